This design comes from an exercise in tuning for small area, a short achievable clock period and few clock cycles per item on the open sky130 flow, not from production work.
RTL that was checked went through simulation tests only; none was proved equivalent to the original.
Order is by start time. A run may have started before the one above it ended, and the first run may already hold edits.
The series may have gaps, and a smaller design here may also do less where the tests do not look.
Function not checked in runs 3 to 7 and 9 to 16: the RTL went through the layout flow alone.
Power is estimated from default activity; no workload was simulated.

--- flow/run.sh ---
#!/bin/bash
# synth_recipe.tcl (not shown) runs the flow's synth.tcl, then flattens the netlist and writes it again
# the make line also repeats each setting of config.mk as NAME=value (left out here)
make -C /OpenROAD-flow-scripts/flow DESIGN_CONFIG=/design/flow/config.mk WORK_HOME=/design/flow/orfs CLKGATE_MAP_FILE= SYNTH_SCRIPT=/design/flow/synth_recipe.tcl finish
--- flow/config.mk ---
export PLATFORM = sky130hd
export DESIGN_NAME = ssaf_chdec
export DESIGN_NICKNAME = ssaf_chdec
export VERILOG_FILES = /design/flow/design.v
export SDC_FILE = /design/flow/constraint.sdc
export NUM_CORES = 4
export LEC_CHECK = 0
export CAP_MARGIN = 20
export CORE_MARGIN = 2
export CORE_UTILIZATION = 40
export PLACE_DENSITY = 0.6
export SLEW_MARGIN = 20
--- flow/design.v ---
module ssaf_chdec (
    input  wire        clk,
    input  wire        rst,         
    input  wire        cmd_valid,
    output wire        cmd_ready,
    input  wire [31:0] cmd_s,
    input  wire [31:0] cmd_d,
    input  wire        k_valid,
    output wire        k_ready,
    input  wire [5:0]  k_data,
    input  wire        d_valid,
    output wire        d_ready,
    input  wire [31:0] d_off,
    input  wire [31:0] d_len,
    input  wire        in_valid,
    output wire        in_ready,
    input  wire [31:0] in_data,
    output reg         out_valid,
    input  wire        out_ready,
    output reg  [31:0] out_data,
    output reg         out_last
);
    localparam ST_IDLE  = 3'd0;
    localparam ST_STEP  = 3'd1;
    localparam ST_DESC  = 3'd2;
    localparam ST_K     = 3'd3;
    localparam ST_UNARY = 3'd4;
    localparam ST_REM   = 3'd5;
    reg [2:0]  state;
    reg [31:0] s_left;       
    reg [31:0] d_left;       
    reg [31:0] pos;          
    reg [11:0] cidx;         
    reg        have_desc;
    reg [31:0] cur_off;
    reg [31:0] cur_len;
    reg [5:0]  k;
    reg [5:0]  remcnt;
    reg [31:0] z;
    reg [31:0] bitbuf;
    reg [5:0]  bitcnt;
    reg [1:0]  idx;          
    reg [31:0] y1;           
    reg [31:0] y2;           
    wire bit_in   = bitbuf[31];
    wire bit_av   = (bitcnt != 6'd0);
    wire out_free = !out_valid || out_ready;
    assign cmd_ready = (state == ST_IDLE);
    assign k_ready   = (state == ST_K);
    assign d_ready   = (state == ST_DESC);
    assign in_ready  = ((state == ST_UNARY) || (state == ST_REM)) && !bit_av;
    wire [31:0] z_rem  = {z[30:0], bit_in};
    reg  [31:0] zfin;
    reg         emit_zero;
    always @(*) begin
        if (state == ST_UNARY)
            zfin = z;
        else
            zfin = z_rem;
    end
    wire [31:0] resid = emit_zero ? 32'd0 : ((zfin >> 1) ^ {32{zfin[0]}});
    wire [31:0] pred  = {y1[30:0], 1'b0} - y2;
    wire [31:0] sum   = pred + resid;
    wire [31:0] ynew  = (idx < 2'd2) ? resid : {{16{sum[15]}}, sum[15:0]};
    wire at_run    = have_desc && (pos == cur_off);
    wire rice_done = bit_av && (((state == ST_UNARY) && !bit_in && (k == 6'd0)) ||
                                ((state == ST_REM) && (remcnt == 6'd1)));
    wire zero_go   = (state == ST_STEP) && at_run && (cur_len != 32'd0);
    wire emit      = out_free && (rice_done || zero_go);
    always @(*) emit_zero = (state == ST_STEP);
    always @(posedge clk) begin
        if (rst) begin
            state     <= ST_IDLE;
            out_valid <= 1'b0;
            bitcnt    <= 6'd0;
            have_desc <= 1'b0;
        end else begin
            if (out_valid && out_ready)
                out_valid <= 1'b0;
            if (emit) begin
                out_valid <= 1'b1;
                out_data  <= ynew;
                out_last  <= (s_left == 32'd1);
                s_left    <= s_left - 32'd1;
                pos       <= pos + 32'd1;
                y2        <= y1;
                y1        <= ynew;
                if (idx != 2'd2)
                    idx <= idx + 2'd1;
            end
            case (state)
            ST_IDLE: begin
                if (cmd_valid) begin
                    s_left    <= cmd_s;
                    d_left    <= cmd_d;
                    pos       <= 32'd0;
                    cidx      <= 12'd0;
                    idx       <= 2'd0;
                    have_desc <= 1'b0;
                    bitcnt    <= 6'd0;    
                    state     <= ST_STEP;
                end
            end
            ST_STEP: begin
                if (!have_desc && (d_left != 32'd0)) begin
                    state <= ST_DESC;
                end else if (at_run) begin
                    if (cur_len == 32'd0) begin
                        have_desc <= 1'b0;
                    end else if (out_free) begin
                        cur_len <= cur_len - 32'd1;
                        cur_off <= cur_off + 32'd1;
                        if (cur_len == 32'd1)
                            have_desc <= 1'b0;
                    end
                end else if (s_left == 32'd0) begin
                    state <= ST_IDLE;
                end else begin
                    z <= 32'd0;
                    if (cidx == 12'd0)
                        state <= ST_K;
                    else
                        state <= ST_UNARY;
                end
            end
            ST_DESC: begin
                if (d_valid) begin
                    cur_off   <= d_off;
                    cur_len   <= d_len;
                    have_desc <= 1'b1;
                    d_left    <= d_left - 32'd1;
                    state     <= ST_STEP;
                end
            end
            ST_K: begin
                if (k_valid) begin
                    k     <= k_data;
                    state <= ST_UNARY;
                end
            end
            ST_UNARY: begin
                if (!bit_av) begin
                    if (in_valid) begin
                        bitbuf <= in_data;
                        bitcnt <= 6'd32;
                    end
                end else if (bit_in) begin
                    z      <= z + 32'd1;
                    bitbuf <= {bitbuf[30:0], 1'b0};
                    bitcnt <= bitcnt - 6'd1;
                end else if (k != 6'd0) begin
                    remcnt <= k;
                    bitbuf <= {bitbuf[30:0], 1'b0};
                    bitcnt <= bitcnt - 6'd1;
                    state  <= ST_REM;
                end else if (emit) begin
                    bitbuf <= {bitbuf[30:0], 1'b0};
                    bitcnt <= bitcnt - 6'd1;
                    cidx   <= cidx + 12'd1;
                    state  <= ST_STEP;
                end
            end
            ST_REM: begin
                if (!bit_av) begin
                    if (in_valid) begin
                        bitbuf <= in_data;
                        bitcnt <= 6'd32;
                    end
                end else if (remcnt != 6'd1) begin
                    z      <= z_rem;
                    remcnt <= remcnt - 6'd1;
                    bitbuf <= {bitbuf[30:0], 1'b0};
                    bitcnt <= bitcnt - 6'd1;
                end else if (emit) begin
                    bitbuf <= {bitbuf[30:0], 1'b0};
                    bitcnt <= bitcnt - 6'd1;
                    cidx   <= cidx + 12'd1;
                    state  <= ST_STEP;
                end
            end
            default: state <= ST_IDLE;
            endcase
        end
    end
endmodule
--- flow/constraint.sdc ---
create_clock -name core_clock -period 10.0 [get_ports {clk}]
set_input_delay 2.0000 -clock core_clock [delete_from_list [all_inputs] [get_ports {clk}]]
set_output_delay 2.0000 -clock core_clock [all_outputs]
set_load 0.01 [all_outputs]
==> results of run 1 <==
==> power by group <==
group	internal [W]	switching [W]	total [W]
registers	0.00184	0.000275	0.00211
logic	0.000734	0.00109	0.00183
clock network	0.000769	0.000568	0.00134
total	0.00334	0.00194	0.00527
==> cells by family (layout without fill, tap and decap cells) <==
kind of cell               Yosys count  in the layout  share of synthesized area
DFF                                310            310                      0.470
adders and majority gates           46             46                     0.0351
buffers and inverters              210            402                     0.0412
xor gates and xnor gates           186            186                     0.0832
AOI/OAI and AO/OA                  416            416                      0.132
other                                0              1                          0
muxes                               82             82                     0.0424
and+or+nand+nor                    780            780                      0.197
==> cells in the final DEF, fill, tap and decap left out, types with 28 or more instances in the layout <==
master	count
nand4_1	54
ha_1	31
nand2_1	266
buf_4	30
nand3_1	83
xor2_1	78
nor4_1	28
nor2_1	135
clkdlybuf4s50_1	209
edfxtp_1	299
o21ai_0	175
clkbuf_16	39
or3_1	31
nor3_1	52
mux2i_1	74
inv_1	89
a21oi_1	83
xnor2_1	108
o2bb2ai_1	31
==> sequential cells by signal (all words and copies together), names as in the netlist <==
signal / cells
out_last: 1
cur_len: 32
d_left: 32
state: 3
cidx: 12
bitbuf: 32
out_data: 32
bitcnt: 6
y2: 16
remcnt: 6
cur_off: 32
k: 6
have_desc: 1
idx: 2
pos: 32
z: 32
out_valid: 1
s_left: 32
==> cell type report <==
type	count	share of cell area
repair buffers	241	0.0991
clock inverters	22	0.00724
flip-flops and latches	310	0.392
well taps	622	0.0331
clock buffers	47	0.0428
multi-input cells	1510	0.411
inverters	92	0.0147
diodes	1	0.000107
==> worst register-to-register path: cells and delay by family (launching register included) <==
family          cells  cell delay (ns)
xor+xnor            1             0.20
compound gates      4             1.12
mux                 1             0.34
buf+inv             4             1.08
flops               1             0.72
fa+ha+maj           3             1.01
simple gates        5             1.14
==> Yosys cell counts (all sizes together), types with 5 or more instances <==
cell type and instances:
edfxtp 299, nand2 267, o21ai 176, nor2 137
xnor2 108, clkbuf 103, inv 92, a21oi 83
nand3 83, xor2 78, mux2i 75, nand4 54
nor3 53, or3 32, ha 31, o2bb2ai 31
nor4 30, a31oi 22, or4 21, and3 20
o31ai 16, buf 15, fa 15, nand2b 14
a211oi 13, o211ai 13, and4 12, dfxtp 11
nor2b 10, and2 9, o41ai 9, nand3b 8
a2111oi 7, mux2 7, nor4b 7, or2 7
or4b 7, a32oi 5, nor3b 5, o2111ai 5
==> through the flow <==
step	std cells	instance area [um2]
6_report	2845	23500
5_1_grt	2844	23500
4_1_cts	2844	23500
3_5_place_dp	2775	22300
3_3_place_gp	2774	22300
2_1_floorplan	2030	19600
==> worst min path at each step <==
| stage | to | slack [ns] | depth (start not counted) |
|---|---|---|---|
| floorplan | have_desc | 0.46 | 2 |
| global placement | y2[15] | 0.45 | 0 |
| detailed placement | y2[15] | 0.47 | 0 |
| CTS | y2[15] | 0.48 | 0 |
| global route | y2[15] | 0.49 | 0 |
| finish | y2[15] | 0.47 | 0 |
==> routing by layer <==
| metal | wire length, um | vias up | global-route usage |
|---|---|---|---|
| li1 | - | 7791 | - |
| met1 | 23500 | 7724 | 0.286 |
| met2 | 23500 | 455 | 0.321 |
| met3 | 3380 | 81 | 0.0323 |
| met4 | 1250 | 2 | 0.0679 |
| met5 | 16 | - | 0 |
==> results.tsv, run 1 <==
metric	value	unit
status	finished clean	
Resize count post-CTS	0	
reg2reg end	out_data[18]	
DPL Wire Length	35900	um
TritonCTS clock tree	done	
worst stage delay on the critical path	0.72	ns
Worst Slack Setup Final	4.09	ns
crit path from	state[2]	
min-delay src	out_data[15]	
synthesized area	19600	um2
ranking of synthesized cells by area	edfxtp_1 46%, nand2_1 5.1%, xnor2_1 4.8%	
pwr/cell area	225	nW/um2
worst r2r src	state[2]	
die area	50700	um2
DR vias	16053	
worst vdd ir	109	uV
Vias/cell	5.64	
clk root buf	clkbuf_16	
slowest CP cell	dfxtp_1	
number of remaining DRC errors	0	
clock slew at reported path FFs	0.06	ns
Slew headroom	0.262	
Die Y-Extent	225	um
area leader, netlist	edfxtp_1	
Reg2Reg Setup Slack	4.09	ns
fillers	4548	
CTS Hold Buffers Added	0	
Net count, final	2413	
Max-Cap Viols	0	
Initial Util	0.402	
yosys warns	1	
top cell type's share of synthesized area	0.459	
H-tree depth	2	
critical path, cell by cell	nor3b_2 -> buf_4 -> mux2i_4 -> buf_4 -> xor2_1 -> nand2_1 -> fa_1 -> inv_1 -> ha_1 -> inv_1 -> fa_1 -> nor2b_1 -> o21ai_0 -> a21oi_1 -> o211ai_1 -> a311oi_1 -> or4_1 -> nand4_1	
final hold slack	0.470	ns
setup violators final	0	
vias in the first global route	15490	
Final TNS setup	0	ns
RSZ-0062 raised after global routing	false	
CP max FO	42	
GRT Residual Overflow	0	
I/O pin count	211	
largest net degree at the start of global routing	101	
storage element area	9200	um2
Place WS	4.21	ns
Final Hold Viols	0	
Post-synth ARST share	0	
Tcrit/Tclk final	0.591	
Leak	7.86	nW
Die X	225	um
area occupied by multi-input gates	9660	um2
Tot Pwr	0.00527	W
post-route minimum period	5.91	ns
Num CTS Buffers	39	
CP Data Required Time	10.27	ns
wire per inst	18.2	um
first-pass GRT wire length	82800	um
syn_area_per_cell	9.64	um2
CTS Sinks	310	
clock skew	0.0183	ns
GR Util All Layers	0.204	
Max Fclk	169	MHz
Clk Latency, worst-skew pair	0.56	ns
Seq/Total Area, Yosys	0.470	
Arr. time, crit path	6.18	ns
CP Launch Type	flop	
Iteration-0 DRC Markers	1010	
post-synthesis register bit count	310	
Cells after Synth	2030	
CP bufs+invs	4	
Finished Core Util	0.483	
WP depth	18	
reg2reg path depth	18	
worst slew pin tran	1.10	ns
worst hold path type	flop to flop	
kind of end point of the critical path	flop	
top_reg_cell synth	edfxtp_1	
antenna-violating nets left	0	
Longest Clk Path Bufs	3	
Final Wtd Congestion	0.847	
Setup crit end	out_data[18]	
initial antenna violation count	2	
Site Rows	81	
Distinct cells, synth	68	
critical path's top delay family	simple AND/OR/NAND/NOR gates	
EDFF count, synth	299	
Post-CTS Setup Repair Bufs	0	
Layout area overhead	20.0	%
DRT Wirelength	51700	um
Core Region	48600	um2
critical path type	flop to flop	
Slew Limit Fails	0	
drt pass-1 iters	6	
share of layout cells above drive strength 1	0.0612	
PortBufs	210	
Testbench counts, summed over its fixed seeds: cycles 654,733, items 100,391.
==> run 2, diff against run 1 <==
==> flow/design.v (replaced) <==
module ssaf_chdec (
    input  wire        clk,
    input  wire        rst,         
    input  wire        cmd_valid,
    output wire        cmd_ready,
    input  wire [31:0] cmd_s,
    input  wire [31:0] cmd_d,
    input  wire        k_valid,
    output wire        k_ready,
    input  wire [5:0]  k_data,
    input  wire        d_valid,
    output wire        d_ready,
    input  wire [31:0] d_off,
    input  wire [31:0] d_len,
    input  wire        in_valid,
    output wire        in_ready,
    input  wire [31:0] in_data,
    output reg         out_valid,
    input  wire        out_ready,
    output reg  [31:0] out_data,
    output reg         out_last
);
    reg        active;
    reg [31:0] s_left;       
    reg [31:0] d_left;       
    reg [31:0] pos;          
    reg        have_desc;
    reg        in_run;       
    reg [31:0] cur_off;
    reg [31:0] cur_len;
    reg [11:0] cidx;         
    reg        need_k;
    reg [5:0]  k;
    reg [31:0] w0, w1;
    reg        v0, v1;
    reg [4:0]  p;
    reg [1:0]  cw_mode;
    reg        zv;
    reg [31:0] z;
    reg        zfirst;       
    reg        zlast;
    reg [15:0] y2;
    wire out_free = !out_valid || out_ready;
    wire zfree    = !zv || out_free;
    wire d_nz    = (d_left != 32'd0);
    wire s_nz    = (s_left != 32'd0);
    wire at_off  = (pos == cur_off);
    wire len_nz  = (cur_len != 32'd0);
    wire want_d  = !have_desc && d_nz;
    wire zrun    = have_desc && (in_run || at_off);
    wire zslot   = zrun && len_nz;
    wire zskip   = zrun && !len_nz;
    wire lit     = active && !want_d && !zrun && s_nz;
    wire done    = active && !want_d && !have_desc && !s_nz;
    assign cmd_ready = !active;
    assign d_ready   = active && want_d;
    assign k_ready   = lit && need_k;
    assign in_ready  = !v1;
    wire [63:0] wpair = {w0, w1} << p;
    wire [31:0] W     = wpair[63:32];
    wire [5:0]  a     = v1 ? 6'd32 : (v0 ? (6'd32 - {1'b0, p}) : 6'd0);
    reg  [5:0]  u;
    integer i;
    always @(*) begin
        u = 6'd32;
        for (i = 0; i < 32; i = i + 1)
            if (!W[i]) u = 6'd31 - i[5:0];
    end
    wire       rem_mode = (cw_mode == 2'd2);
    wire [6:0] len_full = rem_mode ? {1'b0, k} : ({1'b0, u} + 7'd1 + {1'b0, k});
    wire       term     = rem_mode || (u < a);
    wire       fits     = term && (len_full <= {1'b0, a});
    wire       full_win = (a == 6'd32);
    wire [5:0]  rsh   = 6'd32 - len_full[5:0];
    wire [31:0] rraw  = W >> rsh;
    reg  [31:0] kmask;
    reg  [31:0] uk;           
    reg  [31:0] k32;          
    always @(*) begin
        for (i = 0; i < 32; i = i + 1) begin
            kmask[i] = (i < k);
            k32[i]   = (i == k + 5);
        end
        uk = {26'd0, u} << k;
    end
    wire [31:0] rem  = rraw & kmask;
    wire [31:0] base = (cw_mode == 2'd0) ? 32'd0 : z;
    wire [31:0] zfin = base | (rem_mode ? 32'd0 : uk) | rem;
    wire go_lit   = lit && !need_k && zfree;
    wire c_done   = go_lit && fits;
    wire c_rem    = go_lit && !rem_mode && term && !fits && full_win;
    wire c_acc    = go_lit && !rem_mode && !term && full_win;
    reg  [5:0] used;
    always @(*) begin
        used = 6'd0;
        if (c_done)      used = len_full[5:0];
        else if (c_rem)  used = u + 6'd1;
        else if (c_acc)  used = 6'd32;
    end
    wire [5:0] psum  = {1'b0, p} + used;
    wire       wcross = psum[5];
    wire       drop  = cmd_valid && !active && (p != 5'd0);
    wire       shift = wcross || drop;
    wire       v0s   = shift ? v1 : v0;
    wire       v1s   = shift ? 1'b0 : v1;
    wire       fw    = in_valid && !v1;
    wire go_zero = active && !want_d && zslot && zfree;
    wire issue   = go_zero || c_done;
    always @(posedge clk) begin
        if (rst) begin
            active    <= 1'b0;
            have_desc <= 1'b0;
            in_run    <= 1'b0;
            v0        <= 1'b0;
            v1        <= 1'b0;
            p         <= 5'd0;
            cw_mode   <= 2'd0;
            zv        <= 1'b0;
            out_valid <= 1'b0;
            need_k    <= 1'b0;
        end else begin
            if (cmd_valid && !active) begin
                active  <= 1'b1;
                s_left  <= cmd_s;
                d_left  <= cmd_d;
                pos     <= 32'd0;
                cidx    <= 12'd0;
                need_k  <= 1'b1;
            end
            if (done)
                active <= 1'b0;
            if (d_valid && d_ready) begin
                cur_off   <= d_off;
                cur_len   <= d_len;
                have_desc <= 1'b1;
                in_run    <= 1'b0;
                d_left    <= d_left - 32'd1;
            end
            if (active && !want_d && zskip)
                have_desc <= 1'b0;
            if (go_zero) begin
                cur_len <= cur_len - 32'd1;
                in_run  <= (cur_len != 32'd1);
                if (cur_len == 32'd1)
                    have_desc <= 1'b0;
            end
            if (k_valid && k_ready) begin
                k      <= k_data;
                need_k <= 1'b0;
            end
            if (c_done) begin
                cidx <= cidx + 12'd1;
                if (cidx == 12'd4095)
                    need_k <= 1'b1;
            end
            p  <= drop ? 5'd0 : psum[4:0];
            v0 <= v0s || fw;
            v1 <= v1s || (fw && v0s);
            if (shift)
                w0 <= w1;
            if (fw) begin
                if (!v0s) w0 <= in_data;
                else      w1 <= in_data;
            end
            if (c_done)
                cw_mode <= 2'd0;
            else if (c_rem)
                cw_mode <= 2'd2;
            else if (c_acc)
                cw_mode <= 2'd1;
            if (zv && out_free)
                zv <= 1'b0;
            if (issue) begin
                zv     <= 1'b1;
                z      <= go_zero ? 32'd0 : zfin;
                zfirst <= (pos[31:1] == 31'd0);
                zlast  <= (s_left == 32'd1);
                pos    <= pos + 32'd1;
                s_left <= s_left - 32'd1;
            end else if (c_rem) begin
                z <= base | uk;
            end else if (c_acc) begin
                z <= base + k32;
            end
            if (out_valid && out_ready)
                out_valid <= 1'b0;
            if (zv && out_free) begin
                out_valid <= 1'b1;
                out_last  <= zlast;
                y2        <= out_data[15:0];
                out_data  <= zfirst ? ynew_full : {{16{ysum[15]}}, ysum};
            end
        end
    end
    wire [31:0] e         = (z >> 1) ^ {32{z[0]}};
    wire [31:0] ynew_full = e;
    wire [15:0] ysum      = {out_data[14:0], 1'b0} - y2 + e[15:0];
endmodule
==> run 2 against run 1 <==
- critical path depth increased by 13
- critical path type unchanged
- global-route usage increased by 5.2 points
- clock power increased by 14%
- combinational power decreased by 49%
- fmax decreased by 38%
- via count increased by 53%
- sequential share of layout area decreased by 8.1 points
- sequential cell count increased by 30
- sequential power decreased by about 20%
- worst setup slack got worse by 3.6 ns
- register-to-register slack got worse by 3.6 ns
- utilization decreased by 1.1 points
==> results.tsv, run 2 <==
metric	value	unit
RSZ-0062 raised after global routing	false	
area occupied by multi-input gates	16600	um2
hold depth	0	
final hold slack	0.431	ns
Tcrit/Tclk final	0.948	
DR vias	24639	
most frequent cell after synthesis	nor2_1	
kind of end point of the critical path	flop	
die area	71300	um2
Max Fclk	105	MHz
Net count, final	3329	
DRT Wirelength	93300	um
initial antenna violation count	6	
PortBufs	210	
top cell type's share of synthesized area	0.353	
status	finished clean	
CP max FO	32	
clock slew at reported path FFs	0.06	ns
Site Rows	96	
TritonCTS clock tree	done	
number of remaining DRC errors	0	
Layout area overhead	17.0	%
Iteration-0 DRC Markers	2638	
slowest CP cell	mux4_1	
worst slew pin tran	1.06	ns
synthesized area	27700	um2
pwr/cell area	129	nW/um2
clock skew	0.0503	ns
Synth top cells by count	326 x nor2_1, 325 x edfxtp_1, 252 x nand2_1, 176 x o21ai_0, 157 x a21oi_1	
commonest cells after routing, fill and taps aside	325 x edfxtp_1, 322 x nor2_1, 251 x nand2_1	
Final Wtd Congestion	1.05	
Arr. time, crit path	9.73	ns
min-delay src	zlast	
CP Data Required Time	10.25	ns
Slew headroom	0.289	
CTS Hold Buffers Added	0	
CTS Sinks	340	
GR Util All Layers	0.256	
Distinct cells, synth	105	
drt pass-1 iters	8	
Initial Util	0.403	
first-pass GRT wire length	143000	um
Longest Clk Path Bufs	3	
Core Region	68600	um2
largest net degree at the start of global routing	86	
Final TNS setup	0	ns
GRT Residual Overflow	0	
CP Launch Type	flop	
Post-synth ARST share	0	
clk root buf	clkbuf_16	
share of layout cells above drive strength 1	0.110	
Seq/Total Area, Yosys	0.364	
area leader, netlist	edfxtp_1	
top_reg_cell synth	edfxtp_1	
vias in the first global route	24019	
wire per inst	23.2	um
Leak	11.5	nW
commonest non-fill, non-tap cell in the layout	edfxtp_1	
I/O pin count	211	
post-synthesis register bit count	340	
critical path type	flop to flop	
storage element area	10100	um2
Die X	267	um
Worst Hold Endpoint	out_last	
worst stage delay on the critical path	0.74	ns
Die Y-Extent	267	um
Num CTS Buffers	41	
antenna-violating nets left	0	
Max-Cap Viols	0	
reg2reg path depth	31	
yosys warns	1	
Slew Limit Fails	0	
syn_area_per_cell	9.59	um2
Final Hold Viols	0	
ranking of synthesized cells by area	edfxtp_1 35%, mux4_2 5.5%, xnor2_1 4.6%	
setup violators final	0	
Vias/cell	6.13	
worst r2r src	p[3]	
Clk Latency, worst-skew pair	0.59	ns
DPL Wire Length	69700	um
post-route minimum period	9.48	ns
fillers	6436	
Reg2Reg Setup Slack	0.52	ns
H-tree depth	2	
worst vdd ir	125	uV
reg2reg end	w1[14]	
Cells after Synth	2885	
worst hold path type	flop to flop	
EDFF count, synth	325	
==> run 2: changes by cell type in the layout (fill, tap and decap cells not counted), moves of 44 or more <==
cell and delta:
ha_1 +50, buf_4 +47, mux2_2 +44, a21oi_1 +68
nor2_1 +187, mux4_2 +67
==> run 2: worst max-delay path: cells and delay by family (launching register included) <==
| kind | cells | cell delay (ns) |
|---|---|---|
| xor gates and xnor gates | 1 | 0.34 |
| adders and majority gates | 3 | 0.87 |
| DFF | 1 | 0.58 |
| AOI/OAI and AO/OA | 17 | 4.04 |
| buffers and inverters | 2 | 0.43 |
| muxes | 2 | 1.24 |
| and+or+nand+nor | 6 | 1.59 |
==> run 2: worst max-delay path by stage <==
stage | start | end | slack [ns]
finish | p[3] | w1[14] | 0.52
global route | p[3] | w1[13] | 0.005
CTS | p[3] | w1[13] | 0.07
detailed placement | p[0] | w0[13] | 0.03
global placement | p[0] | w0[11] | 0.28
floorplan | p[1] | w1[0] | 0.16
==> run 2: cell families after synthesis <==
logic type | share of synthesized area
flops | 0.364
xor+xnor | 0.0757
fa+ha+maj | 0.0496
buf+inv | 0.0450
simple gates | 0.173
other cells | 0.000271
compound gates | 0.180
mux | 0.113
==> run 2: metrics by stage <==
step	setup WS, ns	total power [W]	util	instances	cell area [um2]
after CTS	0.0680	0.00417	0.469	4014	32200
after global routing	0.00462	0.00433	0.472	4019	32400
after floorplan	0.157	0.00230	-	2889	27700
after global placement	0.285	0.00262	0.449	3938	30800
final	0.516	0.00416	0.472	4020	32400
after detailed placement	0.0315	0.00263	0.449	3938	30800
==> run 2: timing repair <==
action	CTS	global route
endpoints found under the setup margin	43	64
pin swaps	2	2
gates resized for setup	1	14
setup buffers	1	2
cloned	1	2
==> run 2: cell type report <==
cell class	instances	share of cell area
sequential	340	0.311
clock buffer	56	0.0362
inverter	93	0.0108
clock inverter	18	0.00680
tap	931	0.0360
antenna	1	0.0000773
timing repair buffer	294	0.0865
multi-input combinational	2287	0.513
==> run 2: metal layers <==
metal,share of wire,global-route usage,vias up
met5,0.00064,0,-
met4,0.037,0.0897,8
met3,0.084,0.0547,259
met2,0.46,0.409,1174
met1,0.42,0.343,11956
li1,-,-,11242
==> run 2: power by group <==
part           total [W]  internal, W  switching (W)  leakage (nW)
clock network    0.00153     0.000905       0.000627         0.677
registers        0.00169      0.00162      0.0000720          3.15
logic           0.000940     0.000396       0.000545          7.64
total            0.00416      0.00292        0.00124          11.5
Testbench counts for the RTL of run 2, summed over its fixed seeds: cycles 100,888, items 100,391.
==> run 3, diff against run 2 <==
--- a/flow/design.v
+++ b/flow/design.v
@@ -57,6 +57,10 @@
     assign k_ready   = lit && need_k;
     assign in_ready  = !v1;
-    wire [63:0] wpair = {w0, w1} << p;
-    wire [31:0] W     = wpair[63:32];
+    wire [63:0] B  = {w0, w1};
+    wire [46:0] f1 = p[4] ? B[47:1]  : B[63:17];
+    wire [38:0] f2 = p[3] ? f1[38:0] : f1[46:8];
+    wire [34:0] f3 = p[2] ? f2[34:0] : f2[38:4];
+    wire [32:0] f4 = p[1] ? f3[32:0] : f3[34:2];
+    wire [31:0] W  = p[0] ? f4[31:0] : f4[32:1];
     wire [5:0]  a     = v1 ? 6'd32 : (v0 ? (6'd32 - {1'b0, p}) : 6'd0);
     reg  [5:0]  u;
@@ -76,9 +80,9 @@
     reg  [31:0] kmask;
     reg  [31:0] uk;           
-    reg  [31:0] k32;          
+    reg  [31:0] k32m;         
     always @(*) begin
         for (i = 0; i < 32; i = i + 1) begin
             kmask[i] = (i < k);
-            k32[i]   = (i == k + 5);
+            k32m[i]  = (i < k + 5);
         end
         uk = {26'd0, u} << k;
@@ -181,5 +185,5 @@
                 z <= base | uk;
             end else if (c_acc) begin
-                z <= base + k32;
+                z <= (base | k32m) + 32'd1;      
             end
             if (out_valid && out_ready)
--- a/flow/config.mk
+++ b/flow/config.mk
@@ -6,7 +6,9 @@
 export NUM_CORES = 4
 export LEC_CHECK = 0
+export ABC_CLOCK_PERIOD_IN_PS = 4000
 export CAP_MARGIN = 20
 export CORE_MARGIN = 2
 export CORE_UTILIZATION = 40
 export PLACE_DENSITY = 0.6
+export SETUP_SLACK_MARGIN = 5
 export SLEW_MARGIN = 20
==> run 3 against run 2 <==
- still clean on timing, DRC and antenna
- sequential share of layout area decreased by 3.3 points
- combinational power increased by 59%
- final cell count increased by 6.4%
- critical path type unchanged
- largest cell class unchanged
==> results.tsv, run 3 <==
metric	value	unit
EDFF count, synth	325	
area leader, netlist	edfxtp_1	
ranking of synthesized cells by area	edfxtp_1 35%, mux4_2 8.6%, nand2_1 3.9%	
commonest non-fill, non-tap cell in the layout	edfxtp_1	
Finished Core Util	0.518	
Site Rows	97	
Arr. time, crit path	7.61	ns
Layout area overhead	28.6	%
Slew Limit Fails	0	
Num CTS Buffers	41	
slowest CP cell	mux4_2	
met3 wire len	8400	um
clock share of power	0.318	
wire per inst	24.6	um
CTS Sinks	340	
min-delay src	zlast	
CP bufs+invs	8	
Distinct cells, synth	99	
DPL Wire Length	72500	um
Longest Clk Path Bufs	3	
pwr/cell area	129	nW/um2
Iteration-0 DRC Markers	2818	
post-synthesis register bit count	340	
Max Fclk	136	MHz
met1 wire length	43700	um
setup violators final	0	
status	finished clean	
RSZ-0062 raised after global routing	true	
Seq/Total Area, Yosys	0.357	
Max-Cap Viols	0	
TritonCTS clock tree	done	
I/O pin count	211	
commonest cells after routing, fill and taps aside	325 x edfxtp_1, 282 x nand2_1, 260 x nor2_1	
Psw	0.00151	W
first-pass GRT wire length	159000	um
worst hold path type	flop to flop	
Net count, final	3547	
internal power	0.00315	W
GRT Residual Overflow	0	
worst slew pin tran	1.06	ns
Leak	12.8	nW
Cells after Synth	2973	
Initial Util	0.403	
clk root buf	clkbuf_16	
worst r2r src	p[1]	
DRT Wirelength	105000	um
power share of the sequential group	0.361	
clock slew at reported path FFs	0.06	ns
PortBufs	210	
Final Wtd Congestion	0.975	
Post-synth ARST share	0	
Logic pwr share	0.320	
Synth top cells by count	325 x edfxtp_1, 292 x nand2_1, 272 x nor2_1, 172 x o21ai_0, 162 x inv_1	
Tcrit/Tclk final	0.734	
fillers	6398	
H-tree depth	2	
CP Launch Type	flop	
crit path from	p[1]	
CP max FO	32	
largest net degree at the start of global routing	69	
initial antenna violation count	4	
post-route minimum period	7.34	ns
die area	72600	um2
Slew headroom	0.287	
critical path type	flop to flop	
share of layout cells above drive strength 1	0.209	
vias in the first global route	25795	
most frequent cell after synthesis	edfxtp_1	
yosys warns	1	
GR Util All Layers	0.278	
DR vias	26494	
Reg2Reg Setup Slack	2.66	ns
most used cell along the critical path	buf_4	
antenna-violating nets left	0	
worst vdd ir	139	uV
critical path's top delay family	compound AO/OA/AOI/OAI gates	
CP Data Required Time	10.27	ns
top layer in use	met5	
syn_area_per_cell	9.48	um2
Die Y-Extent	269	um
Final Hold Viols	0	
Clk Latency, worst-skew pair	0.58	ns
Final TNS setup	0	ns
Die X	269	um
routed wl met2	48500	um
Vias/cell	6.19	
kind of end point of the critical path	flop	
clock skew	0.0297	ns
Core Region	69900	um2
synthesized area	28200	um2
top cell type's share of synthesized area	0.346	
drt pass-1 iters	10	
number of remaining DRC errors	0	
worst stage delay on the critical path	0.57	ns
top_reg_cell synth	edfxtp_1	
Sw Share	0.323	
## run 3: through the flow
step	worst slack [ns]	total power, W	std cells	hold WS [ns]	cell area (um2)
4_1_cts	2.76	0.00460	4235	0.421	35400
3_5_place_dp	1.37	0.00288	3975	0.406	31200
2_1_floorplan	2.52	0.00249	2973	0.400	28600
5_1_grt	2.33	0.00484	4277	0.440	36200
3_3_place_gp	1.57	0.00287	3975	0.402	31200
6_report	2.66	0.00466	4279	0.419	36200
## run 3: layout make-up
class                           count  area, um2  area share
Sequential cell                   340      10100       0.278
Multi-Input combinational cell   2268      17800       0.491
Antenna cell                        3       7.51    0.000207
Inverter                          168        673      0.0186
Clock buffer                       51       1090      0.0302
Tap cell                          940       1180      0.0324
Timing Repair Buffer              483       5170       0.143
Clock inverter                     25        245     0.00677
Timing Repair inverter              1       5.00    0.000138
## run 3: power by group through the flow
stage          combinational (W)  sequential [W]  clock (W)
6_report                 0.00149         0.00168    0.00148
5_1_grt                  0.00158         0.00169    0.00158
4_1_cts                  0.00140         0.00168    0.00152
3_5_place_dp             0.00114         0.00174          0
3_3_place_gp             0.00113         0.00174          0
2_1_floorplan           0.000809         0.00168          0
## run 3: metal layers
metal | track usage | vias to the layer above
met5 | 0 | -
met4 | 0.113 | 6
met3 | 0.0471 | 292
met2 | 0.446 | 1372
met1 | 0.374 | 12945
li1 | - | 11879
## run 3: path summary, 6_finish.rpt
path / end / cells past startpoint
max: w1[4] / 37
min: out_last / 0
max reg2reg: w1[4] / 37
min reg2reg: out_last / 0
## run 3: cells by family (layout without fill, tap and decap cells)
logic type                 after synthesis  after routing  share of synthesized area
buffers and inverters                  368            728                     0.0554
other                                    0              3                          0
adders and majority gates               71             71                     0.0360
DFF                                    340            340                      0.357
xor gates and xnor gates               226            227                     0.0702
and+or+nand+nor                        998            999                      0.169
AOI/OAI and AO/OA                      705            706                      0.168
muxes                                  265            265                      0.145
## run 3: repair_timing
action / CTS / global route
resized for setup: 206 / 84
setup buffers: 172 / 32
hold buffers: 0 / 0
setup endpoints to repair: 312 / 311
gates cloned: 12 / 9
pin swaps: 55 / 40
==> run 4, diff against run 3 <==
--- a/flow/config.mk
+++ b/flow/config.mk
@@ -6,9 +6,7 @@
 export NUM_CORES = 4
 export LEC_CHECK = 0
-export ABC_CLOCK_PERIOD_IN_PS = 4000
 export CAP_MARGIN = 20
 export CORE_MARGIN = 2
 export CORE_UTILIZATION = 40
 export PLACE_DENSITY = 0.6
-export SETUP_SLACK_MARGIN = 5
 export SLEW_MARGIN = 20
==> run 4 against run 3 <==
- non-clock buffer count is 205 lower
- utilization is 5.2 points lower
- register-to-register slack worse by 1.9 ns
- final cell count is 5.0% lower
- critical path depth is 6 lower
- critical endpoint is now w0[9]
- largest cell class unchanged
- largest power group unchanged
==> results.tsv, run 4 <==
metric	value	unit
status	finished clean	
Sw Share	0.318	
critical path type	flop to flop	
clock share of power	0.341	
worst slew pin tran	1.12	ns
H-tree depth	2	
Max Fclk	108	MHz
CP Data Required Time	10.29	ns
Clk Latency, worst-skew pair	0.58	ns
commonest cells after routing, fill and taps aside	325 x edfxtp_1, 291 x nand2_1, 270 x nor2_1	
worst stage delay on the critical path	0.76	ns
TritonCTS clock tree	done	
worst vdd ir	165	uV
synthesized area	28200	um2
Iteration-0 DRC Markers	2833	
ranking of synthesized cells by area	edfxtp_1 35%, mux4_2 8.6%, nand2_1 3.9%	
CP bufs+invs	2	
first-pass GRT wire length	149000	um
GR Util All Layers	0.259	
Final Hold Viols	0	
syn_area_per_cell	9.48	um2
clk root buf	clkbuf_16	
Die Y-Extent	269	um
power share of the sequential group	0.392	
slowest CP cell	dfxtp_2	
Leak	11.3	nW
CP Launch Type	flop	
critical path's top delay family	compound AO/OA/AOI/OAI gates	
vias in the first global route	24820	
Slew Limit Fails	0	
pwr/cell area	134	nW/um2
Logic pwr share	0.266	
clock slew at reported path FFs	0.06	ns
final hold slack	0.427	ns
top_reg_cell synth	edfxtp_1	
Post-synth ARST share	0	
min-delay src	zlast	
number of remaining DRC errors	0	
share of layout cells above drive strength 1	0.108	
Initial Util	0.403	
die area	72600	um2
antenna-violating nets left	0	
RSZ-0062 raised after global routing	false	
internal power	0.00297	W
Core Region	69900	um2
drt pass-1 iters	8	
Slew headroom	0.245	
Die X	269	um
CP max FO	32	
Final TNS setup	0	ns
largest net degree at the start of global routing	100	
Tcrit/Tclk final	0.928	
Cells after Synth	2973	
area leader, netlist	edfxtp_1	
Seq/Total Area, Yosys	0.357	
setup violators final	0	
Site Rows	97	
Arr. time, crit path	9.57	ns
Max-Cap Viols	0	
Psw	0.00138	W
DRT Wirelength	96600	um
most frequent cell after synthesis	edfxtp_1	
CTS Sinks	340	
initial antenna violation count	3	
kind of end point of the critical path	flop	
I/O pin count	211	
Layout area overhead	15.7	%
EDFF count, synth	325	
Longest Clk Path Bufs	3	
yosys warns	1	
wire per inst	23.7	um
Synth top cells by count	325 x edfxtp_1, 292 x nand2_1, 272 x nor2_1, 172 x o21ai_0, 162 x inv_1	
DPL Wire Length	71400	um
Net count, final	3337	
post-synthesis register bit count	340	
DR vias	25147	
Final Wtd Congestion	0.999	
worst hold path type	flop to flop	
Distinct cells, synth	99	
top cell type's share of synthesized area	0.346	
post-route minimum period	9.28	ns
GRT Residual Overflow	0	
Num CTS Buffers	40	
commonest non-fill, non-tap cell in the layout	edfxtp_1	
clock skew	0.0356	ns
worst r2r src	p[2]	
PortBufs	210	
Vias/cell	6.18	
crit path from	p[2]	
[run 4: power by group through the flow]
| stage | registers (W) | clock network [W] | logic, W |
|---|---|---|---|
| after detailed placement | 0.00174 | 0 | 0.00113 |
| after global routing | 0.00171 | 0.00157 | 0.00125 |
| after CTS | 0.00171 | 0.00152 | 0.00114 |
| final | 0.00171 | 0.00149 | 0.00116 |
| after global placement | 0.00173 | 0 | 0.00112 |
| after floorplan | 0.00169 | 0 | 0.000773 |
[run 4: through the flow]
stage	util	instance area [um2]	setup WS (ns)	total power [W]	std cells
2_1_floorplan	-	28200	0.536	0.00246	2973
3_3_place_gp	0.446	31200	1.07	0.00286	3987
3_5_place_dp	0.446	31200	0.830	0.00287	3987
4_1_cts	0.465	32500	0.780	0.00436	4060
5_1_grt	0.466	32600	0.145	0.00453	4067
6_report	0.466	32600	0.722	0.00435	4067
[run 4: layout make-up]
cell class | instances | area, um2
Fill cell | 6676 | 37300
Tap cell | 940 | 1180
Sequential cell | 340 | 10100
Timing Repair Buffer | 278 | 2700
Antenna cell | 3 | 7.51
Multi-Input combinational cell | 2265 | 16700
Inverter | 168 | 631
Clock inverter | 23 | 269
Clock buffer | 50 | 1060
[run 4: path summary, 6_finish.rpt]
kind	to	cells after the start	slack, ns
worst max-delay path	w0[9]	31	0.72
worst min-delay path	out_last	0	0.43
worst max register to register	w0[9]	31	0.72
worst min register to register	out_last	0	0.43
[run 4: worst reg2reg max path: cells and delay by family, from the launching register on]
kind	cells	cell delay [ns]
AOI/OAI and AO/OA	17	4.64
muxes	1	0.62
DFF	1	0.76
and+or+nand+nor	7	1.31
adders and majority gates	3	1.10
xor gates and xnor gates	1	0.08
buffers and inverters	2	0.49
[run 4: kinds of logic (layout without fill, tap and decap cells)]
logic type | Yosys count | after routing | synth area share
other | 0 | 3 | 0
adder cells (fa/ha/maj) | 71 | 71 | 0.0360
AND/OR/NAND/NOR | 998 | 998 | 0.169
AO/OA/AOI/OAI | 705 | 705 | 0.168
multiplexers | 265 | 265 | 0.145
XOR/XNOR | 226 | 226 | 0.0702
buffers and inverters | 368 | 519 | 0.0554
flip-flops | 340 | 340 | 0.357
[run 4: repair_timing]
item / in CTS / in global routing
setup endpoints to repair: 0 / 32
hold buffers: 0 / 0
setup buffers: 0 / 2
gates resized for setup: 0 / 0
[run 4: layer usage]
metal	vias to the layer above	track usage	routed length [um]
li1	11426	-	-
met3	225	0.0349	7000
met2	1204	0.415	44500
met1	12292	0.357	41200
met4	0	0.0981	3760
met5	-	0	0
==> run 5, diff against run 4 <==
==> flow/design.v (replaced) <==
module ssaf_chdec (
    input  wire        clk,
    input  wire        rst,         
    input  wire        cmd_valid,
    output wire        cmd_ready,
    input  wire [31:0] cmd_s,
    input  wire [31:0] cmd_d,
    input  wire        k_valid,
    output wire        k_ready,
    input  wire [5:0]  k_data,
    input  wire        d_valid,
    output wire        d_ready,
    input  wire [31:0] d_off,
    input  wire [31:0] d_len,
    input  wire        in_valid,
    output wire        in_ready,
    input  wire [31:0] in_data,
    output reg         out_valid,
    input  wire        out_ready,
    output reg  [31:0] out_data,
    output reg         out_last
);
    integer i;
    function [31:0] pand32;
        input [31:0] x;
        integer l, j;
        reg [31:0] r;
        begin
            r = x;
            for (l = 0; l < 5; l = l + 1)
                for (j = 0; j < 32; j = j + 1)
                    if ((j >> l) & 1)
                        r[j] = r[j] & r[((j >> l) << l) - 1];
            pand32 = r;
        end
    endfunction
    function [31:0] inc32;
        input [31:0] x;
        reg [31:0] c;
        begin
            c = pand32(x);
            inc32 = x ^ {c[30:0], 1'b1};
        end
    endfunction
    function [31:0] dec32;
        input [31:0] x;
        reg [31:0] c;
        begin
            c = pand32(~x);
            dec32 = x ^ {c[30:0], 1'b1};
        end
    endfunction
    function [15:0] carries16;
        input [15:0] a, b;
        input        cin;
        integer l, j;
        reg [15:0] g, t;
        begin
            g = a & b;
            t = a ^ b;
            g[0] = g[0] | (t[0] & cin);
            for (l = 0; l < 4; l = l + 1)
                for (j = 0; j < 16; j = j + 1)
                    if ((j >> l) & 1) begin
                        g[j] = g[j] | (t[j] & g[((j >> l) << l) - 1]);
                        t[j] = t[j] & t[((j >> l) << l) - 1];
                    end
            carries16 = g;
        end
    endfunction
    function [15:0] add16;
        input [15:0] a, b;
        input        cin;
        reg [15:0] c;
        begin
            c = carries16(a, b, cin);
            add16 = a ^ b ^ {c[14:0], cin};
        end
    endfunction
    function ge8;
        input [7:0] a, b;
        reg [15:0] c;
        begin
            c = carries16({8'd0, a}, {8'd0, ~b}, 1'b1);
            ge8 = c[7];
        end
    endfunction
    reg        active;
    reg [31:0] s_left;       
    reg [31:0] d_left;       
    reg        d_zero;       
    reg [31:0] pos;          
    reg        have_desc;
    reg        in_run;       
    reg [31:0] cur_off;
    reg [31:0] cur_len;
    reg [11:0] cidx;         
    reg        q0v, q1v;
    reg [3:0]  q0, q1;
    wire s_nz   = (s_left != 32'd0);
    wire at_off = (pos == cur_off);
    wire len_nz = (cur_len != 32'd0);
    wire want_d = !have_desc && !d_zero;
    wire zrun   = have_desc && (in_run || at_off);
    wire ready  = active && !want_d;
    wire sq_zero = ready && zrun && len_nz;
    wire sq_lit  = ready && !zrun && s_nz;
    wire zskip   = ready && zrun && !len_nz;
    wire done    = ready && !have_desc && !s_nz;
    wire push    = (sq_zero || sq_lit) && !q1v;
    wire [3:0] push_d = {sq_zero, (s_left == 32'd1), (pos[31:1] == 31'd0),
                         sq_lit && (cidx == 12'd0)};
    wire [31:0] pos_inc  = inc32(pos);
    wire [31:0] s_dec    = dec32(s_left);
    wire [31:0] len_dec  = dec32(cur_len);
    wire [31:0] d_dec    = dec32(d_left);
    wire [31:0] cidx_inc = inc32({20'd0, cidx});
    assign cmd_ready = !active;
    assign d_ready   = active && want_d;
    reg [31:0] w0, w1;       
    reg        v0, v1;
    reg [4:0]  p;
    reg [5:0]  k;
    reg        in_rem;       
    reg        drop;         
    reg        tv;
    reg        t_comp;       
    reg        t_uk;         
    reg        t_r;          
    reg        t_acc;        
    reg [31:0] t_w;          
    reg [4:0]  t_u;          
    reg [5:0]  t_sh;         
    reg        t_first, t_last;
    reg        zv;
    reg        zacc;         
    reg [31:0] z;
    reg        zfirst, zlast;
    reg [15:0] y2;
    wire out_free = !out_valid || out_ready;
    wire zfree    = !zv || out_free;
    wire tfree    = !tv || zfree;
    wire h_zero  = q0[3];
    wire h_last  = q0[2];
    wire h_first = q0[1];
    wire h_newk  = q0[0];
    assign k_ready  = q0v && !h_zero && h_newk && !tv;
    assign in_ready = !v1;
    wire [63:0] B  = {w0, w1};
    wire [46:0] f1 = p[4] ? B[47:1]  : B[63:17];
    wire [38:0] f2 = p[3] ? f1[38:0] : f1[46:8];
    wire [34:0] f3 = p[2] ? f2[34:0] : f2[38:4];
    wire [32:0] f4 = p[1] ? f3[32:0] : f3[34:2];
    wire [31:0] W  = p[0] ? f4[31:0] : f4[32:1];
    wire [31:0] pmask = {32{1'b1}} << p;          
    reg  [63:0] zr;
    always @(*)
        for (i = 0; i < 64; i = i + 1)
            zr[i] = !B[63 - i] && ((i >= 32) ? v1 : (v0 && pmask[i]));
    reg [31:0] e1f; reg [31:0] e1q;
    reg [15:0] e2f; reg [31:0] e2q;
    reg [7:0]  e3f; reg [23:0] e3q;
    reg [3:0]  e4f; reg [15:0] e4q;
    reg [1:0]  e5f; reg [9:0]  e5q;
    reg        found;
    reg [5:0]  q;
    always @(*) begin
        for (i = 0; i < 32; i = i + 1) begin
            e1f[i] = zr[2*i] | zr[2*i+1];
            e1q[i] = !zr[2*i];
        end
        for (i = 0; i < 16; i = i + 1) begin
            e2f[i] = e1f[2*i] | e1f[2*i+1];
            e2q[2*i +: 2] = e1f[2*i] ? {1'b0, e1q[2*i]} : {1'b1, e1q[2*i+1]};
        end
        for (i = 0; i < 8; i = i + 1) begin
            e3f[i] = e2f[2*i] | e2f[2*i+1];
            e3q[3*i +: 3] = e2f[2*i] ? {1'b0, e2q[4*i +: 2]} : {1'b1, e2q[4*i+2 +: 2]};
        end
        for (i = 0; i < 4; i = i + 1) begin
            e4f[i] = e3f[2*i] | e3f[2*i+1];
            e4q[4*i +: 4] = e3f[2*i] ? {1'b0, e3q[6*i +: 3]} : {1'b1, e3q[6*i+3 +: 3]};
        end
        for (i = 0; i < 2; i = i + 1) begin
            e5f[i] = e4f[2*i] | e4f[2*i+1];
            e5q[5*i +: 5] = e4f[2*i] ? {1'b0, e4q[8*i +: 4]} : {1'b1, e4q[8*i+4 +: 4]};
        end
        found = e5f[0] | e5f[1];
        q     = e5f[0] ? {1'b0, e5q[4:0]} : {1'b1, e5q[9:5]};
    end
    wire       k32   = k[5];
    wire [5:0] kk    = {1'b0, ~k[4:0]};           
    wire [5:0] kk63  = ~k;                        
    wire [7:0] lim_w = {2'd0, add16({11'd0, p}, {10'd0, kk}, 1'b0)};  
    wire [7:0] q8    = {2'd0, q};
    wire in_w   = found && (!q[5] || !ge8({3'd0, q[4:0]}, {3'd0, p}));
    wire fit_w  = !k32 && ge8(lim_w, q8);                       
    wire fit_e  = v1 ? ge8({2'd0, kk63}, q8) : (!k32 && ge8({2'd0, kk}, q8));
    wire w_all  = v1 || (p == 5'd0);                            
    wire [7:0] pk = {2'd0, add16({11'd0, p}, {10'd0, k}, 1'b0)};  
    wire rem_ok = v1 || !pk[5] || (pk[4:0] == 5'd0);              
    wire h_lit   = q0v && !h_zero && !h_newk && v0 && !drop;
    wire go      = tfree && h_lit;
    wire c_full  = go && !in_rem && in_w && fit_w && fit_e;
    wire c_term  = go && !in_rem && in_w && !fit_w;
    wire c_acc   = go && !in_rem && !in_w && w_all;
    wire c_rem   = go && in_rem && rem_ok;
    wire c_zero  = tfree && q0v && h_zero && !drop;
    wire pop     = c_full || c_rem || c_zero || (c_term && (k == 6'd0));
    wire [15:0] qk1 = add16({10'd0, q}, {10'd0, k}, 1'b1);      
    wire [15:0] qp1 = add16({10'd0, q}, 16'd0, 1'b1);           
    reg  [4:0] pn;
    reg        sh1;
    always @(*) begin
        pn  = p;
        sh1 = 1'b0;
        if (c_full) begin
            pn  = qk1[4:0];
            sh1 = ge8(q8, {2'd0, kk});                            
        end else if (c_term) begin
            pn  = qp1[4:0];
            sh1 = q[5] || (q[4:0] == 5'd31);
        end else if (c_acc) begin
            sh1 = 1'b1;
        end else if (c_rem) begin
            pn  = pk[4:0];
            sh1 = pk[5];
        end else if (drop) begin
            pn  = 5'd0;
            sh1 = (p != 5'd0);
        end
    end
    wire fw = in_valid && !v1;
    wire [15:0] shf = add16({8'd0, lim_w}, {8'hFF, ~q8}, 1'b1);
    wire [5:0]  shr = k32 ? 6'd0 : ({1'b0, kk} + 6'd1);
    wire [15:0] uq  = add16({11'd0, q[4:0]}, {11'h7FF, ~p}, 1'b1);
    wire [31:0] rraw  = t_w >> t_sh;
    wire [31:0] kmask = ~({32{1'b1}} << k);      
    wire [31:0] k32m  = {kmask[26:0], 5'h1F};    
    wire [31:0] uk    = {27'd0, t_u} << k;
    wire [31:0] base  = zacc ? z : 32'd0;
    wire [31:0] zsum  = base | (t_uk ? uk : 32'd0) | (t_r ? (rraw & kmask) : 32'd0);
    wire [31:0] zinc  = inc32(base | k32m);       
    wire        take  = tv && zfree;
    wire [31:0] e   = (z >> 1) ^ {32{z[0]}};
    wire [15:0] pa  = {out_data[14:0], 1'b0};
    wire [15:0] pb  = ~y2;
    wire [15:0] pc  = e[15:0];
    wire [15:0] ps  = pa ^ pb ^ pc;
    wire [15:0] pcy = (pa & pb) | (pa & pc) | (pb & pc);
    wire [15:0] ysum = add16(ps, {pcy[14:0], 1'b1}, 1'b0);
    always @(posedge clk) begin
        if (rst) begin
            active    <= 1'b0;
            have_desc <= 1'b0;
            in_run    <= 1'b0;
            d_zero    <= 1'b1;
            q0v       <= 1'b0;
            q1v       <= 1'b0;
            v0        <= 1'b0;
            v1        <= 1'b0;
            p         <= 5'd0;
            in_rem    <= 1'b0;
            drop      <= 1'b0;
            tv        <= 1'b0;
            zv        <= 1'b0;
            zacc      <= 1'b0;
            out_valid <= 1'b0;
        end else begin
            if (cmd_valid && !active) begin
                active <= 1'b1;
                s_left <= cmd_s;
                d_left <= cmd_d;
                d_zero <= (cmd_d == 32'd0);
                pos    <= 32'd0;
                cidx   <= 12'd0;
            end
            if (done)
                active <= 1'b0;
            if (d_valid && d_ready) begin
                cur_off   <= d_off;
                cur_len   <= d_len;
                have_desc <= 1'b1;
                in_run    <= 1'b0;
                d_left    <= d_dec;
                d_zero    <= (d_left == 32'd1);
            end
            if (zskip)
                have_desc <= 1'b0;
            if (push) begin
                pos    <= pos_inc;
                s_left <= s_dec;
                if (sq_lit)
                    cidx <= cidx_inc[11:0];
                if (sq_zero) begin
                    cur_len <= len_dec;
                    in_run  <= (cur_len != 32'd1);
                    if (cur_len == 32'd1)
                        have_desc <= 1'b0;
                end
            end
            if (pop) begin
                q0v <= q1v || push;
                q0  <= q1v ? q1 : push_d;
                q1v <= 1'b0;
            end else begin
                if (!q0v)
                    q0 <= push_d;
                else if (!q1v)
                    q1 <= push_d;
                q0v <= q0v || push;
                q1v <= q1v || (q0v && push);
                if (k_valid && k_ready)
                    q0[0] <= 1'b0;
            end
            if (k_valid && k_ready)
                k <= k_data;
            drop <= pop && h_last;
            p    <= pn;
            v0   <= sh1 ? (v1 || fw) : (v0 || fw);
            v1   <= !sh1 && (v1 || (fw && v0));
            if (fw)
                w1 <= in_data;
            if (sh1)
                w0 <= v1 ? w1 : in_data;
            else if (!v0)
                w0 <= in_data;
            if (c_term && (k != 6'd0))
                in_rem <= 1'b1;
            else if (c_rem)
                in_rem <= 1'b0;
            if (take)
                tv <= 1'b0;
            if (tfree) begin
                t_w     <= W;
                t_u     <= uq[4:0];
                t_sh    <= in_rem ? shr : shf[5:0];
                t_first <= h_first;
                t_last  <= h_last;
            end
            if (c_full || c_term || c_acc || c_rem || c_zero) begin
                tv     <= 1'b1;
                t_comp <= pop;
                t_uk   <= c_full || c_term;
                t_r    <= c_full || c_rem;
                t_acc  <= c_acc;
            end
            if (zv && out_free)
                zv <= 1'b0;
            if (take) begin
                z      <= t_acc ? zinc : zsum;
                zv     <= t_comp;
                zacc   <= !t_comp;
                zfirst <= t_first;
                zlast  <= t_last;
            end
            if (out_valid && out_ready)
                out_valid <= 1'b0;
            if (zv && out_free) begin
                out_valid <= 1'b1;
                out_last  <= zlast;
                y2        <= out_data[15:0];
                out_data  <= zfirst ? e : {{16{ysum[15]}}, ysum};
            end
        end
    end
endmodule
==> run 5 against run 4 <==
- still clean on timing, DRC and antenna
- final cell count down 8.4%
- fmax up 31%
- critical endpoint is now w0[19]
- combinational power fell by 34%
- utilization rose by 0.41 points
- sequential share of layout area increased by 6.7 points
- synthesized area shrank 4.3%
- routed wire length decreased by 20%
- worst hold slack lost 0.0036 ns
- critical path depth is 12 lower
- clock skew increased by 0.010 ns
- first-iteration DRC count is 27% lower
==> results.tsv, run 5 <==
metric	value	unit
status	finished clean	
RSZ-0062 raised after global routing	false	
syn_area_per_cell	10.1	um2
DRT Wirelength	77600	um
ranking of synthesized cells by area	edfxtp_1 43%, mux2i_1 4.6%, nand2_1 4.2%	
worst slew pin tran	1.21	ns
Synth top cells by count	382 x edfxtp_1, 300 x nand2_1, 241 x nor2_1, 178 x o21ai_0, 160 x a21oi_1	
Place WS	2.98	ns
Adder-Cell Fraction of Synth Area	0.0590	
Vias/cell	5.77	
antenna-violating nets left	0	
fillers	6245	
worst stage delay on the critical path	1.02	ns
Max-Cap Viols	0	
CP Launch Type	flop	
Resize count post-CTS	0	
storage element area	11900	um2
Leak	11.2	nW
pwr/cell area	148	nW/um2
Layout area overhead	16.8	%
area leader, netlist	edfxtp_1	
Slew headroom	0.185	
worst vdd ir	130	uV
Slew Limit Fails	0	
Core Region	67000	um2
final hold slack	0.423	ns
top_reg_cell synth	edfxtp_1	
H-tree depth	2	
post-synthesis simple-gate area fraction	0.158	
vias in the first global route	21146	
worst hold path type	flop to flop	
synthesized area	27000	um2
Post-synth ARST share	0	
Worst Slack Setup Final	2.92	ns
Iteration-0 DRC Markers	2070	
die area	69600	um2
Net count, final	3100	
Max Fclk	141	MHz
most frequent cell after synthesis	edfxtp_1	
setup violators final	0	
critical path's top delay family	compound AO/OA/AOI/OAI gates	
kind of end point of the critical path	flop	
critical path type	flop to flop	
DPL Wire Length	57200	um
Clk Latency, worst-skew pair	0.62	ns
Tcrit/Tclk final	0.708	
CP Data Required Time	10.36	ns
clock skew	0.0459	ns
clk root buf	clkbuf_16	
GR Util All Layers	0.220	
PortBufs	210	
ant diodes	0	
post-synthesis mux area share	0.109	
drt pass-1 iters	6	
Final Hold Viols	0	
area occupied by multi-input gates	14100	um2
first-pass GRT wire length	122000	um
top cell type's share of synthesized area	0.425	
I/O pin count	211	
compound-gate portion of the synthesized area	0.137	
clock slew at reported path FFs	0.06	ns
commonest cells after routing, fill and taps aside	382 x edfxtp_1, 299 x nand2_1, 238 x nor2_1	
Die Y-Extent	264	um
largest net degree at the start of global routing	80	
number of remaining DRC errors	0	
TritonCTS clock tree	done	
critical path, cell by cell	nand2_1 -> o21ai_0 -> a41oi_1 -> nand3b_2 -> nor2_2 -> inv_1 -> o31ai_1 -> ha_1 -> inv_1 -> fa_1 -> a21o_1 -> a21o_1 -> fa_1 -> a31oi_1 -> nor2_1 -> a211oi_1 -> mux2i_1 -> nand2_2 -> mux2_2	
XOR/XNOR share of the synthesized area	0.0561	
yosys warns	1	
Distinct cells, synth	92	
Final Wtd Congestion	0.941	
Initial Util	0.403	
Longest Clk Path Bufs	3	
post-route minimum period	7.08	ns
post-synthesis register bit count	401	
Arr. time, crit path	7.44	ns
EDFF count, synth	382	
slowest CP cell	dfxtp_4	
CTS Hold Buffers Added	0	
GRT Residual Overflow	0	
CP bufs+invs	2	
CTS Sinks	401	
commonest non-fill, non-tap cell in the layout	edfxtp_1	
Seq/Total Area, Yosys	0.439	
wire per inst	20.8	um
share of layout cells above drive strength 1	0.0946	
initial antenna violation count	1	
Final TNS setup	0	ns
CP max FO	78	
Site Rows	95	
Post-CTS Setup Repair Bufs	0	
largest family of logic cells by synthesized area	simple AND/OR/NAND/NOR gates	
Num CTS Buffers	48	
Die X	264	um
Cells after Synth	2680	
DR vias	21510	
## run 5: cells by family after synthesis
logic type                 count (synthesis)
AOI/OAI and AO/OA                        585
xor gates and xnor gates                 173
adders and majority gates                108
buffers and inverters                    277
DFF                                      401
muxes                                    233
and+or+nand+nor                          903
## run 5: worst paths after layout
kind         start  endpoint  slack [ns]  depth (start not counted)
max           p[3]    w0[19]        2.92                         19
min          zlast  out_last        0.42                          0
max reg2reg   p[3]    w0[19]        2.92                         19
min reg2reg  zlast  out_last        0.42                          0
## run 5: worst reg2reg max path: stages, from the launching register on
cell,delay [ns]
dfxtp_4,1.02
nand2_1,0.30
o21ai_0,0.40
a41oi_1,0.25
nand3b_2,0.34
nor2_2,0.28
inv_1,0.14
o31ai_1,0.58
ha_1,0.27
inv_1,0.05
fa_1,0.37
a21o_1,0.18
a21o_1,0.18
fa_1,0.37
a31oi_1,0.38
nor2_1,0.08
a211oi_1,0.35
mux2i_1,0.23
nand2_2,0.66
mux2_2,0.45
## run 5: layer usage
| metal | GRT usage | share of wire |
|---|---|---|
| met1 | 0.303 | 0.45 |
| met2 | 0.361 | 0.47 |
| met3 | 0.0310 | 0.058 |
| met4 | 0.0628 | 0.026 |
| met5 | 0 | 0.00019 |
## run 5: cell type report
class / instances / area share
clock buffers: 51 / 0.0384
clock inverters: 34 / 0.0149
inverters: 123 / 0.0146
multi-input cells: 2002 / 0.446
flip-flops and latches: 401 / 0.376
well taps: 873 / 0.0346
repair buffers: 243 / 0.0752
## run 5: power by group
part	leakage (nW)	switching [W]	internal, W	total (W)
clock	0.798	0.000742	0.00112	0.00186
sequential	3.76	0.0000951	0.00195	0.00204
combinational	6.59	0.000425	0.000338	0.000763
## run 5: stage by stage
step	cell area, um2	instances	utilization	total power, W
floorplan	27000	2680	-	0.00255
global placement	29800	3640	0.445	0.00281
global route	31500	3727	0.470	0.00486
detailed placement	29800	3641	0.445	0.00283
finish	31500	3727	0.470	0.00466
CTS	31500	3726	0.470	0.00471
==> run 6, diff against run 5 <==
--- a/flow/design.v
+++ b/flow/design.v
@@ -131,5 +131,5 @@
     reg [31:0] t_w;          
     reg [4:0]  t_u;          
-    reg [5:0]  t_sh;         
+    reg [4:0]  t_sh;         
     reg        t_first, t_last;
     reg        zv;
@@ -137,5 +137,5 @@
     reg [31:0] z;
     reg        zfirst, zlast;
-    reg [15:0] y2;
+    reg [15:0] tp;
     wire out_free = !out_valid || out_ready;
     wire zfree    = !zv || out_free;
@@ -189,14 +189,17 @@
         q     = e5f[0] ? {1'b0, e5q[4:0]} : {1'b1, e5q[9:5]};
     end
-    wire       k32   = k[5];
-    wire [5:0] kk    = {1'b0, ~k[4:0]};           
-    wire [5:0] kk63  = ~k;                        
-    wire [7:0] lim_w = {2'd0, add16({11'd0, p}, {10'd0, kk}, 1'b0)};  
-    wire [7:0] q8    = {2'd0, q};
-    wire in_w   = found && (!q[5] || !ge8({3'd0, q[4:0]}, {3'd0, p}));
-    wire fit_w  = !k32 && ge8(lim_w, q8);                       
-    wire fit_e  = v1 ? ge8({2'd0, kk63}, q8) : (!k32 && ge8({2'd0, kk}, q8));
+    wire        k32    = k[5];
+    wire [63:0] m_inw  = {~pmask, 32'hFFFFFFFF};
+    wire [63:0] m_e    = (v1 ? {64{1'b1}} : {32'd0, 32'hFFFFFFFF}) >> k;
+    wire [63:0] m_sh   = {33'd0, 31'h7FFFFFFF} >> k;
+    wire [31:0] w_val  = v1 ? 32'hFFFFFFFF : pmask;
+    wire [31:0] w_k    = 32'hFFFFFFFF << k;
+    wire in_w   = |(zr & m_inw);
+    wire fit_w  = |(~W & w_val & w_k);
+    wire fit_e  = |(zr & m_e);
+    wire sh_f   = !(|(zr & m_sh));
+    wire sh_t   = !(|zr[30:0]);
     wire w_all  = v1 || (p == 5'd0);                            
-    wire [7:0] pk = {2'd0, add16({11'd0, p}, {10'd0, k}, 1'b0)};  
+    wire [15:0] pk = add16({11'd0, p}, {10'd0, k}, 1'b0);       
     wire rem_ok = v1 || !pk[5] || (pk[4:0] == 5'd0);              
     wire h_lit   = q0v && !h_zero && !h_newk && v0 && !drop;
@@ -208,6 +211,7 @@
     wire c_zero  = tfree && q0v && h_zero && !drop;
     wire pop     = c_full || c_rem || c_zero || (c_term && (k == 6'd0));
-    wire [15:0] qk1 = add16({10'd0, q}, {10'd0, k}, 1'b1);      
-    wire [15:0] qp1 = add16({10'd0, q}, 16'd0, 1'b1);           
+    wire [4:0]  k1   = k[4:0] + 5'd1;
+    wire [15:0] qk1  = add16({11'd0, q[4:0]}, {11'd0, k1}, 1'b0);   
+    wire [15:0] qp1  = add16({11'd0, q[4:0]}, 16'd0, 1'b1);         
     reg  [4:0] pn;
     reg        sh1;
@@ -217,8 +221,8 @@
         if (c_full) begin
             pn  = qk1[4:0];
-            sh1 = ge8(q8, {2'd0, kk});                            
+            sh1 = sh_f;
         end else if (c_term) begin
             pn  = qp1[4:0];
-            sh1 = q[5] || (q[4:0] == 5'd31);
+            sh1 = sh_t;
         end else if (c_acc) begin
             sh1 = 1'b1;
@@ -232,6 +236,7 @@
     end
     wire fw = in_valid && !v1;
-    wire [15:0] shf = add16({8'd0, lim_w}, {8'hFF, ~q8}, 1'b1);
-    wire [5:0]  shr = k32 ? 6'd0 : ({1'b0, kk} + 6'd1);
+    wire [15:0] kp  = add16({11'd0, p}, {11'd0, ~k[4:0]}, 1'b0);    
+    wire [15:0] shf = add16({11'd0, kp[4:0]}, {11'h7FF, ~q[4:0]}, 1'b1);
+    wire [4:0]  shr = ~k[4:0] + 5'd1;
     wire [15:0] uq  = add16({11'd0, q[4:0]}, {11'h7FF, ~p}, 1'b1);
     wire [31:0] rraw  = t_w >> t_sh;
@@ -244,10 +249,12 @@
     wire        take  = tv && zfree;
     wire [31:0] e   = (z >> 1) ^ {32{z[0]}};
-    wire [15:0] pa  = {out_data[14:0], 1'b0};
-    wire [15:0] pb  = ~y2;
-    wire [15:0] pc  = e[15:0];
+    wire [15:0] tm  = zfirst ? 16'd0 : tp;
+    wire [15:0] ysum = add16(tp, e[15:0], 1'b0);
+    wire [15:0] pa  = {tm[14:0], 1'b0};
+    wire [15:0] pb  = {e[14:0], 1'b0};
+    wire [15:0] pc  = ~out_data[15:0];
     wire [15:0] ps  = pa ^ pb ^ pc;
     wire [15:0] pcy = (pa & pb) | (pa & pc) | (pb & pc);
-    wire [15:0] ysum = add16(ps, {pcy[14:0], 1'b1}, 1'b0);
+    wire [15:0] tnext = add16(ps, {pcy[14:0], 1'b1}, 1'b0);
     always @(posedge clk) begin
         if (rst) begin
@@ -335,5 +342,5 @@
                 t_w     <= W;
                 t_u     <= uq[4:0];
-                t_sh    <= in_rem ? shr : shf[5:0];
+                t_sh    <= in_rem ? shr : shf[4:0];
                 t_first <= h_first;
                 t_last  <= h_last;
@@ -360,5 +367,5 @@
                 out_valid <= 1'b1;
                 out_last  <= zlast;
-                y2        <= out_data[15:0];
+                tp        <= tnext;
                 out_data  <= zfirst ? e : {{16{ysum[15]}}, ysum};
             end
==> run 6 against run 5 <==
- still clean
- worst hold slack got worse by 0.0047 ns
- sequential share of layout area fell by 3.9 points
- worst setup slack better by 0.93 ns
- sequential cell count is 1 lower
- critical path depth down 6
- critical path type unchanged
==> results.tsv, run 6 <==
metric	value	unit
Longest Clk Path Bufs	3	
GRT Residual Overflow	0	
compound-gate portion of the synthesized area	0.174	
XOR/XNOR share of the synthesized area	0.0531	
number of remaining DRC errors	0	
drt pass-1 iters	8	
initial antenna violation count	2	
yosys warns	1	
setup violators final	0	
clock skew	0.0221	ns
die area	78500	um2
CP bufs+invs	3	
syn_area_per_cell	9.73	um2
Final TNS setup	0	ns
share of layout cells above drive strength 1	0.111	
I/O pin count	211	
CP Launch Type	flop	
critical path, cell by cell	buf_4 -> mux2_2 -> mux4_2 -> a221oi_1 -> a221oi_1 -> o2111ai_1 -> nor4b_1 -> buf_4 -> nand3_1 -> a32oi_2 -> nand2_2 -> buf_12 -> mux2_2	
worst stage delay on the critical path	0.85	ns
Post-CTS Setup Repair Bufs	0	
post-route minimum period	6.15	ns
critical path type	flop to flop	
area leader, netlist	edfxtp_1	
Max Fclk	162	MHz
most frequent cell after synthesis	edfxtp_1	
GR Util All Layers	0.264	
Final Hold Viols	0	
Max-Cap Viols	0	
Layout area overhead	15.1	%
Leak	12.6	nW
post-synthesis simple-gate area fraction	0.164	
DRT Wirelength	106000	um
post-synthesis mux area share	0.116	
Finished Core Util	0.464	
H-tree depth	2	
CTS Hold Buffers Added	0	
Final Wtd Congestion	1.04	
Synth top cells by count	381 x edfxtp_1, 335 x nand2_1, 243 x o21ai_0, 229 x nor2_1, 186 x a21oi_1	
TritonCTS clock tree	done	
pwr/cell area	141	nW/um2
Iteration-0 DRC Markers	3241	
worst vdd ir	130	uV
Vias/cell	6.19	
clock slew at reported path FFs	0.06	ns
vias in the first global route	25100	
largest net degree at the start of global routing	89	
Cells after Synth	3138	
top cell type's share of synthesized area	0.375	
kind of end point of the critical path	flop	
DPL Wire Length	77800	um
status	finished clean	
clock share of power	0.401	
Net count, final	3524	
Die Y-Extent	280	um
Seq/Total Area, Yosys	0.387	
commonest cells after routing, fill and taps aside	381 x edfxtp_1, 333 x nand2_1, 243 x o21ai_0	
Core Region	75700	um2
CP max FO	68	
ranking of synthesized cells by area	edfxtp_1 37%, mux4_2 5.2%, nand2_1 4.1%	
worst hold path type	flop to flop	
Sw Share	0.287	
Distinct cells, synth	99	
first-pass GRT wire length	159000	um
post-synthesis register bit count	400	
Clk Latency, worst-skew pair	0.60	ns
Resize count post-CTS	0	
Psw	0.00142	W
commonest non-fill, non-tap cell in the layout	edfxtp_1	
Post-synth ARST share	0	
antenna-violating nets left	0	
Arr. time, crit path	6.50	ns
EDFF count, synth	381	
clk root buf	clkbuf_16	
Tcrit/Tclk final	0.615	
synthesized area	30500	um2
Num CTS Buffers	48	
internal power	0.00352	W
RSZ-0062 raised after global routing	false	
CP Data Required Time	10.34	ns
Adder-Cell Fraction of Synth Area	0.0576	
DR vias	26320	
top_reg_cell synth	edfxtp_1	
Initial Util	0.403	
Slew Limit Fails	0	
Slew headroom	0.286	
critical path's top delay family	compound AO/OA/AOI/OAI gates	
worst slew pin tran	1.06	ns
wire per inst	24.8	um
Logic pwr share	0.184	
power share of the sequential group	0.416	
slowest CP cell	dfxtp_4	
Die X	280	um
largest family of logic cells by synthesized area	compound AO/OA/AOI/OAI gates	
PortBufs	210	
CTS Sinks	400	
Site Rows	101	
[run 6: cell count changes in the layout (fill, tap and decap cells not counted), moves of 17 or more]
cell      delta
xnor2_1     +20
mux4_2      +30
a21oi_1     +26
mux2_4      +31
buf_4       +17
nand2_1     +34
o21ai_0     +65
mux2i_1     -51
nand2b_1    +17
nor3_1      +21
[run 6: power groups by stage]
stage	Sequential [W]	Combinational (W)	Clock (W)
6_report	0.00205	0.000907	0.00198
5_1_grt	0.00206	0.000983	0.00207
4_1_cts	0.00205	0.000889	0.00201
3_5_place_dp	0.00208	0.000884	0
3_3_place_gp	0.00208	0.000885	0
2_1_floorplan	0.00203	0.000605	0
[run 6: cells by family (layout without fill, tap and decap cells)]
family / count (synthesis) / in the layout
compound gates: 815 / 815
fa+ha+maj: 123 / 123
other cells: 0 / 1
simple gates: 1032 / 1032
xor+xnor: 185 / 185
flops: 400 / 400
buf+inv: 342 / 480
mux: 241 / 241
[run 6: final cells by class]
cell class	count	area, um2
clock inverters	38	546
well taps	978	1220
repair buffers	260	2500
flip-flops and latches	400	11800
clock buffers	52	1250
fillers	7193	40600
multi-input cells	2396	17300
inverters	130	488
diodes	1	2.50
[run 6: final timing paths]
kind                                 end  cells past startpoint   from  slack (ns)
worst max-delay path              w0[31]                     13   p[4]        3.85
worst min-delay path            out_last                      0  zlast        0.42
worst max register to register    w0[31]                     13   p[4]        3.85
worst min register to register  out_last                      0  zlast        0.42
[run 6: layer usage]
layer	GRT usage	wire length, um	up-vias
li1	-	-	12064
met3	0.0484	8800	313
met2	0.413	47800	1325
met5	0	30	-
met1	0.356	43800	12614
met4	0.118	5320	4
[run 6: stage by stage]
step / instances / setup WS [ns] / power, W / cell area [um2] / hold slack (ns)
after floorplan: 3138 / 3.65 / 0.00263 / 30500 / 0.400
after global placement: 4162 / 3.28 / 0.00297 / 33300 / 0.403
after detailed placement: 4162 / 3.19 / 0.00297 / 33300 / 0.405
after CTS: 4252 / 3.76 / 0.00495 / 35100 / 0.418
after global routing: 4254 / 3.68 / 0.00512 / 35100 / 0.431
final: 4255 / 3.85 / 0.00494 / 35100 / 0.418
==> run 7, diff against run 6 <==
--- a/flow/config.mk
+++ b/flow/config.mk
@@ -6,7 +6,9 @@
 export NUM_CORES = 4
 export LEC_CHECK = 0
+export ABC_CLOCK_PERIOD_IN_PS = 4000
 export CAP_MARGIN = 20
 export CORE_MARGIN = 2
 export CORE_UTILIZATION = 40
 export PLACE_DENSITY = 0.6
+export SETUP_SLACK_MARGIN = 5
 export SLEW_MARGIN = 20
==> run 7 against run 6 <==
- worst setup slack improved by 1.2 ns
- register-to-register slack improved by 1.2 ns
- clock-buffer cell count rose by 6
- sequential power barely moved
- synthesized cell count did not move
- via count rose by 1.2%
- highest routed layer unchanged
- critical path depth rose by 5
==> results.tsv, run 7 <==
metric	value	unit
share of layout cells above drive strength 1	0.116	
initial antenna violation count	2	
RSZ-0062 raised after global routing	true	
Max Fclk	204	MHz
CP max FO	31	
setup violators final	0	
Distinct cells, synth	99	
GRT Residual Overflow	0	
final hold slack	0.416	ns
area leader, netlist	edfxtp_1	
most frequent cell after synthesis	edfxtp_1	
clock skew	0.0187	ns
Tot Pwr	0.00479	W
Seq/Total Area, Yosys	0.387	
Arr. time, crit path	5.24	ns
wire per inst	25.2	um
critical path, cell by cell	buf_4 -> o21ai_0 -> a21boi_0 -> o21ai_0 -> a21boi_0 -> o31ai_1 -> a2bb2oi_2 -> inv_1 -> ha_1 -> inv_1 -> fa_1 -> a21o_1 -> a21oi_1 -> xnor2_1 -> xnor2_1 -> xnor2_1 -> nor2_1 -> a21oi_1	
Clk Latency, worst-skew pair	0.62	ns
Worst Slack Setup Final	5.09	ns
ranking of synthesized cells by area	edfxtp_1 37%, mux4_2 5.2%, nand2_1 4.1%	
Post-synth ARST share	0	
CP Data Required Time	10.34	ns
Longest Clk Path Bufs	3	
PortBufs	210	
Max-Cap Viols	0	
TritonCTS clock tree	done	
Final TNS setup	0	ns
Layout area overhead	15.6	%
Slew headroom	0.214	
H-tree depth	2	
top cell type's share of synthesized area	0.375	
pwr/cell area	136	nW/um2
Die X	280	um
most used cell along the critical path	xnor2_1	
worst vdd ir	126	uV
EDFF count, synth	381	
Site Rows	101	
post-synthesis register bit count	400	
I/O pin count	211	
Design Area, Final	35300	um2
Die Y-Extent	280	um
Tcrit/Tclk final	0.491	
kind of end point of the critical path	flop	
Num CTS Buffers	48	
fillers	7161	
CP Launch Type	flop	
slowest CP cell	dfxtp_2	
Iteration-0 DRC Markers	3287	
synthesized area	30500	um2
post-place instance area	33300	um2
Reg2Reg Setup Slack	5.09	ns
drt pass-1 iters	8	
number of remaining DRC errors	0	
Final Hold Viols	0	
DR vias	26629	
Vias/cell	6.23	
worst hold path type	flop to flop	
Core Region	75700	um2
CTS Sinks	400	
worst slew pin tran	1.16	ns
top_reg_cell synth	edfxtp_1	
DPL Wire Length	78400	um
Place WS	3.11	ns
antenna-violating nets left	0	
critical path type	flop to flop	
clk root buf	clkbuf_16	
largest net degree at the start of global routing	90	
clock slew at reported path FFs	0.07	ns
Slew Limit Fails	0	
Leak	12.7	nW
Synth top cells by count	381 x edfxtp_1, 335 x nand2_1, 243 x o21ai_0, 229 x nor2_1, 186 x a21oi_1	
first-pass GRT wire length	160000	um
GR Util All Layers	0.268	
syn_area_per_cell	9.73	um2
yosys warns	1	
Cells after Synth	3138	
commonest non-fill, non-tap cell in the layout	edfxtp_1	
CTS Hold Buffers Added	0	
Final Wtd Congestion	0.987	
Net count, final	3541	
Initial Util	0.403	
DRT Wirelength	107000	um
die area	78500	um2
worst stage delay on the critical path	0.65	ns
post-route minimum period	4.91	ns
commonest cells after routing, fill and taps aside	381 x edfxtp_1, 332 x nand2_1, 240 x o21ai_0	
vias in the first global route	25118	
status	finished clean	
-- run 7: cell types whose count changed in the layout (fill, tap and decap cells not counted), moves of 4 or more --
cell / change
buf_8: +4
inv_6: -4
clkbuf_1: +8
clkinv_4: -5
clkinv_2: +4
buf_4: +5
buf_6: +5
clkinv_1: +4
bufinv_16: -5
-- run 7: logic make-up (layout without fill, tap and decap cells) --
group | after synthesis | after routing | synth area share
buffers and inverters | 342 | 497 | 0.0483
AND/OR/NAND/NOR | 1032 | 1032 | 0.164
other | 0 | 1 | 0
adder cells (fa/ha/maj) | 123 | 123 | 0.0576
XOR/XNOR | 185 | 185 | 0.0531
AO/OA/AOI/OAI | 815 | 815 | 0.174
flip-flops | 400 | 400 | 0.387
multiplexers | 241 | 241 | 0.116
-- run 7: through the flow --
step | instances | utilization
global route | 4271 | 0.466
finish | 4272 | 0.466
CTS | 4259 | 0.463
detailed placement | 4165 | 0.440
global placement | 4165 | 0.440
floorplan | 3138 | -
-- run 7: path summary, 6_finish.rpt --
kind,start,endpoint,depth (start not counted)
worst max-delay path,v1,t_sh[4],18
worst min-delay path,t_first,zfirst,0
worst max register to register,v1,t_sh[4],18
worst min register to register,t_first,zfirst,0
-- run 7: layout make-up --
cell class	count	area, um2	area share
antenna	1	2.50	0.0000709
clock buffer	58	1240	0.0351
clock inverter	32	367	0.0104
inverter	130	492	0.0139
multi-input combinational	2396	17400	0.493
sequential	400	11800	0.336
tap	978	1220	0.0347
timing repair buffer	277	2720	0.0772
-- run 7: worst max-delay path: cells and delay by family, from the launching register on --
| family | cells | cell delay, ns |
|---|---|---|
| compound gates | 9 | 2.12 |
| buf+inv | 3 | 0.68 |
| flops | 1 | 0.65 |
| fa+ha+maj | 2 | 0.64 |
| xor+xnor | 3 | 0.41 |
| simple gates | 1 | 0.11 |
-- run 7: metal layers --
| layer | up-vias | GRT usage | share of wire | wire (um) |
|---|---|---|---|---|
| li1 | 12085 | - | - | - |
| met5 | - | 0 | 0.00037 | 40 |
| met3 | 311 | 0.0438 | 0.085 | 9140 |
| met1 | 12827 | 0.365 | 0.41 | 44100 |
| met4 | 4 | 0.114 | 0.048 | 5150 |
| met2 | 1402 | 0.421 | 0.46 | 49000 |
-- run 7: what timing repair did --
action / 4_1_cts / 5_1_grt
cloned: 0 / 1
resized for setup: 28 / 26
setup endpoints to repair: 117 / 90
endpoints found under the hold margin: 0 / 0
setup buffers: 4 / 10
pin swaps: 2 / 7
-- run 7: where the power goes --
part / switching (W) / internal [W]
combinational: 0.000537 / 0.000387
sequential: 0.000114 / 0.00194
clock: 0.000763 / 0.00105
total: 0.00141 / 0.00338
==> run 8, diff against run 7 <==
--- a/flow/design.v
+++ b/flow/design.v
@@ -78,44 +78,35 @@
         end
     endfunction
-    function ge8;
-        input [7:0] a, b;
-        reg [15:0] c;
-        begin
-            c = carries16({8'd0, a}, {8'd0, ~b}, 1'b1);
-            ge8 = c[7];
-        end
-    endfunction
-    reg        active;
-    reg [31:0] s_left;       
-    reg [31:0] d_left;       
-    reg        d_zero;       
+    reg        busy;         
+    reg        cack;         
+    reg        dack;         
     reg [31:0] pos;          
-    reg        have_desc;
+    reg [31:0] d_left;       
+    reg        s_end;        
+    reg        d_end;        
     reg        in_run;       
-    reg [31:0] cur_off;
-    reg [31:0] cur_len;
     reg [11:0] cidx;         
     reg        q0v, q1v;
     reg [3:0]  q0, q1;
-    wire s_nz   = (s_left != 32'd0);
-    wire at_off = (pos == cur_off);
-    wire len_nz = (cur_len != 32'd0);
-    wire want_d = !have_desc && !d_zero;
-    wire zrun   = have_desc && (in_run || at_off);
-    wire ready  = active && !want_d;
-    wire sq_zero = ready && zrun && len_nz;
-    wire sq_lit  = ready && !zrun && s_nz;
-    wire zskip   = ready && zrun && !len_nz;
-    wire done    = ready && !have_desc && !s_nz;
-    wire push    = (sq_zero || sq_lit) && !q1v;
-    wire [3:0] push_d = {sq_zero, (s_left == 32'd1), (pos[31:1] == 31'd0),
-                         sq_lit && (cidx == 12'd0)};
     wire [31:0] pos_inc  = inc32(pos);
-    wire [31:0] s_dec    = dec32(s_left);
-    wire [31:0] len_dec  = dec32(cur_len);
     wire [31:0] d_dec    = dec32(d_left);
     wire [31:0] cidx_inc = inc32({20'd0, cidx});
-    assign cmd_ready = !active;
-    assign d_ready   = active && want_d;
+    wire [31:0] rx  = d_off ^ d_len ^ pos_inc;
+    wire [31:0] rk  = (d_off & d_len) | ((d_off | d_len) & ~pos_inc);
+    wire run_end    = (rx == {rk[30:0], 1'b0});
+    wire desc_ok = busy && !d_end && d_valid && !dack;
+    wire need_d  = busy && !d_end && !(d_valid && !dack);
+    wire zrun    = desc_ok && (in_run || (pos == d_off));
+    wire len0    = (d_len == 32'd0);
+    wire sq_zero = zrun && !len0;
+    wire zskip   = zrun && len0;
+    wire sq_lit  = busy && !need_d && !zrun && !s_end;
+    wire done    = busy && d_end && s_end;
+    wire push    = (sq_zero || sq_lit) && !q1v;
+    wire last    = (pos_inc == cmd_s);
+    wire [3:0] push_d = {sq_zero, last, (pos[31:1] == 31'd0),
+                         sq_lit && (cidx == 12'd0)};
+    assign cmd_ready = cack;
+    assign d_ready   = dack;
     reg [31:0] w0, w1;       
     reg        v0, v1;
@@ -191,5 +182,5 @@
     wire        k32    = k[5];
     wire [63:0] m_inw  = {~pmask, 32'hFFFFFFFF};
-    wire [63:0] m_e    = (v1 ? {64{1'b1}} : {32'd0, 32'hFFFFFFFF}) >> k;
+    wire [63:0] m_e    = v1 ? ({64{1'b1}} >> k) : ({32'd0, 32'hFFFFFFFF} >> k);
     wire [63:0] m_sh   = {33'd0, 31'h7FFFFFFF} >> k;
     wire [31:0] w_val  = v1 ? 32'hFFFFFFFF : pmask;
@@ -259,8 +250,8 @@
     always @(posedge clk) begin
         if (rst) begin
-            active    <= 1'b0;
-            have_desc <= 1'b0;
+            busy      <= 1'b0;
+            cack      <= 1'b0;
+            dack      <= 1'b0;
             in_run    <= 1'b0;
-            d_zero    <= 1'b1;
             q0v       <= 1'b0;
             q1v       <= 1'b0;
@@ -275,35 +266,31 @@
             out_valid <= 1'b0;
         end else begin
-            if (cmd_valid && !active) begin
-                active <= 1'b1;
-                s_left <= cmd_s;
-                d_left <= cmd_d;
-                d_zero <= (cmd_d == 32'd0);
+            cack <= 1'b0;
+            dack <= 1'b0;
+            if (cmd_valid && !busy && !cack) begin
+                busy   <= 1'b1;
                 pos    <= 32'd0;
+                d_left <= cmd_d;
                 cidx   <= 12'd0;
+                s_end  <= (cmd_s == 32'd0);
+                d_end  <= (cmd_d == 32'd0);
+                in_run <= 1'b0;
+            end
+            if (done) begin
+                busy <= 1'b0;
+                cack <= 1'b1;
             end
-            if (done)
-                active <= 1'b0;
-            if (d_valid && d_ready) begin
-                cur_off   <= d_off;
-                cur_len   <= d_len;
-                have_desc <= 1'b1;
-                in_run    <= 1'b0;
-                d_left    <= d_dec;
-                d_zero    <= (d_left == 32'd1);
+            if (zskip || (push && sq_zero && run_end)) begin
+                dack  <= 1'b1;
+                d_left <= d_dec;
+                d_end  <= (d_left == 32'd1);
             end
-            if (zskip)
-                have_desc <= 1'b0;
             if (push) begin
-                pos    <= pos_inc;
-                s_left <= s_dec;
+                pos   <= pos_inc;
+                s_end <= last;
                 if (sq_lit)
                     cidx <= cidx_inc[11:0];
-                if (sq_zero) begin
-                    cur_len <= len_dec;
-                    in_run  <= (cur_len != 32'd1);
-                    if (cur_len == 32'd1)
-                        have_desc <= 1'b0;
-                end
+                if (sq_zero)
+                    in_run <= !run_end;
             end
             if (pop) begin
==> run 8 against run 7 <==
- still clean
- register-to-register slack worse by 0.06 ns
- design area decreased by 5.9%
- routed wire length is 11% higher
- fmax fell by 3.8%
- utilization grew 0.78 points
- non-clock buffer count up 27
- synthesized cell count decreased by 3.1%
- sequential cell count decreased by 94
- die area down 7.2%
- global-route usage rose by 4.9 points
- final cell count is 3.1% lower
==> results.tsv, run 8 <==
metric	value	unit
Initial Util	0.404	
Worst Slack Setup Final	4.90	ns
largest net degree at the start of global routing	70	
Tcrit/Tclk final	0.510	
CTS Hold Buffers Added	0	
synthesized area	28300	um2
syn_area_per_cell	9.30	um2
clk root buf	clkbuf_16	
clock slew at reported path FFs	0.06	ns
worst slew pin tran	1.03	ns
Slew headroom	0.311	
Longest Clk Path Bufs	3	
EDFF count, synth	287	
worst hold path type	flop to flop	
Max Fclk	196	MHz
pwr/cell area	118	nW/um2
Max-Cap Viols	0	
GR Util All Layers	0.317	
critical path type	primary input to flop	
PortBufs	210	
commonest non-fill, non-tap cell in the layout	nand2_1	
Leak	12.1	nW
reg2reg end	t_sh[4]	
vias in the first global route	26054	
Iteration-0 DRC Markers	3494	
Die Y-Extent	270	um
Place WS	3.46	ns
CP max FO	16	
hold depth	0	
Distinct cells, synth	111	
Synth top cells by count	328 x nand2_1, 287 x edfxtp_1, 205 x nor2_1, 189 x o21ai_0, 169 x a21oi_1	
wire per inst	28.7	um
min-delay src	t_first	
clock skew	0.0327	ns
DR vias	26533	
Cells after Synth	3042	
H-tree depth	2	
TritonCTS clock tree	done	
Vias/cell	6.41	
first-pass GRT wire length	174000	um
reg2reg path depth	18	
status	finished clean	
DRT Wirelength	119000	um
top cell type's share of synthesized area	0.305	
Worst Hold Endpoint	zfirst	
RSZ-0062 raised after global routing	true	
Slew Limit Fails	0	
most frequent cell after synthesis	nand2_1	
Clk Latency, worst-skew pair	0.59	ns
Post-synth ARST share	0	
Layout area overhead	17.3	%
kind of end point of the critical path	flop	
worst vdd ir	120	uV
initial antenna violation count	9	
number of remaining DRC errors	0	
yosys warns	1	
die area	72900	um2
DPL Wire Length	88200	um
Final Hold Viols	0	
drt pass-1 iters	7	
post-route minimum period	5.10	ns
Core Region	70000	um2
top_reg_cell synth	edfxtp_1	
Reg2Reg Setup Slack	5.03	ns
Final TNS setup	0	ns
area leader, netlist	edfxtp_1	
Site Rows	97	
Net count, final	3477	
share of layout cells above drive strength 1	0.133	
CTS Sinks	306	
I/O pin count	211	
antenna-violating nets left	0	
Num CTS Buffers	40	
worst r2r src	v0	
fillers	6586	
Final Wtd Congestion	1.01	
Die X	270	um
commonest cells after routing, fill and taps aside	323 x nand2_1, 287 x edfxtp_1, 209 x clkdlybuf4s50_1	
post-synthesis register bit count	306	
ranking of synthesized cells by area	edfxtp_1 30%, mux4_2 4.9%, fa_1 4.5%	
CP Launch Type	primary input	
GRT Residual Overflow	0	
CP Data Required Time	10.31	ns
setup violators final	0	
Arr. time, crit path	5.41	ns
Seq/Total Area, Yosys	0.318	
-- run 8: cell count changes in the layout (fill, tap and decap cells not counted), moves of 16 or more --
| cell | before | now |
|---|---|---|
| xor2_1 | 74 | 104 |
| nor2_1 | 226 | 200 |
| a21oi_1 | 184 | 163 |
| fa_1 | 32 | 63 |
| mux2i_1 | 71 | 90 |
| o21ai_0 | 240 | 182 |
| edfxtp_1 | 381 | 287 |
| buf_4 | 53 | 69 |
| inv_1 | 123 | 150 |
-- run 8: layer usage --
layer	vias to the layer above	GRT usage	wire, um
met1	12898	0.404	46400
li1	11565	-	-
met5	-	0	69
met2	1652	0.506	53900
met4	10	0.155	7050
met3	408	0.0724	11500
-- run 8: critical path, stage by stage --
cell	delay [ns]
clkdlybuf4s50_1	0.45
xnor2_1	0.36
nand4_1	0.20
nor4_1	0.31
a21oi_1	0.21
nor4b_2	0.46
o21ai_0	0.41
a21o_4	0.42
inv_1	0.29
or3_1	0.19
o21ai_0	0.09
-- run 8: what timing repair did --
item	4_1_cts	5_1_grt
setup buffers	26	17
resized for setup	57	58
endpoints found under the setup margin	242	172
hold endpoints to repair	0	0
pin swaps	9	9
gates cloned	3	3
-- run 8: cell families (layout without fill, tap and decap cells) --
| kind of cell | Yosys count | in the layout | share of synthesized area |
|---|---|---|---|
| AOI/OAI and AO/OA | 732 | 736 | 0.173 |
| xor gates and xnor gates | 228 | 228 | 0.0706 |
| adders and majority gates | 138 | 138 | 0.0774 |
| buffers and inverters | 382 | 533 | 0.0606 |
| DFF | 306 | 306 | 0.318 |
| muxes | 244 | 244 | 0.124 |
| other | 0 | 4 | 0 |
| and+or+nand+nor | 1012 | 1012 | 0.176 |
-- run 8: area by class of cell --
class | count | area, um2 | area share
multi-input cells | 2358 | 18100 | 0.544
flip-flops and latches | 306 | 9020 | 0.272
clock inverters | 19 | 159 | 0.00479
diodes | 4 | 10.0 | 0.000302
repair buffers | 304 | 3090 | 0.0931
well taps | 940 | 1180 | 0.0354
inverters | 160 | 609 | 0.0184
clock buffers | 50 | 1070 | 0.0322
-- run 8: through the flow --
| stage | std cells | power [W] | area [um2] | util | hold WS [ns] |
|---|---|---|---|---|---|
| after floorplan | 3042 | 0.00211 | 28400 | - | 0.400 |
| after global placement | 4019 | 0.00248 | 31000 | 0.442 | 0.406 |
| after detailed placement | 4019 | 0.00248 | 31000 | 0.442 | 0.407 |
| after CTS | 4117 | 0.00390 | 32700 | 0.467 | 0.421 |
| after global routing | 4137 | 0.00404 | 33200 | 0.474 | 0.423 |
| final | 4141 | 0.00391 | 33200 | 0.474 | 0.419 |
-- run 8: worst max path at each step --
stage / from / to
3_3_place_gp: d_off[11] / pos[21]
6_report: d_off[11] / s_end
5_1_grt: d_off[11] / s_end
2_1_floorplan: d_off[31] / pos[0]
4_1_cts: d_off[9] / s_end
3_5_place_dp: d_off[11] / pos[21]
-- run 8: power by group --
group	switching (W)	internal, W
sequential	0.000108	0.00147
clock	0.000599	0.000787
combinational	0.000559	0.000387
Testbench counts for the RTL of run 8, summed over its fixed seeds: cycles 100,897, items 100,391.
==> run 9, diff against run 8 <==
--- a/flow/design.v
+++ b/flow/design.v
@@ -184,8 +184,8 @@
     wire [63:0] m_e    = v1 ? ({64{1'b1}} >> k) : ({32'd0, 32'hFFFFFFFF} >> k);
     wire [63:0] m_sh   = {33'd0, 31'h7FFFFFFF} >> k;
-    wire [31:0] w_val  = v1 ? 32'hFFFFFFFF : pmask;
-    wire [31:0] w_k    = 32'hFFFFFFFF << k;
+    wire [15:0] kp     = add16({11'd0, p}, {11'd0, ~k[4:0]}, 1'b0);    
+    wire [63:0] m_w    = ~({64{1'b1}} << kp[5:0]) | ({63'd0, 1'b1} << kp[5:0]);
     wire in_w   = |(zr & m_inw);
-    wire fit_w  = |(~W & w_val & w_k);
+    wire fit_w  = !k32 && |(zr & m_w);
     wire fit_e  = |(zr & m_e);
     wire sh_f   = !(|(zr & m_sh));
@@ -227,5 +227,4 @@
     end
     wire fw = in_valid && !v1;
-    wire [15:0] kp  = add16({11'd0, p}, {11'd0, ~k[4:0]}, 1'b0);    
     wire [15:0] shf = add16({11'd0, kp[4:0]}, {11'h7FF, ~q[4:0]}, 1'b1);
     wire [4:0]  shr = ~k[4:0] + 5'd1;
==> run 9 against run 8 <==
- routed wire length fell by 15%
- combinational power rose by 2%
- clock power rose by 7%
- clock skew fell by 0.018 ns
- total power rose by 3.0%
- sequential cell count did not move
- sequential power barely moved
==> results.tsv, run 9 <==
metric	value	unit
syn_area_per_cell	9.12	um2
final hold slack	0.421	ns
worst hold path type	flop to flop	
wire per inst	25.4	um
Net count, final	3398	
post-synthesis mux area share	0.110	
Layout area overhead	17.7	%
Leak	11.7	nW
Site Rows	95	
Adder-Cell Fraction of Synth Area	0.0818	
Longest Clk Path Bufs	3	
DPL Wire Length	75200	um
setup violators final	0	
worst vdd ir	106	uV
top cell type's share of synthesized area	0.318	
die area	69800	um2
min-delay src	t_last	
yosys warns	1	
critical path, cell by cell	buf_12 -> clkinvlp_4 -> ha_1 -> fa_1 -> a21o_1 -> a21oi_4 -> fa_2 -> buf_4 -> nand2b_1 -> a211oi_1 -> o21ai_0 -> o221ai_1 -> a2111o_1 -> nor4b_4 -> a21oi_4 -> o311a_4 -> or3_4 -> buf_12 -> mux2_4	
TritonCTS clock tree	done	
top_reg_cell synth	edfxtp_1	
initial antenna violation count	1	
Final Hold Viols	0	
largest family of logic cells by synthesized area	compound AO/OA/AOI/OAI gates	
post-synthesis simple-gate area fraction	0.169	
clock slew at reported path FFs	0.06	ns
clk root buf	clkbuf_16	
CP Launch Type	flop	
reg2reg path depth	19	
number of remaining DRC errors	0	
Arr. time, crit path	5.20	ns
CTS Hold Buffers Added	0	
H-tree depth	2	
Slew headroom	0.251	
Tcrit/Tclk final	0.489	
XOR/XNOR share of the synthesized area	0.0757	
pwr/cell area	126	nW/um2
RSZ-0062 raised after global routing	false	
Initial Util	0.403	
Reg2Reg Setup Slack	5.11	ns
share of layout cells above drive strength 1	0.116	
vias in the first global route	24121	
GRT Residual Overflow	0	
Iteration-0 DRC Markers	2616	
commonest cells after routing, fill and taps aside	316 x nand2_1, 287 x edfxtp_1, 209 x clkdlybuf4s50_1	
worst stage delay on the critical path	0.38	ns
reg2reg end	w0[14]	
first-pass GRT wire length	152000	um
CTS Sinks	306	
largest net degree at the start of global routing	92	
Worst Hold Endpoint	zlast	
commonest non-fill, non-tap cell in the layout	nand2_1	
PortBufs	210	
non-filler cells, final	3998	
post-synthesis register bit count	306	
Seq/Total Area, Yosys	0.332	
Post-synth ARST share	0	
Clk Latency, worst-skew pair	0.56	ns
Distinct cells, synth	96	
Max Fclk	204	MHz
Finished Core Util	0.475	
slowest CP cell	fa_1	
Die Y-Extent	264	um
CP max FO	23	
clock skew	0.0145	ns
EDFF count, synth	287	
GR Util All Layers	0.283	
antenna-violating nets left	0	
worst r2r src	k[0]	
worst slew pin tran	1.11	ns
drt pass-1 iters	7	
Vias/cell	6.19	
most frequent cell after synthesis	nand2_1	
synthesized area	27100	um2
Synth top cells by count	316 x nand2_1, 287 x edfxtp_1, 200 x o21ai_0, 188 x nor2_1, 184 x inv_1	
critical path type	flop to flop	
ranking of synthesized cells by area	edfxtp_1 32%, fa_1 4.7%, nand2_1 4.4%	
fillers	6262	
area leader, netlist	edfxtp_1	
hold depth	0	
Core Region	67200	um2
compound-gate portion of the synthesized area	0.173	
kind of end point of the critical path	flop	
Final TNS setup	0	ns
DRT Wirelength	101000	um
I/O pin count	211	
post-route minimum period	4.89	ns
DR vias	24747	
Cells after Synth	2969	
Num CTS Buffers	39	
status	finished clean	
Die X	264	um
Final Wtd Congestion	1.04	
Placed Cells	3884	
CP Data Required Time	10.31	ns
Slew Limit Fails	0	
Max-Cap Viols	0	
==> run 9: cell type report <==
type / count / area, um2 / share of cell area
Timing Repair Buffer: 285 / 2830 / 0.0886
Sequential cell: 306 / 9010 / 0.283
Clock inverter: 22 / 260 / 0.00816
Multi-Input combinational cell: 2275 / 16900 / 0.530
Antenna cell: 1 / 2.50 / 0.0000785
Tap cell: 873 / 1090 / 0.0343
Clock buffer: 50 / 1090 / 0.0341
Inverter: 186 / 717 / 0.0225
==> run 9: timing repair <==
action                     CTS  global route
setup buffers               19            17
gates cloned                 4             1
setup endpoints to repair  199           189
pin swaps                   10            12
gates resized for setup     48            48
==> run 9: how the worst max path moves through the flow <==
| stage | start | endpoint | slack (ns) | cells after the start |
|---|---|---|---|---|
| 6_report | k[0] | w0[14] | 5.11 | 19 |
| 5_1_grt | pos[1] | d_left[18] | 4.98 | 20 |
| 4_1_cts | d_off[7] | pos[6] | 5.00 | 10 |
| 3_5_place_dp | k[3] | w0[17] | 3.42 | 15 |
| 3_3_place_gp | k[3] | w0[19] | 3.62 | 15 |
| 2_1_floorplan | k[0] | w0[0] | 5.05 | 22 |
==> run 9: stage by stage <==
stage | setup WS [ns] | power [W] | area, um2
after floorplan | 5.05 | 0.00213 | 27100
after global placement | 3.62 | 0.00251 | 29800
after detailed placement | 3.42 | 0.00251 | 29800
after CTS | 5.00 | 0.00403 | 31500
after global routing | 4.98 | 0.00417 | 31900
final | 5.11 | 0.00403 | 31900
==> run 9: cell families (layout without fill, tap and decap cells) <==
kind of cell | Yosys count | in the layout
XOR/XNOR | 234 | 234
AO/OA/AOI/OAI | 726 | 728
other | 0 | 1
AND/OR/NAND/NOR | 934 | 937
adder cells (fa/ha/maj) | 141 | 141
flip-flops | 306 | 306
multiplexers | 235 | 235
buffers and inverters | 393 | 543
==> run 9: metal layers <==
layer  vias up  global-route usage  part of all wire
met3       263              0.0406             0.073
met5         -                   0                 0
met1     12117               0.375              0.42
li1      11161                   -                 -
met4         0               0.132             0.049
met2      1206               0.456              0.46
==> run 9: worst max-delay path: cells and delay by family, from the launching register on <==
kind / cells / cell delay [ns]
AOI/OAI and AO/OA: 8 / 1.49
adders and majority gates: 3 / 0.85
and+or+nand+nor: 3 / 0.93
buffers and inverters: 4 / 0.65
muxes: 1 / 0.31
DFF: 1 / 0.37
==> run 9: power by group <==
part	leakage [nW]	total [W]	switching (W)	internal, W
Combinational	8.19	0.000964	0.000578	0.000385
Clock	0.663	0.00149	0.000587	0.000905
Sequential	2.87	0.00157	0.000101	0.00147
Total	11.7	0.00403	0.00127	0.00276
==> run 10, diff against run 9 <==
--- a/flow/design.v
+++ b/flow/design.v
@@ -109,6 +109,7 @@
     assign cmd_ready = cack;
     assign d_ready   = dack;
-    reg [31:0] w0, w1;       
-    reg        v0, v1;
+    reg [31:0] wa, wb;
+    reg        hsel;
+    reg        v0, v1;       
     reg [4:0]  p;
     reg [5:0]  k;
@@ -138,4 +139,6 @@
     assign k_ready  = q0v && !h_zero && h_newk && !tv;
     assign in_ready = !v1;
+    wire [31:0] w0 = hsel ? wb : wa;
+    wire [31:0] w1 = hsel ? wa : wb;
     wire [63:0] B  = {w0, w1};
     wire [46:0] f1 = p[4] ? B[47:1]  : B[63:17];
@@ -257,4 +260,5 @@
             v0        <= 1'b0;
             v1        <= 1'b0;
+            hsel      <= 1'b0;
             p         <= 5'd0;
             in_rem    <= 1'b0;
@@ -313,10 +317,9 @@
             v0   <= sh1 ? (v1 || fw) : (v0 || fw);
             v1   <= !sh1 && (v1 || (fw && v0));
-            if (fw)
-                w1 <= in_data;
-            if (sh1)
-                w0 <= v1 ? w1 : in_data;
-            else if (!v0)
-                w0 <= in_data;
+            hsel <= hsel ^ sh1;
+            if (fw && (v0 == hsel))
+                wa <= in_data;
+            if (fw && (v0 != hsel))
+                wb <= in_data;
             if (c_term && (k != 6'd0))
                 in_rem <= 1'b1;
==> flow/flow/run.sh (new file) <==
#!/bin/bash
# The standard layout (standard.sh: the standard synthesis and ORFS
# steps), with the port buffers made of buf_2 cells instead of the delay
# buffers buffer_ports picks by default. make's output goes to
# standard_make.log; each ORFS step keeps its own log under orfs/logs/.
set -euo pipefail
bash standard.sh finish "BUFFER_PORTS_ARGS=-buffer_cell sky130_fd_sc_hd__buf_2" > standard_make.log 2>&1
==> flow/standard.sh (new file) <==
#!/bin/bash
# synth_recipe.tcl (not shown) runs the flow's synth.tcl, then flattens the netlist and writes it again
# the make line also repeats each setting of config.mk as NAME=value (left out here)
make -C /OpenROAD-flow-scripts/flow DESIGN_CONFIG=/design/flow/config.mk WORK_HOME=/design/flow/orfs CLKGATE_MAP_FILE= SYNTH_SCRIPT=/design/flow/synth_recipe.tcl "${@:-finish}"
removed: flow/run.sh
==> run 10 against run 9 <==
- still clean
- clock skew increased by 0.021 ns
- worst setup slack lost 0.050 ns
- non-clock buffer count is 43 higher
- routed wire length is 1.6% higher
- synthesized area increased by 1.7%
- critical path type unchanged
- critical endpoint is now t_uk
==> results.tsv, run 10 <==
metric	value	unit
post-synthesis simple-gate area fraction	0.187	
antenna-violating nets left	0	
commonest cells after routing, fill and taps aside	375 x nand2_1, 287 x edfxtp_1, 210 x buf_2	
EDFF count, synth	287	
Leak	11.9	nW
Psw	0.00122	W
largest net degree at the start of global routing	73	
Initial Util	0.403	
critical path type	flop to flop	
Final Wtd Congestion	1.08	
Longest Clk Path Bufs	3	
die area	71000	um2
post-synthesis register bit count	307	
kind of end point of the critical path	flop	
largest family of logic cells by synthesized area	simple AND/OR/NAND/NOR gates	
Max-Cap Viols	0	
Max Fclk	202	MHz
Vias/cell	6.19	
Site Rows	96	
vias in the first global route	24299	
first-pass GRT wire length	153000	um
Placed Cells	4028	
internal power	0.00265	W
Post-synth ARST share	0	
Final Hold Viols	0	
status	finished clean	
clk root buf	clkbuf_16	
most frequent cell after synthesis	nand2_1	
pwr/cell area	122	nW/um2
Die X	266	um
Synth top cells by count	378 x nand2_1, 287 x edfxtp_1, 204 x o21ai_0, 190 x nor2_1, 182 x inv_1	
CP Data Required Time	10.30	ns
fillers	6599	
clock skew	0.0355	ns
Iteration-0 DRC Markers	3515	
yosys warns	1	
I/O pin count	211	
Final TNS setup	0	ns
post-route minimum period	4.94	ns
worst hold path type	flop to flop	
H-tree depth	2	
Clk Latency, worst-skew pair	0.59	ns
XOR/XNOR share of the synthesized area	0.0760	
DRT Wirelength	103000	um
worst slew pin tran	1.22	ns
clock share of power	0.371	
Core Region	68300	um2
TritonCTS clock tree	done	
compound-gate portion of the synthesized area	0.171	
GR Util All Layers	0.282	
storage element area	9040	um2
power share of the sequential group	0.396	
Tcrit/Tclk final	0.494	
Distinct cells, synth	102	
drt pass-1 iters	9	
Arr. time, crit path	5.24	ns
area occupied by multi-input gates	17400	um2
wire per inst	24.8	um
post-synthesis mux area share	0.103	
GRT Residual Overflow	0	
commonest non-fill, non-tap cell in the layout	nand2_1	
worst vdd ir	90.2	uV
syn_area_per_cell	8.95	um2
top_reg_cell synth	edfxtp_1	
setup violators final	0	
CP Launch Type	flop	
ranking of synthesized cells by area	edfxtp_1 31%, mux2i_1 5.3%, nand2_1 5.2%	
PortBufs	210	
Adder-Cell Fraction of Synth Area	0.0782	
synthesized area	27500	um2
Slew Limit Fails	0	
Sw Share	0.314	
Layout area overhead	15.3	%
clock slew at reported path FFs	0.06	ns
Logic pwr share	0.233	
DR vias	25739	
initial antenna violation count	2	
non-filler cells, final	4157	
top cell type's share of synthesized area	0.313	
RSZ-0062 raised after global routing	false	
CTS Sinks	307	
Slew headroom	0.179	
area leader, netlist	edfxtp_1	
DPL Wire Length	76500	um
CP max FO	46	
Cells after Synth	3075	
Net count, final	3549	
number of remaining DRC errors	0	
share of layout cells above drive strength 1	0.181	
Die Y-Extent	266	um
Num CTS Buffers	37	
Seq/Total Area, Yosys	0.328	
-- run 10: final cells by class --
class / instances / area share
clock inverters: 27 / 0.0108
clock buffers: 41 / 0.0296
repair buffers: 328 / 0.0698
multi-input cells: 2382 / 0.547
inverters: 188 / 0.0227
flip-flops and latches: 307 / 0.285
diodes: 2 / 0.000158
well taps: 882 / 0.0348
-- run 10: through the flow --
stage	worst slack, ns	total power, W	hold slack (ns)	instance area [um2]	utilization
5_1_grt	4.99	0.00401	0.417	31700	0.464
2_1_floorplan	4.96	0.00210	0.400	27600	-
3_3_place_gp	3.67	0.00241	0.406	29400	0.430
3_5_place_dp	3.68	0.00240	0.413	29400	0.430
4_1_cts	4.91	0.00386	0.405	31100	0.456
6_report	5.06	0.00387	0.422	31700	0.464
-- run 10: cell families (layout without fill, tap and decap cells) --
group / Yosys count / count (layout)
simple gates: 1053 / 1053
compound gates: 722 / 724
buf+inv: 388 / 584
flops: 307 / 307
xor+xnor: 238 / 238
mux: 232 / 232
fa+ha+maj: 135 / 135
other cells: 0 / 2
-- run 10: power by group through the flow --
stage | clock, W | sequential (W) | combinational, W
6_report | 0.00143 | 0.00153 | 0.000903
5_1_grt | 0.00151 | 0.00154 | 0.000965
4_1_cts | 0.00146 | 0.00153 | 0.000865
3_5_place_dp | 0 | 0.00156 | 0.000846
3_3_place_gp | 0 | 0.00156 | 0.000851
2_1_floorplan | 0 | 0.00152 | 0.000588
-- run 10: worst paths after layout --
kind | start | to | slack, ns | cells after the start
setup / recovery | k[4] | t_uk | 5.06 | 11
hold / removal | t_first | zfirst | 0.42 | 0
setup reg to reg | k[4] | t_uk | 5.06 | 11
hold reg to reg | t_first | zfirst | 0.42 | 0
-- run 10: critical path: stages, from the launching register on --
cell and delay [ns]:
edfxtp_1 0.33, buf_4 0.51, nand2_1 0.56, nor2_2 0.56, maj3_1 0.27, nor2_1 0.04, or4_1 0.48, nor4b_1 0.57
nand3_1 0.53, o21ai_2 0.43, and3b_1 0.28, nor2_4 0.06
-- run 10: repair_timing --
action | in CTS | in global routing
endpoints found under the setup margin | 139 | 142
gates resized for setup | 50 | 64
gates cloned | 3 | 4
pin swaps | 10 | 17
hold buffers | 0 | 0
setup buffers | 23 | 29
-- run 10: routing by layer --
layer | global-route usage | up-vias | wire length [um]
li1 | - | 11640 | -
met2 | 0.440 | 1481 | 45400
met5 | 0 | - | 14
met1 | 0.369 | 12218 | 41200
met4 | 0.133 | 2 | 5870
met3 | 0.0676 | 398 | 10500
==> run 11, diff against run 10 <==
==> flow/flow/run.sh (replaced) <==
#!/bin/bash
# The standard layout (standard.sh: the standard synthesis and ORFS
# steps), with the port buffers made of buf_2 cells instead of the delay
# buffers buffer_ports picks by default, and timing repair asked for 5.5 ns
# of setup slack. make's output goes to standard_make.log; each ORFS step
# keeps its own log under orfs/logs/.
set -euo pipefail
bash standard.sh finish "BUFFER_PORTS_ARGS=-buffer_cell sky130_fd_sc_hd__buf_2" \
    SETUP_SLACK_MARGIN=5.5 > standard_make.log 2>&1
--- a/flow/config.mk
+++ b/flow/config.mk
@@ -11,4 +11,3 @@
 export CORE_UTILIZATION = 40
 export PLACE_DENSITY = 0.6
-export SETUP_SLACK_MARGIN = 5
 export SLEW_MARGIN = 20
==> run 11 against run 10 <==
- still clean on timing, DRC and antenna
- via count up 3.6%
- total power grew 2.2%
- synthesized cell count did not move
- sequential cell count stayed put
- clock-buffer cell count rose by 2
- largest cell class unchanged
- largest power group unchanged
- highest routed layer unchanged
==> results.tsv, run 11 <==
metric	value	unit
Final Wtd Congestion	1.03	
vias in the first global route	25421	
most frequent cell after synthesis	nand2_1	
die area	71000	um2
post-synthesis simple-gate area fraction	0.187	
Clk Latency, worst-skew pair	0.58	ns
H-tree depth	2	
yosys warns	1	
Arr. time, crit path	4.90	ns
Core Region	68300	um2
top_reg_cell synth	edfxtp_1	
Slew Limit Fails	0	
syn_area_per_cell	8.95	um2
CTS Sinks	307	
DRT Wirelength	111000	um
clock skew	0.0341	ns
RSZ-0062 raised after global routing	true	
status	finished clean	
clk root buf	clkbuf_16	
PortBufs	210	
Reg2Reg Setup Slack	5.35	ns
worst vdd ir	106	uV
clock slew at reported path FFs	0.06	ns
top cell type's share of synthesized area	0.313	
Num CTS Buffers	36	
Final Hold Viols	0	
Design Area, Final	33900	um2
Vias/cell	6.26	
EDFF count, synth	287	
CP Launch Type	flop	
Net count, final	3656	
Seq/Total Area, Yosys	0.328	
wire per inst	26.1	um
Die X	266	um
CP Data Required Time	10.25	ns
I/O pin count	211	
post-route minimum period	4.65	ns
synthesized area	27500	um2
first-pass GRT wire length	162000	um
Longest Clk Path Bufs	3	
Cells after Synth	3075	
GRT Residual Overflow	0	
kind of end point of the critical path	flop	
drt pass-1 iters	9	
Max Fclk	215	MHz
CP max FO	22	
Leak	12.9	nW
Layout area overhead	23.0	%
number of remaining DRC errors	0	
Adder-Cell Fraction of Synth Area	0.0782	
share of layout cells above drive strength 1	0.241	
Slew headroom	0.192	
antenna-violating nets left	0	
ranking of synthesized cells by area	edfxtp_1 31%, mux2i_1 5.3%, nand2_1 5.2%	
initial antenna violation count	4	
Max-Cap Viols	0	
DPL Wire Length	78400	um
commonest cells after routing, fill and taps aside	344 x nand2_1, 287 x edfxtp_1, 210 x buf_2	
compound-gate portion of the synthesized area	0.171	
GR Util All Layers	0.303	
Die Y-Extent	266	um
setup violators final	0	
pwr/cell area	117	nW/um2
Initial Util	0.403	
DR vias	26664	
commonest non-fill, non-tap cell in the layout	nand2_1	
worst slew pin tran	1.18	ns
Tcrit/Tclk final	0.465	
critical path type	flop to flop	
largest net degree at the start of global routing	63	
Synth top cells by count	378 x nand2_1, 287 x edfxtp_1, 204 x o21ai_0, 190 x nor2_1, 182 x inv_1	
TritonCTS clock tree	done	
CTS Hold Buffers Added	0	
post-synthesis mux area share	0.103	
worst hold path type	flop to flop	
XOR/XNOR share of the synthesized area	0.0760	
Distinct cells, synth	102	
Iteration-0 DRC Markers	3271	
Site Rows	96	
Post-synth ARST share	0	
largest family of logic cells by synthesized area	simple AND/OR/NAND/NOR gates	
area leader, netlist	edfxtp_1	
post-place instance area	29500	um2
Final TNS setup	0	ns
post-synthesis register bit count	307	
[run 11: cell counts after synthesis]
Identical to the previous run, type by type.
[run 11: critical path: stages (launching register included)]
cell,delay (ns)
dfxtp_4,0.44
buf_12,0.19
inv_1,0.07
buf_6,0.19
fa_2,0.70
buf_4,0.14
nand2b_2,0.15
nor2_2,0.14
o21ai_0,0.09
o31a_1,0.30
or4_1,0.53
or4_4,0.55
o21ba_4,0.25
a31oi_4,0.23
nand2_2,0.12
nor2_4,0.18
[run 11: what timing repair did]
action,4_1_cts,5_1_grt
gates cloned,14,8
setup endpoints to repair,181,126
pin swaps,36,80
endpoints found under the hold margin,0,0
resized for setup,145,173
setup buffers,84,60
[run 11: metal layers]
layer	global-route usage	routed length, um	share of wire
met1	0.392	43300	0.39
met2	0.466	48900	0.44
met3	0.0762	11800	0.11
met4	0.166	7070	0.064
met5	0	43	0.00039
[run 11: cell type report]
cell class	count	area [um2]
antenna	2	5.00
clock buffer	43	948
clock inverter	21	300
fill	6396	34500
inverter	188	741
multi-input combinational	2382	18200
sequential	307	9040
tap	882	1100
timing repair buffer	436	3550
[run 11: path summary, 6_finish.rpt]
kind,startpoint,depth (start not counted),to
max,p[2],15,q1[0]
min,t_last,0,zlast
max reg2reg,p[2],15,q1[0]
min reg2reg,t_last,0,zlast
[run 11: where the power goes]
| group | leakage (nW) | switching, W | internal (W) | total [W] |
|---|---|---|---|---|
| registers | 2.85 | 0.0000600 | 0.00146 | 0.00152 |
| clock network | 0.600 | 0.000569 | 0.000862 | 0.00143 |
| logic | 9.40 | 0.000608 | 0.000392 | 0.00100 |
| total | 12.9 | 0.00124 | 0.00272 | 0.00395 |
[run 11: cell families (layout without fill, tap and decap cells)]
group / after synthesis / in the layout
other: 0 / 2
muxes: 232 / 232
buffers and inverters: 388 / 688
DFF: 307 / 307
xor gates and xnor gates: 238 / 238
adders and majority gates: 135 / 135
AOI/OAI and AO/OA: 722 / 724
and+or+nand+nor: 1053 / 1053
[run 11: stage by stage]
stage	total power [W]	setup slack [ns]	instances	hold WS, ns	utilization
2_1_floorplan	0.00211	5.16	3075	0.400	-
3_3_place_gp	0.00242	3.71	4029	0.402	0.431
6_report	0.00395	5.35	4261	0.432	0.496
5_1_grt	0.00409	5.22	4259	0.440	0.495
3_5_place_dp	0.00242	3.66	4029	0.408	0.431
4_1_cts	0.00390	5.38	4191	0.437	0.476
==> run 12, diff against run 11 <==
--- a/flow/design.v
+++ b/flow/design.v
@@ -113,4 +113,5 @@
     reg        v0, v1;       
     reg [4:0]  p;
+    reg [4:0]  p_f;          
     reg [5:0]  k;
     reg        in_rem;       
@@ -142,9 +143,9 @@
     wire [31:0] w1 = hsel ? wa : wb;
     wire [63:0] B  = {w0, w1};
-    wire [46:0] f1 = p[4] ? B[47:1]  : B[63:17];
-    wire [38:0] f2 = p[3] ? f1[38:0] : f1[46:8];
-    wire [34:0] f3 = p[2] ? f2[34:0] : f2[38:4];
-    wire [32:0] f4 = p[1] ? f3[32:0] : f3[34:2];
-    wire [31:0] W  = p[0] ? f4[31:0] : f4[32:1];
+    wire [46:0] f1 = p_f[4] ? B[47:1]  : B[63:17];
+    wire [38:0] f2 = p_f[3] ? f1[38:0] : f1[46:8];
+    wire [34:0] f3 = p_f[2] ? f2[34:0] : f2[38:4];
+    wire [32:0] f4 = p_f[1] ? f3[32:0] : f3[34:2];
+    wire [31:0] W  = p_f[0] ? f4[31:0] : f4[32:1];
     wire [31:0] pmask = {32{1'b1}} << p;          
     reg  [63:0] zr;
@@ -250,4 +251,6 @@
     wire [15:0] pcy = (pa & pb) | (pa & pc) | (pb & pc);
     wire [15:0] tnext = add16(ps, {pcy[14:0], 1'b1}, 1'b0);
+    always @(posedge clk)
+        p_f <= pn;
     always @(posedge clk) begin
         if (rst) begin
@@ -297,4 +300,6 @@
                     in_run <= !run_end;
             end
+            if (!q1v)
+                q1 <= push_d;
             if (pop) begin
                 q0v <= q1v || push;
@@ -304,6 +309,4 @@
                 if (!q0v)
                     q0 <= push_d;
-                else if (!q1v)
-                    q1 <= push_d;
                 q0v <= q0v || push;
                 q1v <= q1v || (q0v && push);
==> flow/flow/run.sh (replaced) <==
#!/bin/bash
# The standard layout (standard.sh: the standard synthesis and ORFS
# steps), with the port buffers made of buf_2 cells instead of the delay
# buffers buffer_ports picks by default. make's output goes to
# standard_make.log; each ORFS step keeps its own log under orfs/logs/.
set -euo pipefail
bash standard.sh finish "BUFFER_PORTS_ARGS=-buffer_cell sky130_fd_sc_hd__buf_2" > standard_make.log 2>&1
--- a/flow/config.mk
+++ b/flow/config.mk
@@ -11,3 +11,4 @@
 export CORE_UTILIZATION = 40
 export PLACE_DENSITY = 0.6
+export SETUP_SLACK_MARGIN = 5
 export SLEW_MARGIN = 20
==> run 12 against run 11 <==
- still clean on timing, DRC and antenna
- global-route usage down 3.0 points
- clock skew hardly changed
- via count is 3.1% lower
- non-clock buffer count is 131 lower
- clock power increased by 4%
- first-iteration DRC count is 12% lower
- fmax shrank 4.6%
- routed wire length is 7.3% lower
- worst hold slack gained 0.0014 ns
- design area is 5.3% lower
- critical path type unchanged
==> results.tsv, run 12 <==
metric	value	unit
status	finished clean	
Num CTS Buffers	40	
setup violators final	0	
Post-synth ARST share	0	
CTS Hold Buffers Added	0	
Site Rows	97	
number of remaining DRC errors	0	
first-pass GRT wire length	154000	um
worst stage delay on the critical path	0.51	ns
Final Wtd Congestion	1.02	
CTS Sinks	312	
Slew Limit Fails	0	
worst slew pin tran	0.979	ns
Die X	269	um
Worst Hold Endpoint	out_last	
worst hold path type	flop to flop	
Layout area overhead	14.0	%
slowest CP cell	dfxtp_4	
clock slew at reported path FFs	0.06	ns
Die Y-Extent	269	um
Adder-Cell Fraction of Synth Area	0.0766	
critical path, cell by cell	buf_16 -> mux2i_1 -> nand3_1 -> nand2b_1 -> nor4b_4 -> nand2_2 -> a31oi_1 -> a2111o_1 -> inv_1 -> ha_1 -> inv_1 -> fa_1 -> inv_1 -> a21o_1 -> a21oi_1 -> xnor2_1 -> xnor2_1 -> nor4_1 -> a31o_1 -> and2_1	
worst vdd ir	96.9	uV
clock share of power	0.368	
H-tree depth	2	
CP Launch Type	flop	
Reg2Reg Setup Slack	5.12	ns
Slew headroom	0.347	
Final TNS setup	0	ns
post-route minimum period	4.88	ns
share of layout cells above drive strength 1	0.163	
Seq/Total Area, Yosys	0.324	
Tcrit/Tclk final	0.488	
Synth top cells by count	389 x nand2_1, 287 x edfxtp_1, 214 x mux2i_1, 209 x o21ai_0, 188 x inv_1	
Cells after Synth	3122	
hold depth	0	
pwr/cell area	126	nW/um2
reg2reg path depth	20	
Logic pwr share	0.244	
most frequent cell after synthesis	nand2_1	
clock skew	0.0342	ns
critical path type	flop to flop	
min-delay src	zlast	
reg2reg end	p[4]	
EDFF count, synth	287	
GR Util All Layers	0.274	
PortBufs	210	
CP max FO	38	
Final Hold Viols	0	
CP Data Required Time	10.46	ns
TritonCTS clock tree	done	
top_reg_cell synth	edfxtp_1	
largest family of logic cells by synthesized area	simple AND/OR/NAND/NOR gates	
Longest Clk Path Bufs	3	
yosys warns	1	
vias in the first global route	24416	
Iteration-0 DRC Markers	2874	
initial antenna violation count	4	
Max-Cap Viols	0	
Clk Latency, worst-skew pair	0.59	ns
RSZ-0062 raised after global routing	false	
syn_area_per_cell	9.01	um2
Psw	0.00132	W
worst r2r src	hsel	
GRT Residual Overflow	0	
Arr. time, crit path	5.33	ns
compound-gate portion of the synthesized area	0.171	
DRT Wirelength	103000	um
Vias/cell	6.07	
top cell type's share of synthesized area	0.306	
post-synthesis mux area share	0.123	
ranking of synthesized cells by area	edfxtp_1 31%, mux2i_1 7.6%, nand2_1 5.2%	
commonest cells after routing, fill and taps aside	389 x nand2_1, 287 x edfxtp_1, 210 x buf_2	
most used cell along the critical path	inv_1	
synthesized area	28100	um2
area leader, netlist	edfxtp_1	
die area	72500	um2
Sw Share	0.326	
largest net degree at the start of global routing	83	
DPL Wire Length	77300	um
post-synthesis simple-gate area fraction	0.176	
Initial Util	0.403	
internal power	0.00273	W
wire per inst	24.2	um
kind of end point of the critical path	flop	
Leak	11.9	nW
DR vias	25832	
Net count, final	3585	
drt pass-1 iters	8	
XOR/XNOR share of the synthesized area	0.0729	
Finished Core Util	0.460	
antenna-violating nets left	0	
Core Region	69800	um2
power share of the sequential group	0.387	
Distinct cells, synth	102	
I/O pin count	211	
clk root buf	clkbuf_16	
post-synthesis register bit count	312	
commonest non-fill, non-tap cell in the layout	nand2_1	
Max Fclk	205	MHz
-- run 12: logic make-up after synthesis --
kind of cell	Yosys count
DFF	312
and+or+nand+nor	1023
adders and majority gates	135
muxes	290
xor gates and xnor gates	231
buffers and inverters	389
AOI/OAI and AO/OA	742
-- run 12: area by class of cell --
class	instances	area (um2)
fillers	6796	37700
multi-input cells	2424	17700
flip-flops and latches	312	9130
repair buffers	305	1910
well taps	940	1180
clock buffers	50	1080
inverters	197	752
clock inverters	24	294
diodes	1	2.50
-- run 12: worst max-delay path, delay by kind of cell (launching register included) --
| family | cells | cell delay [ns] |
|---|---|---|
| AOI/OAI and AO/OA | 5 | 0.95 |
| xor gates and xnor gates | 2 | 0.41 |
| adders and majority gates | 2 | 0.56 |
| buffers and inverters | 4 | 0.58 |
| DFF | 1 | 0.51 |
| muxes | 1 | 0.46 |
| and+or+nand+nor | 6 | 1.27 |
-- run 12: worst max-delay path by stage --
stage | startpoint | to | slack (ns) | depth (start not counted)
6_report | hsel | p[4] | 5.12 | 20
5_1_grt | pos[1] | d_left[2] | 4.97 | 18
4_1_cts | p[1] | p[4] | 5.00 | 20
3_5_place_dp | d_off[31] | pos[6] | 3.28 | 11
3_3_place_gp | d_off[31] | pos[5] | 3.41 | 11
2_1_floorplan | d_off[31] | pos[0] | 5.00 | 10
-- run 12: timing repair --
| action | 4_1_cts | 5_1_grt |
|---|---|---|
| setup buffers | 14 | 29 |
| resized for setup | 26 | 38 |
| endpoints found under the setup margin | 154 | 130 |
| cloned | 4 | 1 |
| pin swaps | 8 | 18 |
-- run 12: power by group through the flow --
stage	Combinational [W]	Sequential [W]	Clock [W]
after floorplan	0.000639	0.00155	0
after global placement	0.000938	0.00159	0
after detailed placement	0.000932	0.00159	0
after CTS	0.000948	0.00156	0.00152
after global routing	0.00106	0.00157	0.00157
final	0.000987	0.00157	0.00149
-- run 12: stage by stage --
step,cells,hold WS (ns),power (W),setup slack (ns),instance area [um2]
after detailed placement,4129,0.422,0.00252,3.28,30000
after global routing,4252,0.445,0.00420,4.97,32100
after CTS,4221,0.439,0.00403,5.00,31700
after floorplan,3122,0.400,0.00219,5.00,28200
final,4253,0.433,0.00405,5.12,32100
after global placement,4129,0.407,0.00253,3.41,30000
-- run 12: layer usage --
layer	wire, um	vias to the layer above	track usage
li1	-	11840	-
met1	43200	12309	0.379
met2	45800	1363	0.421
met3	9230	312	0.0483
met4	4800	8	0.115
met5	57	-	0
==> run 13, diff against run 12 <==
--- a/flow/config.mk
+++ b/flow/config.mk
@@ -6,5 +6,5 @@
 export NUM_CORES = 4
 export LEC_CHECK = 0
-export ABC_CLOCK_PERIOD_IN_PS = 4000
+export ABC_AREA = 1
 export CAP_MARGIN = 20
 export CORE_MARGIN = 2
==> run 13 against run 12 <==
- via count increased by 8.8%
- synthesized cell count is 30% higher
- clock power fell by 6%
- largest power group unchanged
- sequential share of layout area increased by 0.65 points
- global-route usage increased by 0.85 points
- still clean on timing, DRC and antenna
- utilization down 0.50 points
- combinational power is essentially flat
- non-clock buffer count is 41 lower
- final cell count rose by 21%
- design area is 2.3% lower
==> results.tsv, run 13 <==
metric	value	unit
Longest Clk Path Bufs	3	
top_reg_cell synth	edfxtp_1	
Die Y-Extent	269	um
Synth top cells by count	1277 x nand2_1, 463 x inv_1, 408 x nor2_1, 327 x o21ai_0, 287 x edfxtp_1	
critical path type	flop to flop	
DR vias	28096	
Die X	269	um
syn_area_per_cell	6.90	um2
setup violators final	0	
Core Region	68900	um2
CP bufs+invs	6	
CP Launch Type	flop	
CTS Sinks	312	
Iteration-0 DRC Markers	3079	
Cells after Synth	4058	
Slew headroom	0.264	
H-tree depth	2	
drt pass-1 iters	8	
number of remaining DRC errors	0	
worst vdd ir	107	uV
min-delay src	zlast	
DRT Wirelength	104000	um
clock slew at reported path FFs	0.06	ns
clock skew	0.0210	ns
Reg2Reg Setup Slack	5.11	ns
reg2reg path depth	21	
Vias/cell	5.44	
Leak	14.5	nW
pwr/cell area	126	nW/um2
clk root buf	clkbuf_16	
initial antenna violation count	2	
TritonCTS clock tree	done	
slowest CP cell	a21oi_1	
CP max FO	16	
Setup crit end	p[3]	
kind of end point of the critical path	flop	
GRT Residual Overflow	0	
critical path's top delay family	simple AND/OR/NAND/NOR gates	
crit path from	p[4]	
I/O pin count	211	
worst hold path type	flop to flop	
Arr. time, crit path	5.33	ns
Num CTS Buffers	38	
top cell type's share of synthesized area	0.308	
largest net degree at the start of global routing	57	
GR Util All Layers	0.282	
Clk Latency, worst-skew pair	0.58	ns
worst stage delay on the critical path	0.45	ns
Slew Limit Fails	0	
Seq/Total Area, Yosys	0.326	
commonest non-fill, non-tap cell in the layout	nand2_1	
ranking of synthesized cells by area	edfxtp_1 31%, nand2_1 17%, inv_1 6.2%	
EDFF count, synth	287	
Tcrit/Tclk final	0.489	
first-pass GRT wire length	155000	um
Finished Core Util	0.455	
die area	72100	um2
Final Hold Viols	0	
CTS Hold Buffers Added	0	
Final Wtd Congestion	1.05	
Net count, final	4505	
wire per inst	20.1	um
commonest cells after routing, fill and taps aside	1276 x nand2_1, 462 x inv_1, 398 x nor2_1	
post-route minimum period	4.89	ns
Distinct cells, synth	70	
most frequent cell after synthesis	nand2_1	
RSZ-0062 raised after global routing	true	
vias in the first global route	26172	
worst r2r src	p[4]	
fillers	7290	
area leader, netlist	edfxtp_1	
Max Fclk	204	MHz
Layout area overhead	12.0	%
Final TNS setup	0	ns
reg2reg end	p[3]	
status	finished clean	
WP depth	21	
critical path, cell by cell	buf_4 -> inv_2 -> a21oi_1 -> nor2_1 -> nor3_2 -> nand2_1 -> nor2_1 -> nand2_2 -> inv_2 -> nand2_1 -> nand3_1 -> inv_1 -> ha_1 -> inv_1 -> fa_1 -> inv_1 -> fa_1 -> xor2_1 -> or2_2 -> nand2_1 -> nor2_1	
final hold slack	0.419	ns
antenna-violating nets left	0	
DPL Wire Length	80800	um
post-synthesis register bit count	312	
share of layout cells above drive strength 1	0.0956	
synthesized area	28000	um2
CP Data Required Time	10.44	ns
Initial Util	0.406	
Site Rows	96	
Max-Cap Viols	0	
PortBufs	210	
yosys warns	1	
worst slew pin tran	1.10	ns
Post-synth ARST share	0	
run 13: cell families after synthesis:
logic type,synth area share
buffers and inverters,0.0910
AO/OA/AOI/OAI,0.118
AND/OR/NAND/NOR,0.324
multiplexers,0.0190
XOR/XNOR,0.0469
adder cells (fa/ha/maj),0.0759
flip-flops,0.326
run 13: per-layer routing:
layer  global-route usage  wire (um)  vias to the layer above
li1                     -          -                    13633
met1                0.361      42800                    13021
met2                0.467      47700                     1180
met3               0.0637       9250                      258
met4                0.101       3860                        4
met5                    0         26                        -
run 13: repair_timing:
| item | 4_1_cts | 5_1_grt |
|---|---|---|
| endpoints found under the setup margin | 133 | 106 |
| setup buffers | 9 | 6 |
| cloned | 2 | 1 |
| pin swaps | 5 | 4 |
| gates resized for setup | 12 | 24 |
run 13: worst min path at each step:
stage               end  cells after the start  slack [ns]
2_1_floorplan  out_last                      0        0.40
3_3_place_gp   out_last                      0        0.40
3_5_place_dp   out_last                      0        0.41
4_1_cts        out_last                      0        0.42
5_1_grt        out_last                      0        0.43
6_report       out_last                      0        0.42
run 13: power breakdown:
part	total (W)	switching, W	leakage (nW)	internal, W
combinational	0.00102	0.000703	11.0	0.000313
sequential	0.00155	0.0000506	2.88	0.00150
clock	0.00140	0.000580	0.603	0.000820
total	0.00396	0.00133	14.5	0.00263
run 13: cell type report:
cell class | instances | area [um2] | area share
diodes | 2 | 5.00 | 0.000160
clock buffers | 46 | 1000 | 0.0320
clock inverters | 21 | 224 | 0.00714
inverters | 486 | 1840 | 0.0586
multi-input cells | 3098 | 16500 | 0.526
flip-flops and latches | 312 | 9130 | 0.291
well taps | 931 | 1160 | 0.0371
repair buffers | 264 | 1510 | 0.0481
run 13: metrics by stage:
| step | setup WS (ns) | cell area [um2] | total power [W] | std cells |
|---|---|---|---|---|
| final | 5.11 | 31400 | 0.00396 | 5160 |
| after global routing | 4.88 | 31400 | 0.00415 | 5158 |
| after CTS | 4.88 | 31200 | 0.00397 | 5151 |
| after detailed placement | 3.82 | 29800 | 0.00255 | 5073 |
| after global placement | 3.90 | 29800 | 0.00255 | 5073 |
| after floorplan | 5.19 | 28000 | 0.00220 | 4058 |
==> run 14, diff against run 13 <==
--- a/flow/design.v
+++ b/flow/design.v
@@ -149,52 +149,41 @@
     wire [31:0] W  = p_f[0] ? f4[31:0] : f4[32:1];
     wire [31:0] pmask = {32{1'b1}} << p;          
-    reg  [63:0] zr;
-    always @(*)
-        for (i = 0; i < 64; i = i + 1)
-            zr[i] = !B[63 - i] && ((i >= 32) ? v1 : (v0 && pmask[i]));
-    reg [31:0] e1f; reg [31:0] e1q;
-    reg [15:0] e2f; reg [31:0] e2q;
-    reg [7:0]  e3f; reg [23:0] e3q;
-    reg [3:0]  e4f; reg [15:0] e4q;
-    reg [1:0]  e5f; reg [9:0]  e5q;
-    reg        found;
-    reg [5:0]  q;
+    wire [31:0] zw    = ~W & (v1 ? 32'hFFFFFFFF : pmask);
+    reg [15:0] l1f; reg [15:0] l1q;
+    reg [7:0]  l2f; reg [15:0] l2q;
+    reg [3:0]  l3f; reg [11:0] l3q;
+    reg [1:0]  l4f; reg [7:0]  l4q;
+    reg        in_w;
+    reg [4:0]  hj;
     always @(*) begin
-        for (i = 0; i < 32; i = i + 1) begin
-            e1f[i] = zr[2*i] | zr[2*i+1];
-            e1q[i] = !zr[2*i];
-        end
         for (i = 0; i < 16; i = i + 1) begin
-            e2f[i] = e1f[2*i] | e1f[2*i+1];
-            e2q[2*i +: 2] = e1f[2*i] ? {1'b0, e1q[2*i]} : {1'b1, e1q[2*i+1]};
+            l1f[i] = zw[2*i+1] | zw[2*i];
+            l1q[i] = zw[2*i+1];
         end
         for (i = 0; i < 8; i = i + 1) begin
-            e3f[i] = e2f[2*i] | e2f[2*i+1];
-            e3q[3*i +: 3] = e2f[2*i] ? {1'b0, e2q[4*i +: 2]} : {1'b1, e2q[4*i+2 +: 2]};
+            l2f[i] = l1f[2*i+1] | l1f[2*i];
+            l2q[2*i +: 2] = l1f[2*i+1] ? {1'b1, l1q[2*i+1]} : {1'b0, l1q[2*i]};
         end
         for (i = 0; i < 4; i = i + 1) begin
-            e4f[i] = e3f[2*i] | e3f[2*i+1];
-            e4q[4*i +: 4] = e3f[2*i] ? {1'b0, e3q[6*i +: 3]} : {1'b1, e3q[6*i+3 +: 3]};
+            l3f[i] = l2f[2*i+1] | l2f[2*i];
+            l3q[3*i +: 3] = l2f[2*i+1] ? {1'b1, l2q[4*i+2 +: 2]} : {1'b0, l2q[4*i +: 2]};
         end
         for (i = 0; i < 2; i = i + 1) begin
-            e5f[i] = e4f[2*i] | e4f[2*i+1];
-            e5q[5*i +: 5] = e4f[2*i] ? {1'b0, e4q[8*i +: 4]} : {1'b1, e4q[8*i+4 +: 4]};
+            l4f[i] = l3f[2*i+1] | l3f[2*i];
+            l4q[4*i +: 4] = l3f[2*i+1] ? {1'b1, l3q[6*i+3 +: 3]} : {1'b0, l3q[6*i +: 3]};
         end
-        found = e5f[0] | e5f[1];
-        q     = e5f[0] ? {1'b0, e5q[4:0]} : {1'b1, e5q[9:5]};
+        in_w = l4f[1] | l4f[0];
+        hj   = l4f[1] ? {1'b1, l4q[7:4]} : {1'b0, l4q[3:0]};
     end
+    wire [4:0] u = ~hj;                           
     wire        k32    = k[5];
-    wire [63:0] m_inw  = {~pmask, 32'hFFFFFFFF};
-    wire [63:0] m_e    = v1 ? ({64{1'b1}} >> k) : ({32'd0, 32'hFFFFFFFF} >> k);
-    wire [63:0] m_sh   = {33'd0, 31'h7FFFFFFF} >> k;
-    wire [15:0] kp     = add16({11'd0, p}, {11'd0, ~k[4:0]}, 1'b0);    
-    wire [63:0] m_w    = ~({64{1'b1}} << kp[5:0]) | ({63'd0, 1'b1} << kp[5:0]);
-    wire in_w   = |(zr & m_inw);
-    wire fit_w  = !k32 && |(zr & m_w);
-    wire fit_e  = |(zr & m_e);
-    wire sh_f   = !(|(zr & m_sh));
-    wire sh_t   = !(|zr[30:0]);
+    wire [15:0] pk     = add16({11'd0, p}, {10'd0, k}, 1'b0);       
+    wire [31:0] m_k    = {32{1'b1}} << k;
+    wire [31:0] m_pk   = pk[5] ? 32'd0 : ({32{1'b1}} << pk[4:0]);
+    wire fit_w  = |(zw & m_k);
+    wire fit_e  = v1 || |(zw & m_pk);
+    wire sh_f   = !(|(zw & {m_pk[30:0], 1'b0}));
+    wire sh_t   = !(|(zw & {pmask[30:0], 1'b0}));
     wire w_all  = v1 || (p == 5'd0);                            
-    wire [15:0] pk = add16({11'd0, p}, {10'd0, k}, 1'b0);       
     wire rem_ok = v1 || !pk[5] || (pk[4:0] == 5'd0);              
     wire h_lit   = q0v && !h_zero && !h_newk && v0 && !drop;
@@ -206,7 +195,7 @@
     wire c_zero  = tfree && q0v && h_zero && !drop;
     wire pop     = c_full || c_rem || c_zero || (c_term && (k == 6'd0));
-    wire [4:0]  k1   = k[4:0] + 5'd1;
-    wire [15:0] qk1  = add16({11'd0, q[4:0]}, {11'd0, k1}, 1'b0);   
-    wire [15:0] qp1  = add16({11'd0, q[4:0]}, 16'd0, 1'b1);         
+    wire [15:0] pk1  = add16({11'd0, p}, {10'd0, k}, 1'b1);         
+    wire [15:0] qk1  = add16({11'd0, pk1[4:0]}, {11'd0, u}, 1'b0);  
+    wire [15:0] qp1  = add16({11'd0, p}, {11'd0, u}, 1'b1);         
     reg  [4:0] pn;
     reg        sh1;
@@ -231,7 +220,6 @@
     end
     wire fw = in_valid && !v1;
-    wire [15:0] shf = add16({11'd0, kp[4:0]}, {11'h7FF, ~q[4:0]}, 1'b1);
+    wire [15:0] shf = add16({11'd0, ~k[4:0]}, {11'h7FF, ~u}, 1'b1);
     wire [4:0]  shr = ~k[4:0] + 5'd1;
-    wire [15:0] uq  = add16({11'd0, q[4:0]}, {11'h7FF, ~p}, 1'b1);
     wire [31:0] rraw  = t_w >> t_sh;
     wire [31:0] kmask = ~({32{1'b1}} << k);      
@@ -333,5 +321,5 @@
             if (tfree) begin
                 t_w     <= W;
-                t_u     <= uq[4:0];
+                t_u     <= u;
                 t_sh    <= in_rem ? shr : shf[4:0];
                 t_first <= h_first;
==> run 14 against run 13 <==
- utilization grew 0.65 points
- largest power group unchanged
- critical endpoint is now d_left[25]
- critical path depth rose by 3
- via count decreased by 11%
- clock skew barely moved
- still clean
==> results.tsv, run 14 <==
metric	value	unit
status	finished clean	
slowest CP cell	or4_4	
Iteration-0 DRC Markers	2401	
Worst Slack Setup Final	5.08	ns
most frequent cell after synthesis	nand2_1	
clk root buf	clkbuf_16	
pwr/cell area	122	nW/um2
Leak	13.3	nW
largest net degree at the start of global routing	65	
GR Util All Layers	0.254	
number of remaining DRC errors	0	
vias in the first global route	23498	
crit path from	pos[1]	
Setup crit end	d_left[25]	
Post-synth ARST share	0	
Distinct cells, synth	74	
DR vias	24943	
Layout area overhead	14.2	%
share of layout cells above drive strength 1	0.128	
CP max FO	4	
clock slew at reported path FFs	0.06	ns
area leader, netlist	edfxtp_1	
largest family of logic cells by synthesized area	simple AND/OR/NAND/NOR gates	
RSZ-0062 raised after global routing	false	
commonest cells after routing, fill and taps aside	921 x nand2_1, 510 x nand3_1, 410 x inv_1	
Final Hold Viols	0	
critical path type	flop to flop	
DPL Wire Length	67100	um
Site Rows	93	
Clk Latency, worst-skew pair	0.57	ns
EDFF count, synth	287	
top_reg_cell synth	edfxtp_1	
Slew Limit Fails	0	
post-route minimum period	4.92	ns
antenna-violating nets left	0	
yosys warns	1	
worst r2r src	pos[1]	
Synth top cells by count	924 x nand2_1, 514 x nand3_1, 414 x inv_1, 287 x edfxtp_1, 256 x nor2_1	
CP Launch Type	flop	
Seq/Total Area, Yosys	0.352	
worst slew pin tran	0.891	ns
drt pass-1 iters	6	
CTS Hold Buffers Added	0	
most used cell along the critical path	nor2_4	
Cells after Synth	3529	
Place WS	3.85	ns
synthesized area	25900	um2
kind of end point of the critical path	flop	
H-tree depth	2	
GRT Residual Overflow	0	
Reg2Reg Setup Slack	5.08	ns
worst vdd ir	99.7	uV
Initial Util	0.404	
Net count, final	4020	
worst hold path type	flop to flop	
post-synthesis register bit count	312	
clock skew	0.0214	ns
ranking of synthesized cells by area	edfxtp_1 33%, nand2_1 13%, nand3_1 9.9%	
Die Y-Extent	259	um
I/O pin count	211	
wire per inst	18.7	um
Arr. time, crit path	5.20	ns
setup violators final	0	
post-synthesis mux area share	0.00386	
reg2reg path depth	24	
critical path, cell by cell	ha_2 -> nand3_2 -> nor2_2 -> nand2_2 -> nor2_4 -> nand4_4 -> or2_4 -> nor2_4 -> nand2_2 -> nor2_4 -> ha_4 -> fa_1 -> a21oi_2 -> o221a_2 -> nand4_1 -> or4_4 -> nor2_4 -> nand3_2 -> o21ai_2 -> nand3_2 -> buf_12 -> a21oi_4 -> buf_6 -> buf_16	
Slew headroom	0.403	
initial antenna violation count	7	
Vias/cell	5.42	
Max Fclk	203	MHz
post-synthesis simple-gate area fraction	0.332	
Die X	259	um
Num CTS Buffers	39	
CP Data Required Time	10.27	ns
Longest Clk Path Bufs	3	
commonest non-fill, non-tap cell in the layout	nand2_1	
reg2reg end	d_left[25]	
fillers	6582	
Tcrit/Tclk final	0.492	
first-pass GRT wire length	133000	um
PortBufs	210	
TritonCTS clock tree	done	
Final Wtd Congestion	0.983	
syn_area_per_cell	7.35	um2
CTS Sinks	312	
worst stage delay on the critical path	0.51	ns
Core Region	64200	um2
Max-Cap Viols	0	
XOR/XNOR share of the synthesized area	0.0469	
Final TNS setup	0	ns
top cell type's share of synthesized area	0.332	
compound-gate portion of the synthesized area	0.0961	
Adder-Cell Fraction of Synth Area	0.0800	
DRT Wirelength	86000	um
die area	66900	um2
run 14: power breakdown:
part,switching (W),internal [W]
clock,0.000565,0.000828
sequential,0.0000391,0.00149
combinational,0.000461,0.000232
run 14: kinds of logic (layout without fill, tap and decap cells):
logic type               Yosys count  in the layout
buffers and inverters            572            789
AND/OR/NAND/NOR                 1930           1930
XOR/XNOR                         139            139
adder cells (fa/ha/maj)          128            128
AO/OA/AOI/OAI                    438            439
multiplexers                      10             10
other                              0              1
flip-flops                       312            312
run 14: metrics by stage:
stage          power, W  utilization  cells  hold slack [ns]  area [um2]
2_1_floorplan   0.00198            -   3529            0.400       26000
3_3_place_gp    0.00221        0.430   4488            0.407       27600
3_5_place_dp    0.00221        0.430   4488            0.408       27600
4_1_cts         0.00362        0.455   4574            0.409       29200
5_1_grt         0.00377        0.461   4602            0.416       29600
6_report        0.00361        0.461   4603            0.414       29600
run 14: area by class of cell:
type                    count  area [um2]  share of cell area
well taps                 855        1070              0.0361
clock buffers              48        1020              0.0344
diodes                      1        2.50           0.0000844
multi-input cells        2646       14700               0.497
repair inverters            1        7.51            0.000253
clock inverters            21         216             0.00730
repair buffers            285        1810              0.0609
inverters                 434        1670              0.0565
flip-flops and latches    312        9120               0.308
run 14: how the worst min path moves through the flow:
stage	slack [ns]	to	depth (start not counted)	startpoint
2_1_floorplan	0.40	out_last	0	zlast
3_3_place_gp	0.41	out_last	0	zlast
3_5_place_dp	0.41	out_last	0	zlast
4_1_cts	0.41	out_last	0	zlast
5_1_grt	0.42	out_last	0	zlast
6_report	0.41	out_last	0	zlast
run 14: routing by layer:
layer  vias to the layer above  GRT usage  routed length [um]
li1                      12233          -                   -
met4                        12     0.0989                3650
met2                       940      0.412               39400
met1                     11576      0.340               37000
met5                         -          0                  69
met3                       182     0.0395                5980
run 14: critical path: cells and delay by family, from the launching register on:
kind / cells / cell delay, ns
flops: 1 / 0.36
fa+ha+maj: 3 / 0.91
compound gates: 4 / 0.69
buf+inv: 3 / 0.44
simple gates: 14 / 2.20
run 14: repair_timing:
item	CTS	global route
setup endpoints to repair	82	100
cloned	5	1
endpoints found under the hold margin	0	0
gates resized for setup	26	54
setup buffers	12	27
pin swaps	4	22
==> run 15, diff against run 14 <==
--- a/flow/config.mk
+++ b/flow/config.mk
@@ -6,5 +6,5 @@
 export NUM_CORES = 4
 export LEC_CHECK = 0
-export ABC_AREA = 1
+export ABC_CLOCK_PERIOD_IN_PS = 4000
 export CAP_MARGIN = 20
 export CORE_MARGIN = 2
==> run 15 against run 14 <==
- still clean on timing, DRC and antenna
- first-iteration DRC count up 26%
- design area up 10%
- combinational power up 5.9%
- clock-buffer cell count up 2
- clock skew up 0.0045 ns
- die area up 6.8%
- worst setup slack worse by 0.79 ns
- global-route usage up 4.1 points
- final cell count down 8.5%
- largest cell class unchanged
==> results.tsv, run 15 <==
metric	value	unit
most frequent cell after synthesis	edfxtp_1	
Iteration-0 DRC Markers	3018	
drt pass-1 iters	6	
reg2reg end	p[2]	
CTS Hold Buffers Added	0	
Net count, final	3554	
yosys warns	1	
DR vias	26192	
PortBufs	210	
min-delay src	t_first	
Die X	267	um
worst vdd ir	107	uV
worst stage delay on the critical path	0.64	ns
Post-synth ARST share	0	
Max-Cap Viols	0	
I/O pin count	211	
ant diodes	0	
Worst Hold Endpoint	zfirst	
CTS Sinks	312	
EDFF count, synth	287	
clock skew	0.0259	ns
initial antenna violation count	0	
Final Wtd Congestion	1.04	
CP max FO	6	
synthesized area	27700	um2
antenna-violating nets left	0	
DRT Wirelength	108000	um
GRT Residual Overflow	0	
share of layout cells above drive strength 1	0.211	
Initial Util	0.404	
syn_area_per_cell	9.15	um2
Reg2Reg Setup Slack	4.29	ns
CP Launch Type	flop	
Core Region	68600	um2
critical path's top delay family	compound AO/OA/AOI/OAI gates	
largest net degree at the start of global routing	62	
area leader, netlist	edfxtp_1	
kind of end point of the critical path	flop	
commonest cells after routing, fill and taps aside	287 x edfxtp_1, 265 x nor2_1, 245 x nand2_1	
number of remaining DRC errors	0	
Clk Latency, worst-skew pair	0.57	ns
ranking of synthesized cells by area	edfxtp_1 31%, mux2i_1 4.6%, fa_1 4.5%	
Max Fclk	175	MHz
Distinct cells, synth	105	
Site Rows	96	
Place WS	3.01	ns
CP Data Required Time	10.50	ns
Leak	12.2	nW
Tcrit/Tclk final	0.571	
Final TNS setup	0	ns
critical path, cell by cell	buf_16 -> mux2i_4 -> a222oi_1 -> a21oi_1 -> o41a_1 -> nor2_4 -> o2111ai_4 -> or3_4 -> o311a_4 -> o311ai_4 -> a211oi_2 -> o311a_1 -> or2_4 -> fa_2 -> buf_4 -> fa_2 -> mux2_4 -> mux2i_4 -> and2_1	
DPL Wire Length	81300	um
CP bufs+invs	2	
Synth top cells by count	287 x edfxtp_1, 271 x nor2_1, 249 x nand2_1, 187 x a21oi_1, 177 x inv_1	
Seq/Total Area, Yosys	0.329	
die area	71400	um2
Final Hold Viols	0	
Num CTS Buffers	40	
Slew Limit Fails	0	
status	finished clean	
top cell type's share of synthesized area	0.311	
RSZ-0062 raised after global routing	true	
Die Y-Extent	267	um
reg2reg path depth	19	
clk root buf	clkbuf_16	
slowest CP cell	a222oi_1	
pwr/cell area	115	nW/um2
Longest Clk Path Bufs	3	
Cells after Synth	3029	
clock slew at reported path FFs	0.06	ns
Arr. time, crit path	6.22	ns
fillers	6660	
setup violators final	0	
final hold slack	0.425	ns
Vias/cell	6.22	
worst hold path type	flop to flop	
Layout area overhead	17.8	%
wire per inst	25.6	um
H-tree depth	2	
GR Util All Layers	0.295	
hold depth	0	
worst slew pin tran	1.20	ns
Slew headroom	0.188	
post-synthesis register bit count	312	
top_reg_cell synth	edfxtp_1	
first-pass GRT wire length	159000	um
critical path type	flop to flop	
Finished Core Util	0.476	
TritonCTS clock tree	done	
post-route minimum period	5.71	ns
worst r2r src	p_f[4]	
commonest non-fill, non-tap cell in the layout	edfxtp_1	
Worst Slack Setup Final	4.29	ns
vias in the first global route	24877	
## run 15: changes by cell type after synthesis, moves of 54 or more
cell	change
nand3_1	-418
o21ai_0	-78
clkbuf_1	+62
a21oi_1	+79
mux2i_1	+118
mux2_2	+54
xnor2_1	+57
nand2_1	-675
inv_1	-237
## run 15: how the worst max path moves through the flow
stage,cells past startpoint,endpoint,slack (ns),start
5_1_grt,20,p[2],4.20,p_f[4]
3_5_place_dp,22,p_f[4],3.01,p_f[4]
4_1_cts,19,p[4],4.39,p_f[4]
2_1_floorplan,26,p[4],4.76,p_f[4]
6_report,19,p[2],4.29,p_f[4]
3_3_place_gp,22,p_f[4],3.00,p_f[4]
## run 15: per-layer routing
layer  vias to the layer above  GRT usage  wire length [um]
met5                         -          0                 0
met4                         0      0.133              5710
met3                       325     0.0475              8340
met2                      1382      0.465             48400
met1                     12768      0.397             45400
li1                      11717          -                 -
## run 15: logic make-up (layout without fill, tap and decap cells)
| family | count (synthesis) | in the layout | share of synthesized area |
|---|---|---|---|
| AOI/OAI and AO/OA | 717 | 717 | 0.174 |
| xor gates and xnor gates | 227 | 227 | 0.0717 |
| adders and majority gates | 129 | 129 | 0.0752 |
| buffers and inverters | 363 | 616 | 0.0547 |
| DFF | 312 | 312 | 0.329 |
| muxes | 230 | 230 | 0.106 |
| and+or+nand+nor | 1051 | 1052 | 0.189 |
## run 15: final cells by class
| class | count | area (um2) | share of cell area |
|---|---|---|---|
| repair buffers | 358 | 2440 | 0.0746 |
| flip-flops and latches | 312 | 9140 | 0.280 |
| well taps | 931 | 1160 | 0.0357 |
| inverters | 186 | 709 | 0.0217 |
| clock buffers | 50 | 1040 | 0.0318 |
| multi-input cells | 2355 | 17900 | 0.548 |
| clock inverters | 22 | 284 | 0.00870 |
## run 15: worst reg2reg max path, cell delays in order (launching register included)
cell       delay, ns
dfxtp_4         0.40
buf_16          0.16
mux2i_4         0.18
a222oi_1        0.64
a21oi_1         0.24
o41a_1          0.49
nor2_4          0.15
o2111ai_4       0.15
or3_4           0.41
o311a_4         0.41
o311ai_4        0.24
a211oi_2        0.11
o311a_1         0.33
or2_4           0.25
fa_2            0.36
buf_4           0.15
fa_2            0.41
mux2_4          0.30
mux2i_4         0.15
and2_1          0.13
## run 15: timing repair
action | in CTS | in global routing
cloned | 5 | 1
setup endpoints to repair | 145 | 130
gates resized for setup | 102 | 79
pin swaps | 22 | 30
setup buffers | 56 | 30
## run 15: metrics by stage
step / power (W) / instance area, um2 / std cells
2_1_floorplan: 0.00196 / 27800 / 3029
3_3_place_gp: 0.00222 / 29600 / 4049
3_5_place_dp: 0.00221 / 29600 / 4050
4_1_cts: 0.00373 / 32000 / 4183
5_1_grt: 0.00387 / 32700 / 4214
6_report: 0.00375 / 32700 / 4214
## run 15: where the power goes
group | leakage (nW) | internal, W | switching [W]
clock | 0.636 | 0.000895 | 0.000590
combinational | 8.68 | 0.000279 | 0.000455
sequential | 2.91 | 0.00148 | 0.0000513
total | 12.2 | 0.00265 | 0.00110
==> run 16, diff against run 15 <==
==> flow/flow/run.sh (replaced) <==
#!/bin/bash
# The standard layout (standard.sh: the standard synthesis and ORFS
# steps), with the port buffers made of buf_2 cells instead of the delay
# buffers buffer_ports picks by default, and timing repair asked for 5.5 ns
# of setup slack. make's output goes to standard_make.log; each ORFS step
# keeps its own log under orfs/logs/.
set -euo pipefail
bash standard.sh finish "BUFFER_PORTS_ARGS=-buffer_cell sky130_fd_sc_hd__buf_2" \
    SETUP_SLACK_MARGIN=5.5 > standard_make.log 2>&1
--- a/flow/config.mk
+++ b/flow/config.mk
@@ -6,9 +6,8 @@
 export NUM_CORES = 4
 export LEC_CHECK = 0
-export ABC_CLOCK_PERIOD_IN_PS = 4000
+export ABC_AREA = 1
 export CAP_MARGIN = 20
 export CORE_MARGIN = 2
 export CORE_UTILIZATION = 40
 export PLACE_DENSITY = 0.6
-export SETUP_SLACK_MARGIN = 5
 export SLEW_MARGIN = 20
==> run 16 against run 15 <==
- fmax rose by 21%
- sequential cell count unchanged
- global-route usage decreased by 3.6 points
- worst hold slack better by 0.010 ns
- combinational power decreased by 1%
- via count decreased by 3.2%
- non-clock buffer count decreased by 54
- critical endpoint is now d_left[10]
- largest cell class unchanged
- highest routed layer is now met5
==> results.tsv, run 16 <==
metric	value	unit
share of layout cells above drive strength 1	0.160	
final hold slack	0.435	ns
CTS Sinks	312	
wire per inst	19.3	um
most frequent cell after synthesis	nand2_1	
Leak	13.5	nW
Net count, final	4046	
Initial Util	0.404	
kind of end point of the critical path	flop	
Num CTS Buffers	39	
largest net degree at the start of global routing	65	
pwr/cell area	122	nW/um2
worst hold path type	flop to flop	
initial antenna violation count	6	
ranking of synthesized cells by area	edfxtp_1 33%, nand2_1 13%, nand3_1 9.9%	
CP Launch Type	flop	
Distinct cells, synth	74	
commonest cells after routing, fill and taps aside	877 x nand2_1, 492 x nand3_1, 405 x inv_1	
critical path type	flop to flop	
top cell type's share of synthesized area	0.332	
Final Wtd Congestion	1.01	
antenna-violating nets left	0	
Core Region	64200	um2
Final TNS setup	0	ns
setup violators final	0	
Layout area overhead	17.1	%
Slew headroom	0.377	
Place WS	3.19	ns
post-synthesis register bit count	312	
worst r2r src	pos[0]	
Clk Latency, worst-skew pair	0.57	ns
Site Rows	93	
Adder-Cell Fraction of Synth Area	0.0800	
status	finished clean	
number of remaining DRC errors	0	
H-tree depth	2	
Die Y-Extent	259	um
TritonCTS clock tree	done	
DPL Wire Length	66800	um
Max Fclk	212	MHz
Tcrit/Tclk final	0.472	
clk root buf	clkbuf_16	
post-synthesis mux area share	0.00386	
EDFF count, synth	287	
DR vias	25349	
Sw Share	0.297	
Max-Cap Viols	0	
I/O pin count	211	
yosys warns	1	
drt pass-1 iters	5	
CTS Hold Buffers Added	0	
GRT Residual Overflow	0	
internal power	0.00260	W
post-synthesis simple-gate area fraction	0.332	
Worst Slack Setup Final	5.28	ns
Slew Limit Fails	0	
Synth top cells by count	924 x nand2_1, 514 x nand3_1, 414 x inv_1, 287 x edfxtp_1, 256 x nor2_1	
clock slew at reported path FFs	0.06	ns
Post-synth ARST share	0	
first-pass GRT wire length	135000	um
area leader, netlist	edfxtp_1	
min-delay src	zlast	
Iteration-0 DRC Markers	2590	
Longest Clk Path Bufs	3	
clock share of power	0.392	
die area	66900	um2
GR Util All Layers	0.259	
synthesized area	25900	um2
Cells after Synth	3529	
vias in the first global route	23705	
syn_area_per_cell	7.35	um2
crit path from	pos[0]	
Vias/cell	5.47	
CP Data Required Time	10.28	ns
RSZ-0062 raised after global routing	true	
largest family of logic cells by synthesized area	simple AND/OR/NAND/NOR gates	
Final Hold Viols	0	
commonest non-fill, non-tap cell in the layout	nand2_1	
Psw	0.00110	W
clock skew	0.0198	ns
CP max FO	6	
DRT Wirelength	89400	um
worst slew pin tran	0.934	ns
worst vdd ir	82.1	uV
post-route minimum period	4.72	ns
Logic pwr share	0.196	
power share of the sequential group	0.412	
PortBufs	210	
compound-gate portion of the synthesized area	0.0961	
Seq/Total Area, Yosys	0.352	
XOR/XNOR share of the synthesized area	0.0469	
Arr. time, crit path	5.00	ns
top_reg_cell synth	edfxtp_1	
Die X	259	um
run 16: cell count changes in the layout (fill, tap and decap cells not counted), sizes merged, moves of 57 or more:
| cell | change |
|---|---|
| xnor2 | -57 |
| inv | +245 |
| mux2i | -119 |
| a21oi | -75 |
| mux2 | -57 |
| nand2 | +692 |
| o21ai | +83 |
| nand3 | +428 |
run 16: power by group through the flow:
stage	Sequential [W]	Clock, W	Combinational [W]
finish	0.00153	0.00145	0.000725
global route	0.00153	0.00154	0.000800
detailed placement	0.00155	0	0.000666
global placement	0.00155	0	0.000666
CTS	0.00152	0.00149	0.000690
floorplan	0.00154	0	0.000447
run 16: cell families (layout without fill, tap and decap cells):
kind of cell	after synthesis	in the layout
AOI/OAI and AO/OA	438	440
xor gates and xnor gates	139	139
adders and majority gates	128	128
buffers and inverters	572	812
DFF	312	312
muxes	10	10
other	0	2
and+or+nand+nor	1930	1933
run 16: routing by layer:
metal	GRT usage	share of wire	up-vias
met3	0.0499	0.076	207
met1	0.354	0.44	11818
li1	-	-	12297
met4	0.111	0.046	8
met5	0	0.00050	-
met2	0.400	0.44	1019
run 16: path summary, 6_finish.rpt:
check                                   to  slack [ns]  depth (start not counted)
worst max register to register  d_left[10]        5.28                         24
worst max-delay path            d_left[10]        5.28                         24
worst min-delay path              out_last        0.44                          0
worst min register to register    out_last        0.44                          0
run 16: final cells by class:
cell class / count / area (um2)
fillers: 6512 / 33900
multi-input cells: 2650 / 15200
flip-flops and latches: 312 / 9130
repair buffers: 304 / 1950
inverters: 434 / 1700
well taps: 855 / 1070
clock buffers: 51 / 1050
clock inverters: 19 / 248
repair inverters: 4 / 35.0
diodes: 2 / 5.00
run 16: stage by stage:
| stage | std cells | area, um2 | total power (W) | utilization |
|---|---|---|---|---|
| floorplan | 3529 | 26000 | 0.00198 | - |
| global placement | 4483 | 27600 | 0.00222 | 0.430 |
| detailed placement | 4483 | 27600 | 0.00222 | 0.430 |
| CTS | 4598 | 29700 | 0.00370 | 0.462 |
| global route | 4629 | 30400 | 0.00387 | 0.473 |
| finish | 4631 | 30400 | 0.00370 | 0.473 |
run 16: repair_timing:
action	4_1_cts	5_1_grt
gates cloned	10	4
gates resized for setup	83	113
endpoints found under the setup margin	139	177
pin swaps	21	28
setup buffers	35	27
run 16: worst max-delay path, stage by stage (launching register included):
cell and delay [ns]:
edfxtp_1 0.37, ha_2 0.20, nand3_2 0.10, nor2_4 0.12, nand2_2 0.08, nor2_4 0.14, nand4_2 0.10, or2_4 0.26
nor2_4 0.09, nand2_2 0.08, nor2_4 0.15, ha_4 0.18, xnor2_4 0.14, inv_2 0.06, fa_2 0.33, xnor2_1 0.14
a211oi_2 0.25, o2111ai_2 0.16, or4_4 0.45, nor2_4 0.13, nand3_2 0.10, o21ai_4 0.21, nand3_4 0.17, a21oi_4 0.27
buf_6 0.17
==> run 17, diff against run 16 <==
--- a/flow/design.v
+++ b/flow/design.v
@@ -109,7 +109,6 @@
     assign cmd_ready = cack;
     assign d_ready   = dack;
-    reg [31:0] wa, wb;
-    reg        hsel;
-    reg        v0, v1;       
+    reg [31:0] w0, w1;       
+    reg        v0, v1;
     reg [4:0]  p;
     reg [4:0]  p_f;          
@@ -130,5 +129,5 @@
     reg [31:0] z;
     reg        zfirst, zlast;
-    reg [15:0] tp;
+    reg [15:0] y2;
     wire out_free = !out_valid || out_ready;
     wire zfree    = !zv || out_free;
@@ -140,6 +139,4 @@
     assign k_ready  = q0v && !h_zero && h_newk && !tv;
     assign in_ready = !v1;
-    wire [31:0] w0 = hsel ? wb : wa;
-    wire [31:0] w1 = hsel ? wa : wb;
     wire [63:0] B  = {w0, w1};
     wire [46:0] f1 = p_f[4] ? B[47:1]  : B[63:17];
@@ -231,12 +228,10 @@
     wire        take  = tv && zfree;
     wire [31:0] e   = (z >> 1) ^ {32{z[0]}};
-    wire [15:0] tm  = zfirst ? 16'd0 : tp;
-    wire [15:0] ysum = add16(tp, e[15:0], 1'b0);
-    wire [15:0] pa  = {tm[14:0], 1'b0};
-    wire [15:0] pb  = {e[14:0], 1'b0};
-    wire [15:0] pc  = ~out_data[15:0];
+    wire [15:0] pa  = {out_data[14:0], 1'b0};
+    wire [15:0] pb  = ~y2;
+    wire [15:0] pc  = e[15:0];
     wire [15:0] ps  = pa ^ pb ^ pc;
     wire [15:0] pcy = (pa & pb) | (pa & pc) | (pb & pc);
-    wire [15:0] tnext = add16(ps, {pcy[14:0], 1'b1}, 1'b0);
+    wire [15:0] ysum = add16(ps, {pcy[14:0], 1'b1}, 1'b0);
     always @(posedge clk)
         p_f <= pn;
@@ -251,5 +246,4 @@
             v0        <= 1'b0;
             v1        <= 1'b0;
-            hsel      <= 1'b0;
             p         <= 5'd0;
             in_rem    <= 1'b0;
@@ -308,9 +302,10 @@
             v0   <= sh1 ? (v1 || fw) : (v0 || fw);
             v1   <= !sh1 && (v1 || (fw && v0));
-            hsel <= hsel ^ sh1;
-            if (fw && (v0 == hsel))
-                wa <= in_data;
-            if (fw && (v0 != hsel))
-                wb <= in_data;
+            if (fw)
+                w1 <= in_data;
+            if (sh1)
+                w0 <= v1 ? w1 : in_data;
+            else if (!v0)
+                w0 <= in_data;
             if (c_term && (k != 6'd0))
                 in_rem <= 1'b1;
@@ -347,5 +342,5 @@
                 out_valid <= 1'b1;
                 out_last  <= zlast;
-                tp        <= tnext;
+                y2        <= out_data[15:0];
                 out_data  <= zfirst ? e : {{16{ysum[15]}}, ysum};
             end
==> flow/flow/run.sh (replaced) <==
#!/bin/bash
# The standard layout (standard.sh: the standard synthesis and ORFS
# steps), with the port buffers made of buf_2 cells instead of the delay
# buffers buffer_ports picks by default. make's output goes to
# standard_make.log; each ORFS step keeps its own log under orfs/logs/.
set -euo pipefail
bash standard.sh finish "BUFFER_PORTS_ARGS=-buffer_cell sky130_fd_sc_hd__buf_2" > standard_make.log 2>&1
--- a/flow/config.mk
+++ b/flow/config.mk
@@ -11,3 +11,4 @@
 export CORE_UTILIZATION = 40
 export PLACE_DENSITY = 0.6
+export SETUP_SLACK_MARGIN = 5
 export SLEW_MARGIN = 20
==> run 17 against run 16 <==
- synthesized cell count fell by 5.9%
- routed wire length decreased by 6.1%
- sequential cell count is 1 lower
- clock-buffer cell count is 3 lower
- clock power decreased by 5%
- first-iteration DRC count is 8.2% lower
- die area is 4.4% lower
- global-route usage is 0.17 points higher
- critical path type unchanged
- largest cell class unchanged
==> results.tsv, run 17 <==
metric	value	unit
I/O pin count	211	
die area	64000	um2
Clk Latency, worst-skew pair	0.57	ns
critical path, cell by cell	ha_1 -> nand3_1 -> nor2_1 -> nand2_1 -> inv_1 -> nand2_1 -> nor2_2 -> nand4_1 -> nor2_1 -> nand2_1 -> nor2_1 -> ha_1 -> xnor2_2 -> inv_1 -> fa_1 -> xnor2_1 -> a2111oi_2 -> o2111ai_1 -> nor3_2 -> nand2_1 -> o21ai_4 -> nand2_4 -> a21oi_4 -> buf_12	
Site Rows	91	
Adder-Cell Fraction of Synth Area	0.0742	
CP Launch Type	flop	
syn_area_per_cell	7.46	um2
clk root buf	clkbuf_16	
most used cell along the critical path	nand2_1	
Max Fclk	209	MHz
worst stage delay on the critical path	0.45	ns
DR vias	23683	
clock slew at reported path FFs	0.06	ns
post-place instance area	26400	um2
CP bufs+invs	3	
Die X	253	um
Tot Pwr	0.00366	W
area occupied by multi-input gates	13900	um2
Num CTS Buffers	37	
commonest non-fill, non-tap cell in the layout	nand2_1	
yosys warns	1	
EDFF count, synth	287	
Seq/Total Area, Yosys	0.367	
TritonCTS clock tree	done	
synthesized area	24800	um2
Tcrit/Tclk final	0.480	
PortBufs	210	
worst slew pin tran	1.03	ns
Place WS	3.82	ns
Max-Cap Viols	0	
post-synthesis register bit count	311	
area leader, netlist	edfxtp_1	
Worst Slack Setup Final	5.20	ns
critical path's top delay family	simple AND/OR/NAND/NOR gates	
kind of end point of the critical path	flop	
post-synthesis mux area share	0.00444	
Cells after Synth	3321	
Layout area overhead	13.5	%
antenna-violating nets left	0	
number of remaining DRC errors	0	
Leak	12.3	nW
vias in the first global route	22185	
top_reg_cell synth	edfxtp_1	
Die Y-Extent	253	um
Synth top cells by count	871 x nand2_1, 412 x nand3_1, 353 x inv_1, 287 x edfxtp_1, 256 x nor2_1	
clock skew	0.0312	ns
Design Area, Final	28100	um2
fillers	6313	
post-route minimum period	4.80	ns
pwr/cell area	130	nW/um2
top cell type's share of synthesized area	0.348	
GRT Residual Overflow	0	
Arr. time, crit path	5.08	ns
slowest CP cell	fa_1	
post-synthesis simple-gate area fraction	0.323	
critical path type	flop to flop	
Net count, final	3773	
worst vdd ir	109	uV
compound-gate portion of the synthesized area	0.103	
Distinct cells, synth	62	
RSZ-0062 raised after global routing	true	
DRT Wirelength	83900	um
first-pass GRT wire length	129000	um
Iteration-0 DRC Markers	2378	
GR Util All Layers	0.261	
Core Region	61500	um2
ranking of synthesized cells by area	edfxtp_1 35%, nand2_1 13%, nand3_1 8.3%	
commonest cells after routing, fill and taps aside	871 x nand2_1, 411 x nand3_1, 352 x inv_1	
wire per inst	19.5	um
share of layout cells above drive strength 1	0.119	
largest family of logic cells by synthesized area	simple AND/OR/NAND/NOR gates	
Post-synth ARST share	0	
most frequent cell after synthesis	nand2_1	
Slew headroom	0.310	
Vias/cell	5.50	
CP Data Required Time	10.28	ns
status	finished clean	
worst hold path type	flop to flop	
Initial Util	0.403	
DPL Wire Length	65600	um
initial antenna violation count	2	
Final Hold Viols	0	
largest net degree at the start of global routing	49	
CTS Sinks	311	
Final Wtd Congestion	1.04	
Slew Limit Fails	0	
Longest Clk Path Bufs	3	
Finished Core Util	0.457	
Final TNS setup	0	ns
storage element area	9100	um2
CP max FO	17	
setup violators final	0	
XOR/XNOR share of the synthesized area	0.0466	
H-tree depth	2	
drt pass-1 iters	6	
CTS Hold Buffers Added	0	
==> run 17: cells by family after synthesis <==
| family | Yosys count |
|---|---|
| buffers and inverters | 504 |
| adders and majority gates | 111 |
| muxes | 11 |
| AOI/OAI and AO/OA | 454 |
| xor gates and xnor gates | 130 |
| and+or+nand+nor | 1800 |
| DFF | 311 |
==> run 17: cell type report <==
class / instances / area share
diodes: 1 / 0.0000890
flip-flops and latches: 311 / 0.324
repair inverters: 1 / 0.000311
multi-input cells: 2511 / 0.493
clock buffers: 48 / 0.0362
well taps: 790 / 0.0352
clock inverters: 19 / 0.00783
inverters: 376 / 0.0517
repair buffers: 251 / 0.0520
==> run 17: worst reg2reg max path, delay by kind of cell, from the launching register on <==
family | cells | cell delay (ns)
simple gates | 12 | 1.66
compound gates | 4 | 0.93
xor+xnor | 2 | 0.31
buf+inv | 3 | 0.38
fa+ha+maj | 3 | 0.84
flops | 1 | 0.39
==> run 17: path summary, 6_finish.rpt <==
| kind | cells after the start | slack (ns) | end | start |
|---|---|---|---|---|
| min | 0 | 0.42 | t_first | q0[1] |
| max reg2reg | 24 | 5.20 | d_left[12] | pos[1] |
| min reg2reg | 0 | 0.42 | t_first | q0[1] |
| max | 24 | 5.20 | d_left[12] | pos[1] |
==> run 17: what timing repair did <==
item / in CTS / in global routing
gates resized for setup: 21 / 27
endpoints found under the setup margin: 166 / 195
setup buffers: 10 / 11
endpoints found under the hold margin: 0 / 0
pin swaps: 7 / 4
cloned: 5 / 1
==> run 17: per-layer routing <==
| metal | up-vias | track usage | routed length [um] |
|---|---|---|---|
| li1 | 11603 | - | - |
| met1 | 10980 | 0.361 | 36500 |
| met2 | 962 | 0.419 | 38200 |
| met3 | 138 | 0.0387 | 6470 |
| met4 | 0 | 0.0817 | 2760 |
| met5 | - | 0 | 0 |
==> run 17: power by group <==
group / switching (W) / internal (W)
logic: 0.000494 / 0.000243
registers: 0.0000549 / 0.00149
clock network: 0.000573 / 0.000804
==> run 17: per-stage QoR <==
stage	hold slack, ns	cells
final	0.420	4308
after global routing	0.425	4307
after CTS	0.419	4295
after global placement	0.404	4213
after floorplan	0.400	3321
after detailed placement	0.412	4213
Testbench counts for the RTL of run 17, summed over its fixed seeds: cycles 100,897, items 100,391.
==> run 18, diff against run 17 <==
==> flow/flow/run.sh (replaced) <==
#!/bin/bash
# The standard layout (standard.sh: the standard synthesis and ORFS
# steps), with the port buffers made of buf_2 cells instead of the delay
# buffers buffer_ports picks by default, and timing repair asked for 5.5 ns
# of setup slack. make's output goes to standard_make.log; each ORFS step
# keeps its own log under orfs/logs/.
set -euo pipefail
bash standard.sh finish "BUFFER_PORTS_ARGS=-buffer_cell sky130_fd_sc_hd__buf_2" \
    SETUP_SLACK_MARGIN=5.5 > standard_make.log 2>&1
--- a/flow/config.mk
+++ b/flow/config.mk
@@ -10,5 +10,5 @@
 export CORE_MARGIN = 2
 export CORE_UTILIZATION = 40
+export CTS_BUF_LIST = sky130_fd_sc_hd__clkbuf_4
 export PLACE_DENSITY = 0.6
-export SETUP_SLACK_MARGIN = 5
 export SLEW_MARGIN = 20
==> run 18 against run 17 <==
- design area is 3.2% higher
- fmax is 8.0% higher
- combinational power is 4.9% higher
- worst setup slack better by 0.35 ns
- register-to-register slack better by 0.35 ns
- total power is 2.5% lower
- final cell count is 3.5% higher
- synthesized cell count stayed put
- clock-buffer cell count is 89 higher
- still clean
- critical path type unchanged
- utilization is 1.5 points higher
==> results.tsv, run 18 <==
metric	value	unit
wire per inst	19.8	um
pwr/cell area	123	nW/um2
fillers	6330	
TritonCTS clock tree	done	
RSZ-0062 raised after global routing	true	
PortBufs	210	
Cells after Synth	3321	
Arr. time, crit path	5.03	ns
Tcrit/Tclk final	0.444	
Post-synth ARST share	0	
commonest non-fill, non-tap cell in the layout	nand2_1	
top_reg_cell synth	edfxtp_1	
Longest Clk Path Bufs	3	
Leak	12.8	nW
CTS Hold Buffers Added	0	
final hold slack	0.414	ns
most frequent cell after synthesis	nand2_1	
Iteration-0 DRC Markers	2654	
Finished Core Util	0.472	
DPL Wire Length	66700	um
commonest cells after routing, fill and taps aside	860 x nand2_1, 357 x nand3_1, 340 x inv_1	
CP Launch Type	flop	
clock slew at reported path FFs	0.07	ns
share of layout cells above drive strength 1	0.181	
I/O pin count	211	
Layout area overhead	17.2	%
Site Rows	91	
Die Y-Extent	253	um
Vias/cell	5.52	
Seq/Total Area, Yosys	0.367	
H-tree depth	3	
Distinct cells, synth	62	
Initial Util	0.403	
Final Hold Viols	0	
setup violators final	0	
Die X	253	um
largest net degree at the start of global routing	49	
ranking of synthesized cells by area	edfxtp_1 35%, nand2_1 13%, nand3_1 8.3%	
EDFF count, synth	287	
critical path type	flop to flop	
worst vdd ir	75.0	uV
clock skew	0.0911	ns
worst slew pin tran	1.06	ns
worst hold path type	flop to flop	
die area	64000	um2
post-place instance area	26400	um2
yosys warns	1	
syn_area_per_cell	7.46	um2
Net count, final	3876	
GRT Residual Overflow	0	
initial antenna violation count	3	
vias in the first global route	23076	
CTS Sinks	311	
drt pass-1 iters	6	
CP max FO	7	
Design Area, Final	29000	um2
Num CTS Buffers	93	
Max Fclk	225	MHz
Max-Cap Viols	0	
Core Region	61500	um2
top cell type's share of synthesized area	0.348	
Slew headroom	0.292	
status	finished clean	
Final Wtd Congestion	1.09	
synthesized area	24800	um2
antenna-violating nets left	0	
CP Data Required Time	10.59	ns
Worst Slack Setup Final	5.56	ns
post-synthesis register bit count	311	
clk root buf	clkbuf_4	
post-route minimum period	4.44	ns
Clk Latency, worst-skew pair	0.89	ns
Place WS	3.96	ns
area leader, netlist	edfxtp_1	
DR vias	24632	
GR Util All Layers	0.271	
Synth top cells by count	871 x nand2_1, 412 x nand3_1, 353 x inv_1, 287 x edfxtp_1, 256 x nor2_1	
Slew Limit Fails	0	
kind of end point of the critical path	flop	
Final TNS setup	0	ns
first-pass GRT wire length	133000	um
number of remaining DRC errors	0	
DRT Wirelength	88100	um
## run 18: cell counts after synthesis
Identical to the previous run, type by type.
## run 18: cell type report
cell class	count	area, um2	share of cell area
diodes	2	5.00	0.000172
clock buffers	137	1030	0.0354
clock inverters	34	165	0.00569
inverters	376	1500	0.0515
multi-input cells	2514	14400	0.495
flip-flops and latches	311	9110	0.314
well taps	790	988	0.0340
repair buffers	296	1870	0.0644
## run 18: logic make-up after synthesis
| logic type | Yosys count | share of synthesized area |
|---|---|---|
| flip-flops | 311 | 0.367 |
| adder cells (fa/ha/maj) | 111 | 0.0742 |
| XOR/XNOR | 130 | 0.0466 |
| multiplexers | 11 | 0.00444 |
| AND/OR/NAND/NOR | 1800 | 0.323 |
| AO/OA/AOI/OAI | 454 | 0.103 |
| buffers and inverters | 504 | 0.0812 |
## run 18: repair_timing
item	in CTS	in global routing
endpoints found under the setup margin	202	214
setup buffers	38	22
pin swaps	20	29
gates resized for setup	63	133
gates cloned	7	6
## run 18: critical path: stages (launching register included)
cell and delay [ns]:
edfxtp_1 0.37, ha_2 0.22, nand3_4 0.09, nor2_4 0.11
nand2_2 0.07, inv_2 0.08, nand2_1 0.08, nor2_4 0.11
nand4_1 0.12, nor2_1 0.12, nand2_1 0.08, nor2_1 0.12
ha_2 0.20, xnor2_2 0.12, inv_1 0.08, fa_1 0.44
xnor2_1 0.15, a2111oi_2 0.30, o2111ai_1 0.19, nor3_2 0.22
nand2_1 0.13, o21ai_4 0.19, nand2_4 0.16, a21oi_4 0.25
buf_4 0.20
## run 18: worst paths after layout
check	from	end	slack (ns)	depth (start not counted)
max	pos[1]	d_left[16]	5.56	24
min	zlast	out_last	0.41	0
max reg2reg	pos[1]	d_left[16]	5.56	24
min reg2reg	zlast	out_last	0.41	0
## run 18: layer usage
layer,share of wire,global-route usage
met5,0.00015,0
met4,0.037,0.108
met3,0.083,0.0463
met2,0.45,0.426
met1,0.43,0.369
## run 18: power breakdown
group          internal, W  switching [W]  total [W]
clock             0.000634       0.000615    0.00125
sequential         0.00149      0.0000558    0.00155
combinational     0.000257       0.000517   0.000773
## run 18: metrics by stage
step | total power (W) | std cells
after global placement | 0.00228 | 4214
final | 0.00357 | 4460
after global routing | 0.00375 | 4460
after detailed placement | 0.00228 | 4214
after CTS | 0.00356 | 4430
after floorplan | 0.00202 | 3321
==> run 19, diff against run 18 <==
--- a/flow/design.v
+++ b/flow/design.v
@@ -269,6 +269,7 @@
                 cack <= 1'b1;
             end
-            if (zskip || (push && sq_zero && run_end)) begin
-                dack  <= 1'b1;
+            if (zskip || (push && sq_zero && run_end))
+                dack <= 1'b1;
+            if (dack) begin
                 d_left <= d_dec;
                 d_end  <= (d_left == 32'd1);
--- a/flow/config.mk
+++ b/flow/config.mk
@@ -10,5 +10,4 @@
 export CORE_MARGIN = 2
 export CORE_UTILIZATION = 40
-export CTS_BUF_LIST = sky130_fd_sc_hd__clkbuf_4
 export PLACE_DENSITY = 0.6
 export SLEW_MARGIN = 20
==> run 19 against run 18 <==
- still clean on timing, DRC and antenna
- clock-buffer cell count fell by 80
- combinational power barely moved
- non-clock buffer count fell by 8
- sequential cell count did not move
- synthesized cell count barely moved
- critical path depth fell by 2
- worst setup slack improved by 0.035 ns
- first-iteration DRC count rose by 4.8%
- clock skew fell by 0.072 ns
- worst hold slack improved by 0.0099 ns
- sequential power barely moved
- critical endpoint is now t_sh[3]
==> results.tsv, run 19 <==
metric	value	unit
wire per inst	20.9	um
clk root buf	clkbuf_16	
GRT Residual Overflow	0	
GR peak layer	met2	
Synth top cells by count	858 x nand2_1, 404 x nand3_1, 375 x inv_1, 287 x edfxtp_1, 273 x nor2_1	
number of remaining DRC errors	0	
DRT Wirelength	90600	um
met2 Usage GRT	0.429	
setup violators final	0	
Site Rows	91	
H-tree depth	2	
Seq/Total Area, Yosys	0.369	
Final Hold Viols	0	
synthesized area	24700	um2
reg2reg end	t_sh[3]	
Max-Cap Viols	0	
yosys warns	1	
Placed Cells	4214	
share of layout cells above drive strength 1	0.148	
CP Launch Type	flop	
I/O pin count	211	
EDFF count, synth	287	
Arr. time, crit path	4.70	ns
Initial Util	0.402	
CP max FO	39	
DPL Wire Length	69400	um
top cell type's share of synthesized area	0.349	
worst slew pin tran	1.05	ns
Slew headroom	0.295	
drt pass-1 iters	6	
CP Data Required Time	10.30	ns
RSZ-0062 raised after global routing	true	
min-delay src	zlast	
top_reg_cell synth	edfxtp_1	
clock skew	0.0193	ns
antenna-violating nets left	0	
reg2reg path depth	22	
Slew Limit Fails	0	
GR met1 Demand/Resource	0.380	
Net count, final	3803	
Place WS	4.48	ns
worst vdd ir	110	uV
most frequent cell after synthesis	nand2_1	
hold depth	0	
Layout area overhead	17.0	%
Core Region	61400	um2
Max Fclk	227	MHz
worst hold path type	flop to flop	
Reg2Reg Setup Slack	5.59	ns
critical path type	flop to flop	
die area	63700	um2
syn_area_per_cell	7.44	um2
clock slew at reported path FFs	0.06	ns
PortBufs	210	
Final TNS setup	0	ns
non-filler cells, final	4340	
Iteration-0 DRC Markers	2781	
post-route minimum period	4.41	ns
status	finished clean	
Final Wtd Congestion	1.02	
ranking of synthesized cells by area	edfxtp_1 35%, nand2_1 13%, nand3_1 8.2%	
Leak	12.7	nW
GR Util All Layers	0.277	
Clk Latency, worst-skew pair	0.58	ns
Die X	252	um
fillers	6175	
Worst Hold Endpoint	out_last	
Cells after Synth	3318	
first-pass GRT wire length	135000	um
Worst Slack Setup Final	5.59	ns
Distinct cells, synth	62	
Vias/cell	5.64	
worst r2r src	p_f[3]	
pwr/cell area	129	nW/um2
Num CTS Buffers	38	
TritonCTS clock tree	done	
post-synthesis register bit count	311	
Tcrit/Tclk final	0.441	
largest net degree at the start of global routing	50	
DR vias	24474	
CTS Sinks	311	
vias in the first global route	22691	
met3 Resource Use GR	0.0521	
commonest cells after routing, fill and taps aside	851 x nand2_1, 366 x inv_1, 332 x nand3_1	
Die Y-Extent	252	um
Post-synth ARST share	0	
kind of end point of the critical path	flop	
commonest non-fill, non-tap cell in the layout	nand2_1	
area leader, netlist	edfxtp_1	
Longest Clk Path Bufs	3	
initial antenna violation count	8	
-- run 19: per-layer routing --
metal,share of wire,wire (um)
met4,0.046,4120
met2,0.44,40100
met3,0.084,7600
met5,0.0011,96
met1,0.43,38600
-- run 19: logic make-up after synthesis --
| kind of cell | after synthesis | synth area share |
|---|---|---|
| and+or+nand+nor | 1787 | 0.318 |
| AOI/OAI and AO/OA | 443 | 0.102 |
| DFF | 311 | 0.369 |
| buffers and inverters | 517 | 0.0829 |
| adders and majority gates | 111 | 0.0745 |
| muxes | 13 | 0.00542 |
| xor gates and xnor gates | 136 | 0.0486 |
-- run 19: worst max path at each step --
stage	start	to	slack [ns]	cells past startpoint
finish	p_f[3]	t_sh[3]	5.59	22
global route	d_off[7]	pos[6]	5.42	13
CTS	p_f[2]	p[2]	5.50	20
detailed placement	k[2]	w0[24]	4.48	20
global placement	p_f[4]	p[4]	4.33	23
floorplan	d_off[7]	pos[0]	5.54	13
-- run 19: worst max-delay path, stage by stage (launching register included) --
cell and delay [ns]:
dfxtp_2 0.43, buf_12 0.22, inv_8 0.13, nand3_1 0.22, nand3_1 0.20, nand3_2 0.18
nand3_2 0.16, nand3_2 0.16, nand2_1 0.13, nor2_1 0.15, nand2_2 0.13, inv_1 0.14
nand3_1 0.08, o21ai_1 0.14, nand2_1 0.13, nand2_2 0.14, ha_1 0.16, inv_1 0.05
fa_1 0.41, fa_1 0.40, xor2_1 0.15, nand2_1 0.05, o21ai_0 0.12
-- run 19: per-stage QoR --
stage | instance area (um2) | hold slack, ns | power, W | util
global placement | 26400 | 0.407 | 0.00228 | 0.429
CTS | 28000 | 0.416 | 0.00369 | 0.457
floorplan | 24700 | 0.400 | 0.00201 | -
global route | 28900 | 0.437 | 0.00386 | 0.470
finish | 28900 | 0.424 | 0.00371 | 0.470
detailed placement | 26400 | 0.406 | 0.00227 | 0.429
-- run 19: repair_timing --
item | in CTS | in global routing
setup endpoints to repair | 132 | 156
resized for setup | 53 | 126
setup buffers | 25 | 22
hold buffers | 0 | 0
endpoints found under the hold margin | 0 | 0
pin swaps | 4 | 14
cloned | 3 | 4
-- run 19: where the power goes --
group	leakage [nW]	internal (W)	switching (W)	total (W)
Combinational	9.16	0.000253	0.000522	0.000776
Clock	0.615	0.000824	0.000577	0.00140
Sequential	2.90	0.00149	0.0000484	0.00154
Total	12.7	0.00257	0.00115	0.00371
-- run 19: cell type report --
type / count / area, um2 / area share
repair inverters: 1 / 7.51 / 0.000260
flip-flops and latches: 311 / 9110 / 0.316
inverters: 387 / 1530 / 0.0529
repair buffers: 288 / 1820 / 0.0630
multi-input cells: 2492 / 14200 / 0.491
diodes: 1 / 2.50 / 0.0000867
clock inverters: 13 / 130 / 0.00451
well taps: 790 / 988 / 0.0342
clock buffers: 57 / 1110 / 0.0386
Testbench counts for the RTL of run 19, summed over its fixed seeds: cycles 100,927, items 100,391.
==> run 20, diff against run 19 <==
--- a/flow/design.v
+++ b/flow/design.v
@@ -269,7 +269,6 @@
                 cack <= 1'b1;
             end
-            if (zskip || (push && sq_zero && run_end))
-                dack <= 1'b1;
-            if (dack) begin
+            if (zskip || (push && sq_zero && run_end)) begin
+                dack  <= 1'b1;
                 d_left <= d_dec;
                 d_end  <= (d_left == 32'd1);
==> run 20 against run 19 <==
- routed wire length down 3.4%
- synthesized cell count about the same
- first-iteration DRC count down 8.7%
- synthesized area up 0.40%
- clock skew up 0.0026 ns
- global-route usage down 0.81 points
- die area up 0.39%
- largest power group unchanged
==> results.tsv, run 20 <==
metric	value	unit
status	finished clean	
most frequent cell after synthesis	nand2_1	
Layout area overhead	18.1	%
CP max FO	8	
yosys warns	1	
H-tree depth	2	
Tcrit/Tclk final	0.441	
top_reg_cell synth	edfxtp_1	
GRT Residual Overflow	0	
Post-synth ARST share	0	
Longest Clk Path Bufs	3	
clock skew	0.0219	ns
Core Region	61500	um2
I/O pin count	211	
wire per inst	20.1	um
min-delay src	zlast	
Placed Cells	4214	
hold depth	0	
clk root buf	clkbuf_16	
Final TNS setup	0	ns
Reg2Reg Setup Slack	5.59	ns
die area	64000	um2
GR Util All Layers	0.268	
reg2reg end	d_end	
commonest non-fill, non-tap cell in the layout	nand2_1	
CP Data Required Time	10.30	ns
Site Rows	91	
Design Area, Final	29300	um2
Final Wtd Congestion	1.09	
met3 wire len	7080	um
worst hold path type	flop to flop	
worst vdd ir	106	uV
pwr/cell area	128	nW/um2
Clk Latency, worst-skew pair	0.59	ns
Cells after Synth	3321	
post-synthesis register bit count	311	
Num CTS Buffers	39	
DRT Wirelength	87500	um
top cell type's share of synthesized area	0.348	
post-route minimum period	4.41	ns
share of layout cells above drive strength 1	0.165	
final hold slack	0.422	ns
CTS Sinks	311	
Vias/cell	5.56	
worst r2r src	pos[1]	
vias in the first global route	22623	
Die X	253	um
Place WS	3.96	ns
ranking of synthesized cells by area	edfxtp_1 35%, nand2_1 13%, nand3_1 8.3%	
worst slew pin tran	1.05	ns
Iteration-0 DRC Markers	2538	
Net count, final	3818	
commonest cells after routing, fill and taps aside	860 x nand2_1, 341 x inv_1, 338 x nand3_1	
critical path type	flop to flop	
first-pass GRT wire length	132000	um
setup violators final	0	
Slew headroom	0.302	
antenna-violating nets left	0	
top layer in use	met5	
initial antenna violation count	3	
Worst Hold Endpoint	out_last	
DR vias	24201	
largest net degree at the start of global routing	49	
area leader, netlist	edfxtp_1	
drt pass-1 iters	6	
CP Launch Type	flop	
Slew Limit Fails	0	
Leak	12.7	nW
number of remaining DRC errors	0	
DPL Wire Length	66700	um
Max-Cap Viols	0	
Final Hold Viols	0	
reg2reg path depth	25	
syn_area_per_cell	7.46	um2
Max Fclk	227	MHz
Synth top cells by count	871 x nand2_1, 412 x nand3_1, 353 x inv_1, 287 x edfxtp_1, 256 x nor2_1	
post-place instance area	26400	um2
Worst Slack Setup Final	5.59	ns
PortBufs	210	
kind of end point of the critical path	flop	
routed wl met2	39200	um
Arr. time, crit path	4.72	ns
Distinct cells, synth	62	
Initial Util	0.403	
non-filler cells, final	4355	
CTS Hold Buffers Added	0	
clock slew at reported path FFs	0.06	ns
synthesized area	24800	um2
RSZ-0062 raised after global routing	true	
Seq/Total Area, Yosys	0.367	
TritonCTS clock tree	done	
met1 wire length	37700	um
Die Y-Extent	253	um
EDFF count, synth	287	
## run 20: final cells by class
class / instances / area, um2
fill: 6230 / 32200
inverter: 376 / 1510
multi-input combinational: 2514 / 14500
sequential: 311 / 9110
antenna: 1 / 2.50
clock inverter: 27 / 245
tap: 790 / 988
clock buffer: 44 / 1050
timing repair buffer: 292 / 1880
## run 20: cell families (layout without fill, tap and decap cells)
| group | Yosys count | in the layout | share of synthesized area |
|---|---|---|---|
| compound gates | 454 | 457 | 0.103 |
| buf+inv | 504 | 739 | 0.0812 |
| fa+ha+maj | 111 | 111 | 0.0742 |
| simple gates | 1800 | 1805 | 0.323 |
| mux | 11 | 11 | 0.00444 |
| flops | 311 | 311 | 0.367 |
| other cells | 0 | 1 | 0 |
| xor+xnor | 130 | 130 | 0.0466 |
## run 20: worst max-delay path by stage
stage | from | endpoint | slack [ns]
detailed placement | pos[0] | d_left[21] | 3.96
floorplan | d_len[2] | d_end | 5.21
global placement | pos[0] | d_left[23] | 4.01
CTS | pos[1] | d_left[0] | 5.49
finish | pos[1] | d_end | 5.59
global route | pos[0] | d_left[23] | 5.35
## run 20: what timing repair did
item                                    4_1_cts  5_1_grt
endpoints found under the setup margin      202      217
setup buffers                                41       17
pin swaps                                    23       26
cloned                                        7        4
resized for setup                            70      134
## run 20: routing by layer
layer / up-vias / GRT usage
met5: - / 0
met4: 2 / 0.0977
met3: 172 / 0.0529
met2: 990 / 0.425
met1: 11332 / 0.364
li1: 11705 / -
## run 20: power by group
group	internal, W	switching (W)	leakage (nW)	total, W
clock	0.000817	0.000610	0.633	0.00143
combinational	0.000259	0.000518	9.22	0.000777
sequential	0.00149	0.0000553	2.90	0.00155
total	0.00257	0.00118	12.7	0.00375
## run 20: worst max-delay path, stage by stage, from the launching register on
cell,delay [ns]
edfxtp_1,0.36
ha_2,0.22
nand3_4,0.10
nor2_4,0.11
nand2_2,0.07
inv_2,0.06
nand2_2,0.05
nor2_4,0.10
nand4_1,0.12
nor2_1,0.13
nand2_1,0.08
nor2_1,0.13
ha_2,0.21
xnor2_2,0.12
inv_1,0.08
fa_1,0.44
xnor2_1,0.15
a2111oi_2,0.30
o2111ai_1,0.19
nor3_2,0.22
nand2_1,0.13
o21ai_4,0.18
nand2_4,0.10
buf_12,0.16
a21oi_4,0.14
buf_6,0.17
## run 20: through the flow
step	util	power (W)
6_report	0.476	0.00375
5_1_grt	0.476	0.00391
4_1_cts	0.463	0.00373
3_5_place_dp	0.430	0.00228
3_3_place_gp	0.430	0.00228
2_1_floorplan	-	0.00202
Testbench counts for the RTL of run 20, summed over its fixed seeds: cycles 100,897, items 100,391.
==> run 21, diff against run 20 <==
--- a/flow/design.v
+++ b/flow/design.v
@@ -269,6 +269,7 @@
                 cack <= 1'b1;
             end
-            if (zskip || (push && sq_zero && run_end)) begin
-                dack  <= 1'b1;
+            if (zskip || (push && sq_zero && run_end))
+                dack <= 1'b1;
+            if (dack) begin
                 d_left <= d_dec;
                 d_end  <= (d_left == 32'd1);
--- a/flow/config.mk
+++ b/flow/config.mk
@@ -9,5 +9,5 @@
 export CAP_MARGIN = 20
 export CORE_MARGIN = 2
-export CORE_UTILIZATION = 40
-export PLACE_DENSITY = 0.6
+export CORE_UTILIZATION = 50
+export PLACE_DENSITY = 0.65
 export SLEW_MARGIN = 20
==> run 21 against run 20 <==
- global-route usage increased by 7.6 points
- sequential power about the same
- total power fell by 0.68%
- clock skew fell by 0.0034 ns
- synthesized area shrank 0.40%
- routed wire length grew 3.9%
- highest routed layer unchanged
==> results.tsv, run 21 <==
metric	value	unit
Final TNS setup	0	ns
critical path type	flop to flop	
CTS Hold Buffers Added	0	
top cell type's share of synthesized area	0.349	
number of remaining DRC errors	0	
Slew Limit Fails	0	
commonest non-fill, non-tap cell in the layout	nand2_1	
kind of end point of the critical path	flop	
PortBufs	210	
Initial Util	0.505	
share of layout cells above drive strength 1	0.174	
Synth top cells by count	858 x nand2_1, 404 x nand3_1, 375 x inv_1, 287 x edfxtp_1, 273 x nor2_1	
most frequent cell after synthesis	nand2_1	
status	finished clean	
setup violators final	0	
yosys warns	1	
Iteration-0 DRC Markers	2927	
worst hold path type	flop to flop	
Site Rows	81	
DPL Wire Length	69600	um
Seq/Total Area, Yosys	0.369	
Clk Latency, worst-skew pair	0.56	ns
Tot Pwr	0.00372	W
CP Data Required Time	10.27	ns
Net count, final	3807	
pwr/cell area	127	nW/um2
Placed Cells	4086	
Final Wtd Congestion	1.08	
Num CTS Buffers	36	
Longest Clk Path Bufs	3	
Max-Cap Viols	0	
drt pass-1 iters	6	
Finished Core Util	0.601	
GR Util All Layers	0.344	
worst slew pin tran	1.11	ns
Post-synth ARST share	0	
Max Fclk	231	MHz
area leader, netlist	edfxtp_1	
first-pass GRT wire length	134000	um
CP max FO	16	
worst vdd ir	132	uV
post-place instance area	26200	um2
Vias/cell	6.01	
post-route minimum period	4.33	ns
DR vias	25312	
Arr. time, crit path	4.60	ns
clk root buf	clkbuf_16	
Die Y-Extent	226	um
initial antenna violation count	2	
Slew headroom	0.250	
antenna-violating nets left	0	
top_reg_cell synth	edfxtp_1	
Tcrit/Tclk final	0.433	
RSZ-0062 raised after global routing	true	
wire per inst	21.6	um
GRT Residual Overflow	0	
post-synthesis register bit count	311	
ranking of synthesized cells by area	edfxtp_1 35%, nand2_1 13%, nand3_1 8.2%	
Distinct cells, synth	62	
TritonCTS clock tree	done	
Die X	226	um
I/O pin count	211	
Layout area overhead	19.0	%
Final Hold Viols	0	
DRT Wirelength	90900	um
commonest cells after routing, fill and taps aside	845 x nand2_1, 367 x inv_1, 287 x edfxtp_1	
CP Launch Type	flop	
Design Area, Final	29400	um2
clock skew	0.0185	ns
CTS Sinks	311	
synthesized area	24700	um2
Leak	12.8	nW
clock slew at reported path FFs	0.07	ns
EDFF count, synth	287	
die area	51200	um2
Core Region	48800	um2
H-tree depth	2	
syn_area_per_cell	7.44	um2
non-filler cells, final	4214	
Cells after Synth	3318	
largest net degree at the start of global routing	50	
vias in the first global route	23141	
run 21: worst paths after layout:
kind | end | startpoint | slack (ns) | cells past startpoint
setup / recovery | w0[7] | k[5] | 5.67 | 14
hold reg to reg | out_last | zlast | 0.42 | 0
hold / removal | out_last | zlast | 0.42 | 0
setup reg to reg | w0[7] | k[5] | 5.67 | 14
run 21: area by class of cell:
type | instances | area, um2
Fill cell | 4530 | 19500
Multi-Input combinational cell | 2494 | 14900
Sequential cell | 311 | 9110
Timing Repair Buffer | 290 | 1820
Inverter | 387 | 1540
Clock buffer | 45 | 966
Tap cell | 664 | 831
Clock inverter | 19 | 226
Timing Repair inverter | 3 | 22.5
Antenna cell | 1 | 2.50
run 21: through the flow:
step	setup WS, ns	hold WS [ns]
global route	5.47	0.437
global placement	3.94	0.408
detailed placement	4.15	0.407
CTS	5.46	0.419
finish	5.67	0.415
floorplan	5.54	0.400
run 21: where the power goes:
group	switching (W)	total [W]	internal, W
clock network	0.000566	0.00136	0.000797
logic	0.000560	0.000823	0.000264
registers	0.0000500	0.00154	0.00149
total	0.00118	0.00372	0.00255
run 21: logic make-up (layout without fill, tap and decap cells):
| group | count (synthesis) | count (layout) | synth area share |
|---|---|---|---|
| buffers and inverters | 517 | 744 | 0.0829 |
| AO/OA/AOI/OAI | 443 | 444 | 0.102 |
| AND/OR/NAND/NOR | 1787 | 1790 | 0.318 |
| adder cells (fa/ha/maj) | 111 | 111 | 0.0745 |
| multiplexers | 13 | 13 | 0.00542 |
| flip-flops | 311 | 311 | 0.369 |
| other | 0 | 1 | 0 |
| XOR/XNOR | 136 | 136 | 0.0486 |
run 21: critical path, stage by stage, from the launching register on:
cell	delay (ns)
edfxtp_1	0.60
nor2_2	0.70
inv_1	0.30
a21oi_1	0.73
nand4_1	0.21
nand2_1	0.11
nor2_1	0.05
nand2_1	0.14
nor2_1	0.06
nand2_1	0.24
nand3_4	0.19
nand3_4	0.18
nand2_2	0.15
a21oi_4	0.20
buf_12	0.18
run 21: layer usage:
layer	track usage	wire (um)	vias up
li1	-	-	11688
met4	0.133	3990	2
met1	0.479	38200	11986
met3	0.0661	8630	209
met2	0.529	40100	1427
met5	0	11	-
run 21: repair_timing:
item,CTS,global route
setup buffers,19,33
gates resized for setup,74,235
setup endpoints to repair,132,159
pin swaps,6,21
gates cloned,5,6
Testbench counts for the RTL of run 21, summed over its fixed seeds: cycles 100,927, items 100,391.
==> run 22, diff against run 21 <==
==> flow/flow/run.sh (replaced) <==
#!/bin/bash
# The standard layout (standard.sh: the standard synthesis and ORFS
# steps), with the port buffers made of buf_2 cells instead of the delay
# buffers buffer_ports picks by default, and timing repair asked for 5.75 ns
# of setup slack. make's output goes to standard_make.log; each ORFS step
# keeps its own log under orfs/logs/.
set -euo pipefail
bash standard.sh finish "BUFFER_PORTS_ARGS=-buffer_cell sky130_fd_sc_hd__buf_2" \
    SETUP_SLACK_MARGIN=5.75 > standard_make.log 2>&1
--- a/flow/config.mk
+++ b/flow/config.mk
@@ -9,5 +9,5 @@
 export CAP_MARGIN = 20
 export CORE_MARGIN = 2
-export CORE_UTILIZATION = 50
-export PLACE_DENSITY = 0.65
+export CORE_UTILIZATION = 40
+export PLACE_DENSITY = 0.6
 export SLEW_MARGIN = 20
==> run 22 against run 21 <==
- still clean on timing, DRC and antenna
- worst hold slack better by 0.0027 ns
- synthesized cell count unchanged
- critical path depth up 10
- sequential share of layout area down 1.1 points
- final cell count up 3.7%
- routed wire length up 1.6%
- global-route usage down 6.5 points
- sequential power about the same
- first-iteration DRC count down 9.5%
- critical path type unchanged
- highest routed layer unchanged
==> results.tsv, run 22 <==
metric	value	unit
ranking of synthesized cells by area	edfxtp_1 35%, nand2_1 13%, nand3_1 8.2%	
Site Rows	91	
drt pass-1 iters	8	
commonest cells after routing, fill and taps aside	834 x nand2_1, 361 x inv_1, 287 x edfxtp_1	
hold depth	0	
worst slew pin tran	1.06	ns
Reg2Reg Setup Slack	5.88	ns
most frequent cell after synthesis	nand2_1	
status	finished clean	
first-pass GRT wire length	137000	um
area leader, netlist	edfxtp_1	
kind of end point of the critical path	flop	
Final TNS setup	0	ns
pwr/cell area	123	nW/um2
Tot Pwr	0.00374	W
Slew headroom	0.295	
CP Data Required Time	10.44	ns
Clk Latency, worst-skew pair	0.59	ns
min-delay src	t_first	
clock skew	0.0264	ns
initial antenna violation count	7	
CTS Sinks	311	
Initial Util	0.402	
most used cell along the critical path	nand3_1	
Slew Limit Fails	0	
EDFF count, synth	287	
Num CTS Buffers	38	
Cells after Synth	3318	
Final Wtd Congestion	1.05	
clk root buf	clkbuf_16	
Iteration-0 DRC Markers	2648	
synthesized area	24700	um2
Distinct cells, synth	62	
post-synthesis register bit count	311	
GRT Residual Overflow	0	
worst vdd ir	105	uV
Placed Cells	4213	
RSZ-0062 raised after global routing	false	
slowest CP cell	dfxtp_4	
worst stage delay on the critical path	0.41	ns
wire per inst	21.1	um
reg2reg end	p[3]	
GR Util All Layers	0.280	
critical path, cell by cell	buf_12 -> clkbuf_16 -> nand2_1 -> nand3_2 -> nand3_1 -> nand3_1 -> nand3_1 -> nand3_1 -> inv_1 -> o21ai_0 -> nand2_1 -> nand3_1 -> o21ai_2 -> nand2_1 -> nand2_2 -> inv_1 -> ha_1 -> inv_1 -> fa_2 -> fa_1 -> xnor2_1 -> o21ai_0 -> mux2i_1 -> nor2_1	
Layout area overhead	23.3	%
critical path type	flop to flop	
setup violators final	0	
Net count, final	3833	
post-route minimum period	4.12	ns
yosys warns	1	
H-tree depth	2	
worst r2r src	p_f[4]	
Arr. time, crit path	4.56	ns
vias in the first global route	22889	
Synth top cells by count	858 x nand2_1, 404 x nand3_1, 375 x inv_1, 287 x edfxtp_1, 273 x nor2_1	
commonest non-fill, non-tap cell in the layout	nand2_1	
Post-synth ARST share	0	
clock slew at reported path FFs	0.06	ns
Tcrit/Tclk final	0.412	
Max Fclk	243	MHz
Die X	252	um
internal power	0.00255	W
largest net degree at the start of global routing	50	
DPL Wire Length	69400	um
Vias/cell	5.69	
TritonCTS clock tree	done	
number of remaining DRC errors	0	
clock share of power	0.366	
Seq/Total Area, Yosys	0.369	
DRT Wirelength	92400	um
top cell type's share of synthesized area	0.349	
Psw	0.00119	W
Die Y-Extent	252	um
Core Region	61400	um2
syn_area_per_cell	7.44	um2
Leak	13.2	nW
share of layout cells above drive strength 1	0.206	
Worst Hold Endpoint	zfirst	
power share of the sequential group	0.411	
die area	63700	um2
Logic pwr share	0.222	
reg2reg path depth	24	
DR vias	24879	
Longest Clk Path Bufs	3	
CP max FO	7	
I/O pin count	211	
CP Launch Type	flop	
Place WS	4.24	ns
Sw Share	0.319	
Final Hold Viols	0	
non-filler cells, final	4371	
CTS Hold Buffers Added	0	
Max-Cap Viols	0	
Finished Core Util	0.496	
PortBufs	210	
top_reg_cell synth	edfxtp_1	
Worst Slack Setup Final	5.88	ns
antenna-violating nets left	0	
worst hold path type	flop to flop	
run 22: metal layers:
metal	vias up	GRT usage	routed length [um]	part of all wire
met5	-	0	52	0.00056
met4	8	0.108	4100	0.044
met3	236	0.0512	7660	0.083
met2	1228	0.440	41300	0.45
met1	11655	0.382	39300	0.43
li1	11752	-	-	-
run 22: cells by family (layout without fill, tap and decap cells):
kind of cell             Yosys count  after routing  synth area share
AO/OA/AOI/OAI                    443            444             0.102
XOR/XNOR                         136            136            0.0486
adder cells (fa/ha/maj)          111            111            0.0745
buffers and inverters            517            775            0.0829
flip-flops                       311            311             0.369
multiplexers                      13             13           0.00542
other                              0              2                 0
AND/OR/NAND/NOR                 1787           1789             0.318
run 22: cell type report:
cell class	count	area, um2
fill	6062	30900
multi-input combinational	2493	15400
sequential	311	9120
timing repair buffer	315	2170
inverter	387	1540
clock buffer	49	1020
tap	790	988
clock inverter	21	175
timing repair inverter	3	31.3
antenna	2	5.00
run 22: worst max-delay path, delay by kind of cell, from the launching register on:
family          cells  cell delay, ns
buf+inv             5            0.50
flops               1            0.41
compound gates      3            0.44
simple gates       11            1.39
mux                 1            0.20
xor+xnor            1            0.16
fa+ha+maj           3            0.87
run 22: how the worst max path moves through the flow:
stage                        end  startpoint
final                       p[3]      p_f[4]
after global placement      p[4]      p_f[2]
after global routing        p[4]      p_f[4]
after CTS                   p[3]      p_f[4]
after floorplan           pos[0]   d_off[24]
after detailed placement  w0[21]        k[2]
run 22: repair_timing:
item / 4_1_cts / 5_1_grt
resized for setup: 133 / 299
pin swaps: 14 / 46
setup buffers: 30 / 43
gates cloned: 7 / 6
endpoints found under the hold margin: 0 / 0
endpoints found under the setup margin: 158 / 148
run 22: power by group through the flow:
stage / clock [W] / combinational [W] / sequential [W]
6_report: 0.00137 / 0.000832 / 0.00154
5_1_grt: 0.00144 / 0.000907 / 0.00154
2_1_floorplan: 0 / 0.000470 / 0.00154
4_1_cts: 0.00139 / 0.000746 / 0.00154
3_3_place_gp: 0 / 0.000716 / 0.00156
3_5_place_dp: 0 / 0.000710 / 0.00156
run 22: through the flow:
| step | cell area, um2 | hold slack [ns] |
|---|---|---|
| final | 30400 | 0.418 |
| after floorplan | 24700 | 0.400 |
| after global routing | 30400 | 0.438 |
| after CTS | 28600 | 0.423 |
| after global placement | 26400 | 0.418 |
| after detailed placement | 26400 | 0.425 |
==> run 23, diff against run 22 <==
==> flow/flow/run.sh (replaced) <==
#!/bin/bash
# The standard layout (standard.sh: the standard synthesis and ORFS
# steps), with the port buffers made of buf_2 cells instead of the delay
# buffers buffer_ports picks by default, and timing repair asked for 6 ns
# of setup slack. make's output goes to standard_make.log; each ORFS step
# keeps its own log under orfs/logs/.
set -euo pipefail
bash standard.sh finish "BUFFER_PORTS_ARGS=-buffer_cell sky130_fd_sc_hd__buf_2" \
    SETUP_SLACK_MARGIN=6 > standard_make.log 2>&1
==> run 23 against run 22 <==
- utilization is 4.8 points higher
- worst setup slack got worse by 0.14 ns
- global-route usage is 0.65 points higher
- still clean on timing, DRC and antenna
- critical path type unchanged
- synthesized cell count did not move
- die area unchanged
- non-clock buffer count increased by 88
- clock power barely moved
- fmax shrank 3.2%
- critical path depth fell by 1
- largest cell class unchanged
- sequential cell count unchanged
- clock-buffer cell count down 2
- via count rose by 4.0%
==> results.tsv, run 23 <==
metric	value	unit
status	finished clean	
first-pass GRT wire length	141000	um
clock skew	0.0313	ns
non-filler cells, final	4462	
drt pass-1 iters	8	
Leak	14.1	nW
Layout area overhead	35.3	%
worst stage delay on the critical path	0.44	ns
crit path from	k[3]	
Distinct cells, synth	62	
Tcrit/Tclk final	0.426	
worst r2r src	k[3]	
Core Region	61400	um2
synthesized area	24700	um2
PortBufs	210	
yosys warns	1	
top cell type's share of synthesized area	0.349	
Clk Latency, worst-skew pair	0.58	ns
Post-synth ARST share	0	
share of layout cells above drive strength 1	0.274	
ranking of synthesized cells by area	edfxtp_1 35%, nand2_1 13%, nand3_1 8.2%	
Arr. time, crit path	4.54	ns
critical path, cell by cell	buf_12 -> ha_4 -> nand2_2 -> o21a_1 -> fa_2 -> xor2_4 -> inv_4 -> nor2_4 -> nor2_4 -> buf_6 -> nand2_2 -> nand4_1 -> o21ai_1 -> nor2_1 -> nand2_1 -> nor2_2 -> nand2_2 -> nand4_1 -> buf_12 -> nand2_8 -> a21oi_4 -> buf_12 -> clkbuf_16	
GRT Residual Overflow	0	
pwr/cell area	116	nW/um2
Cells after Synth	3318	
fillers	5613	
clock slew at reported path FFs	0.06	ns
Placed Cells	4215	
H-tree depth	2	
CP Launch Type	flop	
DRT Wirelength	98500	um
area leader, netlist	edfxtp_1	
worst vdd ir	132	uV
Initial Util	0.402	
Synth top cells by count	858 x nand2_1, 404 x nand3_1, 375 x inv_1, 287 x edfxtp_1, 273 x nor2_1	
Die Y-Extent	252	um
Iteration-0 DRC Markers	2844	
wire per inst	22.1	um
DPL Wire Length	69600	um
slowest CP cell	edfxtp_1	
syn_area_per_cell	7.44	um2
CP Data Required Time	10.28	ns
initial antenna violation count	7	
Final TNS setup	0	ns
commonest cells after routing, fill and taps aside	786 x nand2_1, 348 x inv_1, 287 x edfxtp_1	
TritonCTS clock tree	done	
Slew headroom	0.214	
RSZ-0062 raised after global routing	true	
Num CTS Buffers	38	
post-synthesis register bit count	311	
top_reg_cell synth	edfxtp_1	
area occupied by multi-input gates	17300	um2
CTS Hold Buffers Added	0	
Final Hold Viols	0	
Final Wtd Congestion	1.05	
setup violators final	0	
GR Util All Layers	0.286	
Site Rows	91	
number of remaining DRC errors	0	
Max-Cap Viols	0	
CP max FO	8	
commonest non-fill, non-tap cell in the layout	nand2_1	
EDFF count, synth	287	
post-route minimum period	4.26	ns
critical path type	flop to flop	
antenna-violating nets left	0	
most frequent cell after synthesis	nand2_1	
I/O pin count	211	
Max Fclk	235	MHz
Die X	252	um
worst hold path type	flop to flop	
Seq/Total Area, Yosys	0.369	
Slew Limit Fails	0	
kind of end point of the critical path	flop	
storage element area	9120	um2
CTS Sinks	311	
die area	63700	um2
Vias/cell	5.80	
Longest Clk Path Bufs	3	
clk root buf	clkbuf_16	
worst slew pin tran	1.15	ns
DR vias	25881	
min-delay src	t_first	
Net count, final	3926	
largest net degree at the start of global routing	50	
vias in the first global route	23666	
-- run 23: cell counts after synthesis --
Identical to the previous run, type by type.
-- run 23: final cells by class --
| class | instances | share of cell area |
|---|---|---|
| Timing Repair inverter | 9 | 0.00397 |
| Sequential cell | 311 | 0.273 |
| Multi-Input combinational cell | 2492 | 0.518 |
| Clock inverter | 22 | 0.00487 |
| Timing Repair Buffer | 403 | 0.0924 |
| Inverter | 387 | 0.0472 |
| Clock buffer | 47 | 0.0304 |
| Antenna cell | 1 | 0.0000749 |
| Tap cell | 790 | 0.0296 |
-- run 23: worst max-delay path, delay by kind of cell (launching register included) --
kind / cells / cell delay, ns
xor gates and xnor gates: 1 / 0.19
adders and majority gates: 2 / 0.68
DFF: 1 / 0.44
buffers and inverters: 6 / 0.91
AOI/OAI and AO/OA: 3 / 0.48
and+or+nand+nor: 11 / 1.26
-- run 23: cells by family (layout without fill, tap and decap cells) --
group / count (synthesis) / after routing / share of synthesized area
AO/OA/AOI/OAI: 443 / 443 / 0.102
flip-flops: 311 / 311 / 0.369
other: 0 / 1 / 0
AND/OR/NAND/NOR: 1787 / 1789 / 0.318
XOR/XNOR: 136 / 136 / 0.0486
buffers and inverters: 517 / 868 / 0.0829
multiplexers: 13 / 13 / 0.00542
adder cells (fa/ha/maj): 111 / 111 / 0.0745
-- run 23: path summary, 6_finish.rpt --
kind | endpoint | slack, ns | cells past startpoint
worst min register to register | zfirst | 0.42 | 0
worst min-delay path | zfirst | 0.42 | 0
worst max register to register | w0[17] | 5.74 | 23
worst max-delay path | w0[17] | 5.74 | 23
-- run 23: per-layer routing --
layer / vias to the layer above / global-route usage / wire, um
met5: - / 0 / 68
met4: 10 / 0.117 / 5380
met3: 388 / 0.0604 / 8890
met2: 1396 / 0.452 / 44600
met1: 12142 / 0.381 / 39600
li1: 11945 / - / -
-- run 23: power by group --
part | internal, W | switching (W) | leakage [nW] | total, W
logic | 0.000342 | 0.000628 | 10.6 | 0.000970
registers | 0.00149 | 0.0000527 | 2.90 | 0.00154
clock network | 0.000774 | 0.000572 | 0.578 | 0.00135
total | 0.00260 | 0.00125 | 14.1 | 0.00386
-- run 23: metrics by stage --
stage	utilization	total power, W	setup slack, ns	hold WS, ns	instance area, um2
6_report	0.544	0.00386	5.74	0.416	33400
4_1_cts	0.485	0.00370	6.00	0.422	29700
3_5_place_dp	0.431	0.00228	4.47	0.408	26500
3_3_place_gp	0.431	0.00229	4.30	0.415	26400
5_1_grt	0.544	0.00400	5.70	0.433	33400
2_1_floorplan	-	0.00201	5.84	0.400	24800
-- run 23: timing repair --
item	4_1_cts	5_1_grt
gates cloned	13	13
setup buffers	62	88
gates resized for setup	297	521
endpoints found under the setup margin	178	179
pin swaps	42	127
==> run 24, diff against run 23 <==
==> flow/flow/run.sh (replaced) <==
#!/bin/bash
# The standard layout (standard.sh: the standard synthesis and ORFS
# steps), with the port buffers made of buf_2 cells instead of the delay
# buffers buffer_ports picks by default, and timing repair asked for 5.75 ns
# of setup slack. make's output goes to standard_make.log; each ORFS step
# keeps its own log under orfs/logs/.
set -euo pipefail
bash standard.sh finish "BUFFER_PORTS_ARGS=-buffer_cell sky130_fd_sc_hd__buf_2" \
    SETUP_SLACK_MARGIN=5.75 > standard_make.log 2>&1
--- a/flow/config.mk
+++ b/flow/config.mk
@@ -10,4 +10,5 @@
 export CORE_MARGIN = 2
 export CORE_UTILIZATION = 40
+export CTS_BUF_LIST = sky130_fd_sc_hd__clkbuf_4
 export PLACE_DENSITY = 0.6
 export SLEW_MARGIN = 20
==> run 24 against run 23 <==
- largest power group unchanged
- critical path depth is 8 lower
- combinational power is 15% lower
- first-iteration DRC count is 0.81% lower
- register-to-register slack better by 0.02 ns
- sequential share of layout area is 2.9 points higher
- worst setup slack better by 0.024 ns
- total power is 6.6% lower
- still clean on timing, DRC and antenna
- via count is 2.6% lower
- critical endpoint is now w0[9]
- global-route usage is 0.36 points lower
==> results.tsv, run 24 <==
metric	value	unit
Iteration-0 DRC Markers	2821	
most frequent cell after synthesis	nand2_1	
I/O pin count	211	
Reg2Reg Setup Slack	5.76	ns
initial antenna violation count	8	
clock share of power	0.346	
Layout area overhead	22.5	%
Post-synth ARST share	0	
CTS Sinks	311	
power share of the sequential group	0.427	
H-tree depth	3	
critical path, cell by cell	clkinv_1 -> o21ai_0 -> inv_1 -> nand4_1 -> nand2_1 -> nor2_1 -> nand2_1 -> nor2_1 -> nand2_1 -> nor2_4 -> nand2_1 -> nand3_4 -> nand2_4 -> a21oi_4 -> buf_12	
pwr/cell area	119	nW/um2
Tcrit/Tclk final	0.424	
commonest cells after routing, fill and taps aside	843 x nand2_1, 362 x inv_1, 287 x edfxtp_1	
Placed Cells	4213	
top_reg_cell synth	edfxtp_1	
WP depth	15	
Slew Limit Fails	0	
Seq/Total Area, Yosys	0.369	
Longest Clk Path Bufs	3	
CP bufs+invs	3	
final hold slack	0.371	ns
synthesized area	24700	um2
DPL Wire Length	69400	um
Psw	0.00121	W
GR Util All Layers	0.282	
kind of end point of the critical path	flop	
CP Launch Type	flop	
slowest CP cell	o21ai_0	
Vias/cell	5.64	
CP Data Required Time	10.52	ns
Net count, final	3893	
top cell type's share of synthesized area	0.349	
most used cell along the critical path	nand2_1	
number of remaining DRC errors	0	
share of layout cells above drive strength 1	0.220	
ranking of synthesized cells by area	edfxtp_1 35%, nand2_1 13%, nand3_1 8.2%	
post-route minimum period	4.24	ns
Design Area, Final	30200	um2
Core Region	61400	um2
post-place instance area	26400	um2
clock skew	0.0971	ns
Max-Cap Viols	0	
hold depth	0	
vias in the first global route	23346	
wire per inst	20.8	um
Leak	13.3	nW
Worst Hold Endpoint	zfirst	
crit path from	k[4]	
post-synthesis register bit count	311	
Finished Core Util	0.493	
Synth top cells by count	858 x nand2_1, 404 x nand3_1, 375 x inv_1, 287 x edfxtp_1, 273 x nor2_1	
drt pass-1 iters	6	
largest net degree at the start of global routing	50	
RSZ-0062 raised after global routing	true	
Distinct cells, synth	62	
Cells after Synth	3318	
critical path type	flop to flop	
Arr. time, crit path	4.75	ns
antenna-violating nets left	0	
non-filler cells, final	4472	
yosys warns	1	
Slew headroom	0.274	
Clk Latency, worst-skew pair	0.89	ns
Max Fclk	236	MHz
Sw Share	0.336	
syn_area_per_cell	7.44	um2
CP max FO	8	
GRT Residual Overflow	0	
commonest non-fill, non-tap cell in the layout	nand2_1	
Final Wtd Congestion	1.05	
min-delay src	t_first	
TritonCTS clock tree	done	
worst slew pin tran	1.08	ns
Initial Util	0.402	
clk root buf	clkbuf_4	
status	finished clean	
reg2reg end	w0[9]	
worst r2r src	k[4]	
die area	63700	um2
clock slew at reported path FFs	0.06	ns
internal power	0.00239	W
Die Y-Extent	252	um
PortBufs	210	
area leader, netlist	edfxtp_1	
Num CTS Buffers	90	
Die X	252	um
DR vias	25203	
critical path's top delay family	simple AND/OR/NAND/NOR gates	
EDFF count, synth	287	
Logic pwr share	0.228	
setup violators final	0	
DRT Wirelength	93000	um
Final Hold Viols	0	
Site Rows	91	
Final TNS setup	0	ns
first-pass GRT wire length	138000	um
worst hold path type	flop to flop	
worst vdd ir	82.4	uV
worst stage delay on the critical path	0.81	ns
reg2reg path depth	15	
## run 24: changes by cell type in the layout (fill, tap and decap cells not counted), sizes merged, moves of 2 or more
cell / previous run / this run
nand3: 412 / 414
clkinvlp: 15 / 9
inv: 376 / 379
diode: 1 / 4
clkinv: 25 / 31
buf: 391 / 314
clkbuf: 56 / 136
## run 24: worst reg2reg max path, stage by stage (launching register included)
cell and delay [ns]:
edfxtp_1 0.51, clkinv_1 0.37, o21ai_0 0.81, inv_1 0.10
nand4_1 0.13, nand2_1 0.06, nor2_1 0.15, nand2_1 0.11
nor2_1 0.29, nand2_1 0.25, nor2_4 0.27, nand2_1 0.14
nand3_4 0.12, nand2_4 0.09, a21oi_4 0.29, buf_12 0.18
## run 24: stage by stage
stage / setup slack (ns) / power (W)
after floorplan: 5.78 / 0.00201
after global placement: 4.16 / 0.00228
after detailed placement: 4.24 / 0.00227
after CTS: 5.75 / 0.00356
after global routing: 5.68 / 0.00378
final: 5.76 / 0.00360
## run 24: cell type report
cell class / count / area (um2)
antenna: 4 / 10.0
clock buffer: 131 / 983
clock inverter: 30 / 165
fill: 6136 / 31100
inverter: 387 / 1550
multi-input combinational: 2495 / 15200
sequential: 311 / 9120
tap: 790 / 988
timing repair buffer: 321 / 2220
timing repair inverter: 3 / 21.3
## run 24: power by group through the flow
stage	Combinational, W	Clock, W	Sequential, W
finish	0.000820	0.00125	0.00154
global route	0.000896	0.00134	0.00154
CTS	0.000745	0.00128	0.00154
detailed placement	0.000710	0	0.00156
global placement	0.000716	0	0.00156
floorplan	0.000470	0	0.00154
## run 24: repair_timing
| item | in CTS | in global routing |
|---|---|---|
| cloned | 8 | 8 |
| setup buffers | 32 | 46 |
| pin swaps | 12 | 39 |
| gates resized for setup | 124 | 276 |
| hold buffers | 0 | 0 |
| setup endpoints to repair | 137 | 142 |
## run 24: per-layer routing
| metal | vias up | global-route usage | routed length, um |
|---|---|---|---|
| met1 | 11701 | 0.383 | 39500 |
| met3 | 252 | 0.0580 | 7920 |
| met5 | - | 0 | 68 |
| met4 | 10 | 0.123 | 4150 |
| li1 | 11944 | - | - |
| met2 | 1296 | 0.437 | 41400 |
## run 24: kinds of logic after synthesis
| logic type | synth area share |
|---|---|
| fa+ha+maj | 0.0745 |
| simple gates | 0.318 |
| compound gates | 0.102 |
| mux | 0.00542 |
| flops | 0.369 |
| buf+inv | 0.0829 |
| xor+xnor | 0.0486 |
## run 24: how the worst max path moves through the flow
stage             end  slack [ns]
2_1_floorplan  pos[0]        5.78
3_3_place_gp     p[4]        4.16
3_5_place_dp   w0[21]        4.24
4_1_cts          p[3]        5.75
5_1_grt        p_f[4]        5.68
6_report        w0[9]        5.76

-- separate check: timing with driven ports --
In the flow no input, the clock included, has a driving cell. The finished layouts below were timed again as built, in two steps.
Step 1: set_driving_cell puts a clkbuf_16 on clk and a buf_2 on each other input, an assumption about the parent block.
Step 2 times the ports against the registers' clock, not the clock port: input delays grow and output delays shrink by t, the midpoint of the rising clock arrivals with the driver on.
a / b / c = ideal / step 1 / step 2; a / b = the first two.
| run | shift t [ns] | slack for setup (ns) | hold WS [ns] |
|---|---|---|---|
| run 1 | 0.611 | 4.091 / 4.091 / 4.091 | 0.470 / 0.470 / 0.470 |
| run 2 | 0.627 | 0.516 / 0.516 / 0.516 | 0.431 / 0.431 / 0.431 |
| run 3 | 0.635 | 2.659 / 2.659 / 2.659 | 0.419 / 0.419 / 0.419 |
| run 4 | 0.622 | 0.722 / 0.722 / 0.722 | 0.427 / 0.427 / 0.427 |
| run 5 | 0.663 | 2.919 / 2.919 / 2.919 | 0.423 / 0.423 / 0.423 |
| run 6 | 0.663 | 3.845 / 3.845 / 3.271 | 0.418 / 0.418 / 0.418 |
| run 7 | 0.675 | 5.094 / 5.094 / 4.514 | 0.416 / 0.416 / 0.416 |
| run 8 | 0.643 | 4.900 / 4.937 / 4.294 | 0.419 / 0.419 / 0.419 |
| run 9 | 0.619 | 5.109 / 5.109 / 4.715 | 0.421 / 0.421 / 0.421 |
| run 10 | 0.643 | 5.059 / 5.059 / 4.639 | 0.422 / 0.422 / 0.422 |
| run 11 | 0.624 | 5.349 / 5.349 / 4.915 | 0.432 / 0.432 / 0.432 |
| run 12 | 0.645 | 5.124 / 5.124 / 4.579 | 0.433 / 0.433 / 0.433 |
| run 13 | 0.631 | 5.109 / 5.109 / 4.527 | 0.419 / 0.419 / 0.419 |
| run 14 | 0.631 | 5.078 / 5.078 / 4.826 | 0.414 / 0.414 / 0.414 |
| run 15 | 0.627 | 4.288 / 4.288 / 4.288 | 0.425 / 0.425 / 0.425 |
| run 16 | 0.621 | 5.281 / 5.281 / 4.828 | 0.435 / 0.435 / 0.435 |
| run 17 | 0.624 | 5.205 / 5.205 / 4.805 | 0.420 / 0.420 / 0.420 |
| run 18 | 0.902 | 5.558 / 5.558 / 4.813 | 0.414 / 0.414 / 0.414 |
| run 19 | 0.638 | 5.593 / 5.593 / 5.256 | 0.424 / 0.424 / 0.424 |
| run 20 | 0.641 | 5.587 / 5.587 / 5.127 | 0.422 / 0.422 / 0.422 |
| run 21 | 0.619 | 5.669 / 5.669 / 5.106 | 0.415 / 0.415 / 0.415 |
| run 22 | 0.637 | 5.878 / 5.878 / 5.320 | 0.418 / 0.418 / 0.418 |
| run 23 | 0.629 | 5.741 / 5.741 / 5.557 | 0.416 / 0.416 / 0.416 |
| run 24 | 0.906 | 5.765 / 5.733 / 5.014 | 0.371 / 0.371 / 0.371 |
After both steps every run listed still meets setup and hold. For run 24, which loses most, drivers alone change the setup slack by -0.032 ns; drivers and shift together by -0.751 ns.
